Source: an optimization exercise on an open RTL-to-GDS flow (aim: small area and a short achievable clock period). Production flows keep margins and buffers that such runs may drop. Only simulation tests tie the RTL to the original design; equivalence was not proved. The runs stand in the order in which they began. Some may have run side by side, so a run need not build on the results above it, and the first need not be the original design. Not every run is shown, and edits may drop behaviour that the tests do not exercise.

==> design/flow/design.v <==
module tgb_cos_rom (
    input  wire [7:0]        p,
    output reg  signed [9:0] c
);
    always @(*) begin
        case (p)
            8'd0: c =  10'sd511;
            8'd1: c =  10'sd511;
            8'd2: c =  10'sd510;
            8'd3: c =  10'sd510;
            8'd4: c =  10'sd509;
            8'd5: c =  10'sd507;
            8'd6: c =  10'sd505;
            8'd7: c =  10'sd503;
            8'd8: c =  10'sd501;
            8'd9: c =  10'sd499;
            8'd10: c =  10'sd496;
            8'd11: c =  10'sd492;
            8'd12: c =  10'sd489;
            8'd13: c =  10'sd485;
            8'd14: c =  10'sd481;
            8'd15: c =  10'sd477;
            8'd16: c =  10'sd472;
            8'd17: c =  10'sd467;
            8'd18: c =  10'sd462;
            8'd19: c =  10'sd456;
            8'd20: c =  10'sd451;
            8'd21: c =  10'sd445;
            8'd22: c =  10'sd438;
            8'd23: c =  10'sd432;
            8'd24: c =  10'sd425;
            8'd25: c =  10'sd418;
            8'd26: c =  10'sd410;
            8'd27: c =  10'sd403;
            8'd28: c =  10'sd395;
            8'd29: c =  10'sd387;
            8'd30: c =  10'sd379;
            8'd31: c =  10'sd370;
            8'd32: c =  10'sd361;
            8'd33: c =  10'sd352;
            8'd34: c =  10'sd343;
            8'd35: c =  10'sd334;
            8'd36: c =  10'sd324;
            8'd37: c =  10'sd314;
            8'd38: c =  10'sd304;
            8'd39: c =  10'sd294;
            8'd40: c =  10'sd284;
            8'd41: c =  10'sd273;
            8'd42: c =  10'sd263;
            8'd43: c =  10'sd252;
            8'd44: c =  10'sd241;
            8'd45: c =  10'sd230;
            8'd46: c =  10'sd218;
            8'd47: c =  10'sd207;
            8'd48: c =  10'sd196;
            8'd49: c =  10'sd184;
            8'd50: c =  10'sd172;
            8'd51: c =  10'sd160;
            8'd52: c =  10'sd148;
            8'd53: c =  10'sd136;
            8'd54: c =  10'sd124;
            8'd55: c =  10'sd112;
            8'd56: c =  10'sd100;
            8'd57: c =  10'sd87;
            8'd58: c =  10'sd75;
            8'd59: c =  10'sd63;
            8'd60: c =  10'sd50;
            8'd61: c =  10'sd38;
            8'd62: c =  10'sd25;
            8'd63: c =  10'sd13;
            8'd64: c =  10'sd0;
            8'd65: c = -10'sd13;
            8'd66: c = -10'sd25;
            8'd67: c = -10'sd38;
            8'd68: c = -10'sd50;
            8'd69: c = -10'sd63;
            8'd70: c = -10'sd75;
            8'd71: c = -10'sd87;
            8'd72: c = -10'sd100;
            8'd73: c = -10'sd112;
            8'd74: c = -10'sd124;
            8'd75: c = -10'sd136;
            8'd76: c = -10'sd148;
            8'd77: c = -10'sd160;
            8'd78: c = -10'sd172;
            8'd79: c = -10'sd184;
            8'd80: c = -10'sd196;
            8'd81: c = -10'sd207;
            8'd82: c = -10'sd218;
            8'd83: c = -10'sd230;
            8'd84: c = -10'sd241;
            8'd85: c = -10'sd252;
            8'd86: c = -10'sd263;
            8'd87: c = -10'sd273;
            8'd88: c = -10'sd284;
            8'd89: c = -10'sd294;
            8'd90: c = -10'sd304;
            8'd91: c = -10'sd314;
            8'd92: c = -10'sd324;
            8'd93: c = -10'sd334;
            8'd94: c = -10'sd343;
            8'd95: c = -10'sd352;
            8'd96: c = -10'sd361;
            8'd97: c = -10'sd370;
            8'd98: c = -10'sd379;
            8'd99: c = -10'sd387;
            8'd100: c = -10'sd395;
            8'd101: c = -10'sd403;
            8'd102: c = -10'sd410;
            8'd103: c = -10'sd418;
            8'd104: c = -10'sd425;
            8'd105: c = -10'sd432;
            8'd106: c = -10'sd438;
            8'd107: c = -10'sd445;
            8'd108: c = -10'sd451;
            8'd109: c = -10'sd456;
            8'd110: c = -10'sd462;
            8'd111: c = -10'sd467;
            8'd112: c = -10'sd472;
            8'd113: c = -10'sd477;
            8'd114: c = -10'sd481;
            8'd115: c = -10'sd485;
            8'd116: c = -10'sd489;
            8'd117: c = -10'sd492;
            8'd118: c = -10'sd496;
            8'd119: c = -10'sd499;
            8'd120: c = -10'sd501;
            8'd121: c = -10'sd503;
            8'd122: c = -10'sd505;
            8'd123: c = -10'sd507;
            8'd124: c = -10'sd509;
            8'd125: c = -10'sd510;
            8'd126: c = -10'sd510;
            8'd127: c = -10'sd511;
            8'd128: c = -10'sd511;
            8'd129: c = -10'sd511;
            8'd130: c = -10'sd510;
            8'd131: c = -10'sd510;
            8'd132: c = -10'sd509;
            8'd133: c = -10'sd507;
            8'd134: c = -10'sd505;
            8'd135: c = -10'sd503;
            8'd136: c = -10'sd501;
            8'd137: c = -10'sd499;
            8'd138: c = -10'sd496;
            8'd139: c = -10'sd492;
            8'd140: c = -10'sd489;
            8'd141: c = -10'sd485;
            8'd142: c = -10'sd481;
            8'd143: c = -10'sd477;
            8'd144: c = -10'sd472;
            8'd145: c = -10'sd467;
            8'd146: c = -10'sd462;
            8'd147: c = -10'sd456;
            8'd148: c = -10'sd451;
            8'd149: c = -10'sd445;
            8'd150: c = -10'sd438;
            8'd151: c = -10'sd432;
            8'd152: c = -10'sd425;
            8'd153: c = -10'sd418;
            8'd154: c = -10'sd410;
            8'd155: c = -10'sd403;
            8'd156: c = -10'sd395;
            8'd157: c = -10'sd387;
            8'd158: c = -10'sd379;
            8'd159: c = -10'sd370;
            8'd160: c = -10'sd361;
            8'd161: c = -10'sd352;
            8'd162: c = -10'sd343;
            8'd163: c = -10'sd334;
            8'd164: c = -10'sd324;
            8'd165: c = -10'sd314;
            8'd166: c = -10'sd304;
            8'd167: c = -10'sd294;
            8'd168: c = -10'sd284;
            8'd169: c = -10'sd273;
            8'd170: c = -10'sd263;
            8'd171: c = -10'sd252;
            8'd172: c = -10'sd241;
            8'd173: c = -10'sd230;
            8'd174: c = -10'sd218;
            8'd175: c = -10'sd207;
            8'd176: c = -10'sd196;
            8'd177: c = -10'sd184;
            8'd178: c = -10'sd172;
            8'd179: c = -10'sd160;
            8'd180: c = -10'sd148;
            8'd181: c = -10'sd136;
            8'd182: c = -10'sd124;
            8'd183: c = -10'sd112;
            8'd184: c = -10'sd100;
            8'd185: c = -10'sd87;
            8'd186: c = -10'sd75;
            8'd187: c = -10'sd63;
            8'd188: c = -10'sd50;
            8'd189: c = -10'sd38;
            8'd190: c = -10'sd25;
            8'd191: c = -10'sd13;
            8'd192: c =  10'sd0;
            8'd193: c =  10'sd13;
            8'd194: c =  10'sd25;
            8'd195: c =  10'sd38;
            8'd196: c =  10'sd50;
            8'd197: c =  10'sd63;
            8'd198: c =  10'sd75;
            8'd199: c =  10'sd87;
            8'd200: c =  10'sd100;
            8'd201: c =  10'sd112;
            8'd202: c =  10'sd124;
            8'd203: c =  10'sd136;
            8'd204: c =  10'sd148;
            8'd205: c =  10'sd160;
            8'd206: c =  10'sd172;
            8'd207: c =  10'sd184;
            8'd208: c =  10'sd196;
            8'd209: c =  10'sd207;
            8'd210: c =  10'sd218;
            8'd211: c =  10'sd230;
            8'd212: c =  10'sd241;
            8'd213: c =  10'sd252;
            8'd214: c =  10'sd263;
            8'd215: c =  10'sd273;
            8'd216: c =  10'sd284;
            8'd217: c =  10'sd294;
            8'd218: c =  10'sd304;
            8'd219: c =  10'sd314;
            8'd220: c =  10'sd324;
            8'd221: c =  10'sd334;
            8'd222: c =  10'sd343;
            8'd223: c =  10'sd352;
            8'd224: c =  10'sd361;
            8'd225: c =  10'sd370;
            8'd226: c =  10'sd379;
            8'd227: c =  10'sd387;
            8'd228: c =  10'sd395;
            8'd229: c =  10'sd403;
            8'd230: c =  10'sd410;
            8'd231: c =  10'sd418;
            8'd232: c =  10'sd425;
            8'd233: c =  10'sd432;
            8'd234: c =  10'sd438;
            8'd235: c =  10'sd445;
            8'd236: c =  10'sd451;
            8'd237: c =  10'sd456;
            8'd238: c =  10'sd462;
            8'd239: c =  10'sd467;
            8'd240: c =  10'sd472;
            8'd241: c =  10'sd477;
            8'd242: c =  10'sd481;
            8'd243: c =  10'sd485;
            8'd244: c =  10'sd489;
            8'd245: c =  10'sd492;
            8'd246: c =  10'sd496;
            8'd247: c =  10'sd499;
            8'd248: c =  10'sd501;
            8'd249: c =  10'sd503;
            8'd250: c =  10'sd505;
            8'd251: c =  10'sd507;
            8'd252: c =  10'sd509;
            8'd253: c =  10'sd510;
            8'd254: c =  10'sd510;
            8'd255: c =  10'sd511;
            default: c = 10'sd0;
        endcase
    end
endmodule
module tgb_chan_trial (
    input  wire               clk,
    input  wire               rst,         
    input  wire               scheme,      
    input  wire [3:0]         sps,         
    input  wire [7:0]         phase_inc,   
    input  wire [7:0]         sigma,       
    input  wire               start,       
    input  wire               s_valid,
    input  wire [1:0]         sym_i,       
    input  wire [1:0]         sym_q,       
    input  wire signed [9:0]  noise,       
    output reg                r_valid,
    output reg signed [25:0]  r_stat_i,
    output reg signed [25:0]  r_stat_q,
    output reg                r_dec_i,     
    output reg                r_dec_q,
    output reg  [15:0]        r_errs
);
    reg        [7:0]  phase;
    reg        [3:0]  cnt;
    reg signed [25:0] acc_i;
    reg signed [25:0] acc_q;
    reg        [15:0] errs;
    wire        [7:0]  cur_phase = start ? 8'd0  : phase;
    wire        [3:0]  cur_cnt   = start ? 4'd0  : cnt;
    wire signed [25:0] cur_acc_i = start ? 26'sd0 : acc_i;
    wire signed [25:0] cur_acc_q = start ? 26'sd0 : acc_q;
    wire        [15:0] cur_errs  = start ? 16'd0 : errs;
    wire signed [9:0] cos_c;
    wire signed [9:0] sin_c;
    tgb_cos_rom u_cos (.p(cur_phase),          .c(cos_c));
    tgb_cos_rom u_sin (.p(cur_phase - 8'd64),  .c(sin_c));
    wire signed [1:0]  lvl_i = sym_i;
    wire signed [1:0]  lvl_q = sym_q;
    wire signed [11:0] bpsk_tx = lvl_i * cos_c;
    wire signed [12:0] iq_sum  = lvl_i * cos_c + lvl_q * sin_c;
    wire signed [21:0] iq_scl  = iq_sum * $signed(9'sd181);     
    wire signed [12:0] qpsk_tx = iq_scl >>> 8;
    wire signed [12:0] tx = scheme ? qpsk_tx : bpsk_tx;
    wire signed [18:0] nz_full = $signed({1'b0, sigma}) * noise;
    wire signed [11:0] nz      = nz_full >>> 7;
    wire signed [13:0] rx = tx + nz;
    wire signed [23:0] prod_i = rx * cos_c;
    wire signed [23:0] prod_q = rx * sin_c;
    wire signed [25:0] sum_i = cur_acc_i + prod_i;
    wire signed [25:0] sum_q = cur_acc_q + prod_q;
    wire last = (cur_cnt == sps - 4'd1);
    wire dec_i = ~sum_i[25];
    wire dec_q = ~sum_q[25];
    wire err_i = dec_i != ~sym_i[1];
    wire err_q = scheme & (dec_q != ~sym_q[1]);
    wire [15:0] errs_new = cur_errs + {15'd0, err_i} + {15'd0, err_q};
    always @(posedge clk) begin
        if (rst) begin
            phase   <= 8'd0;
            cnt     <= 4'd0;
            acc_i   <= 26'sd0;
            acc_q   <= 26'sd0;
            errs    <= 16'd0;
            r_valid <= 1'b0;
        end else begin
            r_valid <= 1'b0;
            if (s_valid) begin
                phase <= cur_phase + phase_inc;
                if (last) begin
                    cnt      <= 4'd0;
                    acc_i    <= 26'sd0;
                    acc_q    <= 26'sd0;
                    errs     <= errs_new;
                    r_valid  <= 1'b1;
                    r_stat_i <= sum_i;
                    r_stat_q <= sum_q;
                    r_dec_i  <= dec_i;
                    r_dec_q  <= dec_q;
                    r_errs   <= errs_new;
                end else begin
                    cnt   <= cur_cnt + 4'd1;
                    acc_i <= sum_i;
                    acc_q <= sum_q;
                    errs  <= cur_errs;
                end
            end else if (start) begin
                phase <= 8'd0;
                cnt   <= 4'd0;
                acc_i <= 26'sd0;
                acc_q <= 26'sd0;
                errs  <= 16'd0;
            end
        end
    end
endmodule
==> design/flow/run.sh <==
#!/bin/bash
# synth_recipe.tcl (not shown) runs the flow's synth.tcl, then flattens the netlist and writes it again
# the make line also repeats each setting of config.mk as NAME=value (left out here)
make -C /OpenROAD-flow-scripts/flow DESIGN_CONFIG=/design/flow/config.mk WORK_HOME=/design/flow/orfs CLKGATE_MAP_FILE= SYNTH_SCRIPT=/design/flow/synth_recipe.tcl finish
==> design/flow/config.mk <==
export PLATFORM = sky130hd
export DESIGN_NAME = tgb_chan_trial
export DESIGN_NICKNAME = tgb_chan_trial
export VERILOG_FILES = /design/flow/design.v
export SDC_FILE = /design/flow/constraint.sdc
export NUM_CORES = 4
export LEC_CHECK = 0
export CAP_MARGIN = 20
export CORE_MARGIN = 2
export CORE_UTILIZATION = 40
export SLEW_MARGIN = 20
==> design/flow/constraint.sdc <==
create_clock -name core_clock -period 30.0 [get_ports {clk}]
set_input_delay 6.0000 -clock core_clock [delete_from_list [all_inputs] [get_ports {clk}]]
set_output_delay 6.0000 -clock core_clock [all_outputs]
set_load 0.01 [all_outputs]
==> flow_metrics.env, run 1 <==
export IMPL_drt_total_wl_um=78300
export IMPL_vias=22800
export IMPL_antenna_found_initial=3
export IMPL_maxSlewViolCount=0
export IMPL_area_growth_pct=9.74
export IMPL_r2r_start="phase[1]$_SDFF_PP0_"
export IMPL_synth_edff_count=70
export IMPL_syn_nets=4104
export IMPL_cpPeakStageDelay_ns=0.64
export IMPL_path_buf_inv=10
export IMPL_yosysSeqAreaShare_pct=13.0
export IMPL_fin_util_pct=44.2
export IMPL_portBuffers=109
export IMPL_grt_first_pass_wirelength_um=128000
export IMPL_grt_overflow_total=0
export IMPL_first_global_vias=23300
export IMPL_clock_latency_ns=0.49
export IMPL_crit_type="primary input to flop"
export IMPL_syn_area_per_cell_um2=8.60
export IMPL_clock_path_buffers=2
export IMPL_worst_clock_skew_ns=0.0125
export IMPL_tightestPinTransition_ns=1.15
export IMPL_fin_crit_sh_pct=89.5
export IMPL_avgViaCountPerCell=5.24
export IMPL_fmax_ghz=0.0373
export IMPL_drive_gt1_share_pct=4.01
export IMPL_cap_violations=0
export IMPL_gp_congestion=0.952
export IMPL_drc=0
export IMPL_ant_nets=0
export IMPL_cts_clk_slew_worst_paths_ns=0.07
export IMPL_synthArstFlopShare_pct=0
export IMPL_syn_area_um2=28700
export IMPL_cts_setup_buffers=0
export IMPL_die_area_um2=73800
export IMPL_cts_root_buf="clkbuf_16"
export IMPL_rsz0062_at_grt="no"
export IMPL_postCtsHoldBufs=0
export IMPL_finalWorstSetupSlack_ns=3.15
export IMPL_hp_start="cnt[3]$_SDFF_PP0_"
export IMPL_holdCritPathClass="flop to flop"
export IMPL_die_h_um=272
export IMPL_cts_tree="done"
export IMPL_synth_top_flop_cell="dfxtp_1"
export IMPL_grt_max_degree=61
export IMPL_ys_warn_count=2
export IMPL_hpwl_um=61600
export IMPL_core_area_um2=71200
export IMPL_synth_seq_cells=151
export IMPL_crit_path_frequent_cell="fa_1"
export IMPL_maxSlewHeadroom_pct=23.2
export IMPL_crit_path_end_kind="flop"
export IMPL_cts_resized_gates=0
export IMPL_start_util_pct=40.2
export IMPL_dp_slack_ns=2.69
export IMPL_drt_iter0_drc=1683
export IMPL_numCtsBuffers=17
export IMPL_h_tree_depth=4
export IMPL_track_usage_pct=21.9
export IMPL_status="finished clean"
export IMPL_finalNetCount=4153
export IMPL_wl_per_cell_um=18.0
export IMPL_r2r_slack_ns=8.25
export IMPL_tns_ns=0
export IMPL_crit_path_max_fanout=58
export IMPL_io_pins=110
export IMPL_slowest_stage="o41ai_1"
export IMPL_critPathTopFamily="adder cells"
export IMPL_hold_viol_final=0
export IMPL_cts_sinks=151
export IMPL_fin_crit_ns=26.85
export IMPL_ys_types=88
export IMPL_crit_required_ns=30.41
export IMPL_die_w_um=272
export IMPL_crit_path_start="start"
export IMPL_syn_inst=3333
export IMPL_cp_arrival_ns=27.26
export IMPL_setup_viol=0
export IMPL_diodes=0
export IMPL_dr_pass1_iters=6
export IMPL_startpoint_type="primary input"
export IMPL_rows=98
## cell usage after synthesis (all sizes together) (7+ instances only)
| cell | n | area share, % |
|---|---|---|
| nand4 | 7 | 0.15 |
| mux2i | 16 | 0.56 |
| nor2b | 72 | 1.6 |
| clkbuf | 102 | 1.3 |
| xnor2 | 114 | 3.5 |
| or3 | 15 | 0.33 |
| a22o | 7 | 0.21 |
| o211ai | 23 | 0.62 |
| a211oi | 14 | 0.40 |
| fa | 433 | 30 |
| ha | 299 | 13 |
| xor2 | 37 | 1.1 |
| o31ai | 8 | 0.21 |
| buf | 23 | 0.39 |
| o21a | 14 | 0.37 |
| edfxtp | 70 | 7.3 |
| nand2b | 37 | 0.82 |
| nor2 | 306 | 4.0 |
| a22oi | 30 | 0.79 |
| mux2 | 9 | 0.35 |
| a21o | 26 | 0.68 |
| and2 | 96 | 2.1 |
| nand2 | 287 | 3.8 |
| dfxtp | 81 | 5.7 |
| a21oi | 163 | 2.8 |
| or2 | 9 | 0.20 |
| a221oi | 9 | 0.28 |
| o22ai | 8 | 0.17 |
| and3 | 29 | 0.63 |
| o21ai | 113 | 2.0 |
| nand3b | 7 | 0.18 |
| nand3 | 42 | 0.73 |
| a31oi | 19 | 0.47 |
| nor3 | 44 | 0.77 |
| o21bai | 16 | 0.42 |
| inv | 649 | 8.5 |
## cell type report
cell class | count | area [µm²]
repair buffers | 155 | 1430
fillers | 7015 | 39800
flip-flops and latches | 151 | 3720
clock buffers | 20 | 457
well taps | 950 | 1190
multi-input cells | 2404 | 22100
inverters | 653 | 2450
clock inverters | 12 | 131
## worst min-delay path, delay by kind of cell (launching register included)
kind               cells  cell delay [ns]
and+or+nand+nor        1             0.06
AOI/OAI and AO/OA      1             0.05
DFF                    1             0.33
## final timing paths
check	to	depth (start not counted)
worst max-delay path	errs[14]$_SDFF_PP0_	75
worst min register to register	cnt[3]$_SDFF_PP0_	2
worst min-delay path	cnt[3]$_SDFF_PP0_	2
worst max register to register	errs[14]$_SDFF_PP0_	73
## state kept, by name, summed over array words and instances (netlist names)
name,count
r_stat_q,26
acc_q,26
r_errs,16
cnt,4
r_stat_i,26
r_dec_i,1
acc_i,26
r_dec_q,1
errs,16
phase,8
r_valid,1
## through the flow
stage | std cells | hold WS [ns] | area, µm²
4_1_cts | 4344 | 0.493 | 31400
6_report | 4345 | 0.494 | 31500
3_3_place_gp | 4312 | 0.474 | 30900
3_5_place_dp | 4312 | 0.484 | 30900
5_1_grt | 4345 | 0.507 | 31500
2_1_floorplan | 3333 | 0.436 | 28700
## cell families (layout without fill, tap and decap cells)
group | count (synthesis) | after routing | share of synthesized area, %
xor gates and xnor gates | 152 | 152 | 4.69
muxes | 27 | 27 | 1.07
and+or+nand+nor | 981 | 981 | 16.1
DFF | 151 | 151 | 13.0
buffers and inverters | 778 | 840 | 10.3
adders and majority gates | 732 | 732 | 43.3
AOI/OAI and AO/OA | 512 | 512 | 11.5
## metal layers
layer / GRT usage [%] / share of wire [%] / up-vias / routed length [µm]
met5: 0 / 0.018 / - / 14
met4: 7.61 / 3.4 / 2 / 2650
met3: 2.70 / 5.4 / 151 / 4210
met2: 37.5 / 49 / 747 / 38500
met1: 28.6 / 42 / 11100 / 32900
li1: - / - / 10700 / -
## cell usage in the layout, fill, tap and decap left out, types with 12 or more instances in the layout
cell,count
inv_1,647
fa_1,433
nor2_1,304
ha_1,299
nand2_1,287
a21oi_1,163
clkdlybuf4s50_1,107
xnor2_1,106
o21ai_0,103
and2_1,96
dfxtp_1,80
nor2b_1,71
edfxtp_1,70
buf_4,47
nor3_1,44
nand3_1,42
xor2_1,37
nand2b_1,36
a22oi_1,30
and3_1,29
a21o_1,26
o211ai_1,22
a31oi_1,18
clkbuf_16,17
mux2i_1,16
o21bai_1,16
or3_1,15
o21a_1,14
a211oi_1,12
Power of run 1 is not shown: default switching activity piles up to over one toggle a cycle in this logic, so the estimate is an artifact.
==> run 2, diff against run 1 <==
==> design/flow/design.v (replaced) <==
module tgb_cos_rom (
    input  wire [5:0] k,
    output reg  [8:0] a,
    output reg  [8:0] b
);
    always @(*) begin
        case (k)
            6'd0: begin a = 9'd511; b = 9'd0; end
            6'd1: begin a = 9'd511; b = 9'd13; end
            6'd2: begin a = 9'd510; b = 9'd25; end
            6'd3: begin a = 9'd510; b = 9'd38; end
            6'd4: begin a = 9'd509; b = 9'd50; end
            6'd5: begin a = 9'd507; b = 9'd63; end
            6'd6: begin a = 9'd505; b = 9'd75; end
            6'd7: begin a = 9'd503; b = 9'd87; end
            6'd8: begin a = 9'd501; b = 9'd100; end
            6'd9: begin a = 9'd499; b = 9'd112; end
            6'd10: begin a = 9'd496; b = 9'd124; end
            6'd11: begin a = 9'd492; b = 9'd136; end
            6'd12: begin a = 9'd489; b = 9'd148; end
            6'd13: begin a = 9'd485; b = 9'd160; end
            6'd14: begin a = 9'd481; b = 9'd172; end
            6'd15: begin a = 9'd477; b = 9'd184; end
            6'd16: begin a = 9'd472; b = 9'd196; end
            6'd17: begin a = 9'd467; b = 9'd207; end
            6'd18: begin a = 9'd462; b = 9'd218; end
            6'd19: begin a = 9'd456; b = 9'd230; end
            6'd20: begin a = 9'd451; b = 9'd241; end
            6'd21: begin a = 9'd445; b = 9'd252; end
            6'd22: begin a = 9'd438; b = 9'd263; end
            6'd23: begin a = 9'd432; b = 9'd273; end
            6'd24: begin a = 9'd425; b = 9'd284; end
            6'd25: begin a = 9'd418; b = 9'd294; end
            6'd26: begin a = 9'd410; b = 9'd304; end
            6'd27: begin a = 9'd403; b = 9'd314; end
            6'd28: begin a = 9'd395; b = 9'd324; end
            6'd29: begin a = 9'd387; b = 9'd334; end
            6'd30: begin a = 9'd379; b = 9'd343; end
            6'd31: begin a = 9'd370; b = 9'd352; end
            6'd32: begin a = 9'd361; b = 9'd361; end
            6'd33: begin a = 9'd352; b = 9'd370; end
            6'd34: begin a = 9'd343; b = 9'd379; end
            6'd35: begin a = 9'd334; b = 9'd387; end
            6'd36: begin a = 9'd324; b = 9'd395; end
            6'd37: begin a = 9'd314; b = 9'd403; end
            6'd38: begin a = 9'd304; b = 9'd410; end
            6'd39: begin a = 9'd294; b = 9'd418; end
            6'd40: begin a = 9'd284; b = 9'd425; end
            6'd41: begin a = 9'd273; b = 9'd432; end
            6'd42: begin a = 9'd263; b = 9'd438; end
            6'd43: begin a = 9'd252; b = 9'd445; end
            6'd44: begin a = 9'd241; b = 9'd451; end
            6'd45: begin a = 9'd230; b = 9'd456; end
            6'd46: begin a = 9'd218; b = 9'd462; end
            6'd47: begin a = 9'd207; b = 9'd467; end
            6'd48: begin a = 9'd196; b = 9'd472; end
            6'd49: begin a = 9'd184; b = 9'd477; end
            6'd50: begin a = 9'd172; b = 9'd481; end
            6'd51: begin a = 9'd160; b = 9'd485; end
            6'd52: begin a = 9'd148; b = 9'd489; end
            6'd53: begin a = 9'd136; b = 9'd492; end
            6'd54: begin a = 9'd124; b = 9'd496; end
            6'd55: begin a = 9'd112; b = 9'd499; end
            6'd56: begin a = 9'd100; b = 9'd501; end
            6'd57: begin a = 9'd87; b = 9'd503; end
            6'd58: begin a = 9'd75; b = 9'd505; end
            6'd59: begin a = 9'd63; b = 9'd507; end
            6'd60: begin a = 9'd50; b = 9'd509; end
            6'd61: begin a = 9'd38; b = 9'd510; end
            6'd62: begin a = 9'd25; b = 9'd510; end
            6'd63: begin a = 9'd13; b = 9'd511; end
            default: begin a = 9'd0; b = 9'd0; end
        endcase
    end
endmodule
module tgb_chan_trial (
    input  wire               clk,
    input  wire               rst,         
    input  wire               scheme,      
    input  wire [3:0]         sps,         
    input  wire [7:0]         phase_inc,   
    input  wire [7:0]         sigma,       
    input  wire               start,       
    input  wire               s_valid,
    input  wire [1:0]         sym_i,       
    input  wire [1:0]         sym_q,       
    input  wire signed [9:0]  noise,       
    output reg                r_valid,
    output wire signed [25:0] r_stat_i,
    output wire signed [25:0] r_stat_q,
    output wire               r_dec_i,     
    output wire               r_dec_q,
    output wire [15:0]        r_errs
);
    reg              v0, st0, sch0;
    reg        [3:0] sps0;
    reg        [7:0] pinc0, sig0;
    reg        [1:0] si0, sq0;
    reg signed [9:0] nz0;
    always @(posedge clk) begin
        v0    <= s_valid & ~rst;
        st0   <= start | rst;
        sch0  <= scheme;
        sps0  <= sps;
        pinc0 <= phase_inc;
        sig0  <= sigma;
        si0   <= sym_i;
        sq0   <= sym_q;
        nz0   <= noise;
    end
    reg  [7:0] phase;
    reg  [3:0] cnt;
    reg        ffirst;                     
    wire [7:0] ph    = st0 ? 8'd0 : phase;
    wire [3:0] ccnt  = st0 ? 4'd0 : cnt;
    wire       cff   = st0 | ffirst;
    wire       last  = (ccnt == sps0 - 4'd1);
    always @(posedge clk) begin
        if (v0) begin
            phase  <= ph + pinc0;
            cnt    <= last ? 4'd0 : ccnt + 4'd1;
            ffirst <= cff & ~last;
        end else begin
            phase  <= ph;
            cnt    <= ccnt;
            ffirst <= cff;
        end
    end
    wire [8:0] ma, mb;
    tgb_cos_rom u_rom (.k(ph[5:0]), .a(ma), .b(mb));
    wire [8:0] cmag = ph[6] ? mb : ma;
    wire [8:0] smag = ph[6] ? ma : mb;
    wire       cneg = ph[7] ^ ph[6];
    wire       sneg = ph[7];
    wire signed [9:0] cos_c = cneg ? -$signed({1'b0, cmag}) : $signed({1'b0, cmag});
    wire signed [9:0] sin_c = sneg ? -$signed({1'b0, smag}) : $signed({1'b0, smag});
    wire signed [1:0]  lvl_i = si0;
    wire signed [1:0]  lvl_q = sq0;
    wire signed [11:0] ic = lvl_i * cos_c;
    wire signed [11:0] qs = lvl_q * sin_c;
    wire signed [12:0] u1 = sch0 ? ic + qs : ic;
    wire signed [18:0] nzp = $signed({1'b0, sig0}) * nz0;
    reg               v1, l1, f1, ff1, sch1, ei1, eq1;
    reg signed [12:0] u1r;
    reg signed [11:0] nz1;
    reg signed [9:0]  c1, s1;
    always @(posedge clk) begin
        v1   <= v0 & ~rst;
        l1   <= last;
        f1   <= (ccnt == 4'd0);
        ff1  <= cff;
        sch1 <= sch0;
        ei1  <= ~si0[1];
        eq1  <= ~sq0[1];
        u1r  <= u1;
        nz1  <= nzp >>> 7;
        c1   <= cos_c;
        s1   <= sin_c;
    end
    wire signed [21:0] u_scl = u1r * $signed(9'sd181);
    wire signed [12:0] tx    = sch1 ? (u_scl >>> 8) : u1r;
    wire signed [12:0] rx    = tx + nz1;
    reg               v2, l2, f2, ff2, sch2, ei2, eq2;
    reg signed [12:0] rx2;
    reg signed [9:0]  c2, s2;
    always @(posedge clk) begin
        v2   <= v1 & ~rst;
        l2   <= l1;
        f2   <= f1;
        ff2  <= ff1;
        sch2 <= sch1;
        ei2  <= ei1;
        eq2  <= eq1;
        rx2  <= rx;
        c2   <= c1;
        s2   <= s1;
    end
    reg signed [25:0] acc_i, acc_q;
    reg        [15:0] errs;
    wire signed [25:0] base_i = f2 ? 26'sd0 : acc_i;
    wire signed [25:0] base_q = f2 ? 26'sd0 : acc_q;
    wire signed [25:0] sum_i  = base_i + rx2 * c2;
    wire signed [25:0] sum_q  = base_q + rx2 * s2;
    wire err_i = sum_i[25] == ei2;
    wire err_q = sch2 & (sum_q[25] == eq2);
    wire [15:0] eb  = ff2 ? 16'd0 : errs;
    wire [15:0] eb1 = eb + 16'd1;
    wire [15:0] eb2 = eb + 16'd2;
    wire [15:0] errs_new = (err_i & err_q) ? eb2 : (err_i | err_q) ? eb1 : eb;
    always @(posedge clk) begin
        if (rst) r_valid <= 1'b0;
        else     r_valid <= v2 & l2;
        if (v2) begin
            acc_i <= sum_i;
            acc_q <= sum_q;
            if (l2) errs <= errs_new;
        end
    end
    assign r_stat_i = acc_i;
    assign r_stat_q = acc_q;
    assign r_dec_i  = ~acc_i[25];
    assign r_dec_q  = ~acc_q[25];
    assign r_errs   = errs;
endmodule
==> flow_metrics.env, run 2 <==
export IMPL_antenna_found_initial=0
export IMPL_clock_path_buffers=3
export IMPL_finalNonFillerCells=3920
export IMPL_track_usage_pct=17.6
export IMPL_synthArstFlopShare_pct=0
export IMPL_gp_congestion=0.889
export IMPL_grtUsageMet1_pct=23.6
export IMPL_yosysMostFrequentCell="inv_1"
export IMPL_syn_nets=3708
export IMPL_hpwl_um=47800
export IMPL_fmax_ghz=0.130
export IMPL_yosysSeqAreaShare_pct=17.7
export IMPL_drc=0
export IMPL_synth_area_leaders="fa_1, ha_1, dfxtp_1"
export IMPL_cts_root_buf="clkbuf_16"
export IMPL_cts_setup_buffers=0
export IMPL_cap_violations=0
export IMPL_final_common_cell="inv_1"
export IMPL_worst_clock_skew_ns=0.0177
export IMPL_crit_path_max_fanout=9
export IMPL_crit_required_ns=24.00
export IMPL_syn_area_per_cell_um2=9.31
export IMPL_numCtsBuffers=29
export IMPL_wl_per_cell_um=15.4
export IMPL_path_buf_inv=1
export IMPL_cp_arrival_ns=1.71
export IMPL_synth_largest_area_cell="fa_1"
export IMPL_drt_total_wl_um=60500
export IMPL_final_cell_mix="inv_1, fa_1, ha_1, nand2_1, and2_1"
export IMPL_grt_first_pass_wirelength_um=103000
export IMPL_maxSlewHeadroom_pct=37.6
export IMPL_rsz0062_at_grt="no"
export IMPL_area_growth_pct=10.3
export IMPL_tightestPinTransition_ns=0.934
export IMPL_syn_inst=2970
export IMPL_maxSlewViolCount=0
export IMPL_busiest_layer="met2"
export IMPL_drt_iter0_drc=1168
export IMPL_fin_crit_ns=7.71
export IMPL_tns_ns=0
export IMPL_postCtsHoldBufs=0
export IMPL_synth_top_area_share_pct=29.4
export IMPL_ys_warn_count=2
export IMPL_avgViaCountPerCell=4.98
export IMPL_status="finished clean"
export IMPL_die_w_um=267
export IMPL_cpPeakStageDelay_ns=0.60
export IMPL_startpoint_type="flop"
export IMPL_cp_cell_sequence="clkdlybuf4s50_1"
export IMPL_hold_viol_final=0
export IMPL_syn_area_um2=27700
export IMPL_drive_gt1_share_pct=3.82
export IMPL_die_area_um2=71300
export IMPL_ys_top_cells_by_count="inv_1, fa_1, ha_1"
export IMPL_clock_latency_ns=0.60
export IMPL_cts_sinks=211
export IMPL_setup_viol=0
export IMPL_reg_top3="acc_i (26), acc_q (26), errs (16)"
export IMPL_cts_clk_slew_worst_paths_ns=0.07
export IMPL_cts_tree="done"
export IMPL_final_area_um2=30500
export IMPL_critPathTopFamily="buffers and inverters"
export IMPL_synth_seq_cells=211
export IMPL_start_util_pct=40.4
export IMPL_h_tree_depth=1
export IMPL_holdCritPathClass="flop to flop"
export IMPL_slowest_stage="clkdlybuf4s50_1"
export IMPL_synth_top_flop_cell="dfxtp_1"
export IMPL_grt_overflow_total=0
export IMPL_finalNetCount=3753
export IMPL_ys_types=91
export IMPL_synth_edff_count=68
export IMPL_vias=19500
export IMPL_ant_nets=0
export IMPL_die_h_um=267
export IMPL_grt_max_degree=56
export IMPL_diodes=0
export IMPL_crit_path_end_kind="primary output"
export IMPL_crit_type="flop to primary output"
export IMPL_dp_cells=3866
export IMPL_rows=96
export IMPL_fin_crit_sh_pct=25.7
export IMPL_dr_pass1_iters=5
export IMPL_grt_use_met2_pct=30.5
export IMPL_io_pins=110
export IMPL_dpl_cell_area_um2=29500
export IMPL_grt_use_met3_pct=1.71
export IMPL_cts_resized_gates=0
export IMPL_first_global_vias=20400
export IMPL_core_area_um2=68500
export IMPL_portBuffers=109
[run 2: changes by cell type after synthesis, moves of 28 or more]
cell	change
nor2_1	-152
and2_1	+81
a21oi_1	-65
inv_1	-65
dfxtp_1	+62
nand2_1	-58
o21ai_0	-30
clkbuf_1	-28
[run 2: worst paths after layout]
kind / slack (ns) / depth (start not counted) / start / to
worst min register to register: 0.32 / 0 / s1[0]$_DFF_P_ / s2[0]$_DFF_P_
worst min-delay path: 0.32 / 0 / s1[0]$_DFF_P_ / s2[0]$_DFF_P_
worst max-delay path: 22.29 / 1 / errs[8]$_DFFE_PP_ / r_errs[8]
worst max register to register: 22.51 / 28 / phase[1]$_DFF_P_ / u1r[12]$_DFF_P_
[run 2: final cells by class]
class                           count  area (µm²)
Inverter                          589        2210
Tap cell                          882        1100
Clock buffer                       37         850
Fill cell                        6638       38000
Timing Repair Buffer              120        1170
Sequential cell                   211        4910
Clock inverter                     17         164
Multi-Input combinational cell   2064       20100
[run 2: metal layers]
metal | part of all wire, % | vias up
met5 | 0 | -
met4 | 2.0 | 0
met3 | 3.6 | 75
met2 | 49 | 359
met1 | 45 | 9628
li1 | - | 9470
[run 2: cells by family after synthesis]
family / synth area share [%]
buffers and inverters: 9.59
flip-flops: 17.7
adder cells (fa/ha/maj): 42.9
XOR/XNOR: 4.69
multiplexers: 1.50
AND/OR/NAND/NOR: 14.9
AO/OA/AOI/OAI: 8.69
[run 2: metrics by stage]
stage                     hold slack, ns  setup slack, ns  util, %
after floorplan                    0.310            23.37        -
after global placement             0.310            22.76     43.1
after detailed placement           0.312            22.69     43.1
after CTS                          0.324            22.26     44.6
after global routing               0.322            21.81     44.6
final                              0.322            22.29     44.6
Power of run 2 is left out for the same reason.
==> run 3, diff against run 2 <==
--- a/design/flow/design.v
+++ b/design/flow/design.v
@@ -92,11 +92,11 @@
     output wire               r_dec_q,
     output wire [15:0]        r_errs
 );
-    reg              v0, st0, sch0;
-    reg        [3:0] sps0;
-    reg        [7:0] pinc0, sig0;
-    reg        [1:0] si0, sq0;
-    reg signed [9:0] nz0;
+    reg        v0, st0, sch0;
+    reg  [3:0] sps0;
+    reg  [7:0] pinc0, sig0;
+    reg  [1:0] si0, sq0;
+    reg  [9:0] nz0;
     always @(posedge clk) begin
         v0    <= s_valid & ~rst;
         st0   <= start | rst;
@@ -132,18 +132,17 @@
     wire [8:0] smag = ph[6] ? ma : mb;
     wire       cneg = ph[7] ^ ph[6];
     wire       sneg = ph[7];
-    wire signed [9:0] cos_c = cneg ? -$signed({1'b0, cmag}) : $signed({1'b0, cmag});
-    wire signed [9:0] sin_c = sneg ? -$signed({1'b0, smag}) : $signed({1'b0, smag});
-    wire signed [1:0]  lvl_i = si0;
-    wire signed [1:0]  lvl_q = sq0;
-    wire signed [11:0] ic = lvl_i * cos_c;
-    wire signed [11:0] qs = lvl_q * sin_c;
-    wire signed [12:0] u1 = sch0 ? ic + qs : ic;
-    wire signed [18:0] nzp = $signed({1'b0, sig0}) * nz0;
-    reg               v1, l1, f1, ff1, sch1, ei1, eq1;
-    reg signed [12:0] u1r;
-    reg signed [11:0] nz1;
-    reg signed [9:0]  c1, s1;
+    wire [9:0] xi = (si0 == 2'b00) ? 10'd0 : si0[1] & ~si0[0] ? {cmag, 1'b0} : {1'b0, cmag};
+    wire [9:0] xq = (sq0 == 2'b00 || !sch0) ? 10'd0 : sq0[1] & ~sq0[0] ? {smag, 1'b0} : {1'b0, smag};
+    wire       ni = si0[1] ^ cneg;
+    wire       nq = sch0 & (sq0[1] ^ sneg);
+    wire [11:0] u;
+    tgb_iqsum u_iq (.ti({2'b00, xi} ^ {12{ni}}), .tq({2'b00, xq} ^ {12{nq}}), .ni(ni), .nq(nq), .u(u));
+    wire [11:0] nzq;
+    tgb_nzmul u_nz (.sg(sig0), .nz(nz0), .q(nzq));
+    reg        v1, l1, f1, ff1, sch1, ei1, eq1, cn1, sn1;
+    reg [11:0] u1, nz1;
+    reg [8:0]  cm1, sm1;
     always @(posedge clk) begin
         v1   <= v0 & ~rst;
         l1   <= last;
@@ -152,37 +151,41 @@
         sch1 <= sch0;
         ei1  <= ~si0[1];
         eq1  <= ~sq0[1];
-        u1r  <= u1;
-        nz1  <= nzp >>> 7;
-        c1   <= cos_c;
-        s1   <= sin_c;
+        u1   <= u;
+        nz1  <= nzq;
+        cn1  <= cneg;
+        sn1  <= sneg;
+        cm1  <= cmag;
+        sm1  <= smag;
     end
-    wire signed [21:0] u_scl = u1r * $signed(9'sd181);
-    wire signed [12:0] tx    = sch1 ? (u_scl >>> 8) : u1r;
-    wire signed [12:0] rx    = tx + nz1;
-    reg               v2, l2, f2, ff2, sch2, ei2, eq2;
-    reg signed [12:0] rx2;
-    reg signed [9:0]  c2, s2;
+    wire [11:0] rxq;
+    tgb_qchan u_qc (.u(u1), .nz(nz1), .q(rxq));
+    wire [11:0] rxb = u1 + nz1;
+    wire [11:0] rx  = sch1 ? rxq : rxb;
+    reg        v2, l2, f2, ff2, sch2, ei2, eq2, cn2, sn2;
+    reg [11:0] rx2;
+    reg [8:0]  cm2, sm2;
     always @(posedge clk) begin
         v2   <= v1 & ~rst;
         l2   <= l1;
-        f2   <= f1;
+        f2   <= f1 & v1;
         ff2  <= ff1;
         sch2 <= sch1;
         ei2  <= ei1;
         eq2  <= eq1;
-        rx2  <= rx;
-        c2   <= c1;
-        s2   <= s1;
+        rx2  <= v1 ? rx : 12'd0;    
+        cn2  <= cn1;
+        sn2  <= sn1;
+        cm2  <= cm1;
+        sm2  <= sm1;
     end
-    reg signed [25:0] acc_i, acc_q;
-    reg        [15:0] errs;
-    wire signed [25:0] base_i = f2 ? 26'sd0 : acc_i;
-    wire signed [25:0] base_q = f2 ? 26'sd0 : acc_q;
-    wire signed [25:0] sum_i  = base_i + rx2 * c2;
-    wire signed [25:0] sum_q  = base_q + rx2 * s2;
-    wire err_i = sum_i[25] == ei2;
-    wire err_q = sch2 & (sum_q[25] == eq2);
+    reg  [24:0] acc_i, acc_q;
+    reg  [15:0] errs;
+    wire [24:0] sum_i, sum_q;
+    tgb_mac u_mi (.acc(f2 ? 25'd0 : acc_i), .x(rx2), .cneg(cn2), .cmag(cm2), .sum(sum_i));
+    tgb_mac u_mq (.acc(f2 ? 25'd0 : acc_q), .x(rx2), .cneg(sn2), .cmag(sm2), .sum(sum_q));
+    wire err_i = sum_i[24] == ei2;
+    wire err_q = sch2 & (sum_q[24] == eq2);
     wire [15:0] eb  = ff2 ? 16'd0 : errs;
     wire [15:0] eb1 = eb + 16'd1;
     wire [15:0] eb2 = eb + 16'd2;
@@ -190,15 +193,947 @@
     always @(posedge clk) begin
         if (rst) r_valid <= 1'b0;
         else     r_valid <= v2 & l2;
-        if (v2) begin
-            acc_i <= sum_i;
-            acc_q <= sum_q;
-            if (l2) errs <= errs_new;
-        end
+        acc_i <= sum_i;
+        acc_q <= sum_q;
+        if (v2 & l2) errs <= errs_new;
     end
-    assign r_stat_i = acc_i;
-    assign r_stat_q = acc_q;
-    assign r_dec_i  = ~acc_i[25];
-    assign r_dec_q  = ~acc_q[25];
+    assign r_stat_i = {acc_i[24], acc_i};
+    assign r_stat_q = {acc_q[24], acc_q};
+    assign r_dec_i  = ~acc_i[24];
+    assign r_dec_q  = ~acc_q[24];
     assign r_errs   = errs;
 endmodule
+module tgb_mac (
+    input  wire [24:0] acc,
+    input  wire [11:0] x,
+    input  wire        cneg,
+    input  wire [8:0]  cmag,
+    output wire [24:0] sum
+);
+    wire m_one0 = cmag[0] ^ 1'b0;
+    wire m_two0 = (cmag[1] & ~cmag[0] & ~1'b0) | (~cmag[1] & cmag[0] & 1'b0);
+    wire m_neg0 = cmag[1] ^ cneg;
+    wire m_one1 = cmag[2] ^ cmag[1];
+    wire m_two1 = (cmag[3] & ~cmag[2] & ~cmag[1]) | (~cmag[3] & cmag[2] & cmag[1]);
+    wire m_neg1 = cmag[3] ^ cneg;
+    wire m_one2 = cmag[4] ^ cmag[3];
+    wire m_two2 = (cmag[5] & ~cmag[4] & ~cmag[3]) | (~cmag[5] & cmag[4] & cmag[3]);
+    wire m_neg2 = cmag[5] ^ cneg;
+    wire m_one3 = cmag[6] ^ cmag[5];
+    wire m_two3 = (cmag[7] & ~cmag[6] & ~cmag[5]) | (~cmag[7] & cmag[6] & cmag[5]);
+    wire m_neg3 = cmag[7] ^ cneg;
+    wire m_one4 = cmag[8] ^ cmag[7];
+    wire m_two4 = (1'b0 & ~cmag[8] & ~cmag[7]) | (~1'b0 & cmag[8] & cmag[7]);
+    wire m_neg4 = 1'b0 ^ cneg;
+    wire m_p0_0 = (m_one0 & x[0]) ^ m_neg0;
+    wire m_p0_1 = ((m_one0 & x[1]) | (m_two0 & x[0])) ^ m_neg0;
+    wire m_p0_2 = ((m_one0 & x[2]) | (m_two0 & x[1])) ^ m_neg0;
+    wire m_p0_3 = ((m_one0 & x[3]) | (m_two0 & x[2])) ^ m_neg0;
+    wire m_p0_4 = ((m_one0 & x[4]) | (m_two0 & x[3])) ^ m_neg0;
+    wire m_p0_5 = ((m_one0 & x[5]) | (m_two0 & x[4])) ^ m_neg0;
+    wire m_p0_6 = ((m_one0 & x[6]) | (m_two0 & x[5])) ^ m_neg0;
+    wire m_p0_7 = ((m_one0 & x[7]) | (m_two0 & x[6])) ^ m_neg0;
+    wire m_p0_8 = ((m_one0 & x[8]) | (m_two0 & x[7])) ^ m_neg0;
+    wire m_p0_9 = ((m_one0 & x[9]) | (m_two0 & x[8])) ^ m_neg0;
+    wire m_p0_10 = ((m_one0 & x[10]) | (m_two0 & x[9])) ^ m_neg0;
+    wire m_p0_11 = ((m_one0 & x[11]) | (m_two0 & x[10])) ^ m_neg0;
+    wire m_p0_12 = ((m_one0 & x[11]) | (m_two0 & x[11])) ^ m_neg0;
+    wire m_p1_0 = (m_one1 & x[0]) ^ m_neg1;
+    wire m_p1_1 = ((m_one1 & x[1]) | (m_two1 & x[0])) ^ m_neg1;
+    wire m_p1_2 = ((m_one1 & x[2]) | (m_two1 & x[1])) ^ m_neg1;
+    wire m_p1_3 = ((m_one1 & x[3]) | (m_two1 & x[2])) ^ m_neg1;
+    wire m_p1_4 = ((m_one1 & x[4]) | (m_two1 & x[3])) ^ m_neg1;
+    wire m_p1_5 = ((m_one1 & x[5]) | (m_two1 & x[4])) ^ m_neg1;
+    wire m_p1_6 = ((m_one1 & x[6]) | (m_two1 & x[5])) ^ m_neg1;
+    wire m_p1_7 = ((m_one1 & x[7]) | (m_two1 & x[6])) ^ m_neg1;
+    wire m_p1_8 = ((m_one1 & x[8]) | (m_two1 & x[7])) ^ m_neg1;
+    wire m_p1_9 = ((m_one1 & x[9]) | (m_two1 & x[8])) ^ m_neg1;
+    wire m_p1_10 = ((m_one1 & x[10]) | (m_two1 & x[9])) ^ m_neg1;
+    wire m_p1_11 = ((m_one1 & x[11]) | (m_two1 & x[10])) ^ m_neg1;
+    wire m_p1_12 = ((m_one1 & x[11]) | (m_two1 & x[11])) ^ m_neg1;
+    wire m_p2_0 = (m_one2 & x[0]) ^ m_neg2;
+    wire m_p2_1 = ((m_one2 & x[1]) | (m_two2 & x[0])) ^ m_neg2;
+    wire m_p2_2 = ((m_one2 & x[2]) | (m_two2 & x[1])) ^ m_neg2;
+    wire m_p2_3 = ((m_one2 & x[3]) | (m_two2 & x[2])) ^ m_neg2;
+    wire m_p2_4 = ((m_one2 & x[4]) | (m_two2 & x[3])) ^ m_neg2;
+    wire m_p2_5 = ((m_one2 & x[5]) | (m_two2 & x[4])) ^ m_neg2;
+    wire m_p2_6 = ((m_one2 & x[6]) | (m_two2 & x[5])) ^ m_neg2;
+    wire m_p2_7 = ((m_one2 & x[7]) | (m_two2 & x[6])) ^ m_neg2;
+    wire m_p2_8 = ((m_one2 & x[8]) | (m_two2 & x[7])) ^ m_neg2;
+    wire m_p2_9 = ((m_one2 & x[9]) | (m_two2 & x[8])) ^ m_neg2;
+    wire m_p2_10 = ((m_one2 & x[10]) | (m_two2 & x[9])) ^ m_neg2;
+    wire m_p2_11 = ((m_one2 & x[11]) | (m_two2 & x[10])) ^ m_neg2;
+    wire m_p2_12 = ((m_one2 & x[11]) | (m_two2 & x[11])) ^ m_neg2;
+    wire m_p3_0 = (m_one3 & x[0]) ^ m_neg3;
+    wire m_p3_1 = ((m_one3 & x[1]) | (m_two3 & x[0])) ^ m_neg3;
+    wire m_p3_2 = ((m_one3 & x[2]) | (m_two3 & x[1])) ^ m_neg3;
+    wire m_p3_3 = ((m_one3 & x[3]) | (m_two3 & x[2])) ^ m_neg3;
+    wire m_p3_4 = ((m_one3 & x[4]) | (m_two3 & x[3])) ^ m_neg3;
+    wire m_p3_5 = ((m_one3 & x[5]) | (m_two3 & x[4])) ^ m_neg3;
+    wire m_p3_6 = ((m_one3 & x[6]) | (m_two3 & x[5])) ^ m_neg3;
+    wire m_p3_7 = ((m_one3 & x[7]) | (m_two3 & x[6])) ^ m_neg3;
+    wire m_p3_8 = ((m_one3 & x[8]) | (m_two3 & x[7])) ^ m_neg3;
+    wire m_p3_9 = ((m_one3 & x[9]) | (m_two3 & x[8])) ^ m_neg3;
+    wire m_p3_10 = ((m_one3 & x[10]) | (m_two3 & x[9])) ^ m_neg3;
+    wire m_p3_11 = ((m_one3 & x[11]) | (m_two3 & x[10])) ^ m_neg3;
+    wire m_p3_12 = ((m_one3 & x[11]) | (m_two3 & x[11])) ^ m_neg3;
+    wire m_p4_0 = (m_one4 & x[0]) ^ m_neg4;
+    wire m_p4_1 = ((m_one4 & x[1]) | (m_two4 & x[0])) ^ m_neg4;
+    wire m_p4_2 = ((m_one4 & x[2]) | (m_two4 & x[1])) ^ m_neg4;
+    wire m_p4_3 = ((m_one4 & x[3]) | (m_two4 & x[2])) ^ m_neg4;
+    wire m_p4_4 = ((m_one4 & x[4]) | (m_two4 & x[3])) ^ m_neg4;
+    wire m_p4_5 = ((m_one4 & x[5]) | (m_two4 & x[4])) ^ m_neg4;
+    wire m_p4_6 = ((m_one4 & x[6]) | (m_two4 & x[5])) ^ m_neg4;
+    wire m_p4_7 = ((m_one4 & x[7]) | (m_two4 & x[6])) ^ m_neg4;
+    wire m_p4_8 = ((m_one4 & x[8]) | (m_two4 & x[7])) ^ m_neg4;
+    wire m_p4_9 = ((m_one4 & x[9]) | (m_two4 & x[8])) ^ m_neg4;
+    wire m_p4_10 = ((m_one4 & x[10]) | (m_two4 & x[9])) ^ m_neg4;
+    wire m_p4_11 = ((m_one4 & x[11]) | (m_two4 & x[10])) ^ m_neg4;
+    wire m_p4_12 = ((m_one4 & x[11]) | (m_two4 & x[11])) ^ m_neg4;
+    wire m_t1 = m_p0_8 ^ m_p1_6;
+    wire m_t2 = m_p0_8 & m_p1_6;
+    wire m_t3 = m_p0_9 ^ m_p1_7;
+    wire m_t4 = m_p0_9 & m_p1_7;
+    wire m_t5 = m_p0_10 ^ m_p1_8;
+    wire m_t6 = m_p0_10 & m_p1_8;
+    wire m_t7 = m_p0_11 ^ m_p1_9;
+    wire m_t8 = m_p0_11 & m_p1_9;
+    wire m_t9 = ~m_p0_12 ^ m_p1_10 ^ m_p2_8;
+    wire m_t10 = (~m_p0_12 & m_p1_10) | (~m_p0_12 & m_p2_8) | (m_p1_10 & m_p2_8);
+    wire m_t11 = m_p1_11 ^ m_p2_9;
+    wire m_t12 = m_p1_11 & m_p2_9;
+    wire m_t13 = m_p0_4 ^ m_p1_2;
+    wire m_t14 = m_p0_4 & m_p1_2;
+    wire m_t15 = m_p0_5 ^ m_p1_3;
+    wire m_t16 = m_p0_5 & m_p1_3;
+    wire m_t17 = m_p0_6 ^ m_p1_4 ^ m_p2_2;
+    wire m_t18 = (m_p0_6 & m_p1_4) | (m_p0_6 & m_p2_2) | (m_p1_4 & m_p2_2);
+    wire m_t19 = m_p3_0 ^ m_neg3;
+    wire m_t20 = m_p3_0 & m_neg3;
+    wire m_t21 = m_p0_7 ^ m_p1_5 ^ m_p2_3;
+    wire m_t22 = (m_p0_7 & m_p1_5) | (m_p0_7 & m_p2_3) | (m_p1_5 & m_p2_3);
+    wire m_t23 = m_p3_1 ^ acc[7];
+    wire m_t24 = m_p3_1 & acc[7];
+    wire m_t25 = m_t1 ^ m_p2_4 ^ m_p3_2;
+    wire m_t26 = (m_t1 & m_p2_4) | (m_t1 & m_p3_2) | (m_p2_4 & m_p3_2);
+    wire m_t27 = m_p4_0 ^ m_neg4 ^ acc[8];
+    wire m_t28 = (m_p4_0 & m_neg4) | (m_p4_0 & acc[8]) | (m_neg4 & acc[8]);
+    wire m_t29 = m_t2 ^ m_t3 ^ m_p2_5;
+    wire m_t30 = (m_t2 & m_t3) | (m_t2 & m_p2_5) | (m_t3 & m_p2_5);
+    wire m_t31 = m_p3_3 ^ m_p4_1 ^ acc[9];
+    wire m_t32 = (m_p3_3 & m_p4_1) | (m_p3_3 & acc[9]) | (m_p4_1 & acc[9]);
+    wire m_t33 = m_t4 ^ m_t5 ^ m_p2_6;
+    wire m_t34 = (m_t4 & m_t5) | (m_t4 & m_p2_6) | (m_t5 & m_p2_6);
+    wire m_t35 = m_p3_4 ^ m_p4_2 ^ acc[10];
+    wire m_t36 = (m_p3_4 & m_p4_2) | (m_p3_4 & acc[10]) | (m_p4_2 & acc[10]);
+    wire m_t37 = m_t6 ^ m_t7 ^ m_p2_7;
+    wire m_t38 = (m_t6 & m_t7) | (m_t6 & m_p2_7) | (m_t7 & m_p2_7);
+    wire m_t39 = m_p3_5 ^ m_p4_3 ^ acc[11];
+    wire m_t40 = (m_p3_5 & m_p4_3) | (m_p3_5 & acc[11]) | (m_p4_3 & acc[11]);
+    wire m_t41 = m_t8 ^ m_t9 ^ m_p3_6;
+    wire m_t42 = (m_t8 & m_t9) | (m_t8 & m_p3_6) | (m_t9 & m_p3_6);
+    wire m_t43 = m_p4_4 ^ acc[12] ^ 1'b1;
+    wire m_t44 = (m_p4_4 & acc[12]) | (m_p4_4 & 1'b1) | (acc[12] & 1'b1);
+    wire m_t45 = m_t10 ^ m_t11 ^ m_p3_7;
+    wire m_t46 = (m_t10 & m_t11) | (m_t10 & m_p3_7) | (m_t11 & m_p3_7);
+    wire m_t47 = m_p4_5 ^ acc[13] ^ 1'b1;
+    wire m_t48 = (m_p4_5 & acc[13]) | (m_p4_5 & 1'b1) | (acc[13] & 1'b1);
+    wire m_t49 = m_t12 ^ ~m_p1_12 ^ m_p2_10;
+    wire m_t50 = (m_t12 & ~m_p1_12) | (m_t12 & m_p2_10) | (~m_p1_12 & m_p2_10);
+    wire m_t51 = m_p3_8 ^ m_p4_6 ^ acc[14];
+    wire m_t52 = (m_p3_8 & m_p4_6) | (m_p3_8 & acc[14]) | (m_p4_6 & acc[14]);
+    wire m_t53 = m_p2_11 ^ m_p3_9 ^ m_p4_7;
+    wire m_t54 = (m_p2_11 & m_p3_9) | (m_p2_11 & m_p4_7) | (m_p3_9 & m_p4_7);
+    wire m_t55 = acc[15] ^ 1'b1;
+    wire m_t56 = acc[15] & 1'b1;
+    wire m_t57 = ~m_p2_12 ^ m_p3_10 ^ m_p4_8;
+    wire m_t58 = (~m_p2_12 & m_p3_10) | (~m_p2_12 & m_p4_8) | (m_p3_10 & m_p4_8);
+    wire m_t59 = m_p3_11 ^ m_p4_9;
+    wire m_t60 = m_p3_11 & m_p4_9;
+    wire m_t61 = m_p0_2 ^ m_p1_0;
+    wire m_t62 = m_p0_2 & m_p1_0;
+    wire m_t63 = m_p0_3 ^ m_p1_1;
+    wire m_t64 = m_p0_3 & m_p1_1;
+    wire m_t65 = m_t13 ^ m_p2_0 ^ m_neg2;
+    wire m_t66 = (m_t13 & m_p2_0) | (m_t13 & m_neg2) | (m_p2_0 & m_neg2);
+    wire m_t67 = m_t14 ^ m_t15 ^ m_p2_1;
+    wire m_t68 = (m_t14 & m_t15) | (m_t14 & m_p2_1) | (m_t15 & m_p2_1);
+    wire m_t69 = m_t16 ^ m_t17 ^ m_t19;
+    wire m_t70 = (m_t16 & m_t17) | (m_t16 & m_t19) | (m_t17 & m_t19);
+    wire m_t71 = m_t18 ^ m_t20 ^ m_t21;
+    wire m_t72 = (m_t18 & m_t20) | (m_t18 & m_t21) | (m_t20 & m_t21);
+    wire m_t73 = m_t22 ^ m_t24 ^ m_t25;
+    wire m_t74 = (m_t22 & m_t24) | (m_t22 & m_t25) | (m_t24 & m_t25);
+    wire m_t75 = m_t26 ^ m_t28 ^ m_t29;
+    wire m_t76 = (m_t26 & m_t28) | (m_t26 & m_t29) | (m_t28 & m_t29);
+    wire m_t77 = m_t30 ^ m_t32 ^ m_t33;
+    wire m_t78 = (m_t30 & m_t32) | (m_t30 & m_t33) | (m_t32 & m_t33);
+    wire m_t79 = m_t34 ^ m_t36 ^ m_t37;
+    wire m_t80 = (m_t34 & m_t36) | (m_t34 & m_t37) | (m_t36 & m_t37);
+    wire m_t81 = m_t38 ^ m_t40 ^ m_t41;
+    wire m_t82 = (m_t38 & m_t40) | (m_t38 & m_t41) | (m_t40 & m_t41);
+    wire m_t83 = m_t42 ^ m_t44 ^ m_t45;
+    wire m_t84 = (m_t42 & m_t44) | (m_t42 & m_t45) | (m_t44 & m_t45);
+    wire m_t85 = m_t46 ^ m_t48 ^ m_t49;
+    wire m_t86 = (m_t46 & m_t48) | (m_t46 & m_t49) | (m_t48 & m_t49);
+    wire m_t87 = m_t50 ^ m_t52 ^ m_t53;
+    wire m_t88 = (m_t50 & m_t52) | (m_t50 & m_t53) | (m_t52 & m_t53);
+    wire m_t89 = m_t54 ^ m_t56 ^ m_t57;
+    wire m_t90 = (m_t54 & m_t56) | (m_t54 & m_t57) | (m_t56 & m_t57);
+    wire m_t91 = m_t58 ^ m_t59 ^ acc[17];
+    wire m_t92 = (m_t58 & m_t59) | (m_t58 & acc[17]) | (m_t59 & acc[17]);
+    wire m_t93 = m_t60 ^ ~m_p3_12 ^ m_p4_10;
+    wire m_t94 = (m_t60 & ~m_p3_12) | (m_t60 & m_p4_10) | (~m_p3_12 & m_p4_10);
+    wire m_t95 = m_p4_11 ^ acc[19];
+    wire m_t96 = m_p4_11 & acc[19];
+    wire m_t97 = m_p0_0 ^ m_neg0;
+    wire m_t98 = m_p0_0 & m_neg0;
+    wire m_t99 = m_p0_1 ^ acc[1];
+    wire m_t100 = m_p0_1 & acc[1];
+    wire m_t101 = m_t61 ^ m_neg1 ^ acc[2];
+    wire m_t102 = (m_t61 & m_neg1) | (m_t61 & acc[2]) | (m_neg1 & acc[2]);
+    wire m_t103 = m_t62 ^ m_t63 ^ acc[3];
+    wire m_t104 = (m_t62 & m_t63) | (m_t62 & acc[3]) | (m_t63 & acc[3]);
+    wire m_t105 = m_t64 ^ m_t65 ^ acc[4];
+    wire m_t106 = (m_t64 & m_t65) | (m_t64 & acc[4]) | (m_t65 & acc[4]);
+    wire m_t107 = m_t66 ^ m_t67 ^ acc[5];
+    wire m_t108 = (m_t66 & m_t67) | (m_t66 & acc[5]) | (m_t67 & acc[5]);
+    wire m_t109 = m_t68 ^ m_t69 ^ acc[6];
+    wire m_t110 = (m_t68 & m_t69) | (m_t68 & acc[6]) | (m_t69 & acc[6]);
+    wire m_t111 = m_t70 ^ m_t71 ^ m_t23;
+    wire m_t112 = (m_t70 & m_t71) | (m_t70 & m_t23) | (m_t71 & m_t23);
+    wire m_t113 = m_t72 ^ m_t73 ^ m_t27;
+    wire m_t114 = (m_t72 & m_t73) | (m_t72 & m_t27) | (m_t73 & m_t27);
+    wire m_t115 = m_t74 ^ m_t75 ^ m_t31;
+    wire m_t116 = (m_t74 & m_t75) | (m_t74 & m_t31) | (m_t75 & m_t31);
+    wire m_t117 = m_t76 ^ m_t77 ^ m_t35;
+    wire m_t118 = (m_t76 & m_t77) | (m_t76 & m_t35) | (m_t77 & m_t35);
+    wire m_t119 = m_t78 ^ m_t79 ^ m_t39;
+    wire m_t120 = (m_t78 & m_t79) | (m_t78 & m_t39) | (m_t79 & m_t39);
+    wire m_t121 = m_t80 ^ m_t81 ^ m_t43;
+    wire m_t122 = (m_t80 & m_t81) | (m_t80 & m_t43) | (m_t81 & m_t43);
+    wire m_t123 = m_t82 ^ m_t83 ^ m_t47;
+    wire m_t124 = (m_t82 & m_t83) | (m_t82 & m_t47) | (m_t83 & m_t47);
+    wire m_t125 = m_t84 ^ m_t85 ^ m_t51;
+    wire m_t126 = (m_t84 & m_t85) | (m_t84 & m_t51) | (m_t85 & m_t51);
+    wire m_t127 = m_t86 ^ m_t87 ^ m_t55;
+    wire m_t128 = (m_t86 & m_t87) | (m_t86 & m_t55) | (m_t87 & m_t55);
+    wire m_t129 = m_t88 ^ m_t89 ^ acc[16];
+    wire m_t130 = (m_t88 & m_t89) | (m_t88 & acc[16]) | (m_t89 & acc[16]);
+    wire m_t131 = m_t90 ^ m_t91 ^ 1'b1;
+    wire m_t132 = (m_t90 & m_t91) | (m_t90 & 1'b1) | (m_t91 & 1'b1);
+    wire m_t133 = m_t92 ^ m_t93 ^ acc[18];
+    wire m_t134 = (m_t92 & m_t93) | (m_t92 & acc[18]) | (m_t93 & acc[18]);
+    wire m_t135 = m_t94 ^ m_t95 ^ 1'b1;
+    wire m_t136 = (m_t94 & m_t95) | (m_t94 & 1'b1) | (m_t95 & 1'b1);
+    wire m_t137 = m_t96 ^ ~m_p4_12 ^ acc[20];
+    wire m_t138 = (m_t96 & ~m_p4_12) | (m_t96 & acc[20]) | (~m_p4_12 & acc[20]);
+    wire m_t139 = acc[21] ^ 1'b1;
+    wire m_t140 = acc[21] & 1'b1;
+    wire m_t141 = acc[22] ^ 1'b1;
+    wire m_t142 = acc[22] & 1'b1;
+    wire m_t143 = acc[23] ^ 1'b1;
+    wire m_t144 = acc[23] & 1'b1;
+    wire m_t145 = acc[24] ^ 1'b1;
+    wire m_t146 = acc[24] & 1'b1;
+    wire m_t147p = m_t97 ^ acc[0];
+    wire m_t148g = m_t97 & acc[0];
+    wire m_t149p = m_t98 ^ m_t99;
+    wire m_t150g = m_t98 & m_t99;
+    wire m_t151p = m_t100 ^ m_t101;
+    wire m_t152g = m_t100 & m_t101;
+    wire m_t153p = m_t102 ^ m_t103;
+    wire m_t154g = m_t102 & m_t103;
+    wire m_t155p = m_t104 ^ m_t105;
+    wire m_t156g = m_t104 & m_t105;
+    wire m_t157p = m_t106 ^ m_t107;
+    wire m_t158g = m_t106 & m_t107;
+    wire m_t159p = m_t108 ^ m_t109;
+    wire m_t160g = m_t108 & m_t109;
+    wire m_t161p = m_t110 ^ m_t111;
+    wire m_t162g = m_t110 & m_t111;
+    wire m_t163p = m_t112 ^ m_t113;
+    wire m_t164g = m_t112 & m_t113;
+    wire m_t165p = m_t114 ^ m_t115;
+    wire m_t166g = m_t114 & m_t115;
+    wire m_t167p = m_t116 ^ m_t117;
+    wire m_t168g = m_t116 & m_t117;
+    wire m_t169p = m_t118 ^ m_t119;
+    wire m_t170g = m_t118 & m_t119;
+    wire m_t171p = m_t120 ^ m_t121;
+    wire m_t172g = m_t120 & m_t121;
+    wire m_t173p = m_t122 ^ m_t123;
+    wire m_t174g = m_t122 & m_t123;
+    wire m_t175p = m_t124 ^ m_t125;
+    wire m_t176g = m_t124 & m_t125;
+    wire m_t177p = m_t126 ^ m_t127;
+    wire m_t178g = m_t126 & m_t127;
+    wire m_t179p = m_t128 ^ m_t129;
+    wire m_t180g = m_t128 & m_t129;
+    wire m_t181p = m_t130 ^ m_t131;
+    wire m_t182g = m_t130 & m_t131;
+    wire m_t183p = m_t132 ^ m_t133;
+    wire m_t184g = m_t132 & m_t133;
+    wire m_t185p = m_t134 ^ m_t135;
+    wire m_t186g = m_t134 & m_t135;
+    wire m_t187p = m_t136 ^ m_t137;
+    wire m_t188g = m_t136 & m_t137;
+    wire m_t189p = m_t138 ^ m_t139;
+    wire m_t190g = m_t138 & m_t139;
+    wire m_t191p = m_t140 ^ m_t141;
+    wire m_t192g = m_t140 & m_t141;
+    wire m_t193p = m_t142 ^ m_t143;
+    wire m_t194g = m_t142 & m_t143;
+    wire m_t195p = m_t144 ^ m_t145;
+    wire m_t196g = m_t144 & m_t145;
+    wire m_t197G = m_t150g | (m_t149p & m_t148g);
+    wire m_t198P = m_t149p & m_t147p;
+    wire m_t199G = m_t154g | (m_t153p & m_t152g);
+    wire m_t200P = m_t153p & m_t151p;
+    wire m_t201G = m_t158g | (m_t157p & m_t156g);
+    wire m_t202P = m_t157p & m_t155p;
+    wire m_t203G = m_t162g | (m_t161p & m_t160g);
+    wire m_t204P = m_t161p & m_t159p;
+    wire m_t205G = m_t166g | (m_t165p & m_t164g);
+    wire m_t206P = m_t165p & m_t163p;
+    wire m_t207G = m_t170g | (m_t169p & m_t168g);
+    wire m_t208P = m_t169p & m_t167p;
+    wire m_t209G = m_t174g | (m_t173p & m_t172g);
+    wire m_t210P = m_t173p & m_t171p;
+    wire m_t211G = m_t178g | (m_t177p & m_t176g);
+    wire m_t212P = m_t177p & m_t175p;
+    wire m_t213G = m_t182g | (m_t181p & m_t180g);
+    wire m_t214P = m_t181p & m_t179p;
+    wire m_t215G = m_t186g | (m_t185p & m_t184g);
+    wire m_t216P = m_t185p & m_t183p;
+    wire m_t217G = m_t190g | (m_t189p & m_t188g);
+    wire m_t218P = m_t189p & m_t187p;
+    wire m_t219G = m_t194g | (m_t193p & m_t192g);
+    wire m_t220P = m_t193p & m_t191p;
+    wire m_t221G = m_t199G | (m_t200P & m_t197G);
+    wire m_t222P = m_t200P & m_t198P;
+    wire m_t223G = m_t203G | (m_t204P & m_t201G);
+    wire m_t224P = m_t204P & m_t202P;
+    wire m_t225G = m_t207G | (m_t208P & m_t205G);
+    wire m_t226P = m_t208P & m_t206P;
+    wire m_t227G = m_t211G | (m_t212P & m_t209G);
+    wire m_t228P = m_t212P & m_t210P;
+    wire m_t229G = m_t215G | (m_t216P & m_t213G);
+    wire m_t230P = m_t216P & m_t214P;
+    wire m_t231G = m_t219G | (m_t220P & m_t217G);
+    wire m_t232P = m_t220P & m_t218P;
+    wire m_t233G = m_t223G | (m_t224P & m_t221G);
+    wire m_t234P = m_t224P & m_t222P;
+    wire m_t235G = m_t227G | (m_t228P & m_t225G);
+    wire m_t236P = m_t228P & m_t226P;
+    wire m_t237G = m_t231G | (m_t232P & m_t229G);
+    wire m_t238P = m_t232P & m_t230P;
+    wire m_t239G = m_t235G | (m_t236P & m_t233G);
+    wire m_t240P = m_t236P & m_t234P;
+    wire m_t241G = m_t237G | (m_t238P & m_t239G);
+    wire m_t242G = m_t225G | (m_t226P & m_t233G);
+    wire m_t243G = m_t229G | (m_t230P & m_t239G);
+    wire m_t244G = m_t201G | (m_t202P & m_t221G);
+    wire m_t245G = m_t205G | (m_t206P & m_t233G);
+    wire m_t246G = m_t209G | (m_t210P & m_t242G);
+    wire m_t247G = m_t213G | (m_t214P & m_t239G);
+    wire m_t248G = m_t217G | (m_t218P & m_t243G);
+    wire m_t249G = m_t152g | (m_t151p & m_t197G);
+    wire m_t250G = m_t156g | (m_t155p & m_t221G);
+    wire m_t251G = m_t160g | (m_t159p & m_t244G);
+    wire m_t252G = m_t164g | (m_t163p & m_t233G);
+    wire m_t253G = m_t168g | (m_t167p & m_t245G);
+    wire m_t254G = m_t172g | (m_t171p & m_t242G);
+    wire m_t255G = m_t176g | (m_t175p & m_t246G);
+    wire m_t256G = m_t180g | (m_t179p & m_t239G);
+    wire m_t257G = m_t184g | (m_t183p & m_t247G);
+    wire m_t258G = m_t188g | (m_t187p & m_t243G);
+    wire m_t259G = m_t192g | (m_t191p & m_t248G);
+    wire m_t260G = m_t196g | (m_t195p & m_t241G);
+    wire m_t261s = m_t147p;
+    wire m_t262s = m_t149p ^ m_t148g;
+    wire m_t263s = m_t151p ^ m_t197G;
+    wire m_t264s = m_t153p ^ m_t249G;
+    wire m_t265s = m_t155p ^ m_t221G;
+    wire m_t266s = m_t157p ^ m_t250G;
+    wire m_t267s = m_t159p ^ m_t244G;
+    wire m_t268s = m_t161p ^ m_t251G;
+    wire m_t269s = m_t163p ^ m_t233G;
+    wire m_t270s = m_t165p ^ m_t252G;
+    wire m_t271s = m_t167p ^ m_t245G;
+    wire m_t272s = m_t169p ^ m_t253G;
+    wire m_t273s = m_t171p ^ m_t242G;
+    wire m_t274s = m_t173p ^ m_t254G;
+    wire m_t275s = m_t175p ^ m_t246G;
+    wire m_t276s = m_t177p ^ m_t255G;
+    wire m_t277s = m_t179p ^ m_t239G;
+    wire m_t278s = m_t181p ^ m_t256G;
+    wire m_t279s = m_t183p ^ m_t247G;
+    wire m_t280s = m_t185p ^ m_t257G;
+    wire m_t281s = m_t187p ^ m_t243G;
+    wire m_t282s = m_t189p ^ m_t258G;
+    wire m_t283s = m_t191p ^ m_t248G;
+    wire m_t284s = m_t193p ^ m_t259G;
+    wire m_t285s = m_t195p ^ m_t241G;
+    wire [24:0] m_s = {m_t285s, m_t284s, m_t283s, m_t282s, m_t281s, m_t280s, m_t279s, m_t278s, m_t277s, m_t276s, m_t275s, m_t274s, m_t273s, m_t272s, m_t271s, m_t270s, m_t269s, m_t268s, m_t267s, m_t266s, m_t265s, m_t264s, m_t263s, m_t262s, m_t261s};
+    assign sum = m_s;
+endmodule
+module tgb_nzmul (
+    input  wire [7:0]  sg,
+    input  wire [9:0]  nz,
+    output wire [11:0] q
+);
+    wire n_one0 = nz[0] ^ 1'b0;
+    wire n_two0 = (nz[1] & ~nz[0] & ~1'b0) | (~nz[1] & nz[0] & 1'b0);
+    wire n_neg0 = nz[1];
+    wire n_one1 = nz[2] ^ nz[1];
+    wire n_two1 = (nz[3] & ~nz[2] & ~nz[1]) | (~nz[3] & nz[2] & nz[1]);
+    wire n_neg1 = nz[3];
+    wire n_one2 = nz[4] ^ nz[3];
+    wire n_two2 = (nz[5] & ~nz[4] & ~nz[3]) | (~nz[5] & nz[4] & nz[3]);
+    wire n_neg2 = nz[5];
+    wire n_one3 = nz[6] ^ nz[5];
+    wire n_two3 = (nz[7] & ~nz[6] & ~nz[5]) | (~nz[7] & nz[6] & nz[5]);
+    wire n_neg3 = nz[7];
+    wire n_one4 = nz[8] ^ nz[7];
+    wire n_two4 = (nz[9] & ~nz[8] & ~nz[7]) | (~nz[9] & nz[8] & nz[7]);
+    wire n_neg4 = nz[9];
+    wire n_p0_0 = (n_one0 & sg[0]) ^ n_neg0;
+    wire n_p0_1 = ((n_one0 & sg[1]) | (n_two0 & sg[0])) ^ n_neg0;
+    wire n_p0_2 = ((n_one0 & sg[2]) | (n_two0 & sg[1])) ^ n_neg0;
+    wire n_p0_3 = ((n_one0 & sg[3]) | (n_two0 & sg[2])) ^ n_neg0;
+    wire n_p0_4 = ((n_one0 & sg[4]) | (n_two0 & sg[3])) ^ n_neg0;
+    wire n_p0_5 = ((n_one0 & sg[5]) | (n_two0 & sg[4])) ^ n_neg0;
+    wire n_p0_6 = ((n_one0 & sg[6]) | (n_two0 & sg[5])) ^ n_neg0;
+    wire n_p0_7 = ((n_one0 & sg[7]) | (n_two0 & sg[6])) ^ n_neg0;
+    wire n_p0_8 = ((n_one0 & 1'b0) | (n_two0 & sg[7])) ^ n_neg0;
+    wire n_p0_9 = ((n_one0 & 1'b0) | (n_two0 & 1'b0)) ^ n_neg0;
+    wire n_p1_0 = (n_one1 & sg[0]) ^ n_neg1;
+    wire n_p1_1 = ((n_one1 & sg[1]) | (n_two1 & sg[0])) ^ n_neg1;
+    wire n_p1_2 = ((n_one1 & sg[2]) | (n_two1 & sg[1])) ^ n_neg1;
+    wire n_p1_3 = ((n_one1 & sg[3]) | (n_two1 & sg[2])) ^ n_neg1;
+    wire n_p1_4 = ((n_one1 & sg[4]) | (n_two1 & sg[3])) ^ n_neg1;
+    wire n_p1_5 = ((n_one1 & sg[5]) | (n_two1 & sg[4])) ^ n_neg1;
+    wire n_p1_6 = ((n_one1 & sg[6]) | (n_two1 & sg[5])) ^ n_neg1;
+    wire n_p1_7 = ((n_one1 & sg[7]) | (n_two1 & sg[6])) ^ n_neg1;
+    wire n_p1_8 = ((n_one1 & 1'b0) | (n_two1 & sg[7])) ^ n_neg1;
+    wire n_p1_9 = ((n_one1 & 1'b0) | (n_two1 & 1'b0)) ^ n_neg1;
+    wire n_p2_0 = (n_one2 & sg[0]) ^ n_neg2;
+    wire n_p2_1 = ((n_one2 & sg[1]) | (n_two2 & sg[0])) ^ n_neg2;
+    wire n_p2_2 = ((n_one2 & sg[2]) | (n_two2 & sg[1])) ^ n_neg2;
+    wire n_p2_3 = ((n_one2 & sg[3]) | (n_two2 & sg[2])) ^ n_neg2;
+    wire n_p2_4 = ((n_one2 & sg[4]) | (n_two2 & sg[3])) ^ n_neg2;
+    wire n_p2_5 = ((n_one2 & sg[5]) | (n_two2 & sg[4])) ^ n_neg2;
+    wire n_p2_6 = ((n_one2 & sg[6]) | (n_two2 & sg[5])) ^ n_neg2;
+    wire n_p2_7 = ((n_one2 & sg[7]) | (n_two2 & sg[6])) ^ n_neg2;
+    wire n_p2_8 = ((n_one2 & 1'b0) | (n_two2 & sg[7])) ^ n_neg2;
+    wire n_p2_9 = ((n_one2 & 1'b0) | (n_two2 & 1'b0)) ^ n_neg2;
+    wire n_p3_0 = (n_one3 & sg[0]) ^ n_neg3;
+    wire n_p3_1 = ((n_one3 & sg[1]) | (n_two3 & sg[0])) ^ n_neg3;
+    wire n_p3_2 = ((n_one3 & sg[2]) | (n_two3 & sg[1])) ^ n_neg3;
+    wire n_p3_3 = ((n_one3 & sg[3]) | (n_two3 & sg[2])) ^ n_neg3;
+    wire n_p3_4 = ((n_one3 & sg[4]) | (n_two3 & sg[3])) ^ n_neg3;
+    wire n_p3_5 = ((n_one3 & sg[5]) | (n_two3 & sg[4])) ^ n_neg3;
+    wire n_p3_6 = ((n_one3 & sg[6]) | (n_two3 & sg[5])) ^ n_neg3;
+    wire n_p3_7 = ((n_one3 & sg[7]) | (n_two3 & sg[6])) ^ n_neg3;
+    wire n_p3_8 = ((n_one3 & 1'b0) | (n_two3 & sg[7])) ^ n_neg3;
+    wire n_p3_9 = ((n_one3 & 1'b0) | (n_two3 & 1'b0)) ^ n_neg3;
+    wire n_p4_0 = (n_one4 & sg[0]) ^ n_neg4;
+    wire n_p4_1 = ((n_one4 & sg[1]) | (n_two4 & sg[0])) ^ n_neg4;
+    wire n_p4_2 = ((n_one4 & sg[2]) | (n_two4 & sg[1])) ^ n_neg4;
+    wire n_p4_3 = ((n_one4 & sg[3]) | (n_two4 & sg[2])) ^ n_neg4;
+    wire n_p4_4 = ((n_one4 & sg[4]) | (n_two4 & sg[3])) ^ n_neg4;
+    wire n_p4_5 = ((n_one4 & sg[5]) | (n_two4 & sg[4])) ^ n_neg4;
+    wire n_p4_6 = ((n_one4 & sg[6]) | (n_two4 & sg[5])) ^ n_neg4;
+    wire n_p4_7 = ((n_one4 & sg[7]) | (n_two4 & sg[6])) ^ n_neg4;
+    wire n_p4_8 = ((n_one4 & 1'b0) | (n_two4 & sg[7])) ^ n_neg4;
+    wire n_p4_9 = ((n_one4 & 1'b0) | (n_two4 & 1'b0)) ^ n_neg4;
+    wire n_t1 = n_p0_6 ^ n_p1_4;
+    wire n_t2 = n_p0_6 & n_p1_4;
+    wire n_t3 = n_p0_7 ^ n_p1_5;
+    wire n_t4 = n_p0_7 & n_p1_5;
+    wire n_t5 = n_p0_8 ^ n_p1_6 ^ n_p2_4;
+    wire n_t6 = (n_p0_8 & n_p1_6) | (n_p0_8 & n_p2_4) | (n_p1_6 & n_p2_4);
+    wire n_t7 = n_p3_2 ^ n_p4_0;
+    wire n_t8 = n_p3_2 & n_p4_0;
+    wire n_t9 = ~n_p0_9 ^ n_p1_7 ^ n_p2_5;
+    wire n_t10 = (~n_p0_9 & n_p1_7) | (~n_p0_9 & n_p2_5) | (n_p1_7 & n_p2_5);
+    wire n_t11 = n_p3_3 ^ n_p4_1 ^ 1'b1;
+    wire n_t12 = (n_p3_3 & n_p4_1) | (n_p3_3 & 1'b1) | (n_p4_1 & 1'b1);
+    wire n_t13 = n_p1_8 ^ n_p2_6 ^ n_p3_4;
+    wire n_t14 = (n_p1_8 & n_p2_6) | (n_p1_8 & n_p3_4) | (n_p2_6 & n_p3_4);
+    wire n_t15 = n_p4_2 ^ 1'b1;
+    wire n_t16 = n_p4_2 & 1'b1;
+    wire n_t17 = ~n_p1_9 ^ n_p2_7 ^ n_p3_5;
+    wire n_t18 = (~n_p1_9 & n_p2_7) | (~n_p1_9 & n_p3_5) | (n_p2_7 & n_p3_5);
+    wire n_t19 = n_p2_8 ^ n_p3_6;
+    wire n_t20 = n_p2_8 & n_p3_6;
+    wire n_t21 = n_p0_4 ^ n_p1_2;
+    wire n_t22 = n_p0_4 & n_p1_2;
+    wire n_t23 = n_p0_5 ^ n_p1_3;
+    wire n_t24 = n_p0_5 & n_p1_3;
+    wire n_t25 = n_t1 ^ n_p2_2 ^ n_p3_0;
+    wire n_t26 = (n_t1 & n_p2_2) | (n_t1 & n_p3_0) | (n_p2_2 & n_p3_0);
+    wire n_t27 = n_t2 ^ n_t3 ^ n_p2_3;
+    wire n_t28 = (n_t2 & n_t3) | (n_t2 & n_p2_3) | (n_t3 & n_p2_3);
+    wire n_t29 = n_t4 ^ n_t5 ^ n_t7;
+    wire n_t30 = (n_t4 & n_t5) | (n_t4 & n_t7) | (n_t5 & n_t7);
+    wire n_t31 = n_t6 ^ n_t8 ^ n_t9;
+    wire n_t32 = (n_t6 & n_t8) | (n_t6 & n_t9) | (n_t8 & n_t9);
+    wire n_t33 = n_t10 ^ n_t12 ^ n_t13;
+    wire n_t34 = (n_t10 & n_t12) | (n_t10 & n_t13) | (n_t12 & n_t13);
+    wire n_t35 = n_t14 ^ n_t16 ^ n_t17;
+    wire n_t36 = (n_t14 & n_t16) | (n_t14 & n_t17) | (n_t16 & n_t17);
+    wire n_t37 = n_t18 ^ n_t19 ^ n_p4_4;
+    wire n_t38 = (n_t18 & n_t19) | (n_t18 & n_p4_4) | (n_t19 & n_p4_4);
+    wire n_t39 = n_t20 ^ ~n_p2_9 ^ n_p3_7;
+    wire n_t40 = (n_t20 & ~n_p2_9) | (n_t20 & n_p3_7) | (~n_p2_9 & n_p3_7);
+    wire n_t41 = n_p3_8 ^ n_p4_6;
+    wire n_t42 = n_p3_8 & n_p4_6;
+    wire n_t43 = n_p0_2 ^ n_p1_0;
+    wire n_t44 = n_p0_2 & n_p1_0;
+    wire n_t45 = n_p0_3 ^ n_p1_1;
+    wire n_t46 = n_p0_3 & n_p1_1;
+    wire n_t47 = n_t21 ^ n_p2_0 ^ n_neg2;
+    wire n_t48 = (n_t21 & n_p2_0) | (n_t21 & n_neg2) | (n_p2_0 & n_neg2);
+    wire n_t49 = n_t22 ^ n_t23 ^ n_p2_1;
+    wire n_t50 = (n_t22 & n_t23) | (n_t22 & n_p2_1) | (n_t23 & n_p2_1);
+    wire n_t51 = n_t24 ^ n_t25 ^ n_neg3;
+    wire n_t52 = (n_t24 & n_t25) | (n_t24 & n_neg3) | (n_t25 & n_neg3);
+    wire n_t53 = n_t26 ^ n_t27 ^ n_p3_1;
+    wire n_t54 = (n_t26 & n_t27) | (n_t26 & n_p3_1) | (n_t27 & n_p3_1);
+    wire n_t55 = n_t28 ^ n_t29 ^ n_neg4;
+    wire n_t56 = (n_t28 & n_t29) | (n_t28 & n_neg4) | (n_t29 & n_neg4);
+    wire n_t57 = n_t30 ^ n_t31 ^ n_t11;
+    wire n_t58 = (n_t30 & n_t31) | (n_t30 & n_t11) | (n_t31 & n_t11);
+    wire n_t59 = n_t32 ^ n_t33 ^ n_t15;
+    wire n_t60 = (n_t32 & n_t33) | (n_t32 & n_t15) | (n_t33 & n_t15);
+    wire n_t61 = n_t34 ^ n_t35 ^ n_p4_3;
+    wire n_t62 = (n_t34 & n_t35) | (n_t34 & n_p4_3) | (n_t35 & n_p4_3);
+    wire n_t63 = n_t36 ^ n_t37 ^ 1'b1;
+    wire n_t64 = (n_t36 & n_t37) | (n_t36 & 1'b1) | (n_t37 & 1'b1);
+    wire n_t65 = n_t38 ^ n_t39 ^ n_p4_5;
+    wire n_t66 = (n_t38 & n_t39) | (n_t38 & n_p4_5) | (n_t39 & n_p4_5);
+    wire n_t67 = n_t40 ^ n_t41 ^ 1'b1;
+    wire n_t68 = (n_t40 & n_t41) | (n_t40 & 1'b1) | (n_t41 & 1'b1);
+    wire n_t69 = n_t42 ^ ~n_p3_9 ^ n_p4_7;
+    wire n_t70 = (n_t42 & ~n_p3_9) | (n_t42 & n_p4_7) | (~n_p3_9 & n_p4_7);
+    wire n_t71 = n_p4_8 ^ 1'b1;
+    wire n_t72 = n_p4_8 & 1'b1;
+    wire n_t73p = n_p0_0 ^ n_neg0;
+    wire n_t74g = n_p0_0 & n_neg0;
+    wire n_t75p = n_p0_1 ^ 1'b0;
+    wire n_t76g = n_p0_1 & 1'b0;
+    wire n_t77p = n_t43 ^ n_neg1;
+    wire n_t78g = n_t43 & n_neg1;
+    wire n_t79p = n_t44 ^ n_t45;
+    wire n_t80g = n_t44 & n_t45;
+    wire n_t81p = n_t46 ^ n_t47;
+    wire n_t82g = n_t46 & n_t47;
+    wire n_t83p = n_t48 ^ n_t49;
+    wire n_t84g = n_t48 & n_t49;
+    wire n_t85p = n_t50 ^ n_t51;
+    wire n_t86g = n_t50 & n_t51;
+    wire n_t87p = n_t52 ^ n_t53;
+    wire n_t88g = n_t52 & n_t53;
+    wire n_t89p = n_t54 ^ n_t55;
+    wire n_t90g = n_t54 & n_t55;
+    wire n_t91p = n_t56 ^ n_t57;
+    wire n_t92g = n_t56 & n_t57;
+    wire n_t93p = n_t58 ^ n_t59;
+    wire n_t94g = n_t58 & n_t59;
+    wire n_t95p = n_t60 ^ n_t61;
+    wire n_t96g = n_t60 & n_t61;
+    wire n_t97p = n_t62 ^ n_t63;
+    wire n_t98g = n_t62 & n_t63;
+    wire n_t99p = n_t64 ^ n_t65;
+    wire n_t100g = n_t64 & n_t65;
+    wire n_t101p = n_t66 ^ n_t67;
+    wire n_t102g = n_t66 & n_t67;
+    wire n_t103p = n_t68 ^ n_t69;
+    wire n_t104g = n_t68 & n_t69;
+    wire n_t105p = n_t70 ^ n_t71;
+    wire n_t106g = n_t70 & n_t71;
+    wire n_t107p = n_t72 ^ ~n_p4_9;
+    wire n_t108g = n_t72 & ~n_p4_9;
+    wire n_t109p = 1'b1 ^ 1'b0;
+    wire n_t110g = 1'b1 & 1'b0;
+    wire n_t111G = n_t76g | (n_t75p & n_t74g);
+    wire n_t112P = n_t75p & n_t73p;
+    wire n_t113G = n_t80g | (n_t79p & n_t78g);
+    wire n_t114P = n_t79p & n_t77p;
+    wire n_t115G = n_t84g | (n_t83p & n_t82g);
+    wire n_t116P = n_t83p & n_t81p;
+    wire n_t117G = n_t88g | (n_t87p & n_t86g);
+    wire n_t118P = n_t87p & n_t85p;
+    wire n_t119G = n_t92g | (n_t91p & n_t90g);
+    wire n_t120P = n_t91p & n_t89p;
+    wire n_t121G = n_t96g | (n_t95p & n_t94g);
+    wire n_t122P = n_t95p & n_t93p;
+    wire n_t123G = n_t100g | (n_t99p & n_t98g);
+    wire n_t124P = n_t99p & n_t97p;
+    wire n_t125G = n_t104g | (n_t103p & n_t102g);
+    wire n_t126P = n_t103p & n_t101p;
+    wire n_t127G = n_t108g | (n_t107p & n_t106g);
+    wire n_t128P = n_t107p & n_t105p;
+    wire n_t129G = n_t113G | (n_t114P & n_t111G);
+    wire n_t130P = n_t114P & n_t112P;
+    wire n_t131G = n_t117G | (n_t118P & n_t115G);
+    wire n_t132P = n_t118P & n_t116P;
+    wire n_t133G = n_t121G | (n_t122P & n_t119G);
+    wire n_t134P = n_t122P & n_t120P;
+    wire n_t135G = n_t125G | (n_t126P & n_t123G);
+    wire n_t136P = n_t126P & n_t124P;
+    wire n_t137G = n_t131G | (n_t132P & n_t129G);
+    wire n_t138P = n_t132P & n_t130P;
+    wire n_t139G = n_t135G | (n_t136P & n_t133G);
+    wire n_t140P = n_t136P & n_t134P;
+    wire n_t141G = n_t139G | (n_t140P & n_t137G);
+    wire n_t142P = n_t140P & n_t138P;
+    wire n_t143G = n_t133G | (n_t134P & n_t137G);
+    wire n_t144G = n_t115G | (n_t116P & n_t129G);
+    wire n_t145G = n_t119G | (n_t120P & n_t137G);
+    wire n_t146G = n_t123G | (n_t124P & n_t143G);
+    wire n_t147G = n_t127G | (n_t128P & n_t141G);
+    wire n_t148G = n_t78g | (n_t77p & n_t111G);
+    wire n_t149G = n_t82g | (n_t81p & n_t129G);
+    wire n_t150G = n_t86g | (n_t85p & n_t144G);
+    wire n_t151G = n_t90g | (n_t89p & n_t137G);
+    wire n_t152G = n_t94g | (n_t93p & n_t145G);
+    wire n_t153G = n_t98g | (n_t97p & n_t143G);
+    wire n_t154G = n_t102g | (n_t101p & n_t146G);
+    wire n_t155G = n_t106g | (n_t105p & n_t141G);
+    wire n_t156G = n_t110g | (n_t109p & n_t147G);
+    wire n_t157s = n_t73p;
+    wire n_t158s = n_t75p ^ n_t74g;
+    wire n_t159s = n_t77p ^ n_t111G;
+    wire n_t160s = n_t79p ^ n_t148G;
+    wire n_t161s = n_t81p ^ n_t129G;
+    wire n_t162s = n_t83p ^ n_t149G;
+    wire n_t163s = n_t85p ^ n_t144G;
+    wire n_t164s = n_t87p ^ n_t150G;
+    wire n_t165s = n_t89p ^ n_t137G;
+    wire n_t166s = n_t91p ^ n_t151G;
+    wire n_t167s = n_t93p ^ n_t145G;
+    wire n_t168s = n_t95p ^ n_t152G;
+    wire n_t169s = n_t97p ^ n_t143G;
+    wire n_t170s = n_t99p ^ n_t153G;
+    wire n_t171s = n_t101p ^ n_t146G;
+    wire n_t172s = n_t103p ^ n_t154G;
+    wire n_t173s = n_t105p ^ n_t141G;
+    wire n_t174s = n_t107p ^ n_t155G;
+    wire n_t175s = n_t109p ^ n_t147G;
+    wire [18:0] n_s = {n_t175s, n_t174s, n_t173s, n_t172s, n_t171s, n_t170s, n_t169s, n_t168s, n_t167s, n_t166s, n_t165s, n_t164s, n_t163s, n_t162s, n_t161s, n_t160s, n_t159s, n_t158s, n_t157s};
+    assign q = n_s[18:7];
+endmodule
+module tgb_qchan (
+    input  wire [11:0] u,
+    input  wire [11:0] nz,
+    output wire [11:0] q
+);
+    wire s_t1 = u[4] ^ u[6];
+    wire s_t2 = u[4] & u[6];
+    wire s_t3 = u[5] ^ u[7];
+    wire s_t4 = u[5] & u[7];
+    wire s_t5 = u[0] ^ u[2];
+    wire s_t6 = u[0] & u[2];
+    wire s_t7 = u[1] ^ u[3] ^ u[4];
+    wire s_t8 = (u[1] & u[3]) | (u[1] & u[4]) | (u[3] & u[4]);
+    wire s_t9 = u[6] ^ u[8];
+    wire s_t10 = u[6] & u[8];
+    wire s_t11 = u[2] ^ u[4] ^ u[5];
+    wire s_t12 = (u[2] & u[4]) | (u[2] & u[5]) | (u[4] & u[5]);
+    wire s_t13 = u[7] ^ u[9] ^ nz[1];
+    wire s_t14 = (u[7] & u[9]) | (u[7] & nz[1]) | (u[9] & nz[1]);
+    wire s_t15 = u[3] ^ u[5] ^ u[6];
+    wire s_t16 = (u[3] & u[5]) | (u[3] & u[6]) | (u[5] & u[6]);
+    wire s_t17 = u[8] ^ u[10] ^ nz[2];
+    wire s_t18 = (u[8] & u[10]) | (u[8] & nz[2]) | (u[10] & nz[2]);
+    wire s_t19 = s_t1 ^ u[7] ^ u[9];
+    wire s_t20 = (s_t1 & u[7]) | (s_t1 & u[9]) | (u[7] & u[9]);
+    wire s_t21 = ~u[11] ^ nz[3] ^ 1'b1;
+    wire s_t22 = (~u[11] & nz[3]) | (~u[11] & 1'b1) | (nz[3] & 1'b1);
+    wire s_t23 = s_t2 ^ s_t3 ^ u[8];
+    wire s_t24 = (s_t2 & s_t3) | (s_t2 & u[8]) | (s_t3 & u[8]);
+    wire s_t25 = u[10] ^ nz[4] ^ 1'b1;
+    wire s_t26 = (u[10] & nz[4]) | (u[10] & 1'b1) | (nz[4] & 1'b1);
+    wire s_t27 = s_t4 ^ u[6] ^ u[8];
+    wire s_t28 = (s_t4 & u[6]) | (s_t4 & u[8]) | (u[6] & u[8]);
+    wire s_t29 = u[9] ^ ~u[11] ^ nz[5];
+    wire s_t30 = (u[9] & ~u[11]) | (u[9] & nz[5]) | (~u[11] & nz[5]);
+    wire s_t31 = u[7] ^ u[9] ^ u[10];
+    wire s_t32 = (u[7] & u[9]) | (u[7] & u[10]) | (u[9] & u[10]);
+    wire s_t33 = nz[6] ^ 1'b1;
+    wire s_t34 = nz[6] & 1'b1;
+    wire s_t35 = u[8] ^ u[10] ^ ~u[11];
+    wire s_t36 = (u[8] & u[10]) | (u[8] & ~u[11]) | (u[10] & ~u[11]);
+    wire s_t37 = u[0] ^ u[1];
+    wire s_t38 = u[0] & u[1];
+    wire s_t39 = u[1] ^ u[2] ^ u[4];
+    wire s_t40 = (u[1] & u[2]) | (u[1] & u[4]) | (u[2] & u[4]);
+    wire s_t41 = s_t5 ^ u[3] ^ u[5];
+    wire s_t42 = (s_t5 & u[3]) | (s_t5 & u[5]) | (u[3] & u[5]);
+    wire s_t43 = s_t6 ^ s_t7 ^ s_t9;
+    wire s_t44 = (s_t6 & s_t7) | (s_t6 & s_t9) | (s_t7 & s_t9);
+    wire s_t45 = s_t8 ^ s_t10 ^ s_t11;
+    wire s_t46 = (s_t8 & s_t10) | (s_t8 & s_t11) | (s_t10 & s_t11);
+    wire s_t47 = s_t12 ^ s_t14 ^ s_t15;
+    wire s_t48 = (s_t12 & s_t14) | (s_t12 & s_t15) | (s_t14 & s_t15);
+    wire s_t49 = s_t16 ^ s_t18 ^ s_t19;
+    wire s_t50 = (s_t16 & s_t18) | (s_t16 & s_t19) | (s_t18 & s_t19);
+    wire s_t51 = s_t20 ^ s_t22 ^ s_t23;
+    wire s_t52 = (s_t20 & s_t22) | (s_t20 & s_t23) | (s_t22 & s_t23);
+    wire s_t53 = s_t24 ^ s_t26 ^ s_t27;
+    wire s_t54 = (s_t24 & s_t26) | (s_t24 & s_t27) | (s_t26 & s_t27);
+    wire s_t55 = s_t28 ^ s_t30 ^ s_t31;
+    wire s_t56 = (s_t28 & s_t30) | (s_t28 & s_t31) | (s_t30 & s_t31);
+    wire s_t57 = s_t32 ^ s_t34 ^ s_t35;
+    wire s_t58 = (s_t32 & s_t34) | (s_t32 & s_t35) | (s_t34 & s_t35);
+    wire s_t59 = s_t36 ^ u[9] ^ ~u[11];
+    wire s_t60 = (s_t36 & u[9]) | (s_t36 & ~u[11]) | (u[9] & ~u[11]);
+    wire s_t61 = u[10] ^ nz[9];
+    wire s_t62 = u[10] & nz[9];
+    wire s_t63 = u[0] ^ u[2];
+    wire s_t64 = u[0] & u[2];
+    wire s_t65 = s_t37 ^ u[3] ^ u[5];
+    wire s_t66 = (s_t37 & u[3]) | (s_t37 & u[5]) | (u[3] & u[5]);
+    wire s_t67 = s_t38 ^ s_t39 ^ u[6];
+    wire s_t68 = (s_t38 & s_t39) | (s_t38 & u[6]) | (s_t39 & u[6]);
+    wire s_t69 = s_t40 ^ s_t41 ^ u[7];
+    wire s_t70 = (s_t40 & s_t41) | (s_t40 & u[7]) | (s_t41 & u[7]);
+    wire s_t71 = s_t42 ^ s_t43 ^ nz[0];
+    wire s_t72 = (s_t42 & s_t43) | (s_t42 & nz[0]) | (s_t43 & nz[0]);
+    wire s_t73 = s_t44 ^ s_t45 ^ s_t13;
+    wire s_t74 = (s_t44 & s_t45) | (s_t44 & s_t13) | (s_t45 & s_t13);
+    wire s_t75 = s_t46 ^ s_t47 ^ s_t17;
+    wire s_t76 = (s_t46 & s_t47) | (s_t46 & s_t17) | (s_t47 & s_t17);
+    wire s_t77 = s_t48 ^ s_t49 ^ s_t21;
+    wire s_t78 = (s_t48 & s_t49) | (s_t48 & s_t21) | (s_t49 & s_t21);
+    wire s_t79 = s_t50 ^ s_t51 ^ s_t25;
+    wire s_t80 = (s_t50 & s_t51) | (s_t50 & s_t25) | (s_t51 & s_t25);
+    wire s_t81 = s_t52 ^ s_t53 ^ s_t29;
+    wire s_t82 = (s_t52 & s_t53) | (s_t52 & s_t29) | (s_t53 & s_t29);
+    wire s_t83 = s_t54 ^ s_t55 ^ s_t33;
+    wire s_t84 = (s_t54 & s_t55) | (s_t54 & s_t33) | (s_t55 & s_t33);
+    wire s_t85 = s_t56 ^ s_t57 ^ nz[7];
+    wire s_t86 = (s_t56 & s_t57) | (s_t56 & nz[7]) | (s_t57 & nz[7]);
+    wire s_t87 = s_t58 ^ s_t59 ^ nz[8];
+    wire s_t88 = (s_t58 & s_t59) | (s_t58 & nz[8]) | (s_t59 & nz[8]);
+    wire s_t89 = s_t60 ^ s_t61 ^ 1'b1;
+    wire s_t90 = (s_t60 & s_t61) | (s_t60 & 1'b1) | (s_t61 & 1'b1);
+    wire s_t91 = s_t62 ^ ~u[11] ^ nz[10];
+    wire s_t92 = (s_t62 & ~u[11]) | (s_t62 & nz[10]) | (~u[11] & nz[10]);
+    wire s_t93p = u[0] ^ 1'b0;
+    wire s_t94g = u[0] & 1'b0;
+    wire s_t95p = u[1] ^ 1'b0;
+    wire s_t96g = u[1] & 1'b0;
+    wire s_t97p = u[0] ^ u[2];
+    wire s_t98g = u[0] & u[2];
+    wire s_t99p = u[1] ^ u[3];
+    wire s_t100g = u[1] & u[3];
+    wire s_t101p = s_t63 ^ u[4];
+    wire s_t102g = s_t63 & u[4];
+    wire s_t103p = s_t64 ^ s_t65;
+    wire s_t104g = s_t64 & s_t65;
+    wire s_t105p = s_t66 ^ s_t67;
+    wire s_t106g = s_t66 & s_t67;
+    wire s_t107p = s_t68 ^ s_t69;
+    wire s_t108g = s_t68 & s_t69;
+    wire s_t109p = s_t70 ^ s_t71;
+    wire s_t110g = s_t70 & s_t71;
+    wire s_t111p = s_t72 ^ s_t73;
+    wire s_t112g = s_t72 & s_t73;
+    wire s_t113p = s_t74 ^ s_t75;
+    wire s_t114g = s_t74 & s_t75;
+    wire s_t115p = s_t76 ^ s_t77;
+    wire s_t116g = s_t76 & s_t77;
+    wire s_t117p = s_t78 ^ s_t79;
+    wire s_t118g = s_t78 & s_t79;
+    wire s_t119p = s_t80 ^ s_t81;
+    wire s_t120g = s_t80 & s_t81;
+    wire s_t121p = s_t82 ^ s_t83;
+    wire s_t122g = s_t82 & s_t83;
+    wire s_t123p = s_t84 ^ s_t85;
+    wire s_t124g = s_t84 & s_t85;
+    wire s_t125p = s_t86 ^ s_t87;
+    wire s_t126g = s_t86 & s_t87;
+    wire s_t127p = s_t88 ^ s_t89;
+    wire s_t128g = s_t88 & s_t89;
+    wire s_t129p = s_t90 ^ s_t91;
+    wire s_t130g = s_t90 & s_t91;
+    wire s_t131p = s_t92 ^ ~nz[11];
+    wire s_t132g = s_t92 & ~nz[11];
+    wire s_t133G = s_t96g | (s_t95p & s_t94g);
+    wire s_t134P = s_t95p & s_t93p;
+    wire s_t135G = s_t100g | (s_t99p & s_t98g);
+    wire s_t136P = s_t99p & s_t97p;
+    wire s_t137G = s_t104g | (s_t103p & s_t102g);
+    wire s_t138P = s_t103p & s_t101p;
+    wire s_t139G = s_t108g | (s_t107p & s_t106g);
+    wire s_t140P = s_t107p & s_t105p;
+    wire s_t141G = s_t112g | (s_t111p & s_t110g);
+    wire s_t142P = s_t111p & s_t109p;
+    wire s_t143G = s_t116g | (s_t115p & s_t114g);
+    wire s_t144P = s_t115p & s_t113p;
+    wire s_t145G = s_t120g | (s_t119p & s_t118g);
+    wire s_t146P = s_t119p & s_t117p;
+    wire s_t147G = s_t124g | (s_t123p & s_t122g);
+    wire s_t148P = s_t123p & s_t121p;
+    wire s_t149G = s_t128g | (s_t127p & s_t126g);
+    wire s_t150P = s_t127p & s_t125p;
+    wire s_t151G = s_t132g | (s_t131p & s_t130g);
+    wire s_t152P = s_t131p & s_t129p;
+    wire s_t153G = s_t135G | (s_t136P & s_t133G);
+    wire s_t154P = s_t136P & s_t134P;
+    wire s_t155G = s_t139G | (s_t140P & s_t137G);
+    wire s_t156P = s_t140P & s_t138P;
+    wire s_t157G = s_t143G | (s_t144P & s_t141G);
+    wire s_t158P = s_t144P & s_t142P;
+    wire s_t159G = s_t147G | (s_t148P & s_t145G);
+    wire s_t160P = s_t148P & s_t146P;
+    wire s_t161G = s_t151G | (s_t152P & s_t149G);
+    wire s_t162P = s_t152P & s_t150P;
+    wire s_t163G = s_t155G | (s_t156P & s_t153G);
+    wire s_t164P = s_t156P & s_t154P;
+    wire s_t165G = s_t159G | (s_t160P & s_t157G);
+    wire s_t166P = s_t160P & s_t158P;
+    wire s_t167G = s_t165G | (s_t166P & s_t163G);
+    wire s_t168P = s_t166P & s_t164P;
+    wire s_t169G = s_t157G | (s_t158P & s_t163G);
+    wire s_t170G = s_t161G | (s_t162P & s_t167G);
+    wire s_t171G = s_t137G | (s_t138P & s_t153G);
+    wire s_t172G = s_t141G | (s_t142P & s_t163G);
+    wire s_t173G = s_t145G | (s_t146P & s_t169G);
+    wire s_t174G = s_t149G | (s_t150P & s_t167G);
+    wire s_t175G = s_t98g | (s_t97p & s_t133G);
+    wire s_t176G = s_t102g | (s_t101p & s_t153G);
+    wire s_t177G = s_t106g | (s_t105p & s_t171G);
+    wire s_t178G = s_t110g | (s_t109p & s_t163G);
+    wire s_t179G = s_t114g | (s_t113p & s_t172G);
+    wire s_t180G = s_t118g | (s_t117p & s_t169G);
+    wire s_t181G = s_t122g | (s_t121p & s_t173G);
+    wire s_t182G = s_t126g | (s_t125p & s_t167G);
+    wire s_t183G = s_t130g | (s_t129p & s_t174G);
+    wire s_t184s = s_t93p;
+    wire s_t185s = s_t95p ^ s_t94g;
+    wire s_t186s = s_t97p ^ s_t133G;
+    wire s_t187s = s_t99p ^ s_t175G;
+    wire s_t188s = s_t101p ^ s_t153G;
+    wire s_t189s = s_t103p ^ s_t176G;
+    wire s_t190s = s_t105p ^ s_t171G;
+    wire s_t191s = s_t107p ^ s_t177G;
+    wire s_t192s = s_t109p ^ s_t163G;
+    wire s_t193s = s_t111p ^ s_t178G;
+    wire s_t194s = s_t113p ^ s_t172G;
+    wire s_t195s = s_t115p ^ s_t179G;
+    wire s_t196s = s_t117p ^ s_t169G;
+    wire s_t197s = s_t119p ^ s_t180G;
+    wire s_t198s = s_t121p ^ s_t173G;
+    wire s_t199s = s_t123p ^ s_t181G;
+    wire s_t200s = s_t125p ^ s_t167G;
+    wire s_t201s = s_t127p ^ s_t182G;
+    wire s_t202s = s_t129p ^ s_t174G;
+    wire s_t203s = s_t131p ^ s_t183G;
+    wire [19:0] s_s = {s_t203s, s_t202s, s_t201s, s_t200s, s_t199s, s_t198s, s_t197s, s_t196s, s_t195s, s_t194s, s_t193s, s_t192s, s_t191s, s_t190s, s_t189s, s_t188s, s_t187s, s_t186s, s_t185s, s_t184s};
+    assign q = s_s[19:8];
+endmodule
+module tgb_iqsum (
+    input  wire [11:0] ti,
+    input  wire [11:0] tq,
+    input  wire        ni,
+    input  wire        nq,
+    output wire [11:0] u
+);
+    wire u_t1 = ti[0] ^ tq[0];
+    wire u_t2 = ti[0] & tq[0];
+    wire u_t3 = u_t1 ^ ni;
+    wire u_t4 = u_t1 & ni;
+    wire u_t5 = u_t2 ^ ti[1] ^ tq[1];
+    wire u_t6 = (u_t2 & ti[1]) | (u_t2 & tq[1]) | (ti[1] & tq[1]);
+    wire u_t7 = ti[2] ^ tq[2];
+    wire u_t8 = ti[2] & tq[2];
+    wire u_t9 = ti[3] ^ tq[3];
+    wire u_t10 = ti[3] & tq[3];
+    wire u_t11 = ti[4] ^ tq[4];
+    wire u_t12 = ti[4] & tq[4];
+    wire u_t13 = ti[5] ^ tq[5];
+    wire u_t14 = ti[5] & tq[5];
+    wire u_t15 = ti[6] ^ tq[6];
+    wire u_t16 = ti[6] & tq[6];
+    wire u_t17 = ti[7] ^ tq[7];
+    wire u_t18 = ti[7] & tq[7];
+    wire u_t19 = ti[8] ^ tq[8];
+    wire u_t20 = ti[8] & tq[8];
+    wire u_t21 = ti[9] ^ tq[9];
+    wire u_t22 = ti[9] & tq[9];
+    wire u_t23 = ti[10] ^ tq[10];
+    wire u_t24 = ti[10] & tq[10];
+    wire u_t25 = ti[11] ^ tq[11];
+    wire u_t26 = ti[11] & tq[11];
+    wire u_t27p = u_t3 ^ nq;
+    wire u_t28g = u_t3 & nq;
+    wire u_t29p = u_t4 ^ u_t5;
+    wire u_t30g = u_t4 & u_t5;
+    wire u_t31p = u_t6 ^ u_t7;
+    wire u_t32g = u_t6 & u_t7;
+    wire u_t33p = u_t8 ^ u_t9;
+    wire u_t34g = u_t8 & u_t9;
+    wire u_t35p = u_t10 ^ u_t11;
+    wire u_t36g = u_t10 & u_t11;
+    wire u_t37p = u_t12 ^ u_t13;
+    wire u_t38g = u_t12 & u_t13;
+    wire u_t39p = u_t14 ^ u_t15;
+    wire u_t40g = u_t14 & u_t15;
+    wire u_t41p = u_t16 ^ u_t17;
+    wire u_t42g = u_t16 & u_t17;
+    wire u_t43p = u_t18 ^ u_t19;
+    wire u_t44g = u_t18 & u_t19;
+    wire u_t45p = u_t20 ^ u_t21;
+    wire u_t46g = u_t20 & u_t21;
+    wire u_t47p = u_t22 ^ u_t23;
+    wire u_t48g = u_t22 & u_t23;
+    wire u_t49p = u_t24 ^ u_t25;
+    wire u_t50g = u_t24 & u_t25;
+    wire u_t51G = u_t30g | (u_t29p & u_t28g);
+    wire u_t52P = u_t29p & u_t27p;
+    wire u_t53G = u_t34g | (u_t33p & u_t32g);
+    wire u_t54P = u_t33p & u_t31p;
+    wire u_t55G = u_t38g | (u_t37p & u_t36g);
+    wire u_t56P = u_t37p & u_t35p;
+    wire u_t57G = u_t42g | (u_t41p & u_t40g);
+    wire u_t58P = u_t41p & u_t39p;
+    wire u_t59G = u_t46g | (u_t45p & u_t44g);
+    wire u_t60P = u_t45p & u_t43p;
+    wire u_t61G = u_t50g | (u_t49p & u_t48g);
+    wire u_t62P = u_t49p & u_t47p;
+    wire u_t63G = u_t53G | (u_t54P & u_t51G);
+    wire u_t64P = u_t54P & u_t52P;
+    wire u_t65G = u_t57G | (u_t58P & u_t55G);
+    wire u_t66P = u_t58P & u_t56P;
+    wire u_t67G = u_t61G | (u_t62P & u_t59G);
+    wire u_t68P = u_t62P & u_t60P;
+    wire u_t69G = u_t65G | (u_t66P & u_t63G);
+    wire u_t70P = u_t66P & u_t64P;
+    wire u_t71G = u_t67G | (u_t68P & u_t69G);
+    wire u_t72G = u_t55G | (u_t56P & u_t63G);
+    wire u_t73G = u_t59G | (u_t60P & u_t69G);
+    wire u_t74G = u_t32g | (u_t31p & u_t51G);
+    wire u_t75G = u_t36g | (u_t35p & u_t63G);
+    wire u_t76G = u_t40g | (u_t39p & u_t72G);
+    wire u_t77G = u_t44g | (u_t43p & u_t69G);
+    wire u_t78G = u_t48g | (u_t47p & u_t73G);
+    wire u_t79s = u_t27p;
+    wire u_t80s = u_t29p ^ u_t28g;
+    wire u_t81s = u_t31p ^ u_t51G;
+    wire u_t82s = u_t33p ^ u_t74G;
+    wire u_t83s = u_t35p ^ u_t63G;
+    wire u_t84s = u_t37p ^ u_t75G;
+    wire u_t85s = u_t39p ^ u_t72G;
+    wire u_t86s = u_t41p ^ u_t76G;
+    wire u_t87s = u_t43p ^ u_t69G;
+    wire u_t88s = u_t45p ^ u_t77G;
+    wire u_t89s = u_t47p ^ u_t73G;
+    wire u_t90s = u_t49p ^ u_t78G;
+    wire [11:0] u_s = {u_t90s, u_t89s, u_t88s, u_t87s, u_t86s, u_t85s, u_t84s, u_t83s, u_t82s, u_t81s, u_t80s, u_t79s};
+    assign u = u_s;
+endmodule
==> flow_metrics.env, run 3 <==
export IMPL_hpwl_um=42600
export IMPL_portBuffers=109
export IMPL_multiInputGateArea_um2=16900
export IMPL_drive_gt1_share_pct=5.09
export IMPL_synth_compound_area_share_pct=19.3
export IMPL_maxSlewViolCount=0
export IMPL_crit_type="flop to primary output"
export IMPL_synth_fa_ha_area_share_pct=27.4
export IMPL_cts_clk_slew_worst_paths_ns=0.06
export IMPL_cap_violations=0
export IMPL_crit_required_ns=24.00
export IMPL_dr_pass1_iters=8
export IMPL_synth_top_area_share_pct=16.5
export IMPL_syn_area_per_cell_um2=8.47
export IMPL_synth_comb_area_leader="adder cells"
export IMPL_synth_area_leaders="fa_1, dfxtp_1, ha_1"
export IMPL_die_w_um=245
export IMPL_postCtsHoldBufs=0
export IMPL_hold_depth=0
export IMPL_diodes=0
export IMPL_cts_sinks=207
export IMPL_grt_overflow_total=0
export IMPL_avgViaCountPerCell=5.39
export IMPL_cts_root_buf="clkbuf_16"
export IMPL_clock_latency_ns=0.58
export IMPL_ant_nets=0
export IMPL_rows=88
export IMPL_reg_top3="acc_i (25), acc_q (25), errs (16)"
export IMPL_ys_top_cells_by_count="inv_1, fa_1, dfxtp_1"
export IMPL_final_area_um2=25700
export IMPL_vias=18800
export IMPL_io_pins=110
export IMPL_cts_resized_gates=0
export IMPL_hold_viol_final=0
export IMPL_yosys_mux_area_fraction_pct=3.19
export IMPL_fin_crit_sh_pct=25.4
export IMPL_first_global_vias=18400
export IMPL_gp_congestion=0.877
export IMPL_h_tree_depth=1
export IMPL_yosysMostFrequentCell="inv_1"
export IMPL_final_common_cell="inv_1"
export IMPL_ys_types=91
export IMPL_r2r_end="errs[4]$_DFFE_PP_"
export IMPL_path_buf_inv=1
export IMPL_dpl_cell_area_um2=24700
export IMPL_crit_path_max_fanout=6
export IMPL_cp_cell_sequence="clkdlybuf4s50_1"
export IMPL_start_util_pct=40.4
export IMPL_crit_path_end_kind="primary output"
export IMPL_finalNetCount=3127
export IMPL_cpPeakStageDelay_ns=0.58
export IMPL_synth_largest_area_cell="fa_1"
export IMPL_track_usage_pct=18.9
export IMPL_seq_area_um2=4310
export IMPL_worst_clock_skew_ns=0.0223
export IMPL_syn_nets=3168
export IMPL_setup_viol=0
export IMPL_holdCritPathClass="flop to flop"
export IMPL_drc=0
export IMPL_slowest_stage="clkdlybuf4s50_1"
export IMPL_maxSlewHeadroom_pct=31.0
export IMPL_clock_path_buffers=3
export IMPL_worst_hold_path_endpoint="sm2[6]$_DFF_P_"
export IMPL_status="finished clean"
export IMPL_r2r_slack_ns=22.68
export IMPL_cts_setup_buffers=0
export IMPL_core_area_um2=57700
export IMPL_wl_per_cell_um=16.3
export IMPL_r2r_start="sm2[1]$_DFF_P_"
export IMPL_yosys_area_share_simple_pct=12.7
export IMPL_synthArstFlopShare_pct=0
export IMPL_numCtsBuffers=28
export IMPL_fmax_ghz=0.131
export IMPL_synth_edff_count=16
export IMPL_synth_seq_cells=207
export IMPL_area_growth_pct=10.2
export IMPL_final_cell_mix="inv_1, fa_1, dfxtp_1, ha_1, a21oi_1"
export IMPL_crit_path_start="errs[0]$_DFFE_PP_"
export IMPL_n_fill_cell=5694
export IMPL_ys_warn_count=2
export IMPL_hp_start="sm1[6]$_DFF_P_"
export IMPL_cts_tree="done"
export IMPL_tns_ns=0
export IMPL_die_area_um2=60200
export IMPL_yosysSeqAreaShare_pct=18.5
export IMPL_synth_xor_area_share_pct=9.81
export IMPL_synth_top_flop_cell="dfxtp_1"
export IMPL_startpoint_type="flop"
export IMPL_grt_max_degree=66
export IMPL_drt_total_wl_um=57000
export IMPL_drt_iter0_drc=1282
export IMPL_tightestPinTransition_ns=1.04
export IMPL_grt_first_pass_wirelength_um=94800
export IMPL_critPathTopFamily="buffers and inverters"
export IMPL_rsz0062_at_grt="no"
export IMPL_cp_arrival_ns=1.62
export IMPL_antenna_found_initial=0
export IMPL_syn_area_um2=23300
export IMPL_dp_cells=3443
export IMPL_die_h_um=245
export IMPL_fin_crit_ns=7.62
export IMPL_syn_inst=2750
export IMPL_reg2regPathDepth=22
export IMPL_finalNonFillerCells=3495
## run 3: cell count changes in the layout (fill, tap and decap cells not counted), sizes merged, moves of 66 or more
cell    change
and2      -144
ha        -106
a21oi      +84
nand2b     +66
inv       -246
fa        -214
xor2       +89
nand2      -67
## run 3: cells by family (layout without fill, tap and decap cells)
family	Yosys count	count (layout)
adders and majority gates	399	399
buffers and inverters	556	536
and+or+nand+nor	588	588
muxes	65	65
DFF	207	207
AOI/OAI and AO/OA	674	674
xor gates and xnor gates	261	261
## run 3: worst max-delay path by stage
stage | to | slack, ns | depth (start not counted)
2_1_floorplan | r_stat_i[25] | 23.45 | 1
3_3_place_gp | errs[4]$_DFFE_PP_ | 22.90 | 22
3_5_place_dp | errs[4]$_DFFE_PP_ | 22.70 | 22
4_1_cts | r_errs[0] | 22.33 | 1
5_1_grt | errs[4]$_DFFE_PP_ | 22.25 | 22
6_report | r_errs[0] | 22.38 | 1
## run 3: area by class of cell
type                            instances  area share [%]
Clock buffer                           38            3.07
Tap cell                              765            3.73
Multi-Input combinational cell       1987            65.7
Sequential cell                       207            16.8
Clock inverter                         13           0.526
Inverter                              350            5.12
Timing Repair Buffer                  135            5.04
## run 3: through the flow
stage	utilization [%]	worst slack, ns	hold slack (ns)
detailed placement	42.9	22.70	0.312
global placement	42.9	22.90	0.311
global route	44.5	22.25	0.329
finish	44.5	22.38	0.325
floorplan	-	23.45	0.310
CTS	44.5	22.33	0.323
## run 3: metal layers
layer | GRT usage [%] | routed length, µm | share of wire (%) | vias up
met4 | 4.96 | 1250 | 2.2 | 0
met3 | 2.11 | 2920 | 5.1 | 80
met5 | 0 | 0 | 0 | -
met2 | 31.9 | 26800 | 47 | 455
li1 | - | - | - | 9205
met1 | 25.8 | 26000 | 46 | 9095
Power of run 3 is not shown: the default activity estimate is doubtful for this run.
==> run 4, diff against run 3 <==
--- a/design/flow/config.mk
+++ b/design/flow/config.mk
@@ -5,6 +5,7 @@
 export SDC_FILE = /design/flow/constraint.sdc
 export NUM_CORES = 4
 export LEC_CHECK = 0
+export ABC_AREA = 1
 export CAP_MARGIN = 20
 export CORE_MARGIN = 2
 export CORE_UTILIZATION = 40
==> flow_metrics.env, run 4 <==
export IMPL_holdCritPathClass="flop to flop"
export IMPL_cpPeakStageDelay_ns=0.58
export IMPL_cts_tree="done"
export IMPL_synth_edff_count=16
export IMPL_fin_crit_sh_pct=25.2
export IMPL_numCtsBuffers=27
export IMPL_status="finished clean"
export IMPL_rows=83
export IMPL_cts_clk_slew_worst_paths_ns=0.06
export IMPL_cts_resized_gates=0
export IMPL_grt_overflow_total=0
export IMPL_drive_gt1_share_pct=5.17
export IMPL_busiest_layer="met2"
export IMPL_die_h_um=231
export IMPL_area_growth_pct=12.3
export IMPL_reg2regPathDepth=23
export IMPL_cp_depth=1
export IMPL_crit_path_end_kind="primary output"
export IMPL_clock_path_buffers=3
export IMPL_grt_use_met3_pct=2.69
export IMPL_setup_viol=0
export IMPL_cap_violations=0
export IMPL_cts_sinks=207
export IMPL_syn_area_per_cell_um2=8.03
export IMPL_crit_type="flop to primary output"
export IMPL_path_buf_inv=1
export IMPL_yosysMostFrequentCell="inv_1"
export IMPL_ys_warn_count=2
export IMPL_syn_inst=2575
export IMPL_portBuffers=109
export IMPL_critPathTopFamily="buffers and inverters"
export IMPL_dr_pass1_iters=6
export IMPL_postCtsHoldBufs=0
export IMPL_drc=0
export IMPL_yosysSeqAreaShare_pct=20.8
export IMPL_startpoint_type="flop"
export IMPL_drt_iter0_drc=892
export IMPL_finalNetCount=3052
export IMPL_rsz0062_at_grt="no"
export IMPL_synth_largest_area_cell="fa_1"
export IMPL_die_area_um2=53600
export IMPL_worst_clock_skew_ns=0.0350
export IMPL_grt_max_degree=36
export IMPL_syn_area_um2=20700
export IMPL_core_area_um2=51200
export IMPL_vias=16800
export IMPL_syn_nets=2993
export IMPL_grt_first_pass_wirelength_um=86100
export IMPL_final_common_cell="inv_1"
export IMPL_gp_congestion=0.922
export IMPL_grtUsageMet1_pct=25.6
export IMPL_clock_latency_ns=0.58
export IMPL_tightestPinTransition_ns=1.03
export IMPL_hold_depth=0
export IMPL_die_w_um=231
export IMPL_synth_seq_cells=207
export IMPL_first_global_vias=16900
export IMPL_synthArstFlopShare_pct=0
export IMPL_ant_nets=0
export IMPL_grt_use_met2_pct=34.0
export IMPL_cp_arrival_ns=1.57
export IMPL_maxSlewViolCount=0
export IMPL_diodes=0
export IMPL_antenna_found_initial=0
export IMPL_ys_top_cells_by_count="inv_1, nand2_1, xor2_1"
export IMPL_final_cell_mix="inv_1, nand2_1, xor2_1, fa_1, dfxtp_1"
export IMPL_synth_top_area_share_pct=18.6
export IMPL_fmax_ghz=0.132
export IMPL_slowest_stage="clkdlybuf4s50_1"
export IMPL_crit_required_ns=24.00
export IMPL_ys_types=61
export IMPL_track_usage_pct=19.7
export IMPL_hold_viol_final=0
export IMPL_io_pins=110
export IMPL_avgViaCountPerCell=5.04
export IMPL_start_util_pct=40.4
export IMPL_crit_path_max_fanout=5
export IMPL_cts_root_buf="clkbuf_16"
export IMPL_fin_crit_ns=7.57
export IMPL_tns_ns=0
export IMPL_h_tree_depth=1
export IMPL_cts_setup_buffers=0
export IMPL_cp_cell_sequence="clkdlybuf4s50_1"
export IMPL_reg_top3="acc_i (25), acc_q (25), errs (16)"
export IMPL_synth_top_flop_cell="dfxtp_1"
export IMPL_drt_total_wl_um=52300
export IMPL_wl_per_cell_um=15.7
export IMPL_hpwl_um=41500
export IMPL_maxSlewHeadroom_pct=31.1
export IMPL_synth_area_leaders="fa_1, dfxtp_1, ha_1"
run 4: area by class of cell:
cell class	instances	area (µm²)
inverter	499	1880
sequential	207	4300
clock buffer	35	767
timing repair buffer	120	1170
multi-input combinational	1779	14100
fill	5126	28000
clock inverter	12	179
tap	680	851
run 4: cells by family (layout without fill, tap and decap cells):
family	count (synthesis)	count (layout)	share of synthesized area, %
compound gates	372	372	10.8
fa+ha+maj	380	380	29.9
xor+xnor	251	251	10.7
mux	2	2	0.103
buf+inv	589	666	11.2
flops	207	207	20.8
simple gates	774	774	16.5
run 4: path summary, 6_finish.rpt:
kind | startpoint | endpoint | slack, ns
min reg2reg | cm1[5]$_DFF_P_ | cm2[5]$_DFF_P_ | 0.32
max reg2reg | cn2$_DFF_P_ | errs[1]$_DFFE_PP_ | 23.81
max | acc_i[24]$_DFF_P_ | r_stat_i[25] | 22.43
min | cm1[5]$_DFF_P_ | cm2[5]$_DFF_P_ | 0.32
run 4: metrics by stage:
| step | setup slack (ns) | cell area [µm²] | cells | utilization, % | hold WS [ns] |
|---|---|---|---|---|---|
| 3_3_place_gp | 23.00 | 22300 | 3285 | 43.5 | 0.315 |
| 4_1_cts | 22.36 | 23200 | 3332 | 45.4 | 0.325 |
| 2_1_floorplan | 23.45 | 20700 | 2575 | - | 0.310 |
| 5_1_grt | 22.33 | 23200 | 3332 | 45.4 | 0.328 |
| 3_5_place_dp | 22.99 | 22300 | 3285 | 43.5 | 0.312 |
| 6_report | 22.43 | 23200 | 3332 | 45.4 | 0.325 |
run 4: metal layers:
metal	wire (µm)	vias up
met5	0	-
met4	1280	0
met3	2520	67
met2	24900	376
met1	23500	8032
li1	-	8329
Power of run 4 is not shown: the default activity estimate is doubtful for this run.
==> run 5, diff against run 4 <==
==> design/flow/flow/run.sh (new file) <==
#!/bin/bash
set -euo pipefail
cd "$(dirname "$0")/.."
bash standard.sh "BUFFER_PORTS_ARGS=-buffer_cell sky130_fd_sc_hd__buf_2" finish > standard_flow.log 2>&1
==> design/flow/standard.sh (new file) <==
#!/bin/bash
# synth_recipe.tcl (not shown) runs the flow's synth.tcl, then flattens the netlist and writes it again
# the make line also repeats each setting of config.mk as NAME=value (left out here)
make -C /OpenROAD-flow-scripts/flow DESIGN_CONFIG=/design/flow/config.mk WORK_HOME=/design/flow/orfs CLKGATE_MAP_FILE= SYNTH_SCRIPT=/design/flow/synth_recipe.tcl "${@:-finish}"
removed: design/flow/run.sh
==> flow_metrics.env, run 5 <==
export IMPL_critPathTopFamily="flip-flops"
export IMPL_synthArstFlopShare_pct=0
export IMPL_yosysSeqAreaShare_pct=20.8
export IMPL_hpwl_um=41600
export IMPL_cts_setup_buffers=0
export IMPL_startpoint_type="flop"
export IMPL_drc=0
export IMPL_grt_overflow_total=0
export IMPL_avgViaCountPerCell=5.03
export IMPL_cts_resized_gates=0
export IMPL_crit_required_ns=24.00
export IMPL_drt_total_wl_um=52100
export IMPL_cap_violations=0
export IMPL_syn_inst=2575
export IMPL_status="finished clean"
export IMPL_yosysMostFrequentCell="inv_1"
export IMPL_syn_nets=2993
export IMPL_cpPeakStageDelay_ns=0.45
export IMPL_diodes=0
export IMPL_synth_top_flop_cell="dfxtp_1"
export IMPL_synth_edff_count=16
export IMPL_drive_gt1_share_pct=9.17
export IMPL_synth_area_leaders="fa_1, dfxtp_1, ha_1"
export IMPL_cp_arrival_ns=1.19
export IMPL_syn_area_per_cell_um2=8.03
export IMPL_vias=16700
export IMPL_fin_util_pct=44.0
export IMPL_hold_viol_final=0
export IMPL_final_common_cell="inv_1"
export IMPL_holdCritPathClass="flop to flop"
export IMPL_die_h_um=231
export IMPL_drt_iter0_drc=920
export IMPL_fmax_ghz=0.139
export IMPL_r2r_end="errs[5]$_DFFE_PP_"
export IMPL_fin_crit_ns=7.19
export IMPL_cp_depth=1
export IMPL_reg_top3="acc_i (25), acc_q (25), errs (16)"
export IMPL_syn_area_um2=20700
export IMPL_crit_end="r_errs[0]"
export IMPL_slowest_stage="edfxtp_1"
export IMPL_ys_warn_count=2
export IMPL_grt_max_degree=36
export IMPL_path_buf_inv=1
export IMPL_synth_largest_area_cell="fa_1"
export IMPL_cts_sinks=207
export IMPL_die_area_um2=53600
export IMPL_start_util_pct=40.4
export IMPL_tns_ns=0
export IMPL_numCtsBuffers=25
export IMPL_dp_slack_ns=23.39
export IMPL_cts_root_buf="clkbuf_16"
export IMPL_first_global_vias=16800
export IMPL_grt_first_pass_wirelength_um=85500
export IMPL_rsz0062_at_grt="no"
export IMPL_maxSlewHeadroom_pct=29.1
export IMPL_io_pins=110
export IMPL_antenna_found_initial=1
export IMPL_reg2regPathDepth=23
export IMPL_ys_top_cells_by_count="inv_1, nand2_1, xor2_1"
export IMPL_crit_path_max_fanout=5
export IMPL_setup_viol=0
export IMPL_postCtsHoldBufs=0
export IMPL_h_tree_depth=1
export IMPL_cp_cell_sequence="buf_2"
export IMPL_ant_nets=0
export IMPL_cts_clk_slew_worst_paths_ns=0.07
export IMPL_portBuffers=109
export IMPL_wl_per_cell_um=15.6
export IMPL_crit_path_end_kind="primary output"
export IMPL_track_usage_pct=19.6
export IMPL_worst_clock_skew_ns=0.0349
export IMPL_crit_type="flop to primary output"
export IMPL_finalWorstSetupSlack_ns=22.81
export IMPL_final_cell_mix="inv_1, nand2_1, xor2_1, fa_1, dfxtp_1"
export IMPL_dr_pass1_iters=5
export IMPL_maxSlewViolCount=0
export IMPL_gp_congestion=0.882
export IMPL_tightestPinTransition_ns=1.06
export IMPL_finalNonFillerCells=3329
export IMPL_clock_path_buffers=3
export IMPL_finalNetCount=3049
export IMPL_cts_tree="done"
export IMPL_area_growth_pct=9.01
export IMPL_r2r_slack_ns=23.83
export IMPL_clock_latency_ns=0.57
export IMPL_r2r_start="cn2$_DFF_P_"
export IMPL_crit_path_start="errs[0]$_DFFE_PP_"
export IMPL_synth_top_area_share_pct=18.6
export IMPL_core_area_um2=51200
export IMPL_dp_cells=3284
export IMPL_ys_types=61
export IMPL_die_w_um=231
export IMPL_rows=83
export IMPL_synth_seq_cells=207
export IMPL_fin_crit_sh_pct=24.0
## run 5: stage by stage
stage                     hold slack [ns]  area (µm²)
after floorplan                     0.310       20700
after global placement              0.313       21700
after detailed placement            0.313       21700
after CTS                           0.302       22500
after global routing                0.315       22500
final                               0.299       22500
## run 5: worst min-delay path by stage
| stage | startpoint | to | slack, ns | depth (start not counted) |
|---|---|---|---|---|
| 3_3_place_gp | cm1[7]$_DFF_P_ | cm2[7]$_DFF_P_ | 0.31 | 0 |
| 4_1_cts | cm1[7]$_DFF_P_ | cm2[7]$_DFF_P_ | 0.30 | 0 |
| 3_5_place_dp | cn1$_DFF_P_ | cn2$_DFF_P_ | 0.31 | 0 |
| 6_report | cm1[7]$_DFF_P_ | cm2[7]$_DFF_P_ | 0.30 | 0 |
| 2_1_floorplan | cm1[0]$_DFF_P_ | cm2[0]$_DFF_P_ | 0.31 | 0 |
| 5_1_grt | cm1[7]$_DFF_P_ | cm2[7]$_DFF_P_ | 0.32 | 0 |
## run 5: per-layer routing
layer	share of wire (%)	track usage, %	vias up
met3	4.1	2.08	66
met5	0	0	-
li1	-	-	8314
met2	48	34.1	385
met4	2.5	5.38	0
met1	46	25.8	7976
## run 5: layout make-up
| cell class | count | area, µm² |
|---|---|---|
| Multi-Input combinational cell | 1779 | 14100 |
| Sequential cell | 207 | 4300 |
| Tap cell | 680 | 851 |
| Clock buffer | 31 | 678 |
| Clock inverter | 14 | 143 |
| Timing Repair Buffer | 119 | 621 |
| Inverter | 499 | 1880 |
| Fill cell | 5168 | 28600 |
## run 5: kinds of logic (layout without fill, tap and decap cells)
family / after synthesis / in the layout / share of synthesized area [%]
adder cells (fa/ha/maj): 380 / 380 / 29.9
XOR/XNOR: 251 / 251 / 10.7
AO/OA/AOI/OAI: 372 / 372 / 10.8
AND/OR/NAND/NOR: 774 / 774 / 16.5
flip-flops: 207 / 207 / 20.8
buffers and inverters: 589 / 663 / 11.2
multiplexers: 2 / 2 / 0.103
Power of run 5 is not shown: the default activity estimate is doubtful for this run.
==> run 6, diff against run 5 <==
==> design/flow/flow/run.sh (replaced) <==
#!/bin/bash
set -euo pipefail
cd "$(dirname "$0")/.."
bash standard.sh "BUFFER_PORTS_ARGS=-buffer_cell sky130_fd_sc_hd__buf_2" "SETUP_SLACK_MARGIN=23.2" finish > standard_flow.log 2>&1
==> flow_metrics.env, run 6 <==
export IMPL_status="finished clean"
export IMPL_syn_area_per_cell_um2=8.03
export IMPL_slowest_stage="edfxtp_1"
export IMPL_busiest_layer="met2"
export IMPL_die_h_um=231
export IMPL_rsz0062_at_grt="yes"
export IMPL_yosysMostFrequentCell="inv_1"
export IMPL_setup_viol=0
export IMPL_synth_top_area_share_pct=18.6
export IMPL_hpwl_um=41600
export IMPL_area_growth_pct=12.5
export IMPL_avgViaCountPerCell=5.04
export IMPL_crit_type="flop to primary output"
export IMPL_cp_arrival_ns=1.14
export IMPL_dr_pass1_iters=7
export IMPL_ys_types=61
export IMPL_startpoint_type="flop"
export IMPL_grt_use_met2_pct=34.4
export IMPL_path_buf_inv=1
export IMPL_vias=17000
export IMPL_h_tree_depth=1
export IMPL_maxSlewViolCount=0
export IMPL_wl_per_cell_um=15.6
export IMPL_antenna_found_initial=1
export IMPL_fin_crit_sh_pct=23.8
export IMPL_syn_inst=2575
export IMPL_synth_edff_count=16
export IMPL_final_cell_mix="inv_1, nand2_1, xor2_1, fa_1, ha_1"
export IMPL_rows=83
export IMPL_cts_root_buf="clkbuf_16"
export IMPL_grt_max_degree=36
export IMPL_dpl_cell_area_um2=21700
export IMPL_cpPeakStageDelay_ns=0.42
export IMPL_reg_top3="acc_i (25), acc_q (25), errs (16)"
export IMPL_synthArstFlopShare_pct=0
export IMPL_die_area_um2=53600
export IMPL_cap_violations=0
export IMPL_hold_viol_final=0
export IMPL_syn_nets=2993
export IMPL_finalNetCount=3092
export IMPL_cts_sinks=207
export IMPL_worst_clock_skew_ns=0.0267
export IMPL_tns_ns=0
export IMPL_syn_area_um2=20700
export IMPL_clock_latency_ns=0.57
export IMPL_start_util_pct=40.4
export IMPL_synth_area_leaders="fa_1, dfxtp_1, ha_1"
export IMPL_critPathTopFamily="flip-flops"
export IMPL_synth_largest_area_cell="fa_1"
export IMPL_grt_overflow_total=0
export IMPL_fmax_ghz=0.140
export IMPL_maxSlewHeadroom_pct=29.0
export IMPL_portBuffers=109
export IMPL_yosysSeqAreaShare_pct=20.8
export IMPL_final_common_cell="inv_1"
export IMPL_drc=0
export IMPL_drt_total_wl_um=52800
export IMPL_numCtsBuffers=25
export IMPL_grt_use_met3_pct=2.14
export IMPL_track_usage_pct=19.8
export IMPL_cp_cell_sequence="buf_2"
export IMPL_clock_path_buffers=3
export IMPL_ant_nets=0
export IMPL_core_area_um2=51200
export IMPL_drive_gt1_share_pct=12.6
export IMPL_grtUsageMet1_pct=26.0
export IMPL_tightestPinTransition_ns=1.07
export IMPL_synth_top_flop_cell="dfxtp_1"
export IMPL_cts_tree="done"
export IMPL_first_global_vias=17000
export IMPL_crit_path_end_kind="primary output"
export IMPL_ys_top_cells_by_count="inv_1, nand2_1, xor2_1"
export IMPL_gp_congestion=0.882
export IMPL_cts_clk_slew_worst_paths_ns=0.07
export IMPL_die_w_um=231
export IMPL_crit_required_ns=24.00
export IMPL_holdCritPathClass="flop to flop"
export IMPL_fin_crit_ns=7.14
export IMPL_crit_path_max_fanout=2
export IMPL_grt_first_pass_wirelength_um=86400
export IMPL_drt_iter0_drc=931
export IMPL_ys_warn_count=2
export IMPL_diodes=0
export IMPL_postCtsHoldBufs=0
export IMPL_final_area_um2=23300
export IMPL_io_pins=110
export IMPL_synth_seq_cells=207
## run 6: layout make-up
class                           instances  area, µm²
Clock buffer                           31        678
Timing Repair Buffer                  162       1280
Tap cell                              680        851
Multi-Input combinational cell       1779      14100
Clock inverter                         14        143
Fill cell                            5091      27900
Sequential cell                       207       4370
Inverter                              499       1880
## run 6: worst paths after layout
kind                startpoint                end  slack, ns  depth (start not counted)
max          errs[9]$_DFFE_PP_          r_errs[9]      22.86                          1
min             cm1[7]$_DFF_P_     cm2[7]$_DFF_P_       0.31                          0
max reg2reg        cn2$_DFF_P_  errs[5]$_DFFE_PP_      23.83                         23
min reg2reg     cm1[7]$_DFF_P_     cm2[7]$_DFF_P_       0.31                          0
## run 6: per-stage QoR
stage / setup slack [ns] / instances / hold slack (ns) / util, %
final: 22.86 / 3372 / 0.306 / 45.5
after detailed placement: 23.39 / 3284 / 0.313 / 42.4
after CTS: 22.85 / 3361 / 0.302 / 45.3
after global placement: 23.40 / 3284 / 0.313 / 42.4
after floorplan: 23.45 / 2575 / 0.310 / -
after global routing: 22.82 / 3372 / 0.320 / 45.5
## run 6: cell families after synthesis
family | after synthesis | synth area share, %
and+or+nand+nor | 774 | 16.5
muxes | 2 | 0.103
AOI/OAI and AO/OA | 372 | 10.8
DFF | 207 | 20.8
xor gates and xnor gates | 251 | 10.7
adders and majority gates | 380 | 29.9
buffers and inverters | 589 | 11.2
## run 6: what timing repair did
item	CTS	global route
setup buffers	32	11
hold endpoints to repair	0	0
resized for setup	107	2
gates cloned	0	0
endpoints found under the setup margin	71	71
pin swaps	0	0
## run 6: routing by layer
metal	share of wire, %	up-vias	routed length [µm]
li1	-	8401	-
met3	4.3	84	2290
met1	45	8107	23800
met4	2.9	0	1510
met5	0	-	0
met2	48	408	25200
Power of run 6 is not shown: the default activity estimate is doubtful for this run.
==> run 7, diff against run 6 <==
==> design/flow/design.v (replaced) <==
module tgb_cos_rom (
    input  wire [5:0] k,
    output reg  [8:0] a,
    output reg  [8:0] b
);
    always @(*) begin
        case (k)
            6'd0: begin a = 9'd511; b = 9'd0; end
            6'd1: begin a = 9'd511; b = 9'd13; end
            6'd2: begin a = 9'd510; b = 9'd25; end
            6'd3: begin a = 9'd510; b = 9'd38; end
            6'd4: begin a = 9'd509; b = 9'd50; end
            6'd5: begin a = 9'd507; b = 9'd63; end
            6'd6: begin a = 9'd505; b = 9'd75; end
            6'd7: begin a = 9'd503; b = 9'd87; end
            6'd8: begin a = 9'd501; b = 9'd100; end
            6'd9: begin a = 9'd499; b = 9'd112; end
            6'd10: begin a = 9'd496; b = 9'd124; end
            6'd11: begin a = 9'd492; b = 9'd136; end
            6'd12: begin a = 9'd489; b = 9'd148; end
            6'd13: begin a = 9'd485; b = 9'd160; end
            6'd14: begin a = 9'd481; b = 9'd172; end
            6'd15: begin a = 9'd477; b = 9'd184; end
            6'd16: begin a = 9'd472; b = 9'd196; end
            6'd17: begin a = 9'd467; b = 9'd207; end
            6'd18: begin a = 9'd462; b = 9'd218; end
            6'd19: begin a = 9'd456; b = 9'd230; end
            6'd20: begin a = 9'd451; b = 9'd241; end
            6'd21: begin a = 9'd445; b = 9'd252; end
            6'd22: begin a = 9'd438; b = 9'd263; end
            6'd23: begin a = 9'd432; b = 9'd273; end
            6'd24: begin a = 9'd425; b = 9'd284; end
            6'd25: begin a = 9'd418; b = 9'd294; end
            6'd26: begin a = 9'd410; b = 9'd304; end
            6'd27: begin a = 9'd403; b = 9'd314; end
            6'd28: begin a = 9'd395; b = 9'd324; end
            6'd29: begin a = 9'd387; b = 9'd334; end
            6'd30: begin a = 9'd379; b = 9'd343; end
            6'd31: begin a = 9'd370; b = 9'd352; end
            6'd32: begin a = 9'd361; b = 9'd361; end
            6'd33: begin a = 9'd352; b = 9'd370; end
            6'd34: begin a = 9'd343; b = 9'd379; end
            6'd35: begin a = 9'd334; b = 9'd387; end
            6'd36: begin a = 9'd324; b = 9'd395; end
            6'd37: begin a = 9'd314; b = 9'd403; end
            6'd38: begin a = 9'd304; b = 9'd410; end
            6'd39: begin a = 9'd294; b = 9'd418; end
            6'd40: begin a = 9'd284; b = 9'd425; end
            6'd41: begin a = 9'd273; b = 9'd432; end
            6'd42: begin a = 9'd263; b = 9'd438; end
            6'd43: begin a = 9'd252; b = 9'd445; end
            6'd44: begin a = 9'd241; b = 9'd451; end
            6'd45: begin a = 9'd230; b = 9'd456; end
            6'd46: begin a = 9'd218; b = 9'd462; end
            6'd47: begin a = 9'd207; b = 9'd467; end
            6'd48: begin a = 9'd196; b = 9'd472; end
            6'd49: begin a = 9'd184; b = 9'd477; end
            6'd50: begin a = 9'd172; b = 9'd481; end
            6'd51: begin a = 9'd160; b = 9'd485; end
            6'd52: begin a = 9'd148; b = 9'd489; end
            6'd53: begin a = 9'd136; b = 9'd492; end
            6'd54: begin a = 9'd124; b = 9'd496; end
            6'd55: begin a = 9'd112; b = 9'd499; end
            6'd56: begin a = 9'd100; b = 9'd501; end
            6'd57: begin a = 9'd87; b = 9'd503; end
            6'd58: begin a = 9'd75; b = 9'd505; end
            6'd59: begin a = 9'd63; b = 9'd507; end
            6'd60: begin a = 9'd50; b = 9'd509; end
            6'd61: begin a = 9'd38; b = 9'd510; end
            6'd62: begin a = 9'd25; b = 9'd510; end
            6'd63: begin a = 9'd13; b = 9'd511; end
            default: begin a = 9'd0; b = 9'd0; end
        endcase
    end
endmodule
module tgb_chan_trial (
    input  wire               clk,
    input  wire               rst,         
    input  wire               scheme,      
    input  wire [3:0]         sps,         
    input  wire [7:0]         phase_inc,   
    input  wire [7:0]         sigma,       
    input  wire               start,       
    input  wire               s_valid,
    input  wire [1:0]         sym_i,       
    input  wire [1:0]         sym_q,       
    input  wire signed [9:0]  noise,       
    output reg                r_valid,
    output wire signed [25:0] r_stat_i,
    output wire signed [25:0] r_stat_q,
    output wire               r_dec_i,     
    output wire               r_dec_q,
    output wire [15:0]        r_errs
);
    reg        v0, st0, sch0;
    reg  [3:0] sps0;
    reg  [7:0] pinc0, sig0;
    reg  [1:0] si0, sq0;
    reg  [9:0] nz0;
    always @(posedge clk) begin
        v0    <= s_valid & ~rst;
        st0   <= start | rst;
        sch0  <= scheme;
        sps0  <= sps;
        pinc0 <= phase_inc;
        sig0  <= sigma;
        si0   <= sym_i;
        sq0   <= sym_q;
        nz0   <= noise;
    end
    reg  [7:0] phase;
    reg  [3:0] cnt;
    reg        ffirst;                     
    wire [7:0] ph    = st0 ? 8'd0 : phase;
    wire [3:0] ccnt  = st0 ? 4'd0 : cnt;
    wire       cff   = st0 | ffirst;
    wire       last  = (ccnt == sps0 - 4'd1);
    always @(posedge clk) begin
        if (v0) begin
            phase  <= ph + pinc0;
            cnt    <= last ? 4'd0 : ccnt + 4'd1;
            ffirst <= cff & ~last;
        end else begin
            phase  <= ph;
            cnt    <= ccnt;
            ffirst <= cff;
        end
    end
    wire [8:0] ma, mb;
    tgb_cos_rom u_rom (.k(ph[5:0]), .a(ma), .b(mb));
    wire [8:0] cmag = ph[6] ? mb : ma;
    wire [8:0] smag = ph[6] ? ma : mb;
    wire       cneg = ph[7] ^ ph[6];
    wire       sneg = ph[7];
    wire [9:0] xi = (si0 == 2'b00) ? 10'd0 : si0[1] & ~si0[0] ? {cmag, 1'b0} : {1'b0, cmag};
    wire [9:0] xq = (sq0 == 2'b00 || !sch0) ? 10'd0 : sq0[1] & ~sq0[0] ? {smag, 1'b0} : {1'b0, smag};
    wire       ni = si0[1] ^ cneg;
    wire       nq = sch0 & (sq0[1] ^ sneg);
    wire [11:0] u;
    tgb_iqsum u_iq (.ti({2'b00, xi} ^ {12{ni}}), .tq({2'b00, xq} ^ {12{nq}}), .ni(ni), .u(u));
    wire [11:0] nzq;
    tgb_nzmul u_nz (.sg(sig0), .nz(nz0), .q(nzq));
    reg        v1, l1, f1, ff1, sch1, ei1, eq1, cn1, sn1, nq1;
    reg [11:0] u1, nz1;
    reg [8:0]  cm1, sm1;
    always @(posedge clk) begin
        v1   <= v0 & ~rst;
        l1   <= last;
        f1   <= (ccnt == 4'd0);
        ff1  <= cff;
        sch1 <= sch0;
        ei1  <= ~si0[1];
        eq1  <= ~sq0[1];
        u1   <= u;                
        nq1  <= nq;
        nz1  <= nzq;
        cn1  <= cneg;
        sn1  <= sneg;
        cm1  <= cmag;
        sm1  <= smag;
    end
    wire [11:0] rxq;
    tgb_qchan u_qc (.u(u1), .nq(nq1), .nz(nz1), .q(rxq));
    wire [11:0] rxb = u1 + nz1;
    wire [11:0] rx  = sch1 ? rxq : rxb;
    reg        v2, l2, f2, ff2, sch2, ei2, eq2, cn2, sn2;
    reg [11:0] rx2;
    reg [8:0]  cm2, sm2;
    always @(posedge clk) begin
        v2   <= v1 & ~rst;
        l2   <= l1;
        f2   <= f1 & v1;
        ff2  <= ff1;
        sch2 <= sch1;
        ei2  <= ei1;
        eq2  <= eq1;
        rx2  <= v1 ? rx : 12'd0;    
        cn2  <= cn1;
        sn2  <= sn1;
        cm2  <= cm1;
        sm2  <= sm1;
    end
    reg  [24:0] acc_i, acc_q;
    reg  [15:0] errs;
    wire [24:0] sum_i, sum_q;
    tgb_mac u_mi (.acc(f2 ? 25'd0 : acc_i), .x(rx2), .cneg(cn2), .cmag(cm2), .sum(sum_i));
    tgb_mac u_mq (.acc(f2 ? 25'd0 : acc_q), .x(rx2), .cneg(sn2), .cmag(sm2), .sum(sum_q));
    wire err_i = sum_i[24] == ei2;
    wire err_q = sch2 & (sum_q[24] == eq2);
    wire [15:0] eb  = ff2 ? 16'd0 : errs;
    wire [14:0] eu1 = eb[15:1] + 15'd1;
    wire        ec1 = (err_i & err_q) | ((err_i ^ err_q) & eb[0]);
    wire [15:0] errs_new = {ec1 ? eu1 : eb[15:1], eb[0] ^ err_i ^ err_q};
    always @(posedge clk) begin
        if (rst) r_valid <= 1'b0;
        else     r_valid <= v2 & l2;
        acc_i <= sum_i;
        acc_q <= sum_q;
        if (v2 & l2) errs <= errs_new;
    end
    assign r_stat_i = {acc_i[24], acc_i};
    assign r_stat_q = {acc_q[24], acc_q};
    assign r_dec_i  = ~acc_i[24];
    assign r_dec_q  = ~acc_q[24];
    assign r_errs   = errs;
endmodule
module tgb_mac (
    input  wire [24:0] acc,
    input  wire [11:0] x,
    input  wire        cneg,
    input  wire [8:0]  cmag,
    output wire [24:0] sum
);
    wire m_one0_1 = cmag[0] ^ 1'b0;
    wire m_two0_2 = (cmag[1] & ~cmag[0] & ~1'b0) | (~cmag[1] & cmag[0] & 1'b0);
    wire m_neg0_3 = cmag[1] ^ cneg;
    wire m_one1_4 = cmag[2] ^ cmag[1];
    wire m_two1_5 = (cmag[3] & ~cmag[2] & ~cmag[1]) | (~cmag[3] & cmag[2] & cmag[1]);
    wire m_neg1_6 = cmag[3] ^ cneg;
    wire m_one2_7 = cmag[4] ^ cmag[3];
    wire m_two2_8 = (cmag[5] & ~cmag[4] & ~cmag[3]) | (~cmag[5] & cmag[4] & cmag[3]);
    wire m_neg2_9 = cmag[5] ^ cneg;
    wire m_one3_10 = cmag[6] ^ cmag[5];
    wire m_two3_11 = (cmag[7] & ~cmag[6] & ~cmag[5]) | (~cmag[7] & cmag[6] & cmag[5]);
    wire m_neg3_12 = cmag[7] ^ cneg;
    wire m_one4_13 = cmag[8] ^ cmag[7];
    wire m_two4_14 = (1'b0 & ~cmag[8] & ~cmag[7]) | (~1'b0 & cmag[8] & cmag[7]);
    wire m_neg4_15 = 1'b0 ^ cneg;
    wire m_b0_16 = (m_one0_1 & x[0]) ^ m_neg0_3;
    wire m_b0_17 = ((m_one0_1 & x[1]) | (m_two0_2 & x[0])) ^ m_neg0_3;
    wire m_b0_18 = ((m_one0_1 & x[2]) | (m_two0_2 & x[1])) ^ m_neg0_3;
    wire m_b0_19 = ((m_one0_1 & x[3]) | (m_two0_2 & x[2])) ^ m_neg0_3;
    wire m_b0_20 = ((m_one0_1 & x[4]) | (m_two0_2 & x[3])) ^ m_neg0_3;
    wire m_b0_21 = ((m_one0_1 & x[5]) | (m_two0_2 & x[4])) ^ m_neg0_3;
    wire m_b0_22 = ((m_one0_1 & x[6]) | (m_two0_2 & x[5])) ^ m_neg0_3;
    wire m_b0_23 = ((m_one0_1 & x[7]) | (m_two0_2 & x[6])) ^ m_neg0_3;
    wire m_b0_24 = ((m_one0_1 & x[8]) | (m_two0_2 & x[7])) ^ m_neg0_3;
    wire m_b0_25 = ((m_one0_1 & x[9]) | (m_two0_2 & x[8])) ^ m_neg0_3;
    wire m_b0_26 = ((m_one0_1 & x[10]) | (m_two0_2 & x[9])) ^ m_neg0_3;
    wire m_b0_27 = ((m_one0_1 & x[11]) | (m_two0_2 & x[10])) ^ m_neg0_3;
    wire m_b0_28 = ((m_one0_1 & x[11]) | (m_two0_2 & x[11])) ^ m_neg0_3;
    wire m_n29 = ~(((m_one0_1 & x[11]) | (m_two0_2 & x[11])) ^ m_neg0_3);
    wire m_b1_30 = (m_one1_4 & x[0]) ^ m_neg1_6;
    wire m_b1_31 = ((m_one1_4 & x[1]) | (m_two1_5 & x[0])) ^ m_neg1_6;
    wire m_b1_32 = ((m_one1_4 & x[2]) | (m_two1_5 & x[1])) ^ m_neg1_6;
    wire m_b1_33 = ((m_one1_4 & x[3]) | (m_two1_5 & x[2])) ^ m_neg1_6;
    wire m_b1_34 = ((m_one1_4 & x[4]) | (m_two1_5 & x[3])) ^ m_neg1_6;
    wire m_b1_35 = ((m_one1_4 & x[5]) | (m_two1_5 & x[4])) ^ m_neg1_6;
    wire m_b1_36 = ((m_one1_4 & x[6]) | (m_two1_5 & x[5])) ^ m_neg1_6;
    wire m_b1_37 = ((m_one1_4 & x[7]) | (m_two1_5 & x[6])) ^ m_neg1_6;
    wire m_b1_38 = ((m_one1_4 & x[8]) | (m_two1_5 & x[7])) ^ m_neg1_6;
    wire m_b1_39 = ((m_one1_4 & x[9]) | (m_two1_5 & x[8])) ^ m_neg1_6;
    wire m_b1_40 = ((m_one1_4 & x[10]) | (m_two1_5 & x[9])) ^ m_neg1_6;
    wire m_b1_41 = ((m_one1_4 & x[11]) | (m_two1_5 & x[10])) ^ m_neg1_6;
    wire m_b1_42 = ((m_one1_4 & x[11]) | (m_two1_5 & x[11])) ^ m_neg1_6;
    wire m_n43 = ~(((m_one1_4 & x[11]) | (m_two1_5 & x[11])) ^ m_neg1_6);
    wire m_b2_44 = (m_one2_7 & x[0]) ^ m_neg2_9;
    wire m_b2_45 = ((m_one2_7 & x[1]) | (m_two2_8 & x[0])) ^ m_neg2_9;
    wire m_b2_46 = ((m_one2_7 & x[2]) | (m_two2_8 & x[1])) ^ m_neg2_9;
    wire m_b2_47 = ((m_one2_7 & x[3]) | (m_two2_8 & x[2])) ^ m_neg2_9;
    wire m_b2_48 = ((m_one2_7 & x[4]) | (m_two2_8 & x[3])) ^ m_neg2_9;
    wire m_b2_49 = ((m_one2_7 & x[5]) | (m_two2_8 & x[4])) ^ m_neg2_9;
    wire m_b2_50 = ((m_one2_7 & x[6]) | (m_two2_8 & x[5])) ^ m_neg2_9;
    wire m_b2_51 = ((m_one2_7 & x[7]) | (m_two2_8 & x[6])) ^ m_neg2_9;
    wire m_b2_52 = ((m_one2_7 & x[8]) | (m_two2_8 & x[7])) ^ m_neg2_9;
    wire m_b2_53 = ((m_one2_7 & x[9]) | (m_two2_8 & x[8])) ^ m_neg2_9;
    wire m_b2_54 = ((m_one2_7 & x[10]) | (m_two2_8 & x[9])) ^ m_neg2_9;
    wire m_b2_55 = ((m_one2_7 & x[11]) | (m_two2_8 & x[10])) ^ m_neg2_9;
    wire m_b2_56 = ((m_one2_7 & x[11]) | (m_two2_8 & x[11])) ^ m_neg2_9;
    wire m_n57 = ~(((m_one2_7 & x[11]) | (m_two2_8 & x[11])) ^ m_neg2_9);
    wire m_b3_58 = (m_one3_10 & x[0]) ^ m_neg3_12;
    wire m_b3_59 = ((m_one3_10 & x[1]) | (m_two3_11 & x[0])) ^ m_neg3_12;
    wire m_b3_60 = ((m_one3_10 & x[2]) | (m_two3_11 & x[1])) ^ m_neg3_12;
    wire m_b3_61 = ((m_one3_10 & x[3]) | (m_two3_11 & x[2])) ^ m_neg3_12;
    wire m_b3_62 = ((m_one3_10 & x[4]) | (m_two3_11 & x[3])) ^ m_neg3_12;
    wire m_b3_63 = ((m_one3_10 & x[5]) | (m_two3_11 & x[4])) ^ m_neg3_12;
    wire m_b3_64 = ((m_one3_10 & x[6]) | (m_two3_11 & x[5])) ^ m_neg3_12;
    wire m_b3_65 = ((m_one3_10 & x[7]) | (m_two3_11 & x[6])) ^ m_neg3_12;
    wire m_b3_66 = ((m_one3_10 & x[8]) | (m_two3_11 & x[7])) ^ m_neg3_12;
    wire m_b3_67 = ((m_one3_10 & x[9]) | (m_two3_11 & x[8])) ^ m_neg3_12;
    wire m_b3_68 = ((m_one3_10 & x[10]) | (m_two3_11 & x[9])) ^ m_neg3_12;
    wire m_b3_69 = ((m_one3_10 & x[11]) | (m_two3_11 & x[10])) ^ m_neg3_12;
    wire m_b3_70 = ((m_one3_10 & x[11]) | (m_two3_11 & x[11])) ^ m_neg3_12;
    wire m_n71 = ~(((m_one3_10 & x[11]) | (m_two3_11 & x[11])) ^ m_neg3_12);
    wire m_b4_72 = (m_one4_13 & x[0]) ^ m_neg4_15;
    wire m_b4_73 = ((m_one4_13 & x[1]) | (m_two4_14 & x[0])) ^ m_neg4_15;
    wire m_b4_74 = ((m_one4_13 & x[2]) | (m_two4_14 & x[1])) ^ m_neg4_15;
    wire m_b4_75 = ((m_one4_13 & x[3]) | (m_two4_14 & x[2])) ^ m_neg4_15;
    wire m_b4_76 = ((m_one4_13 & x[4]) | (m_two4_14 & x[3])) ^ m_neg4_15;
    wire m_b4_77 = ((m_one4_13 & x[5]) | (m_two4_14 & x[4])) ^ m_neg4_15;
    wire m_b4_78 = ((m_one4_13 & x[6]) | (m_two4_14 & x[5])) ^ m_neg4_15;
    wire m_b4_79 = ((m_one4_13 & x[7]) | (m_two4_14 & x[6])) ^ m_neg4_15;
    wire m_b4_80 = ((m_one4_13 & x[8]) | (m_two4_14 & x[7])) ^ m_neg4_15;
    wire m_b4_81 = ((m_one4_13 & x[9]) | (m_two4_14 & x[8])) ^ m_neg4_15;
    wire m_b4_82 = ((m_one4_13 & x[10]) | (m_two4_14 & x[9])) ^ m_neg4_15;
    wire m_b4_83 = ((m_one4_13 & x[11]) | (m_two4_14 & x[10])) ^ m_neg4_15;
    wire m_b4_84 = ((m_one4_13 & x[11]) | (m_two4_14 & x[11])) ^ m_neg4_15;
    wire m_n85 = ~(((m_one4_13 & x[11]) | (m_two4_14 & x[11])) ^ m_neg4_15);
    wire m_k86 = ~(~(((m_one0_1 & x[11]) | (m_two0_2 & x[11])) ^ m_neg0_3));
    wire m_k87 = ~(((m_one1_4 & x[11]) | (m_two1_5 & x[10])) ^ m_neg1_6);
    wire m_k88 = ~(((m_one2_7 & x[11]) | (m_two2_8 & x[10])) ^ m_neg2_9);
    wire m_k89 = ~(((m_one3_10 & x[11]) | (m_two3_11 & x[10])) ^ m_neg3_12);
    wire m_k90 = ~(((m_one4_13 & x[11]) | (m_two4_14 & x[10])) ^ m_neg4_15);
    wire m_k91 = ~acc[21];
    wire m_k92 = ~acc[22];
    wire m_k93 = ~acc[23];
    wire m_k94 = ~acc[24];
    wire m_s95, m_c96;
    tgb_ha m_s95_ha (.a(m_b0_24), .b(m_b1_36), .s(m_s95), .co(m_c96));
    wire m_s97, m_c98;
    tgb_ha m_s97_ha (.a(m_b0_25), .b(m_b1_37), .s(m_s97), .co(m_c98));
    wire m_s99, m_c100;
    tgb_ha m_s99_ha (.a(m_b0_26), .b(m_b1_38), .s(m_s99), .co(m_c100));
    wire m_s101, m_c102;
    tgb_ha m_s101_ha (.a(m_b0_27), .b(m_b1_39), .s(m_s101), .co(m_c102));
    wire m_s103, m_c104;
    tgb_ha m_s103_ha (.a(m_k86), .b(m_b1_40), .s(m_s103), .co(m_c104));
    wire m_s105, m_c106;
    tgb_ha m_s105_ha (.a(m_k87), .b(m_b2_53), .s(m_s105), .co(m_c106));
    wire m_s107, m_c108;
    tgb_ha m_s107_ha (.a(m_n43), .b(m_b2_54), .s(m_s107), .co(m_c108));
    wire m_s109, m_c110;
    tgb_ha m_s109_ha (.a(m_b0_20), .b(m_b1_32), .s(m_s109), .co(m_c110));
    wire m_s111, m_c112;
    tgb_ha m_s111_ha (.a(m_b0_21), .b(m_b1_33), .s(m_s111), .co(m_c112));
    wire m_s113, m_c114;
    tgb_fa m_s113_fa (.a(m_b0_22), .b(m_b1_34), .c(m_b2_46), .s(m_s113), .co(m_c114));
    wire m_s115, m_c116;
    tgb_ha m_s115_ha (.a(m_b3_58), .b(m_neg3_12), .s(m_s115), .co(m_c116));
    wire m_s117, m_c118;
    tgb_fa m_s117_fa (.a(m_b0_23), .b(m_b1_35), .c(m_b2_47), .s(m_s117), .co(m_c118));
    wire m_s119, m_c120;
    tgb_ha m_s119_ha (.a(m_b3_59), .b(acc[7]), .s(m_s119), .co(m_c120));
    wire m_s121, m_c122;
    tgb_fa m_s121_fa (.a(m_s95), .b(m_b2_48), .c(m_b3_60), .s(m_s121), .co(m_c122));
    wire m_s123, m_c124;
    tgb_fa m_s123_fa (.a(m_b4_72), .b(m_neg4_15), .c(acc[8]), .s(m_s123), .co(m_c124));
    wire m_s125, m_c126;
    tgb_fa m_s125_fa (.a(m_c96), .b(m_s97), .c(m_b2_49), .s(m_s125), .co(m_c126));
    wire m_s127, m_c128;
    tgb_fa m_s127_fa (.a(m_b3_61), .b(m_b4_73), .c(acc[9]), .s(m_s127), .co(m_c128));
    wire m_s129, m_c130;
    tgb_fa m_s129_fa (.a(m_c98), .b(m_s99), .c(m_b2_50), .s(m_s129), .co(m_c130));
    wire m_s131, m_c132;
    tgb_fa m_s131_fa (.a(m_b3_62), .b(m_b4_74), .c(acc[10]), .s(m_s131), .co(m_c132));
    wire m_s133, m_c134;
    tgb_fa m_s133_fa (.a(m_c100), .b(m_s101), .c(m_b2_51), .s(m_s133), .co(m_c134));
    wire m_s135, m_c136;
    tgb_fa m_s135_fa (.a(m_b3_63), .b(m_b4_75), .c(acc[11]), .s(m_s135), .co(m_c136));
    wire m_s137, m_c138;
    tgb_fa m_s137_fa (.a(m_c102), .b(m_s103), .c(m_b2_52), .s(m_s137), .co(m_c138));
    wire m_s139, m_c140;
    tgb_fa m_s139_fa (.a(m_b3_64), .b(m_b4_76), .c(acc[12]), .s(m_s139), .co(m_c140));
    wire m_s141, m_c142;
    tgb_fa m_s141_fa (.a(m_c104), .b(m_s105), .c(m_b3_65), .s(m_s141), .co(m_c142));
    wire m_s143, m_c144;
    tgb_fa m_s143_fa (.a(m_b4_77), .b(acc[13]), .c(m_n29), .s(m_s143), .co(m_c144));
    wire m_s145, m_c146;
    tgb_fa m_s145_fa (.a(m_c106), .b(m_s107), .c(m_b3_66), .s(m_s145), .co(m_c146));
    wire m_s147, m_c148;
    tgb_fa m_s147_fa (.a(m_b4_78), .b(acc[14]), .c(m_b1_41), .s(m_s147), .co(m_c148));
    wire m_s149, m_c150;
    tgb_fa m_s149_fa (.a(m_c108), .b(m_k88), .c(m_b3_67), .s(m_s149), .co(m_c150));
    wire m_s151, m_c152;
    tgb_ha m_s151_ha (.a(m_b4_79), .b(acc[15]), .s(m_s151), .co(m_c152));
    wire m_s153, m_c154;
    tgb_fa m_s153_fa (.a(m_n57), .b(m_b3_68), .c(m_b4_80), .s(m_s153), .co(m_c154));
    wire m_s155, m_c156;
    tgb_ha m_s155_ha (.a(acc[16]), .b(m_b2_55), .s(m_s155), .co(m_c156));
    wire m_s157, m_c158;
    tgb_ha m_s157_ha (.a(m_k89), .b(m_b4_81), .s(m_s157), .co(m_c158));
    wire m_s159, m_c160;
    tgb_ha m_s159_ha (.a(m_n71), .b(m_b4_82), .s(m_s159), .co(m_c160));
    wire m_s161, m_c162;
    tgb_ha m_s161_ha (.a(m_b0_18), .b(m_b1_30), .s(m_s161), .co(m_c162));
    wire m_s163, m_c164;
    tgb_ha m_s163_ha (.a(m_b0_19), .b(m_b1_31), .s(m_s163), .co(m_c164));
    wire m_s165, m_c166;
    tgb_fa m_s165_fa (.a(m_s109), .b(m_b2_44), .c(m_neg2_9), .s(m_s165), .co(m_c166));
    wire m_s167, m_c168;
    tgb_fa m_s167_fa (.a(m_c110), .b(m_s111), .c(m_b2_45), .s(m_s167), .co(m_c168));
    wire m_s169, m_c170;
    tgb_fa m_s169_fa (.a(m_c112), .b(m_s113), .c(m_s115), .s(m_s169), .co(m_c170));
    wire m_s171, m_c172;
    tgb_fa m_s171_fa (.a(m_c114), .b(m_c116), .c(m_s117), .s(m_s171), .co(m_c172));
    wire m_s173, m_c174;
    tgb_fa m_s173_fa (.a(m_c118), .b(m_c120), .c(m_s121), .s(m_s173), .co(m_c174));
    wire m_s175, m_c176;
    tgb_fa m_s175_fa (.a(m_c122), .b(m_c124), .c(m_s125), .s(m_s175), .co(m_c176));
    wire m_s177, m_c178;
    tgb_fa m_s177_fa (.a(m_c126), .b(m_c128), .c(m_s129), .s(m_s177), .co(m_c178));
    wire m_s179, m_c180;
    tgb_fa m_s179_fa (.a(m_c130), .b(m_c132), .c(m_s133), .s(m_s179), .co(m_c180));
    wire m_s181, m_c182;
    tgb_fa m_s181_fa (.a(m_c134), .b(m_c136), .c(m_s137), .s(m_s181), .co(m_c182));
    wire m_s183, m_c184;
    tgb_fa m_s183_fa (.a(m_c138), .b(m_c140), .c(m_s141), .s(m_s183), .co(m_c184));
    wire m_s185, m_c186;
    tgb_fa m_s185_fa (.a(m_c142), .b(m_c144), .c(m_s145), .s(m_s185), .co(m_c186));
    wire m_s187, m_c188;
    tgb_fa m_s187_fa (.a(m_c146), .b(m_c148), .c(m_s149), .s(m_s187), .co(m_c188));
    wire m_s189, m_c190;
    tgb_fa m_s189_fa (.a(m_c150), .b(m_c152), .c(m_s153), .s(m_s189), .co(m_c190));
    wire m_s191, m_c192;
    tgb_fa m_s191_fa (.a(m_c154), .b(m_c156), .c(m_s157), .s(m_s191), .co(m_c192));
    wire m_s193, m_c194;
    tgb_fa m_s193_fa (.a(m_c158), .b(m_s159), .c(acc[18]), .s(m_s193), .co(m_c194));
    wire m_s195, m_c196;
    tgb_ha m_s195_ha (.a(m_c160), .b(m_k90), .s(m_s195), .co(m_c196));
    wire m_s197, m_c198;
    tgb_ha m_s197_ha (.a(m_n85), .b(acc[20]), .s(m_s197), .co(m_c198));
    wire m_s199, m_c200;
    tgb_ha m_s199_ha (.a(m_b0_16), .b(m_neg0_3), .s(m_s199), .co(m_c200));
    wire m_s201, m_c202;
    tgb_ha m_s201_ha (.a(m_b0_17), .b(acc[1]), .s(m_s201), .co(m_c202));
    wire m_s203, m_c204;
    tgb_fa m_s203_fa (.a(m_s161), .b(m_neg1_6), .c(acc[2]), .s(m_s203), .co(m_c204));
    wire m_s205, m_c206;
    tgb_fa m_s205_fa (.a(m_c162), .b(m_s163), .c(acc[3]), .s(m_s205), .co(m_c206));
    wire m_s207, m_c208;
    tgb_fa m_s207_fa (.a(m_c164), .b(m_s165), .c(acc[4]), .s(m_s207), .co(m_c208));
    wire m_s209, m_c210;
    tgb_fa m_s209_fa (.a(m_c166), .b(m_s167), .c(acc[5]), .s(m_s209), .co(m_c210));
    wire m_s211, m_c212;
    tgb_fa m_s211_fa (.a(m_c168), .b(m_s169), .c(acc[6]), .s(m_s211), .co(m_c212));
    wire m_s213, m_c214;
    tgb_fa m_s213_fa (.a(m_c170), .b(m_s171), .c(m_s119), .s(m_s213), .co(m_c214));
    wire m_s215, m_c216;
    tgb_fa m_s215_fa (.a(m_c172), .b(m_s173), .c(m_s123), .s(m_s215), .co(m_c216));
    wire m_s217, m_c218;
    tgb_fa m_s217_fa (.a(m_c174), .b(m_s175), .c(m_s127), .s(m_s217), .co(m_c218));
    wire m_s219, m_c220;
    tgb_fa m_s219_fa (.a(m_c176), .b(m_s177), .c(m_s131), .s(m_s219), .co(m_c220));
    wire m_s221, m_c222;
    tgb_fa m_s221_fa (.a(m_c178), .b(m_s179), .c(m_s135), .s(m_s221), .co(m_c222));
    wire m_s223, m_c224;
    tgb_fa m_s223_fa (.a(m_c180), .b(m_s181), .c(m_s139), .s(m_s223), .co(m_c224));
    wire m_s225, m_c226;
    tgb_fa m_s225_fa (.a(m_c182), .b(m_s183), .c(m_s143), .s(m_s225), .co(m_c226));
    wire m_s227, m_c228;
    tgb_fa m_s227_fa (.a(m_c184), .b(m_s185), .c(m_s147), .s(m_s227), .co(m_c228));
    wire m_s229, m_c230;
    tgb_fa m_s229_fa (.a(m_c186), .b(m_s187), .c(m_s151), .s(m_s229), .co(m_c230));
    wire m_s231, m_c232;
    tgb_fa m_s231_fa (.a(m_c188), .b(m_s189), .c(m_s155), .s(m_s231), .co(m_c232));
    wire m_s233, m_c234;
    tgb_fa m_s233_fa (.a(m_c190), .b(m_s191), .c(acc[17]), .s(m_s233), .co(m_c234));
    wire m_s235, m_c236;
    tgb_fa m_s235_fa (.a(m_c192), .b(m_s193), .c(m_b3_69), .s(m_s235), .co(m_c236));
    wire m_s237, m_c238;
    tgb_fa m_s237_fa (.a(m_c194), .b(m_s195), .c(acc[19]), .s(m_s237), .co(m_c238));
    wire m_s239, m_c240;
    tgb_fa m_s239_fa (.a(m_c196), .b(m_s197), .c(m_b4_83), .s(m_s239), .co(m_c240));
    wire m_s241, m_c242;
    tgb_ha m_s241_ha (.a(m_c198), .b(m_k91), .s(m_s241), .co(m_c242));
    wire m_s243, m_c244;
    tgb_ha m_s243_ha (.a(m_k92), .b(acc[21]), .s(m_s243), .co(m_c244));
    wire m_s245, m_c246;
    tgb_ha m_s245_ha (.a(m_k93), .b(acc[22]), .s(m_s245), .co(m_c246));
    wire m_s247, m_c248;
    tgb_ha m_s247_ha (.a(m_k94), .b(acc[23]), .s(m_s247), .co(m_c248));
    wire m_s249, m_c250;
    tgb_ha m_s249_ha (.a(m_s199), .b(acc[0]), .s(m_s249), .co(m_c250));
    wire m_s251, m_c252;
    tgb_ha m_s251_ha (.a(m_c200), .b(m_s201), .s(m_s251), .co(m_c252));
    wire m_s253, m_c254;
    tgb_ha m_s253_ha (.a(m_c202), .b(m_s203), .s(m_s253), .co(m_c254));
    wire m_s255, m_c256;
    tgb_ha m_s255_ha (.a(m_c204), .b(m_s205), .s(m_s255), .co(m_c256));
    wire m_s257, m_c258;
    tgb_ha m_s257_ha (.a(m_c206), .b(m_s207), .s(m_s257), .co(m_c258));
    wire m_s259, m_c260;
    tgb_ha m_s259_ha (.a(m_c208), .b(m_s209), .s(m_s259), .co(m_c260));
    wire m_s261, m_c262;
    tgb_ha m_s261_ha (.a(m_c210), .b(m_s211), .s(m_s261), .co(m_c262));
    wire m_s263, m_c264;
    tgb_ha m_s263_ha (.a(m_c212), .b(m_s213), .s(m_s263), .co(m_c264));
    wire m_s265, m_c266;
    tgb_ha m_s265_ha (.a(m_c214), .b(m_s215), .s(m_s265), .co(m_c266));
    wire m_s267, m_c268;
    tgb_ha m_s267_ha (.a(m_c216), .b(m_s217), .s(m_s267), .co(m_c268));
    wire m_s269, m_c270;
    tgb_ha m_s269_ha (.a(m_c218), .b(m_s219), .s(m_s269), .co(m_c270));
    wire m_s271, m_c272;
    tgb_ha m_s271_ha (.a(m_c220), .b(m_s221), .s(m_s271), .co(m_c272));
    wire m_s273, m_c274;
    tgb_ha m_s273_ha (.a(m_c222), .b(m_s223), .s(m_s273), .co(m_c274));
    wire m_s275, m_c276;
    tgb_ha m_s275_ha (.a(m_c224), .b(m_s225), .s(m_s275), .co(m_c276));
    wire m_s277, m_c278;
    tgb_ha m_s277_ha (.a(m_c226), .b(m_s227), .s(m_s277), .co(m_c278));
    wire m_s279, m_c280;
    tgb_ha m_s279_ha (.a(m_c228), .b(m_s229), .s(m_s279), .co(m_c280));
    wire m_s281, m_c282;
    tgb_ha m_s281_ha (.a(m_c230), .b(m_s231), .s(m_s281), .co(m_c282));
    wire m_s283, m_c284;
    tgb_ha m_s283_ha (.a(m_c232), .b(m_s233), .s(m_s283), .co(m_c284));
    wire m_s285, m_c286;
    tgb_ha m_s285_ha (.a(m_c234), .b(m_s235), .s(m_s285), .co(m_c286));
    wire m_s287, m_c288;
    tgb_ha m_s287_ha (.a(m_c236), .b(m_s237), .s(m_s287), .co(m_c288));
    wire m_s289, m_c290;
    tgb_ha m_s289_ha (.a(m_c238), .b(m_s239), .s(m_s289), .co(m_c290));
    wire m_s291, m_c292;
    tgb_ha m_s291_ha (.a(m_c240), .b(m_s241), .s(m_s291), .co(m_c292));
    wire m_s293, m_c294;
    tgb_ha m_s293_ha (.a(m_c242), .b(m_s243), .s(m_s293), .co(m_c294));
    wire m_s295, m_c296;
    tgb_ha m_s295_ha (.a(m_c244), .b(m_s245), .s(m_s295), .co(m_c296));
    wire m_s297, m_c298;
    tgb_ha m_s297_ha (.a(m_c246), .b(m_s247), .s(m_s297), .co(m_c298));
    wire m_g299 = m_c252 | (m_s251 & m_c250);
    wire m_q300 = m_s251 & m_s249;
    wire m_g301 = m_c256 | (m_s255 & m_c254);
    wire m_q302 = m_s255 & m_s253;
    wire m_g303 = m_c260 | (m_s259 & m_c258);
    wire m_q304 = m_s259 & m_s257;
    wire m_g305 = m_c264 | (m_s263 & m_c262);
    wire m_q306 = m_s263 & m_s261;
    wire m_g307 = m_c268 | (m_s267 & m_c266);
    wire m_q308 = m_s267 & m_s265;
    wire m_g309 = m_c272 | (m_s271 & m_c270);
    wire m_q310 = m_s271 & m_s269;
    wire m_g311 = m_c276 | (m_s275 & m_c274);
    wire m_q312 = m_s275 & m_s273;
    wire m_g313 = m_c280 | (m_s279 & m_c278);
    wire m_q314 = m_s279 & m_s277;
    wire m_g315 = m_c284 | (m_s283 & m_c282);
    wire m_q316 = m_s283 & m_s281;
    wire m_g317 = m_c288 | (m_s287 & m_c286);
    wire m_q318 = m_s287 & m_s285;
    wire m_g319 = m_c292 | (m_s291 & m_c290);
    wire m_q320 = m_s291 & m_s289;
    wire m_g321 = m_c296 | (m_s295 & m_c294);
    wire m_q322 = m_s295 & m_s293;
    wire m_g323 = m_g301 | (m_q302 & m_g299);
    wire m_q324 = m_q302 & m_q300;
    wire m_g325 = m_g305 | (m_q306 & m_g303);
    wire m_q326 = m_q306 & m_q304;
    wire m_g327 = m_g309 | (m_q310 & m_g307);
    wire m_q328 = m_q310 & m_q308;
    wire m_g329 = m_g313 | (m_q314 & m_g311);
    wire m_q330 = m_q314 & m_q312;
    wire m_g331 = m_g317 | (m_q318 & m_g315);
    wire m_q332 = m_q318 & m_q316;
    wire m_g333 = m_g321 | (m_q322 & m_g319);
    wire m_q334 = m_q322 & m_q320;
    wire m_g335 = m_g325 | (m_q326 & m_g323);
    wire m_q336 = m_q326 & m_q324;
    wire m_g337 = m_g329 | (m_q330 & m_g327);
    wire m_q338 = m_q330 & m_q328;
    wire m_g339 = m_g333 | (m_q334 & m_g331);
    wire m_q340 = m_q334 & m_q332;
    wire m_g341 = m_g337 | (m_q338 & m_g335);
    wire m_q342 = m_q338 & m_q336;
    wire m_g343 = m_g339 | (m_q340 & m_g341);
    wire m_g344 = m_g327 | (m_q328 & m_g335);
    wire m_g345 = m_g331 | (m_q332 & m_g341);
    wire m_g346 = m_g303 | (m_q304 & m_g323);
    wire m_g347 = m_g307 | (m_q308 & m_g335);
    wire m_g348 = m_g311 | (m_q312 & m_g344);
    wire m_g349 = m_g315 | (m_q316 & m_g341);
    wire m_g350 = m_g319 | (m_q320 & m_g345);
    wire m_g351 = m_c254 | (m_s253 & m_g299);
    wire m_g352 = m_c258 | (m_s257 & m_g323);
    wire m_g353 = m_c262 | (m_s261 & m_g346);
    wire m_g354 = m_c266 | (m_s265 & m_g335);
    wire m_g355 = m_c270 | (m_s269 & m_g347);
    wire m_g356 = m_c274 | (m_s273 & m_g344);
    wire m_g357 = m_c278 | (m_s277 & m_g348);
    wire m_g358 = m_c282 | (m_s281 & m_g341);
    wire m_g359 = m_c286 | (m_s285 & m_g349);
    wire m_g360 = m_c290 | (m_s289 & m_g345);
    wire m_g361 = m_c294 | (m_s293 & m_g350);
    wire m_g362 = m_c298 | (m_s297 & m_g343);
    wire m_o363 = m_s249;
    wire m_o364 = m_s251 ^ m_c250;
    wire m_o365 = m_s253 ^ m_g299;
    wire m_o366 = m_s255 ^ m_g351;
    wire m_o367 = m_s257 ^ m_g323;
    wire m_o368 = m_s259 ^ m_g352;
    wire m_o369 = m_s261 ^ m_g346;
    wire m_o370 = m_s263 ^ m_g353;
    wire m_o371 = m_s265 ^ m_g335;
    wire m_o372 = m_s267 ^ m_g354;
    wire m_o373 = m_s269 ^ m_g347;
    wire m_o374 = m_s271 ^ m_g355;
    wire m_o375 = m_s273 ^ m_g344;
    wire m_o376 = m_s275 ^ m_g356;
    wire m_o377 = m_s277 ^ m_g348;
    wire m_o378 = m_s279 ^ m_g357;
    wire m_o379 = m_s281 ^ m_g341;
    wire m_o380 = m_s283 ^ m_g358;
    wire m_o381 = m_s285 ^ m_g349;
    wire m_o382 = m_s287 ^ m_g359;
    wire m_o383 = m_s289 ^ m_g345;
    wire m_o384 = m_s291 ^ m_g360;
    wire m_o385 = m_s293 ^ m_g350;
    wire m_o386 = m_s295 ^ m_g361;
    wire m_o387 = m_s297 ^ m_g343;
    wire [24:0] m_sum = {m_o387, m_o386, m_o385, m_o384, m_o383, m_o382, m_o381, m_o380, m_o379, m_o378, m_o377, m_o376, m_o375, m_o374, m_o373, m_o372, m_o371, m_o370, m_o369, m_o368, m_o367, m_o366, m_o365, m_o364, m_o363};
    assign sum = m_sum;
endmodule
module tgb_nzmul (
    input  wire [7:0]  sg,
    input  wire [9:0]  nz,
    output wire [11:0] q
);
    wire n_one0_1 = nz[0] ^ 1'b0;
    wire n_two0_2 = (nz[1] & ~nz[0] & ~1'b0) | (~nz[1] & nz[0] & 1'b0);
    wire n_neg0_3 = nz[1];
    wire n_one1_4 = nz[2] ^ nz[1];
    wire n_two1_5 = (nz[3] & ~nz[2] & ~nz[1]) | (~nz[3] & nz[2] & nz[1]);
    wire n_neg1_6 = nz[3];
    wire n_one2_7 = nz[4] ^ nz[3];
    wire n_two2_8 = (nz[5] & ~nz[4] & ~nz[3]) | (~nz[5] & nz[4] & nz[3]);
    wire n_neg2_9 = nz[5];
    wire n_one3_10 = nz[6] ^ nz[5];
    wire n_two3_11 = (nz[7] & ~nz[6] & ~nz[5]) | (~nz[7] & nz[6] & nz[5]);
    wire n_neg3_12 = nz[7];
    wire n_one4_13 = nz[8] ^ nz[7];
    wire n_two4_14 = (nz[9] & ~nz[8] & ~nz[7]) | (~nz[9] & nz[8] & nz[7]);
    wire n_neg4_15 = nz[9];
    wire n_b0_16 = (n_one0_1 & sg[0]) ^ n_neg0_3;
    wire n_b0_17 = ((n_one0_1 & sg[1]) | (n_two0_2 & sg[0])) ^ n_neg0_3;
    wire n_b0_18 = ((n_one0_1 & sg[2]) | (n_two0_2 & sg[1])) ^ n_neg0_3;
    wire n_b0_19 = ((n_one0_1 & sg[3]) | (n_two0_2 & sg[2])) ^ n_neg0_3;
    wire n_b0_20 = ((n_one0_1 & sg[4]) | (n_two0_2 & sg[3])) ^ n_neg0_3;
    wire n_b0_21 = ((n_one0_1 & sg[5]) | (n_two0_2 & sg[4])) ^ n_neg0_3;
    wire n_b0_22 = ((n_one0_1 & sg[6]) | (n_two0_2 & sg[5])) ^ n_neg0_3;
    wire n_b0_23 = ((n_one0_1 & sg[7]) | (n_two0_2 & sg[6])) ^ n_neg0_3;
    wire n_b0_24 = ((n_one0_1 & 1'b0) | (n_two0_2 & sg[7])) ^ n_neg0_3;
    wire n_b0_25 = ((n_one0_1 & 1'b0) | (n_two0_2 & 1'b0)) ^ n_neg0_3;
    wire n_n26 = ~(((n_one0_1 & 1'b0) | (n_two0_2 & 1'b0)) ^ n_neg0_3);
    wire n_b1_27 = (n_one1_4 & sg[0]) ^ n_neg1_6;
    wire n_b1_28 = ((n_one1_4 & sg[1]) | (n_two1_5 & sg[0])) ^ n_neg1_6;
    wire n_b1_29 = ((n_one1_4 & sg[2]) | (n_two1_5 & sg[1])) ^ n_neg1_6;
    wire n_b1_30 = ((n_one1_4 & sg[3]) | (n_two1_5 & sg[2])) ^ n_neg1_6;
    wire n_b1_31 = ((n_one1_4 & sg[4]) | (n_two1_5 & sg[3])) ^ n_neg1_6;
    wire n_b1_32 = ((n_one1_4 & sg[5]) | (n_two1_5 & sg[4])) ^ n_neg1_6;
    wire n_b1_33 = ((n_one1_4 & sg[6]) | (n_two1_5 & sg[5])) ^ n_neg1_6;
    wire n_b1_34 = ((n_one1_4 & sg[7]) | (n_two1_5 & sg[6])) ^ n_neg1_6;
    wire n_b1_35 = ((n_one1_4 & 1'b0) | (n_two1_5 & sg[7])) ^ n_neg1_6;
    wire n_b1_36 = ((n_one1_4 & 1'b0) | (n_two1_5 & 1'b0)) ^ n_neg1_6;
    wire n_n37 = ~(((n_one1_4 & 1'b0) | (n_two1_5 & 1'b0)) ^ n_neg1_6);
    wire n_b2_38 = (n_one2_7 & sg[0]) ^ n_neg2_9;
    wire n_b2_39 = ((n_one2_7 & sg[1]) | (n_two2_8 & sg[0])) ^ n_neg2_9;
    wire n_b2_40 = ((n_one2_7 & sg[2]) | (n_two2_8 & sg[1])) ^ n_neg2_9;
    wire n_b2_41 = ((n_one2_7 & sg[3]) | (n_two2_8 & sg[2])) ^ n_neg2_9;
    wire n_b2_42 = ((n_one2_7 & sg[4]) | (n_two2_8 & sg[3])) ^ n_neg2_9;
    wire n_b2_43 = ((n_one2_7 & sg[5]) | (n_two2_8 & sg[4])) ^ n_neg2_9;
    wire n_b2_44 = ((n_one2_7 & sg[6]) | (n_two2_8 & sg[5])) ^ n_neg2_9;
    wire n_b2_45 = ((n_one2_7 & sg[7]) | (n_two2_8 & sg[6])) ^ n_neg2_9;
    wire n_b2_46 = ((n_one2_7 & 1'b0) | (n_two2_8 & sg[7])) ^ n_neg2_9;
    wire n_b2_47 = ((n_one2_7 & 1'b0) | (n_two2_8 & 1'b0)) ^ n_neg2_9;
    wire n_n48 = ~(((n_one2_7 & 1'b0) | (n_two2_8 & 1'b0)) ^ n_neg2_9);
    wire n_b3_49 = (n_one3_10 & sg[0]) ^ n_neg3_12;
    wire n_b3_50 = ((n_one3_10 & sg[1]) | (n_two3_11 & sg[0])) ^ n_neg3_12;
    wire n_b3_51 = ((n_one3_10 & sg[2]) | (n_two3_11 & sg[1])) ^ n_neg3_12;
    wire n_b3_52 = ((n_one3_10 & sg[3]) | (n_two3_11 & sg[2])) ^ n_neg3_12;
    wire n_b3_53 = ((n_one3_10 & sg[4]) | (n_two3_11 & sg[3])) ^ n_neg3_12;
    wire n_b3_54 = ((n_one3_10 & sg[5]) | (n_two3_11 & sg[4])) ^ n_neg3_12;
    wire n_b3_55 = ((n_one3_10 & sg[6]) | (n_two3_11 & sg[5])) ^ n_neg3_12;
    wire n_b3_56 = ((n_one3_10 & sg[7]) | (n_two3_11 & sg[6])) ^ n_neg3_12;
    wire n_b3_57 = ((n_one3_10 & 1'b0) | (n_two3_11 & sg[7])) ^ n_neg3_12;
    wire n_b3_58 = ((n_one3_10 & 1'b0) | (n_two3_11 & 1'b0)) ^ n_neg3_12;
    wire n_n59 = ~(((n_one3_10 & 1'b0) | (n_two3_11 & 1'b0)) ^ n_neg3_12);
    wire n_b4_60 = (n_one4_13 & sg[0]) ^ n_neg4_15;
    wire n_b4_61 = ((n_one4_13 & sg[1]) | (n_two4_14 & sg[0])) ^ n_neg4_15;
    wire n_b4_62 = ((n_one4_13 & sg[2]) | (n_two4_14 & sg[1])) ^ n_neg4_15;
    wire n_b4_63 = ((n_one4_13 & sg[3]) | (n_two4_14 & sg[2])) ^ n_neg4_15;
    wire n_b4_64 = ((n_one4_13 & sg[4]) | (n_two4_14 & sg[3])) ^ n_neg4_15;
    wire n_b4_65 = ((n_one4_13 & sg[5]) | (n_two4_14 & sg[4])) ^ n_neg4_15;
    wire n_b4_66 = ((n_one4_13 & sg[6]) | (n_two4_14 & sg[5])) ^ n_neg4_15;
    wire n_b4_67 = ((n_one4_13 & sg[7]) | (n_two4_14 & sg[6])) ^ n_neg4_15;
    wire n_b4_68 = ((n_one4_13 & 1'b0) | (n_two4_14 & sg[7])) ^ n_neg4_15;
    wire n_b4_69 = ((n_one4_13 & 1'b0) | (n_two4_14 & 1'b0)) ^ n_neg4_15;
    wire n_n70 = ~(((n_one4_13 & 1'b0) | (n_two4_14 & 1'b0)) ^ n_neg4_15);
    wire n_k71 = ~(~(((n_one0_1 & 1'b0) | (n_two0_2 & 1'b0)) ^ n_neg0_3));
    wire n_k72 = ~(((n_one1_4 & 1'b0) | (n_two1_5 & sg[7])) ^ n_neg1_6);
    wire n_k73 = ~(((n_one2_7 & 1'b0) | (n_two2_8 & sg[7])) ^ n_neg2_9);
    wire n_k74 = ~(((n_one3_10 & 1'b0) | (n_two3_11 & sg[7])) ^ n_neg3_12);
    wire n_k75 = ~(((n_one4_13 & 1'b0) | (n_two4_14 & sg[7])) ^ n_neg4_15);
    wire n_s76, n_c77;
    tgb_ha n_s76_ha (.a(n_b0_22), .b(n_b1_31), .s(n_s76), .co(n_c77));
    wire n_s78, n_c79;
    tgb_ha n_s78_ha (.a(n_b0_23), .b(n_b1_32), .s(n_s78), .co(n_c79));
    wire n_s80, n_c81;
    tgb_fa n_s80_fa (.a(n_b0_24), .b(n_b1_33), .c(n_b2_42), .s(n_s80), .co(n_c81));
    wire n_s82, n_c83;
    tgb_ha n_s82_ha (.a(n_b3_51), .b(n_b4_60), .s(n_s82), .co(n_c83));
    wire n_s84, n_c85;
    tgb_fa n_s84_fa (.a(n_k71), .b(n_b1_34), .c(n_b2_43), .s(n_s84), .co(n_c85));
    wire n_s86, n_c87;
    tgb_ha n_s86_ha (.a(n_b3_52), .b(n_b4_61), .s(n_s86), .co(n_c87));
    wire n_s88, n_c89;
    tgb_fa n_s88_fa (.a(n_k72), .b(n_b2_44), .c(n_b3_53), .s(n_s88), .co(n_c89));
    wire n_s90, n_c91;
    tgb_ha n_s90_ha (.a(n_b4_62), .b(n_n26), .s(n_s90), .co(n_c91));
    wire n_s92, n_c93;
    tgb_fa n_s92_fa (.a(n_n37), .b(n_b2_45), .c(n_b3_54), .s(n_s92), .co(n_c93));
    wire n_s94, n_c95;
    tgb_ha n_s94_ha (.a(n_b4_63), .b(n_b1_35), .s(n_s94), .co(n_c95));
    wire n_s96, n_c97;
    tgb_ha n_s96_ha (.a(n_k73), .b(n_b3_55), .s(n_s96), .co(n_c97));
    wire n_s98, n_c99;
    tgb_ha n_s98_ha (.a(n_n48), .b(n_b3_56), .s(n_s98), .co(n_c99));
    wire n_s100, n_c101;
    tgb_ha n_s100_ha (.a(n_b0_20), .b(n_b1_29), .s(n_s100), .co(n_c101));
    wire n_s102, n_c103;
    tgb_ha n_s102_ha (.a(n_b0_21), .b(n_b1_30), .s(n_s102), .co(n_c103));
    wire n_s104, n_c105;
    tgb_fa n_s104_fa (.a(n_s76), .b(n_b2_40), .c(n_b3_49), .s(n_s104), .co(n_c105));
    wire n_s106, n_c107;
    tgb_fa n_s106_fa (.a(n_c77), .b(n_s78), .c(n_b2_41), .s(n_s106), .co(n_c107));
    wire n_s108, n_c109;
    tgb_fa n_s108_fa (.a(n_c79), .b(n_s80), .c(n_s82), .s(n_s108), .co(n_c109));
    wire n_s110, n_c111;
    tgb_fa n_s110_fa (.a(n_c81), .b(n_c83), .c(n_s84), .s(n_s110), .co(n_c111));
    wire n_s112, n_c113;
    tgb_fa n_s112_fa (.a(n_c85), .b(n_c87), .c(n_s88), .s(n_s112), .co(n_c113));
    wire n_s114, n_c115;
    tgb_fa n_s114_fa (.a(n_c89), .b(n_c91), .c(n_s92), .s(n_s114), .co(n_c115));
    wire n_s116, n_c117;
    tgb_fa n_s116_fa (.a(n_c93), .b(n_c95), .c(n_s96), .s(n_s116), .co(n_c117));
    wire n_s118, n_c119;
    tgb_fa n_s118_fa (.a(n_c97), .b(n_s98), .c(n_b4_65), .s(n_s118), .co(n_c119));
    wire n_s120, n_c121;
    tgb_ha n_s120_ha (.a(n_c99), .b(n_k74), .s(n_s120), .co(n_c121));
    wire n_s122, n_c123;
    tgb_ha n_s122_ha (.a(n_n59), .b(n_b4_67), .s(n_s122), .co(n_c123));
    wire n_s124, n_c125;
    tgb_ha n_s124_ha (.a(n_b0_18), .b(n_b1_27), .s(n_s124), .co(n_c125));
    wire n_s126, n_c127;
    tgb_ha n_s126_ha (.a(n_b0_19), .b(n_b1_28), .s(n_s126), .co(n_c127));
    wire n_s128, n_c129;
    tgb_fa n_s128_fa (.a(n_s100), .b(n_b2_38), .c(n_neg2_9), .s(n_s128), .co(n_c129));
    wire n_s130, n_c131;
    tgb_fa n_s130_fa (.a(n_c101), .b(n_s102), .c(n_b2_39), .s(n_s130), .co(n_c131));
    wire n_s132, n_c133;
    tgb_fa n_s132_fa (.a(n_c103), .b(n_s104), .c(n_neg3_12), .s(n_s132), .co(n_c133));
    wire n_s134, n_c135;
    tgb_fa n_s134_fa (.a(n_c105), .b(n_s106), .c(n_b3_50), .s(n_s134), .co(n_c135));
    wire n_s136, n_c137;
    tgb_fa n_s136_fa (.a(n_c107), .b(n_s108), .c(n_neg4_15), .s(n_s136), .co(n_c137));
    wire n_s138, n_c139;
    tgb_fa n_s138_fa (.a(n_c109), .b(n_s110), .c(n_s86), .s(n_s138), .co(n_c139));
    wire n_s140, n_c141;
    tgb_fa n_s140_fa (.a(n_c111), .b(n_s112), .c(n_s90), .s(n_s140), .co(n_c141));
    wire n_s142, n_c143;
    tgb_fa n_s142_fa (.a(n_c113), .b(n_s114), .c(n_s94), .s(n_s142), .co(n_c143));
    wire n_s144, n_c145;
    tgb_fa n_s144_fa (.a(n_c115), .b(n_s116), .c(n_b4_64), .s(n_s144), .co(n_c145));
    wire n_s146, n_c147;
    tgb_fa n_s146_fa (.a(n_c117), .b(n_s118), .c(n_b2_46), .s(n_s146), .co(n_c147));
    wire n_s148, n_c149;
    tgb_fa n_s148_fa (.a(n_c119), .b(n_s120), .c(n_b4_66), .s(n_s148), .co(n_c149));
    wire n_s150, n_c151;
    tgb_fa n_s150_fa (.a(n_c121), .b(n_s122), .c(n_b3_57), .s(n_s150), .co(n_c151));
    wire n_s152, n_c153;
    tgb_ha n_s152_ha (.a(n_c123), .b(n_k75), .s(n_s152), .co(n_c153));
    wire n_s154, n_c155;
    tgb_ha n_s154_ha (.a(n_n70), .b(n_b4_68), .s(n_s154), .co(n_c155));
    wire n_r156 = n_b0_16 & n_neg0_3;
    wire n_r157 = n_b0_17 & n_r156;
    wire n_r158 = (n_s124 & n_neg1_6) | (n_s124 & n_r157) | (n_neg1_6 & n_r157);
    wire n_r159 = (n_c125 & n_s126) | (n_c125 & n_r158) | (n_s126 & n_r158);
    wire n_r160 = (n_c127 & n_s128) | (n_c127 & n_r159) | (n_s128 & n_r159);
    wire n_r161 = (n_c129 & n_s130) | (n_c129 & n_r160) | (n_s130 & n_r160);
    wire n_r162 = (n_c131 & n_s132) | (n_c131 & n_r161) | (n_s132 & n_r161);
    wire n_s163, n_c164;
    tgb_ha n_s163_ha (.a(n_c133), .b(n_s134), .s(n_s163), .co(n_c164));
    wire n_s165, n_c166;
    tgb_ha n_s165_ha (.a(n_c135), .b(n_s136), .s(n_s165), .co(n_c166));
    wire n_s167, n_c168;
    tgb_ha n_s167_ha (.a(n_c137), .b(n_s138), .s(n_s167), .co(n_c168));
    wire n_s169, n_c170;
    tgb_ha n_s169_ha (.a(n_c139), .b(n_s140), .s(n_s169), .co(n_c170));
    wire n_s171, n_c172;
    tgb_ha n_s171_ha (.a(n_c141), .b(n_s142), .s(n_s171), .co(n_c172));
    wire n_s173, n_c174;
    tgb_ha n_s173_ha (.a(n_c143), .b(n_s144), .s(n_s173), .co(n_c174));
    wire n_s175, n_c176;
    tgb_ha n_s175_ha (.a(n_c145), .b(n_s146), .s(n_s175), .co(n_c176));
    wire n_s177, n_c178;
    tgb_ha n_s177_ha (.a(n_c147), .b(n_s148), .s(n_s177), .co(n_c178));
    wire n_s179, n_c180;
    tgb_ha n_s179_ha (.a(n_c149), .b(n_s150), .s(n_s179), .co(n_c180));
    wire n_s181, n_c182;
    tgb_ha n_s181_ha (.a(n_c151), .b(n_s152), .s(n_s181), .co(n_c182));
    wire n_s183, n_c184;
    tgb_ha n_s183_ha (.a(n_c153), .b(n_s154), .s(n_s183), .co(n_c184));
    wire n_g185 = n_c164 | (n_s163 & n_r162);
    wire n_g186 = n_c166 | (n_s165 & n_g185);
    wire n_q187 = n_s165 & n_s163;
    wire n_g188 = n_c170 | (n_s169 & n_c168);
    wire n_q189 = n_s169 & n_s167;
    wire n_g190 = n_c174 | (n_s173 & n_c172);
    wire n_q191 = n_s173 & n_s171;
    wire n_g192 = n_c178 | (n_s177 & n_c176);
    wire n_q193 = n_s177 & n_s175;
    wire n_g194 = n_c182 | (n_s181 & n_c180);
    wire n_q195 = n_s181 & n_s179;
    wire n_g196 = n_c155 | (~n_c155 & n_c184);
    wire n_q197 = ~n_c155 & n_s183;
    wire n_g198 = n_g188 | (n_q189 & n_g186);
    wire n_q199 = n_q189 & n_q187;
    wire n_g200 = n_g192 | (n_q193 & n_g190);
    wire n_q201 = n_q193 & n_q191;
    wire n_g202 = n_g196 | (n_q197 & n_g194);
    wire n_q203 = n_q197 & n_q195;
    wire n_g204 = n_g200 | (n_q201 & n_g198);
    wire n_q205 = n_q201 & n_q199;
    wire n_g206 = n_g202 | (n_q203 & n_g204);
    wire n_g207 = n_g190 | (n_q191 & n_g198);
    wire n_g208 = n_g194 | (n_q195 & n_g204);
    wire n_g209 = n_c168 | (n_s167 & n_g186);
    wire n_g210 = n_c172 | (n_s171 & n_g198);
    wire n_g211 = n_c176 | (n_s175 & n_g207);
    wire n_g212 = n_c180 | (n_s179 & n_g204);
    wire n_g213 = n_c184 | (n_s183 & n_g208);
    wire n_o214 = n_s163 ^ n_r162;
    wire n_o215 = n_s165 ^ n_g185;
    wire n_o216 = n_s167 ^ n_g186;
    wire n_o217 = n_s169 ^ n_g209;
    wire n_o218 = n_s171 ^ n_g198;
    wire n_o219 = n_s173 ^ n_g210;
    wire n_o220 = n_s175 ^ n_g207;
    wire n_o221 = n_s177 ^ n_g211;
    wire n_o222 = n_s179 ^ n_g204;
    wire n_o223 = n_s181 ^ n_g212;
    wire n_o224 = n_s183 ^ n_g208;
    wire n_o225 = ~n_c155 ^ n_g213;
    wire [18:0] n_sum = {n_o225, n_o224, n_o223, n_o222, n_o221, n_o220, n_o219, n_o218, n_o217, n_o216, n_o215, n_o214, 1'b0, 1'b0, 1'b0, 1'b0, 1'b0, 1'b0, 1'b0};
    assign q = n_sum[18:7];
endmodule
module tgb_qchan (
    input  wire [11:0] u,
    input  wire        nq,
    input  wire [11:0] nz,
    output wire [11:0] q
);
    wire s_u1 = u[0];
    wire s_u2 = u[1];
    wire s_u3 = u[2];
    wire s_u4 = u[3];
    wire s_u5 = u[4];
    wire s_u6 = u[5];
    wire s_u7 = u[6];
    wire s_u8 = u[7];
    wire s_u9 = u[8];
    wire s_u10 = u[9];
    wire s_u11 = u[10];
    wire s_u12 = u[11];
    wire s_n13 = ~(u[11]);
    wire s_u14 = u[0];
    wire s_u15 = u[1];
    wire s_u16 = u[2];
    wire s_u17 = u[3];
    wire s_u18 = u[4];
    wire s_u19 = u[5];
    wire s_u20 = u[6];
    wire s_u21 = u[7];
    wire s_u22 = u[8];
    wire s_u23 = u[9];
    wire s_u24 = u[10];
    wire s_u25 = u[11];
    wire s_n26 = ~(u[11]);
    wire s_u27 = u[0];
    wire s_u28 = u[1];
    wire s_u29 = u[2];
    wire s_u30 = u[3];
    wire s_u31 = u[4];
    wire s_u32 = u[5];
    wire s_u33 = u[6];
    wire s_u34 = u[7];
    wire s_u35 = u[8];
    wire s_u36 = u[9];
    wire s_u37 = u[10];
    wire s_u38 = u[11];
    wire s_n39 = ~(u[11]);
    wire s_u40 = u[0];
    wire s_u41 = u[1];
    wire s_u42 = u[2];
    wire s_u43 = u[3];
    wire s_u44 = u[4];
    wire s_u45 = u[5];
    wire s_u46 = u[6];
    wire s_u47 = u[7];
    wire s_u48 = u[8];
    wire s_u49 = u[9];
    wire s_u50 = u[10];
    wire s_u51 = u[11];
    wire s_n52 = ~(u[11]);
    wire s_u53 = u[0];
    wire s_u54 = u[1];
    wire s_u55 = u[2];
    wire s_u56 = u[3];
    wire s_u57 = u[4];
    wire s_u58 = u[5];
    wire s_u59 = u[6];
    wire s_u60 = u[7];
    wire s_u61 = u[8];
    wire s_u62 = u[9];
    wire s_u63 = u[10];
    wire s_u64 = u[11];
    wire s_n65 = ~(u[11]);
    wire s_z66 = nz[0];
    wire s_z67 = nz[1];
    wire s_z68 = nz[2];
    wire s_z69 = nz[3];
    wire s_z70 = nz[4];
    wire s_z71 = nz[5];
    wire s_z72 = nz[6];
    wire s_z73 = nz[7];
    wire s_z74 = nz[8];
    wire s_z75 = nz[9];
    wire s_z76 = nz[10];
    wire s_z77 = nz[11];
    wire s_n78 = ~(nz[11]);
    wire s_q79 = nq;
    wire s_q80 = nq;
    wire s_q81 = nq;
    wire s_q82 = nq;
    wire s_q83 = nq;
    wire s_k84 = ~(u[4]);
    wire s_k85 = ~(u[5]);
    wire s_k86 = ~(u[7]);
    wire s_k87 = ~(u[10]);
    wire s_s88, s_c89;
    tgb_ha s_s88_ha (.a(s_u14), .b(s_u28), .s(s_s88), .co(s_c89));
    wire s_s90, s_c91;
    tgb_ha s_s90_ha (.a(s_u15), .b(s_u29), .s(s_s90), .co(s_c91));
    wire s_s92, s_c93;
    tgb_fa s_s92_fa (.a(s_u1), .b(s_u16), .c(s_u30), .s(s_s92), .co(s_c93));
    wire s_s94, s_c95;
    tgb_ha s_s94_ha (.a(s_u45), .b(s_u60), .s(s_s94), .co(s_c95));
    wire s_s96, s_c97;
    tgb_fa s_s96_fa (.a(s_u2), .b(s_u17), .c(s_u31), .s(s_s96), .co(s_c97));
    wire s_s98, s_c99;
    tgb_fa s_s98_fa (.a(s_u46), .b(s_u61), .c(s_z66), .s(s_s98), .co(s_c99));
    wire s_s100, s_c101;
    tgb_fa s_s100_fa (.a(s_u3), .b(s_u18), .c(s_u32), .s(s_s100), .co(s_c101));
    wire s_s102, s_c103;
    tgb_fa s_s102_fa (.a(s_u47), .b(s_u62), .c(s_z67), .s(s_s102), .co(s_c103));
    wire s_s104, s_c105;
    tgb_fa s_s104_fa (.a(s_u4), .b(s_u19), .c(s_u33), .s(s_s104), .co(s_c105));
    wire s_s106, s_c107;
    tgb_fa s_s106_fa (.a(s_u48), .b(s_u63), .c(s_z68), .s(s_s106), .co(s_c107));
    wire s_s108, s_c109;
    tgb_fa s_s108_fa (.a(s_k84), .b(s_u20), .c(s_u34), .s(s_s108), .co(s_c109));
    wire s_s110, s_c111;
    tgb_fa s_s110_fa (.a(s_u49), .b(s_n65), .c(s_z69), .s(s_s110), .co(s_c111));
    wire s_s112, s_c113;
    tgb_fa s_s112_fa (.a(s_k85), .b(s_u21), .c(s_u35), .s(s_s112), .co(s_c113));
    wire s_s114, s_c115;
    tgb_fa s_s114_fa (.a(s_u50), .b(s_z70), .c(s_u5), .s(s_s114), .co(s_c115));
    wire s_s116, s_c117;
    tgb_fa s_s116_fa (.a(s_u7), .b(s_u22), .c(s_u36), .s(s_s116), .co(s_c117));
    wire s_s118, s_c119;
    tgb_fa s_s118_fa (.a(s_n52), .b(s_z71), .c(s_u6), .s(s_s118), .co(s_c119));
    wire s_s120, s_c121;
    tgb_fa s_s120_fa (.a(s_k86), .b(s_u23), .c(s_u37), .s(s_s120), .co(s_c121));
    wire s_s122, s_c123;
    tgb_fa s_s122_fa (.a(s_u9), .b(s_u24), .c(s_n39), .s(s_s122), .co(s_c123));
    wire s_s124, s_c125;
    tgb_ha s_s124_ha (.a(s_u27), .b(s_u42), .s(s_s124), .co(s_c125));
    wire s_s126, s_c127;
    tgb_fa s_s126_fa (.a(s_s88), .b(s_u43), .c(s_u58), .s(s_s126), .co(s_c127));
    wire s_s128, s_c129;
    tgb_fa s_s128_fa (.a(s_c89), .b(s_s90), .c(s_u44), .s(s_s128), .co(s_c129));
    wire s_s130, s_c131;
    tgb_fa s_s130_fa (.a(s_c91), .b(s_s92), .c(s_s94), .s(s_s130), .co(s_c131));
    wire s_s132, s_c133;
    tgb_fa s_s132_fa (.a(s_c93), .b(s_c95), .c(s_s96), .s(s_s132), .co(s_c133));
    wire s_s134, s_c135;
    tgb_fa s_s134_fa (.a(s_c97), .b(s_c99), .c(s_s100), .s(s_s134), .co(s_c135));
    wire s_s136, s_c137;
    tgb_fa s_s136_fa (.a(s_c101), .b(s_c103), .c(s_s104), .s(s_s136), .co(s_c137));
    wire s_s138, s_c139;
    tgb_fa s_s138_fa (.a(s_c105), .b(s_c107), .c(s_s108), .s(s_s138), .co(s_c139));
    wire s_s140, s_c141;
    tgb_fa s_s140_fa (.a(s_c109), .b(s_c111), .c(s_s112), .s(s_s140), .co(s_c141));
    wire s_s142, s_c143;
    tgb_fa s_s142_fa (.a(s_c113), .b(s_c115), .c(s_s116), .s(s_s142), .co(s_c143));
    wire s_s144, s_c145;
    tgb_fa s_s144_fa (.a(s_c117), .b(s_c119), .c(s_s120), .s(s_s144), .co(s_c145));
    wire s_s146, s_c147;
    tgb_fa s_s146_fa (.a(s_c121), .b(s_s122), .c(s_z73), .s(s_s146), .co(s_c147));
    wire s_s148, s_c149;
    tgb_fa s_s148_fa (.a(s_c123), .b(s_u10), .c(s_n26), .s(s_s148), .co(s_c149));
    wire s_s150, s_c151;
    tgb_ha s_s150_ha (.a(s_u40), .b(s_u55), .s(s_s150), .co(s_c151));
    wire s_s152, s_c153;
    tgb_ha s_s152_ha (.a(s_u41), .b(s_u56), .s(s_s152), .co(s_c153));
    wire s_s154, s_c155;
    tgb_fa s_s154_fa (.a(s_s124), .b(s_u57), .c(s_q81), .s(s_s154), .co(s_c155));
    wire s_s156, s_c157;
    tgb_fa s_s156_fa (.a(s_c125), .b(s_s126), .c(s_q80), .s(s_s156), .co(s_c157));
    wire s_s158, s_c159;
    tgb_fa s_s158_fa (.a(s_c127), .b(s_s128), .c(s_u59), .s(s_s158), .co(s_c159));
    wire s_s160, s_c161;
    tgb_fa s_s160_fa (.a(s_c129), .b(s_s130), .c(s_q79), .s(s_s160), .co(s_c161));
    wire s_s162, s_c163;
    tgb_fa s_s162_fa (.a(s_c131), .b(s_s132), .c(s_s98), .s(s_s162), .co(s_c163));
    wire s_s164, s_c165;
    tgb_fa s_s164_fa (.a(s_c133), .b(s_s134), .c(s_s102), .s(s_s164), .co(s_c165));
    wire s_s166, s_c167;
    tgb_fa s_s166_fa (.a(s_c135), .b(s_s136), .c(s_s106), .s(s_s166), .co(s_c167));
    wire s_s168, s_c169;
    tgb_fa s_s168_fa (.a(s_c137), .b(s_s138), .c(s_s110), .s(s_s168), .co(s_c169));
    wire s_s170, s_c171;
    tgb_fa s_s170_fa (.a(s_c139), .b(s_s140), .c(s_s114), .s(s_s170), .co(s_c171));
    wire s_s172, s_c173;
    tgb_fa s_s172_fa (.a(s_c141), .b(s_s142), .c(s_s118), .s(s_s172), .co(s_c173));
    wire s_s174, s_c175;
    tgb_fa s_s174_fa (.a(s_c143), .b(s_s144), .c(s_z72), .s(s_s174), .co(s_c175));
    wire s_s176, s_c177;
    tgb_fa s_s176_fa (.a(s_c145), .b(s_s146), .c(s_u8), .s(s_s176), .co(s_c177));
    wire s_s178, s_c179;
    tgb_fa s_s178_fa (.a(s_c147), .b(s_s148), .c(s_z74), .s(s_s178), .co(s_c179));
    wire s_s180, s_c181;
    tgb_fa s_s180_fa (.a(s_c149), .b(s_k87), .c(s_z75), .s(s_s180), .co(s_c181));
    wire s_s182, s_c183;
    tgb_fa s_s182_fa (.a(s_n13), .b(s_z76), .c(s_u11), .s(s_s182), .co(s_c183));
    wire s_r184 = s_u53 & s_q83;
    wire s_r185 = s_u54 & s_r184;
    wire s_r186 = (s_s150 & s_q82) | (s_s150 & s_r185) | (s_q82 & s_r185);
    wire s_r187 = (s_c151 & s_s152) | (s_c151 & s_r186) | (s_s152 & s_r186);
    wire s_r188 = (s_c153 & s_s154) | (s_c153 & s_r187) | (s_s154 & s_r187);
    wire s_r189 = (s_c155 & s_s156) | (s_c155 & s_r188) | (s_s156 & s_r188);
    wire s_r190 = (s_c157 & s_s158) | (s_c157 & s_r189) | (s_s158 & s_r189);
    wire s_r191 = (s_c159 & s_s160) | (s_c159 & s_r190) | (s_s160 & s_r190);
    wire s_s192, s_c193;
    tgb_ha s_s192_ha (.a(s_c161), .b(s_s162), .s(s_s192), .co(s_c193));
    wire s_s194, s_c195;
    tgb_ha s_s194_ha (.a(s_c163), .b(s_s164), .s(s_s194), .co(s_c195));
    wire s_s196, s_c197;
    tgb_ha s_s196_ha (.a(s_c165), .b(s_s166), .s(s_s196), .co(s_c197));
    wire s_s198, s_c199;
    tgb_ha s_s198_ha (.a(s_c167), .b(s_s168), .s(s_s198), .co(s_c199));
    wire s_s200, s_c201;
    tgb_ha s_s200_ha (.a(s_c169), .b(s_s170), .s(s_s200), .co(s_c201));
    wire s_s202, s_c203;
    tgb_ha s_s202_ha (.a(s_c171), .b(s_s172), .s(s_s202), .co(s_c203));
    wire s_s204, s_c205;
    tgb_ha s_s204_ha (.a(s_c173), .b(s_s174), .s(s_s204), .co(s_c205));
    wire s_s206, s_c207;
    tgb_ha s_s206_ha (.a(s_c175), .b(s_s176), .s(s_s206), .co(s_c207));
    wire s_s208, s_c209;
    tgb_ha s_s208_ha (.a(s_c177), .b(s_s178), .s(s_s208), .co(s_c209));
    wire s_s210, s_c211;
    tgb_ha s_s210_ha (.a(s_c179), .b(s_s180), .s(s_s210), .co(s_c211));
    wire s_s212, s_c213;
    tgb_ha s_s212_ha (.a(s_c181), .b(s_s182), .s(s_s212), .co(s_c213));
    wire s_s214, s_c215;
    tgb_ha s_s214_ha (.a(s_c183), .b(s_n78), .s(s_s214), .co(s_c215));
    wire s_g216 = s_c193 | (s_s192 & s_r191);
    wire s_g217 = s_c195 | (s_s194 & s_g216);
    wire s_q218 = s_s194 & s_s192;
    wire s_g219 = s_c199 | (s_s198 & s_c197);
    wire s_q220 = s_s198 & s_s196;
    wire s_g221 = s_c203 | (s_s202 & s_c201);
    wire s_q222 = s_s202 & s_s200;
    wire s_g223 = s_c207 | (s_s206 & s_c205);
    wire s_q224 = s_s206 & s_s204;
    wire s_g225 = s_c211 | (s_s210 & s_c209);
    wire s_q226 = s_s210 & s_s208;
    wire s_g227 = s_c215 | (s_s214 & s_c213);
    wire s_q228 = s_s214 & s_s212;
    wire s_g229 = s_g219 | (s_q220 & s_g217);
    wire s_q230 = s_q220 & s_q218;
    wire s_g231 = s_g223 | (s_q224 & s_g221);
    wire s_q232 = s_q224 & s_q222;
    wire s_g233 = s_g227 | (s_q228 & s_g225);
    wire s_q234 = s_q228 & s_q226;
    wire s_g235 = s_g231 | (s_q232 & s_g229);
    wire s_q236 = s_q232 & s_q230;
    wire s_g237 = s_g233 | (s_q234 & s_g235);
    wire s_g238 = s_g221 | (s_q222 & s_g229);
    wire s_g239 = s_g225 | (s_q226 & s_g235);
    wire s_g240 = s_c197 | (s_s196 & s_g217);
    wire s_g241 = s_c201 | (s_s200 & s_g229);
    wire s_g242 = s_c205 | (s_s204 & s_g238);
    wire s_g243 = s_c209 | (s_s208 & s_g235);
    wire s_g244 = s_c213 | (s_s212 & s_g239);
    wire s_o245 = s_s192 ^ s_r191;
    wire s_o246 = s_s194 ^ s_g216;
    wire s_o247 = s_s196 ^ s_g217;
    wire s_o248 = s_s198 ^ s_g240;
    wire s_o249 = s_s200 ^ s_g229;
    wire s_o250 = s_s202 ^ s_g241;
    wire s_o251 = s_s204 ^ s_g238;
    wire s_o252 = s_s206 ^ s_g242;
    wire s_o253 = s_s208 ^ s_g235;
    wire s_o254 = s_s210 ^ s_g243;
    wire s_o255 = s_s212 ^ s_g239;
    wire s_o256 = s_s214 ^ s_g244;
    wire [19:0] s_sum = {s_o256, s_o255, s_o254, s_o253, s_o252, s_o251, s_o250, s_o249, s_o248, s_o247, s_o246, s_o245, 1'b0, 1'b0, 1'b0, 1'b0, 1'b0, 1'b0, 1'b0, 1'b0};
    assign q = s_sum[19:8];
endmodule
module tgb_iqsum (
    input  wire [11:0] ti,
    input  wire [11:0] tq,
    input  wire        ni,
    output wire [11:0] u
);
    wire u_s1, u_c2;
    tgb_ha u_s1_ha (.a(ti[0]), .b(tq[0]), .s(u_s1), .co(u_c2));
    wire u_s3, u_c4;
    tgb_ha u_s3_ha (.a(ti[1]), .b(tq[1]), .s(u_s3), .co(u_c4));
    wire u_s5, u_c6;
    tgb_ha u_s5_ha (.a(ti[2]), .b(tq[2]), .s(u_s5), .co(u_c6));
    wire u_s7, u_c8;
    tgb_ha u_s7_ha (.a(ti[3]), .b(tq[3]), .s(u_s7), .co(u_c8));
    wire u_s9, u_c10;
    tgb_ha u_s9_ha (.a(ti[4]), .b(tq[4]), .s(u_s9), .co(u_c10));
    wire u_s11, u_c12;
    tgb_ha u_s11_ha (.a(ti[5]), .b(tq[5]), .s(u_s11), .co(u_c12));
    wire u_s13, u_c14;
    tgb_ha u_s13_ha (.a(ti[6]), .b(tq[6]), .s(u_s13), .co(u_c14));
    wire u_s15, u_c16;
    tgb_ha u_s15_ha (.a(ti[7]), .b(tq[7]), .s(u_s15), .co(u_c16));
    wire u_s17, u_c18;
    tgb_ha u_s17_ha (.a(ti[8]), .b(tq[8]), .s(u_s17), .co(u_c18));
    wire u_s19, u_c20;
    tgb_ha u_s19_ha (.a(ti[9]), .b(tq[9]), .s(u_s19), .co(u_c20));
    wire u_s21, u_c22;
    tgb_ha u_s21_ha (.a(ti[10]), .b(tq[10]), .s(u_s21), .co(u_c22));
    wire u_s23, u_c24;
    tgb_ha u_s23_ha (.a(ti[11]), .b(tq[11]), .s(u_s23), .co(u_c24));
    wire u_g25 = u_c2 | (u_s1 & ni);
    wire u_g26 = u_c4 | (u_s3 & u_g25);
    wire u_q27 = u_s3 & u_s1;
    wire u_g28 = u_c8 | (u_s7 & u_c6);
    wire u_q29 = u_s7 & u_s5;
    wire u_g30 = u_c12 | (u_s11 & u_c10);
    wire u_q31 = u_s11 & u_s9;
    wire u_g32 = u_c16 | (u_s15 & u_c14);
    wire u_q33 = u_s15 & u_s13;
    wire u_g34 = u_c20 | (u_s19 & u_c18);
    wire u_q35 = u_s19 & u_s17;
    wire u_g36 = u_c24 | (u_s23 & u_c22);
    wire u_q37 = u_s23 & u_s21;
    wire u_g38 = u_g28 | (u_q29 & u_g26);
    wire u_q39 = u_q29 & u_q27;
    wire u_g40 = u_g32 | (u_q33 & u_g30);
    wire u_q41 = u_q33 & u_q31;
    wire u_g42 = u_g36 | (u_q37 & u_g34);
    wire u_q43 = u_q37 & u_q35;
    wire u_g44 = u_g40 | (u_q41 & u_g38);
    wire u_q45 = u_q41 & u_q39;
    wire u_g46 = u_g42 | (u_q43 & u_g44);
    wire u_g47 = u_g30 | (u_q31 & u_g38);
    wire u_g48 = u_g34 | (u_q35 & u_g44);
    wire u_g49 = u_c6 | (u_s5 & u_g26);
    wire u_g50 = u_c10 | (u_s9 & u_g38);
    wire u_g51 = u_c14 | (u_s13 & u_g47);
    wire u_g52 = u_c18 | (u_s17 & u_g44);
    wire u_g53 = u_c22 | (u_s21 & u_g48);
    wire u_o54 = u_s1 ^ ni;
    wire u_o55 = u_s3 ^ u_g25;
    wire u_o56 = u_s5 ^ u_g26;
    wire u_o57 = u_s7 ^ u_g49;
    wire u_o58 = u_s9 ^ u_g38;
    wire u_o59 = u_s11 ^ u_g50;
    wire u_o60 = u_s13 ^ u_g47;
    wire u_o61 = u_s15 ^ u_g51;
    wire u_o62 = u_s17 ^ u_g44;
    wire u_o63 = u_s19 ^ u_g52;
    wire u_o64 = u_s21 ^ u_g48;
    wire u_o65 = u_s23 ^ u_g53;
    wire [11:0] u_sum = {u_o65, u_o64, u_o63, u_o62, u_o61, u_o60, u_o59, u_o58, u_o57, u_o56, u_o55, u_o54};
    assign u = u_sum;
endmodule
module tgb_fa (input wire a, input wire b, input wire c, output wire s, output wire co);
    assign s  = a ^ b ^ c;
    assign co = (a & b) | (a & c) | (b & c);
endmodule
module tgb_ha (input wire a, input wire b, output wire s, output wire co);
    assign s  = a ^ b;
    assign co = a & b;
endmodule
==> design/flow/flow/run.sh (replaced) <==
#!/bin/bash
set -euo pipefail
cd "$(dirname "$0")/.."
bash standard.sh "BUFFER_PORTS_ARGS=-buffer_cell sky130_fd_sc_hd__buf_2" finish > standard_flow.log 2>&1
==> flow_metrics.env, run 7 <==
export IMPL_grt_first_pass_wirelength_um=81300
export IMPL_drive_gt1_share_pct=9.72
export IMPL_die_w_um=230
export IMPL_critPathTopFamily="flip-flops"
export IMPL_reg_top3="acc_i (25), acc_q (25), errs (16)"
export IMPL_rsz0062_at_grt="no"
export IMPL_h_tree_depth=1
export IMPL_core_area_um2=50300
export IMPL_synth_top_flop_cell="dfxtp_1"
export IMPL_cts_setup_buffers=0
export IMPL_wl_per_cell_um=15.2
export IMPL_ant_nets=0
export IMPL_dpl_cell_area_um2=21300
export IMPL_finalNetCount=2913
export IMPL_yosysMostFrequentCell="inv_1"
export IMPL_grt_overflow_total=0
export IMPL_synth_area_leaders="fa_1, dfxtp_1, ha_1"
export IMPL_holdWs_ns=0.317
export IMPL_hold_depth=0
export IMPL_track_usage_pct=18.6
export IMPL_syn_area_um2=20400
export IMPL_ys_warn_count=2
export IMPL_slowest_stage="edfxtp_1"
export IMPL_first_global_vias=16000
export IMPL_clock_latency_ns=0.58
export IMPL_finalWorstSetupSlack_ns=22.80
export IMPL_syn_inst=2435
export IMPL_drt_iter0_drc=883
export IMPL_fmax_ghz=0.139
export IMPL_dr_pass1_iters=5
export IMPL_crit_path_end_kind="primary output"
export IMPL_diodes=0
export IMPL_status="finished clean"
export IMPL_synth_seq_cells=208
export IMPL_synth_top_area_share_pct=20.8
export IMPL_dp_slack_ns=23.08
export IMPL_cts_sinks=208
export IMPL_die_area_um2=52800
export IMPL_gp_congestion=0.905
export IMPL_fin_crit_ns=7.20
export IMPL_drt_total_wl_um=48400
export IMPL_syn_nets=2858
export IMPL_cp_cell_sequence="buf_2"
export IMPL_startpoint_type="flop"
export IMPL_r2r_start="cn2$_DFF_P_"
export IMPL_maxSlewViolCount=0
export IMPL_path_buf_inv=1
export IMPL_ys_top_cells_by_count="inv_1, nand2_1, fa_1"
export IMPL_synth_largest_area_cell="fa_1"
export IMPL_synthArstFlopShare_pct=0
export IMPL_cts_tree="done"
export IMPL_synth_edff_count=16
export IMPL_vias=15900
export IMPL_hpwl_um=38200
export IMPL_r2r_end="errs[11]$_DFFE_PP_"
export IMPL_cap_violations=0
export IMPL_cts_clk_slew_worst_paths_ns=0.06
export IMPL_cp_arrival_ns=1.20
export IMPL_rows=82
export IMPL_r2r_slack_ns=23.15
export IMPL_crit_path_max_fanout=5
export IMPL_hold_viol_final=0
export IMPL_cpPeakStageDelay_ns=0.46
export IMPL_numCtsBuffers=28
export IMPL_avgViaCountPerCell=5.01
export IMPL_fin_crit_sh_pct=24.0
export IMPL_syn_area_per_cell_um2=8.38
export IMPL_cts_resized_gates=0
export IMPL_antenna_found_initial=0
export IMPL_grt_max_degree=30
export IMPL_crit_type="flop to primary output"
export IMPL_postCtsHoldBufs=0
export IMPL_io_pins=110
export IMPL_worst_clock_skew_ns=0.0175
export IMPL_final_area_um2=22300
export IMPL_hp_start="sn1$_DFF_P_"
export IMPL_crit_required_ns=24.00
export IMPL_start_util_pct=40.6
export IMPL_die_h_um=230
export IMPL_reg2regPathDepth=27
export IMPL_clock_path_buffers=3
export IMPL_final_common_cell="inv_1"
export IMPL_area_growth_pct=9.50
export IMPL_setup_viol=0
export IMPL_final_cell_mix="inv_1, nand2_1, fa_1, xor2_1, dfxtp_1"
export IMPL_portBuffers=109
export IMPL_holdCritPathClass="flop to flop"
export IMPL_worst_hold_path_endpoint="sn2$_DFF_P_"
export IMPL_ys_types=65
export IMPL_maxSlewHeadroom_pct=27.5
export IMPL_tns_ns=0
export IMPL_tightestPinTransition_ns=1.08
export IMPL_drc=0
export IMPL_yosysSeqAreaShare_pct=21.2
export IMPL_cts_root_buf="clkbuf_16"
run 7: logic make-up (layout without fill, tap and decap cells):
kind of cell / Yosys count / count (layout) / synth area share, %
buffers and inverters: 567 / 641 / 11.3
XOR/XNOR: 242 / 242 / 10.6
flip-flops: 208 / 208 / 21.2
adder cells (fa/ha/maj): 384 / 384 / 31.3
AO/OA/AOI/OAI: 351 / 351 / 10.5
multiplexers: 2 / 2 / 0.0981
AND/OR/NAND/NOR: 681 / 681 / 15.1
run 7: layout make-up:
class / instances / area [µm²]
fillers: 4966 / 27900
multi-input cells: 1660 / 13800
flip-flops and latches: 208 / 4320
inverters: 475 / 1800
well taps: 672 / 841
clock buffers: 32 / 767
repair buffers: 117 / 613
clock inverters: 17 / 216
run 7: how the worst max path moves through the flow:
stage,startpoint,to,slack (ns),cells past startpoint
after floorplan,acc_i[24]$_DFF_P_,r_stat_i[25],23.46,1
after global placement,cn2$_DFF_P_,errs[11]$_DFFE_PP_,23.33,27
after detailed placement,cn2$_DFF_P_,errs[11]$_DFFE_PP_,23.08,27
after CTS,errs[4]$_DFFE_PP_,r_errs[4],22.75,1
after global routing,cn2$_DFF_P_,errs[11]$_DFFE_PP_,22.62,27
final,errs[5]$_DFFE_PP_,r_errs[5],22.80,1
run 7: metal layers:
| metal | GRT usage [%] | routed length, µm | up-vias |
|---|---|---|---|
| li1 | - | - | 7835 |
| met5 | 0 | 0 | - |
| met3 | 2.77 | 2400 | 75 |
| met2 | 30.9 | 22600 | 397 |
| met4 | 5.32 | 1250 | 0 |
| met1 | 25.1 | 22200 | 7624 |
run 7: stage by stage:
stage	util [%]	std cells
finish	44.5	3181
global route	44.5	3181
CTS	44.4	3180
detailed placement	42.5	3131
global placement	42.5	3131
floorplan	-	2435
Power of run 7 is not shown: the default activity estimate is doubtful for this run.
--- run 8: outline of the changes from run 7 ---
design/flow/design.v: 1183 -> 1610 lines; modules unchanged: 3
  tgb_chan_trial: edited, 131 -> 1527 lines, shown in part
  removed: tgb_mac, tgb_nzmul, tgb_qchan, tgb_iqsum
==> module tgb_chan_trial, changes in run 8, first 48 of 1428 lines <==
@@ -62,9 +62,325 @@
     wire       ni = si0[1] ^ cneg;
     wire       nq = sch0 & (sq0[1] ^ sneg);
     wire [11:0] u;
-    tgb_iqsum u_iq (.ti({2'b00, xi} ^ {12{ni}}), .tq({2'b00, xq} ^ {12{nq}}), .ni(ni), .u(u));
+    wire [11:0] ti = {2'b00, xi} ^ {12{ni}};
+    wire [11:0] tq = {2'b00, xq} ^ {12{nq}};
+    wire iq_i1 = ti[0];
+    wire iq_i2 = ti[1];
+    wire iq_i3 = ti[2];
+    wire iq_i4 = ti[3];
+    wire iq_i5 = ti[4];
+    wire iq_i6 = ti[5];
+    wire iq_i7 = ti[6];
+    wire iq_i8 = ti[7];
+    wire iq_i9 = ti[8];
+    wire iq_i10 = ti[9];
+    wire iq_i11 = ti[10];
+    wire iq_i12 = ti[11];
+    wire iq_i13 = tq[0];
+    wire iq_i14 = tq[1];
+    wire iq_i15 = tq[2];
+    wire iq_i16 = tq[3];
+    wire iq_i17 = tq[4];
+    wire iq_i18 = tq[5];
+    wire iq_i19 = tq[6];
+    wire iq_i20 = tq[7];
+    wire iq_i21 = tq[8];
+    wire iq_i22 = tq[9];
+    wire iq_i23 = tq[10];
+    wire iq_i24 = tq[11];
+    wire iq_s25, iq_c26;
+    tgb_ha iq_s25_ha (.a(iq_i1), .b(iq_i13), .s(iq_s25), .co(iq_c26));
+    wire iq_s27, iq_c28;
+    tgb_ha iq_s27_ha (.a(iq_i2), .b(iq_i14), .s(iq_s27), .co(iq_c28));
+    wire iq_s29, iq_c30;
+    tgb_ha iq_s29_ha (.a(iq_i3), .b(iq_i15), .s(iq_s29), .co(iq_c30));
+    wire iq_s31, iq_c32;
+    tgb_ha iq_s31_ha (.a(iq_i4), .b(iq_i16), .s(iq_s31), .co(iq_c32));
+    wire iq_s33, iq_c34;
+    tgb_ha iq_s33_ha (.a(iq_i5), .b(iq_i17), .s(iq_s33), .co(iq_c34));
+    wire iq_s35, iq_c36;
+    tgb_ha iq_s35_ha (.a(iq_i6), .b(iq_i18), .s(iq_s35), .co(iq_c36));
+    wire iq_s37, iq_c38;
+    tgb_ha iq_s37_ha (.a(iq_i7), .b(iq_i19), .s(iq_s37), .co(iq_c38));
+    wire iq_s39, iq_c40;
+    tgb_ha iq_s39_ha (.a(iq_i8), .b(iq_i20), .s(iq_s39), .co(iq_c40));
+    wire iq_s41, iq_c42;
--- a/design/flow/config.mk
+++ b/design/flow/config.mk
@@ -10,3 +10,4 @@
 export CORE_MARGIN = 2
 export CORE_UTILIZATION = 40
 export SLEW_MARGIN = 20
+export SYNTH_HIERARCHICAL = 1
==> flow_metrics.env, run 8 <==
export IMPL_cp_arrival_ns=1.15
export IMPL_crit_path_end_kind="primary output"
export IMPL_hpwl_um=36400
export IMPL_ys_types=49
export IMPL_die_area_um2=50900
export IMPL_synth_top_flop_cell="dfxtp_1"
export IMPL_final_common_cell="nand2_1"
export IMPL_tns_ns=0
export IMPL_synth_edff_count=16
export IMPL_yosysMostFrequentCell="nand2_1"
export IMPL_rsz0062_at_grt="no"
export IMPL_first_global_vias=15400
export IMPL_finalWorstSetupSlack_ns=22.85
export IMPL_grt_max_degree=44
export IMPL_core_area_um2=48700
export IMPL_fin_crit_ns=7.15
export IMPL_cp_cell_sequence="buf_2"
export IMPL_dp_slack_ns=22.95
export IMPL_fin_util_pct=44.3
export IMPL_maxSlewHeadroom_pct=34.3
export IMPL_synth_seq_cells=208
export IMPL_gp_congestion=0.894
export IMPL_cts_tree="done"
export IMPL_ant_nets=0
export IMPL_yosysSeqAreaShare_pct=22.0
export IMPL_track_usage_pct=18.5
export IMPL_fmax_ghz=0.140
export IMPL_ys_warn_count=8
export IMPL_crit_type="flop to primary output"
export IMPL_crit_path_max_fanout=4
export IMPL_drc=0
export IMPL_synth_top_area_share_pct=19.6
export IMPL_grt_first_pass_wirelength_um=76900
export IMPL_syn_area_um2=19600
export IMPL_syn_inst=2315
export IMPL_cts_setup_buffers=0
export IMPL_numCtsBuffers=27
export IMPL_io_pins=110
export IMPL_clock_path_buffers=3
export IMPL_r2r_start="sn2$_DFF_P_"
export IMPL_postCtsHoldBufs=0
export IMPL_syn_nets=2770
export IMPL_die_h_um=226
export IMPL_critPathTopFamily="flip-flops"
export IMPL_crit_required_ns=24.00
export IMPL_grt_overflow_total=0
export IMPL_maxSlewViolCount=0
export IMPL_dr_pass1_iters=5
export IMPL_portBuffers=109
export IMPL_drt_total_wl_um=46400
export IMPL_status="finished clean"
export IMPL_hold_viol_final=0
export IMPL_crit_path_start="errs[4]$_DFFE_PP_"
export IMPL_reg_top3="acc_i (25), acc_q (25), errs (16)"
export IMPL_cap_violations=0
export IMPL_final_cell_mix="nand2_1, inv_1, ha_1, nor2_1, xor2_1"
export IMPL_area_growth_pct=9.98
export IMPL_startpoint_type="flop"
export IMPL_finalNetCount=2833
export IMPL_synthArstFlopShare_pct=0
export IMPL_fin_crit_sh_pct=23.8
export IMPL_clock_latency_ns=0.56
export IMPL_synth_largest_area_cell="dfxtp_1"
export IMPL_slowest_stage="edfxtp_1"
export IMPL_cts_root_buf="clkbuf_16"
export IMPL_path_buf_inv=1
export IMPL_drive_gt1_share_pct=8.92
export IMPL_cts_resized_gates=0
export IMPL_syn_area_per_cell_um2=8.49
export IMPL_rows=81
export IMPL_start_util_pct=40.3
export IMPL_die_w_um=226
export IMPL_diodes=0
export IMPL_holdCritPathClass="flop to flop"
export IMPL_cts_clk_slew_worst_paths_ns=0.06
export IMPL_setup_viol=0
export IMPL_synth_area_leaders="dfxtp_1, fa_1, ha_1"
export IMPL_avgViaCountPerCell=5.01
export IMPL_vias=15300
export IMPL_antenna_found_initial=0
export IMPL_drt_iter0_drc=866
export IMPL_wl_per_cell_um=15.1
export IMPL_h_tree_depth=1
export IMPL_n_fill_cell=4863
export IMPL_tightestPinTransition_ns=0.986
export IMPL_ys_top_cells_by_count="nand2_1, inv_1, ha_1"
export IMPL_hp_start="ei1$_DFF_P_"
export IMPL_cpPeakStageDelay_ns=0.44
export IMPL_worst_clock_skew_ns=0.0258
export IMPL_cts_sinks=208
==> run 8: kinds of logic after synthesis <==
kind of cell               after synthesis  synth area share [%]
and+or+nand+nor                        695                  14.6
AOI/OAI and AO/OA                      357                  10.5
buffers and inverters                  378                  8.03
adders and majority gates              416                  33.1
DFF                                    208                  22.0
xor gates and xnor gates               261                  11.7
==> run 8: worst paths after layout <==
kind,to,slack (ns),depth (start not counted)
max reg2reg,errs[12]$_DFFE_PP_,22.94,24
min reg2reg,ei2$_DFF_P_,0.32,0
min,ei2$_DFF_P_,0.32,0
max,r_errs[4],22.85,1
==> run 8: area by class of cell <==
cell class | instances | area, µm² | share of cell area [%]
clock buffer | 34 | 753 | 3.49
timing repair buffer | 121 | 636 | 2.94
inverter | 291 | 1100 | 5.11
clock inverter | 15 | 206 | 0.955
tap | 664 | 831 | 3.85
multi-input combinational | 1729 | 13800 | 63.6
sequential | 208 | 4330 | 20.0
==> run 8: worst register-to-register path, delay by kind of cell, from the launching register on <==
| kind | cells | cell delay [ns] |
|---|---|---|
| DFF | 1 | 0.91 |
| AOI/OAI and AO/OA | 1 | 0.19 |
| and+or+nand+nor | 13 | 1.86 |
| xor gates and xnor gates | 3 | 0.56 |
| adders and majority gates | 6 | 2.73 |
| buffers and inverters | 1 | 0.50 |
==> run 8: modules after synthesis (local to each module, per instance) <==
module | cells | flip-flops and latches | times used
tgb_ha | 1 | 0 | 157
tgb_fa | 1 | 0 | 170
tgb_cos_rom | 297 | 0 | 1
tgb_chan_trial | 1691 | 208 | 1
==> run 8: stage by stage <==
stage / hold WS (ns) / std cells / instance area (µm²)
6_report: 0.324 / 3062 / 21600
4_1_cts: 0.327 / 3062 / 21600
2_1_floorplan: 0.310 / 2315 / 19600
3_5_place_dp: 0.312 / 3013 / 20600
3_3_place_gp: 0.312 / 3013 / 20600
5_1_grt: 0.329 / 3062 / 21600
==> run 8: metal layers <==
layer	GRT usage [%]	routed length, µm	vias to the layer above
li1	-	-	7689
met1	24.6	21300	7220
met2	31.6	21900	363
met3	1.80	1670	69
met4	6.28	1480	0
met5	0	0	-
Power of run 8 is not shown: the default activity estimate is doubtful for this run.
==> run 9, diff against run 8 <==
--- a/design/flow/config.mk
+++ b/design/flow/config.mk
@@ -9,5 +9,6 @@
 export CAP_MARGIN = 20
 export CORE_MARGIN = 2
 export CORE_UTILIZATION = 40
+export CTS_BUF_LIST = sky130_fd_sc_hd__clkbuf_4
 export SLEW_MARGIN = 20
 export SYNTH_HIERARCHICAL = 1
==> flow_metrics.env, run 9 <==
export IMPL_fin_crit_ns=7.44
export IMPL_startpoint_type="flop"
export IMPL_drt_total_wl_um=46800
export IMPL_start_util_pct=40.3
export IMPL_cp_arrival_ns=1.44
export IMPL_cpPeakStageDelay_ns=0.44
export IMPL_area_growth_pct=9.43
export IMPL_gp_congestion=0.894
export IMPL_first_global_vias=15700
export IMPL_hpwl_um=36400
export IMPL_syn_area_per_cell_um2=8.49
export IMPL_antenna_found_initial=2
export IMPL_syn_inst=2315
export IMPL_avgViaCountPerCell=4.98
export IMPL_tightestPinTransition_ns=1.01
export IMPL_syn_nets=2770
export IMPL_die_w_um=226
export IMPL_synth_area_leaders="dfxtp_1, fa_1, ha_1"
export IMPL_h_tree_depth=2
export IMPL_numCtsBuffers=60
export IMPL_rows=81
export IMPL_io_pins=110
export IMPL_crit_path_end_kind="primary output"
export IMPL_synthArstFlopShare_pct=0
export IMPL_crit_path_max_fanout=4
export IMPL_finalNetCount=2866
export IMPL_hold_viol_final=0
export IMPL_portBuffers=109
export IMPL_postCtsHoldBufs=0
export IMPL_clock_latency_ns=0.83
export IMPL_tns_ns=0
export IMPL_r2r_slack_ns=22.98
export IMPL_grt_overflow_total=0
export IMPL_synth_largest_area_cell="dfxtp_1"
export IMPL_maxSlewHeadroom_pct=32.7
export IMPL_slowest_stage="edfxtp_1"
export IMPL_cts_tree="done"
export IMPL_die_area_um2=50900
export IMPL_drive_gt1_share_pct=10.7
export IMPL_grt_max_degree=44
export IMPL_synth_seq_cells=208
export IMPL_critPathTopFamily="flip-flops"
export IMPL_final_cell_mix="nand2_1, inv_1, ha_1, nor2_1, xor2_1"
export IMPL_holdCritPathClass="flop to flop"
export IMPL_finalNonFillerCells=3131
export IMPL_crit_type="flop to primary output"
export IMPL_maxSlewViolCount=0
export IMPL_cts_root_buf="clkbuf_4"
export IMPL_grt_first_pass_wirelength_um=77200
export IMPL_n_fill_cell=4907
export IMPL_core_area_um2=48700
export IMPL_cp_cell_sequence="buf_2"
export IMPL_synth_top_flop_cell="dfxtp_1"
export IMPL_wl_per_cell_um=14.9
export IMPL_track_usage_pct=18.7
export IMPL_ant_nets=0
export IMPL_fin_crit_sh_pct=24.8
export IMPL_status="finished clean"
export IMPL_cts_resized_gates=0
export IMPL_setup_viol=0
export IMPL_cts_clk_slew_worst_paths_ns=0.07
export IMPL_ys_types=49
export IMPL_cts_sinks=208
export IMPL_fmax_ghz=0.134
export IMPL_fin_util_pct=44.1
export IMPL_reg_top3="acc_i (25), acc_q (25), errs (16)"
export IMPL_dr_pass1_iters=5
export IMPL_final_common_cell="nand2_1"
export IMPL_cts_setup_buffers=0
export IMPL_yosysSeqAreaShare_pct=22.0
export IMPL_die_h_um=226
export IMPL_path_buf_inv=1
export IMPL_crit_required_ns=24.00
export IMPL_syn_area_um2=19600
export IMPL_drc=0
export IMPL_vias=15600
export IMPL_clock_path_buffers=3
export IMPL_dp_cells=3013
export IMPL_cap_violations=0
export IMPL_synth_top_area_share_pct=19.6
export IMPL_yosysMostFrequentCell="nand2_1"
export IMPL_rsz0062_at_grt="no"
export IMPL_ys_top_cells_by_count="nand2_1, inv_1, ha_1"
export IMPL_synth_edff_count=16
export IMPL_ys_warn_count=8
export IMPL_worst_clock_skew_ns=0.0628
export IMPL_drt_iter0_drc=869
[run 9: cell counts after synthesis]
Identical to the previous run, type by type.
[run 9: Yosys stat by module (local to each module, per instance)]
module | times used | flops+latches | area [µm²] | cells inside
tgb_fa | 170 | 0 | 20.0 | 1
tgb_ha | 157 | 0 | 12.5 | 1
tgb_chan_trial | 1 | 208 | 12800 | 1691
tgb_cos_rom | 1 | 0 | 1450 | 297
[run 9: final cells by class]
| class | count | area (µm²) | share of cell area (%) |
|---|---|---|---|
| Multi-Input combinational cell | 1729 | 13800 | 64.0 |
| Sequential cell | 208 | 4330 | 20.1 |
| Inverter | 291 | 1100 | 5.13 |
| Tap cell | 664 | 831 | 3.86 |
| Timing Repair Buffer | 121 | 636 | 2.96 |
| Clock buffer | 78 | 586 | 2.72 |
| Clock inverter | 34 | 250 | 1.16 |
| Antenna cell | 6 | 15.0 | 0.0698 |
[run 9: kinds of logic (layout without fill, tap and decap cells)]
| group | Yosys count | after routing | share of synthesized area, % |
|---|---|---|---|
| AO/OA/AOI/OAI | 357 | 357 | 10.5 |
| XOR/XNOR | 261 | 261 | 11.7 |
| adder cells (fa/ha/maj) | 416 | 416 | 33.1 |
| buffers and inverters | 378 | 524 | 8.03 |
| flip-flops | 208 | 208 | 22.0 |
| other | 0 | 6 | 0 |
| AND/OR/NAND/NOR | 695 | 695 | 14.6 |
[run 9: final timing paths]
path | from | endpoint | depth (start not counted)
worst min register to register | ff1$_DFF_P_ | ff2$_DFF_P_ | 0
worst max-delay path | errs[4]$_DFFE_PP_ | r_errs[4] | 1
worst max register to register | sn2$_DFF_P_ | errs[12]$_DFFE_PP_ | 24
worst min-delay path | ff1$_DFF_P_ | ff2$_DFF_P_ | 0
[run 9: through the flow]
stage	hold WS [ns]	instance area, µm²	worst slack, ns
global placement	0.312	20600	23.08
floorplan	0.310	19600	23.47
CTS	0.324	21500	22.46
detailed placement	0.312	20600	22.95
finish	0.319	21500	22.56
global route	0.333	21500	22.44
[run 9: per-layer routing]
layer  track usage, %  wire [µm]  vias to the layer above
li1                 -          -                     7799
met3             2.75       1960                       98
met1             24.3      21100                     7285
met2             31.5      22000                      401
met4             7.39       1660                        0
met5                0          0                        -
Power of run 9 is not shown: the default activity estimate is doubtful for this run.
==> run 10, diff against run 9 <==
--- a/design/flow/config.mk
+++ b/design/flow/config.mk
@@ -9,6 +9,6 @@
 export CAP_MARGIN = 20
 export CORE_MARGIN = 2
 export CORE_UTILIZATION = 40
-export CTS_BUF_LIST = sky130_fd_sc_hd__clkbuf_4
+export CTS_BUF_LIST = sky130_fd_sc_hd__clkbuf_8
 export SLEW_MARGIN = 20
 export SYNTH_HIERARCHICAL = 1
==> flow_metrics.env, run 10 <==
export IMPL_drt_total_wl_um=46500
export IMPL_cts_setup_buffers=0
export IMPL_start_util_pct=40.3
export IMPL_postCtsHoldBufs=0
export IMPL_crit_path_max_fanout=4
export IMPL_met2WireLength_um=21900
export IMPL_numCtsBuffers=40
export IMPL_rsz0062_at_grt="no"
export IMPL_hold_viol_final=0
export IMPL_synth_top_flop_cell="dfxtp_1"
export IMPL_final_cell_mix="nand2_1, inv_1, ha_1, nor2_1, xor2_1"
export IMPL_status="finished clean"
export IMPL_dr_pass1_iters=5
export IMPL_worst_hold_path_endpoint="cm2[8]$_DFF_P_"
export IMPL_area_growth_pct=9.28
export IMPL_clock_path_buffers=3
export IMPL_syn_area_um2=19600
export IMPL_cts_root_buf="clkbuf_8"
export IMPL_finalNonFillerCells=3086
export IMPL_cpPeakStageDelay_ns=0.44
export IMPL_synth_top_area_share_pct=19.6
export IMPL_synth_area_leaders="dfxtp_1, fa_1, ha_1"
export IMPL_ys_types=49
export IMPL_ys_top_cells_by_count="nand2_1, inv_1, ha_1"
export IMPL_yosysSeqAreaShare_pct=22.0
export IMPL_cts_clk_slew_worst_paths_ns=0.07
export IMPL_die_h_um=226
export IMPL_drt_iter0_drc=833
export IMPL_hold_depth=0
export IMPL_cts_resized_gates=0
export IMPL_hpwl_um=36400
export IMPL_synthArstFlopShare_pct=0
export IMPL_hp_start="cm1[8]$_DFF_P_"
export IMPL_drc=0
export IMPL_fin_util_pct=44.0
export IMPL_cts_tree="done"
export IMPL_rows=81
export IMPL_finalNetCount=2846
export IMPL_startpoint_type="flop"
export IMPL_routed_top_layer="met4"
export IMPL_r2r_end="errs[12]$_DFFE_PP_"
export IMPL_h_tree_depth=2
export IMPL_syn_nets=2770
export IMPL_crit_required_ns=24.00
export IMPL_wl_per_cell_um=15.1
export IMPL_crit_type="flop to primary output"
export IMPL_yosysMostFrequentCell="nand2_1"
export IMPL_antenna_found_initial=1
export IMPL_cp_arrival_ns=1.22
export IMPL_fin_crit_sh_pct=24.1
export IMPL_core_area_um2=48700
export IMPL_gp_congestion=0.894
export IMPL_reg_top3="acc_i (25), acc_q (25), errs (16)"
export IMPL_synth_largest_area_cell="dfxtp_1"
export IMPL_wl_met1_um=21300
export IMPL_vias=15400
export IMPL_io_pins=110
export IMPL_grt_overflow_total=0
export IMPL_ys_warn_count=8
export IMPL_wl_met3_um=1850
export IMPL_maxSlewHeadroom_pct=30.7
export IMPL_crit_path_end_kind="primary output"
export IMPL_avgViaCountPerCell=4.98
export IMPL_synth_seq_cells=208
export IMPL_setup_viol=0
export IMPL_clock_latency_ns=0.61
export IMPL_r2r_slack_ns=23.01
export IMPL_die_area_um2=50900
export IMPL_r2r_start="sn2$_DFF_P_"
export IMPL_track_usage_pct=18.7
export IMPL_ant_nets=0
export IMPL_cp_depth=1
export IMPL_final_common_cell="nand2_1"
export IMPL_worst_clock_skew_ns=0.0542
export IMPL_fin_crit_ns=7.22
export IMPL_holdCritPathClass="flop to flop"
export IMPL_cts_sinks=208
export IMPL_critPathTopFamily="flip-flops"
export IMPL_drive_gt1_share_pct=9.58
export IMPL_slowest_stage="edfxtp_1"
export IMPL_grt_first_pass_wirelength_um=76800
export IMPL_n_fill_cell=4891
export IMPL_syn_inst=2315
export IMPL_path_buf_inv=1
export IMPL_grt_max_degree=44
export IMPL_fmax_ghz=0.138
export IMPL_cap_violations=0
export IMPL_reg2regPathDepth=24
export IMPL_tns_ns=0
export IMPL_dp_cells=3013
export IMPL_die_w_um=226
export IMPL_first_global_vias=15500
export IMPL_syn_area_per_cell_um2=8.49
export IMPL_cp_cell_sequence="buf_2"
export IMPL_synth_edff_count=16
export IMPL_tightestPinTransition_ns=1.04
export IMPL_portBuffers=109
export IMPL_maxSlewViolCount=0
run 10: cell count changes in the layout (fill, tap and decap cells not counted), moves of 2 or more:
cell and delta:
bufinv_16 -4, clkbuf_4 -78, clkbuf_8 +51, clkinv_1 -17, clkinv_2 -4, diode_2 -5, inv_1 +8, inv_6 +2
run 10: metal layers:
layer	track usage, %	vias up
met5	0	-
met4	6.77	0
met3	2.67	67
met2	31.3	355
met1	24.4	7215
li1	-	7720
run 10: Yosys stat by module (local to each module, per instance):
| module | cell area (µm²) | copies in the design | flops+latches | cells inside |
|---|---|---|---|---|
| tgb_cos_rom | 1450 | 1 | 0 | 297 |
| tgb_ha | 12.5 | 157 | 0 | 1 |
| tgb_fa | 20.0 | 170 | 0 | 1 |
| tgb_chan_trial | 12800 | 1 | 208 | 1691 |
run 10: layout make-up:
cell class | instances | area, µm² | share of cell area, %
multi-input combinational | 1729 | 13800 | 64.1
sequential | 208 | 4330 | 20.1
inverter | 291 | 1100 | 5.14
tap | 664 | 831 | 3.87
clock buffer | 51 | 702 | 3.27
timing repair buffer | 121 | 636 | 2.96
clock inverter | 21 | 118 | 0.548
antenna | 1 | 2.50 | 0.0117
run 10: how the worst max path moves through the flow:
| stage | end | slack [ns] | startpoint |
|---|---|---|---|
| 2_1_floorplan | r_stat_i[25] | 23.47 | acc_i[24]$_DFF_P_ |
| 3_3_place_gp | errs[12]$_DFFE_PP_ | 23.08 | sn2$_DFF_P_ |
| 3_5_place_dp | errs[12]$_DFFE_PP_ | 22.95 | sn2$_DFF_P_ |
| 4_1_cts | r_errs[4] | 22.71 | errs[4]$_DFFE_PP_ |
| 5_1_grt | errs[12]$_DFFE_PP_ | 22.58 | sn2$_DFF_P_ |
| 6_report | r_errs[4] | 22.78 | errs[4]$_DFFE_PP_ |
run 10: metrics by stage:
stage               instance area [µm²]  setup slack (ns)  hold slack (ns)
floorplan                         19600             23.47            0.310
global placement                  20600             23.08            0.312
detailed placement                20600             22.95            0.312
CTS                               21500             22.71            0.274
global route                      21500             22.58            0.305
finish                            21500             22.78            0.284
run 10: logic make-up (layout without fill, tap and decap cells):
logic type / count (synthesis) / in the layout / share of synthesized area (%)
buffers and inverters: 378 / 484 / 8.03
and+or+nand+nor: 695 / 695 / 14.6
xor gates and xnor gates: 261 / 261 / 11.7
other: 0 / 1 / 0
adders and majority gates: 416 / 416 / 33.1
AOI/OAI and AO/OA: 357 / 357 / 10.5
DFF: 208 / 208 / 22.0
Power of run 10 is not shown: the default activity estimate is doubtful for this run.
==> run 11, diff against run 10 <==
--- a/design/flow/design.v
+++ b/design/flow/design.v
@@ -115,9 +115,27 @@
     wire [3:0] ccnt  = st0 ? 4'd0 : cnt;
     wire       cff   = st0 | ffirst;
     wire       last  = (ccnt == sps0 - 4'd1);
+    wire [7:0] ph_next;
+    wire pa_s1, pa_c2;
+    tgb_ha pa_s1_ha (.a(ph[0]), .b(pinc0[0]), .s(pa_s1), .co(pa_c2));
+    wire pa_s3, pa_c4;
+    tgb_fa pa_s3_fa (.a(ph[1]), .b(pinc0[1]), .c(pa_c2), .s(pa_s3), .co(pa_c4));
+    wire pa_s5, pa_c6;
+    tgb_fa pa_s5_fa (.a(ph[2]), .b(pinc0[2]), .c(pa_c4), .s(pa_s5), .co(pa_c6));
+    wire pa_s7, pa_c8;
+    tgb_fa pa_s7_fa (.a(ph[3]), .b(pinc0[3]), .c(pa_c6), .s(pa_s7), .co(pa_c8));
+    wire pa_s9, pa_c10;
+    tgb_fa pa_s9_fa (.a(ph[4]), .b(pinc0[4]), .c(pa_c8), .s(pa_s9), .co(pa_c10));
+    wire pa_s11, pa_c12;
+    tgb_fa pa_s11_fa (.a(ph[5]), .b(pinc0[5]), .c(pa_c10), .s(pa_s11), .co(pa_c12));
+    wire pa_s13, pa_c14;
+    tgb_fa pa_s13_fa (.a(ph[6]), .b(pinc0[6]), .c(pa_c12), .s(pa_s13), .co(pa_c14));
+    wire pa_s15, pa_c16;
+    tgb_fa pa_s15_fa (.a(ph[7]), .b(pinc0[7]), .c(pa_c14), .s(pa_s15), .co(pa_c16));
+    assign ph_next = {pa_s15, pa_s13, pa_s11, pa_s9, pa_s7, pa_s5, pa_s3, pa_s1};
     always @(posedge clk) begin
         if (v0) begin
-            phase  <= ph + pinc0;
+            phase  <= ph_next;
             cnt    <= last ? 4'd0 : ccnt + 4'd1;
             ffirst <= cff & ~last;
         end else begin
@@ -733,7 +751,32 @@
     wire qc_o255 = qc_s212 ^ qc_g239;
     wire qc_o256 = qc_s214 ^ qc_g244;
     assign rxq = {qc_o256, qc_o255, qc_o254, qc_o253, qc_o252, qc_o251, qc_o250, qc_o249, qc_o248, qc_o247, qc_o246, qc_o245};
-    wire [11:0] rxb = u1 + nz1;
+    wire [11:0] rxb;
+    wire rb_s1, rb_c2;
+    tgb_ha rb_s1_ha (.a(u1[0]), .b(nz1[0]), .s(rb_s1), .co(rb_c2));
+    wire rb_s3, rb_c4;
+    tgb_fa rb_s3_fa (.a(u1[1]), .b(nz1[1]), .c(rb_c2), .s(rb_s3), .co(rb_c4));
+    wire rb_s5, rb_c6;
+    tgb_fa rb_s5_fa (.a(u1[2]), .b(nz1[2]), .c(rb_c4), .s(rb_s5), .co(rb_c6));
+    wire rb_s7, rb_c8;
+    tgb_fa rb_s7_fa (.a(u1[3]), .b(nz1[3]), .c(rb_c6), .s(rb_s7), .co(rb_c8));
+    wire rb_s9, rb_c10;
+    tgb_fa rb_s9_fa (.a(u1[4]), .b(nz1[4]), .c(rb_c8), .s(rb_s9), .co(rb_c10));
+    wire rb_s11, rb_c12;
+    tgb_fa rb_s11_fa (.a(u1[5]), .b(nz1[5]), .c(rb_c10), .s(rb_s11), .co(rb_c12));
+    wire rb_s13, rb_c14;
+    tgb_fa rb_s13_fa (.a(u1[6]), .b(nz1[6]), .c(rb_c12), .s(rb_s13), .co(rb_c14));
+    wire rb_s15, rb_c16;
+    tgb_fa rb_s15_fa (.a(u1[7]), .b(nz1[7]), .c(rb_c14), .s(rb_s15), .co(rb_c16));
+    wire rb_s17, rb_c18;
+    tgb_fa rb_s17_fa (.a(u1[8]), .b(nz1[8]), .c(rb_c16), .s(rb_s17), .co(rb_c18));
+    wire rb_s19, rb_c20;
+    tgb_fa rb_s19_fa (.a(u1[9]), .b(nz1[9]), .c(rb_c18), .s(rb_s19), .co(rb_c20));
+    wire rb_s21, rb_c22;
+    tgb_fa rb_s21_fa (.a(u1[10]), .b(nz1[10]), .c(rb_c20), .s(rb_s21), .co(rb_c22));
+    wire rb_s23, rb_c24;
+    tgb_fa rb_s23_fa (.a(u1[11]), .b(nz1[11]), .c(rb_c22), .s(rb_s23), .co(rb_c24));
+    assign rxb = {rb_s23, rb_s21, rb_s19, rb_s17, rb_s15, rb_s13, rb_s11, rb_s9, rb_s7, rb_s5, rb_s3, rb_s1};
     wire [11:0] rx  = sch1 ? rxq : rxb;
     reg        v2, l2, f2, ff2, sch2, ei2, eq2, cn2, sn2;
     reg [11:0] rx2;
@@ -1584,7 +1627,37 @@
     wire err_i = sum_i[24] == ei2;
     wire err_q = sch2 & (sum_q[24] == eq2);
     wire [15:0] eb  = ff2 ? 16'd0 : errs;
-    wire [14:0] eu1 = eb[15:1] + 15'd1;
+    wire [14:0] eu1;
+    wire ei_o1 = ~eb[1];
+    wire ei_s2, ei_c3;
+    tgb_ha ei_s2_ha (.a(eb[2]), .b(eb[1]), .s(ei_s2), .co(ei_c3));
+    wire ei_s4, ei_c5;
+    tgb_ha ei_s4_ha (.a(eb[3]), .b(ei_c3), .s(ei_s4), .co(ei_c5));
+    wire ei_s6, ei_c7;
+    tgb_ha ei_s6_ha (.a(eb[4]), .b(ei_c5), .s(ei_s6), .co(ei_c7));
+    wire ei_s8, ei_c9;
+    tgb_ha ei_s8_ha (.a(eb[5]), .b(ei_c7), .s(ei_s8), .co(ei_c9));
+    wire ei_s10, ei_c11;
+    tgb_ha ei_s10_ha (.a(eb[6]), .b(ei_c9), .s(ei_s10), .co(ei_c11));
+    wire ei_s12, ei_c13;
+    tgb_ha ei_s12_ha (.a(eb[7]), .b(ei_c11), .s(ei_s12), .co(ei_c13));
+    wire ei_s14, ei_c15;
+    tgb_ha ei_s14_ha (.a(eb[8]), .b(ei_c13), .s(ei_s14), .co(ei_c15));
+    wire ei_s16, ei_c17;
+    tgb_ha ei_s16_ha (.a(eb[9]), .b(ei_c15), .s(ei_s16), .co(ei_c17));
+    wire ei_s18, ei_c19;
+    tgb_ha ei_s18_ha (.a(eb[10]), .b(ei_c17), .s(ei_s18), .co(ei_c19));
+    wire ei_s20, ei_c21;
+    tgb_ha ei_s20_ha (.a(eb[11]), .b(ei_c19), .s(ei_s20), .co(ei_c21));
+    wire ei_s22, ei_c23;
+    tgb_ha ei_s22_ha (.a(eb[12]), .b(ei_c21), .s(ei_s22), .co(ei_c23));
+    wire ei_s24, ei_c25;
+    tgb_ha ei_s24_ha (.a(eb[13]), .b(ei_c23), .s(ei_s24), .co(ei_c25));
+    wire ei_s26, ei_c27;
+    tgb_ha ei_s26_ha (.a(eb[14]), .b(ei_c25), .s(ei_s26), .co(ei_c27));
+    wire ei_s28, ei_c29;
+    tgb_ha ei_s28_ha (.a(eb[15]), .b(ei_c27), .s(ei_s28), .co(ei_c29));
+    assign eu1 = {ei_s28, ei_s26, ei_s24, ei_s22, ei_s20, ei_s18, ei_s16, ei_s14, ei_s12, ei_s10, ei_s8, ei_s6, ei_s4, ei_s2, ei_o1};
     wire        ec1 = (err_i & err_q) | ((err_i ^ err_q) & eb[0]);
     wire [15:0] errs_new = {ec1 ? eu1 : eb[15:1], eb[0] ^ err_i ^ err_q};
     always @(posedge clk) begin
--- a/design/flow/config.mk
+++ b/design/flow/config.mk
@@ -9,6 +9,5 @@
 export CAP_MARGIN = 20
 export CORE_MARGIN = 2
 export CORE_UTILIZATION = 40
-export CTS_BUF_LIST = sky130_fd_sc_hd__clkbuf_8
 export SLEW_MARGIN = 20
 export SYNTH_HIERARCHICAL = 1
==> flow_metrics.env, run 11 <==
export IMPL_status="finished clean"
export IMPL_first_global_vias=14700
export IMPL_syn_area_um2=19400
export IMPL_die_h_um=224
export IMPL_portBuffers=109
export IMPL_vias=14600
export IMPL_crit_path_end_kind="primary output"
export IMPL_reg_top3="acc_i (25), acc_q (25), errs (16)"
export IMPL_ys_top_cells_by_count="nand2_1, ha_1, inv_1"
export IMPL_postCtsHoldBufs=0
export IMPL_cp_cell_sequence="buf_2"
export IMPL_worst_clock_skew_ns=0.0241
export IMPL_cts_tree="done"
export IMPL_drc=0
export IMPL_wl_per_cell_um=15.2
export IMPL_routed_top_layer="met4"
export IMPL_crit_path_max_fanout=2
export IMPL_startpoint_type="flop"
export IMPL_maxSlewHeadroom_pct=33.9
export IMPL_syn_inst=2202
export IMPL_synth_edff_count=16
export IMPL_r2r_slack_ns=23.29
export IMPL_dr_pass1_iters=5
export IMPL_area_growth_pct=9.26
export IMPL_critPathTopFamily="flip-flops"
export IMPL_n_fill_cell=4653
export IMPL_rsz0062_at_grt="no"
export IMPL_holdCritPathClass="flop to flop"
export IMPL_crit_required_ns=24.00
export IMPL_diodes=0
export IMPL_final_cell_mix="nand2_1, ha_1, inv_1, nor2_1, dfxtp_1"
export IMPL_drt_iter0_drc=808
export IMPL_fin_crit_ns=7.14
export IMPL_wl_met1_um=19500
export IMPL_hpwl_um=34800
export IMPL_maxSlewViolCount=0
export IMPL_r2r_start="sn2$_DFF_P_"
export IMPL_gp_congestion=0.888
export IMPL_cap_violations=0
export IMPL_cp_depth=1
export IMPL_cts_clk_slew_worst_paths_ns=0.06
export IMPL_grt_overflow_total=0
export IMPL_die_area_um2=50200
export IMPL_synth_largest_area_cell="dfxtp_1"
export IMPL_syn_area_per_cell_um2=8.79
export IMPL_clock_latency_ns=0.56
export IMPL_synth_top_area_share_pct=19.8
export IMPL_yosysMostFrequentCell="nand2_1"
export IMPL_grt_first_pass_wirelength_um=73900
export IMPL_clock_path_buffers=3
export IMPL_crit_path_start="errs[7]$_DFFE_PP_"
export IMPL_wl_met3_um=2260
export IMPL_h_tree_depth=1
export IMPL_finalNetCount=2730
export IMPL_synth_top_flop_cell="dfxtp_1"
export IMPL_setup_viol=0
export IMPL_start_util_pct=40.6
export IMPL_cp_arrival_ns=1.14
export IMPL_fmax_ghz=0.140
export IMPL_cts_setup_buffers=0
export IMPL_drt_total_wl_um=44000
export IMPL_hold_viol_final=0
export IMPL_r2r_end="errs[1]$_DFFE_PP_"
export IMPL_antenna_found_initial=0
export IMPL_fin_crit_sh_pct=23.8
export IMPL_drive_gt1_share_pct=10.4
export IMPL_cts_sinks=208
export IMPL_numCtsBuffers=26
export IMPL_grt_max_degree=44
export IMPL_io_pins=110
export IMPL_cts_root_buf="clkbuf_16"
export IMPL_crit_end="r_errs[7]"
export IMPL_tns_ns=0
export IMPL_yosysSeqAreaShare_pct=22.3
export IMPL_ant_nets=0
export IMPL_syn_nets=2670
export IMPL_cts_resized_gates=0
export IMPL_reg2regPathDepth=22
export IMPL_core_area_um2=47700
export IMPL_die_w_um=224
export IMPL_track_usage_pct=17.9
export IMPL_avgViaCountPerCell=5.04
export IMPL_rows=80
export IMPL_synth_seq_cells=208
export IMPL_ys_warn_count=8
export IMPL_crit_type="flop to primary output"
export IMPL_synth_area_leaders="dfxtp_1, fa_1, ha_1"
export IMPL_path_buf_inv=1
export IMPL_tightestPinTransition_ns=0.990
export IMPL_ys_types=50
export IMPL_slowest_stage="edfxtp_1"
export IMPL_met2WireLength_um=21400
export IMPL_cpPeakStageDelay_ns=0.41
export IMPL_final_common_cell="nand2_1"
export IMPL_holdWs_ns=0.322
export IMPL_synthArstFlopShare_pct=0
run 11: cell count changes in the layout (fill, tap and decap cells not counted), sizes merged, moves of 15 or more:
cell	delta
o21ai	-20
fa	+16
inv	-45
a21oi	-21
nand3	-15
clkbuf	-21
run 11: worst min-delay path by stage:
stage / startpoint / to / slack, ns / depth (start not counted)
finish: sn1$_DFF_P_ / sn2$_DFF_P_ / 0.32 / 0
global route: sm1[7]$_DFF_P_ / sm2[7]$_DFF_P_ / 0.33 / 0
CTS: sn1$_DFF_P_ / sn2$_DFF_P_ / 0.32 / 0
detailed placement: cm1[0]$_DFF_P_ / cm2[0]$_DFF_P_ / 0.31 / 0
global placement: cn1$_DFF_P_ / cn2$_DFF_P_ / 0.31 / 0
floorplan: cm1[0]$_DFF_P_ / cm2[0]$_DFF_P_ / 0.31 / 0
run 11: kinds of logic after synthesis:
logic type	synth area share [%]
XOR/XNOR	11.1
AND/OR/NAND/NOR	14.0
adder cells (fa/ha/maj)	35.0
AO/OA/AOI/OAI	9.81
buffers and inverters	7.71
flip-flops	22.3
run 11: final cells by class:
class / count / area, µm² / share of cell area, %
multi-input cells: 1653 / 13600 / 64.1
flip-flops and latches: 208 / 4320 / 20.4
inverters: 251 / 955 / 4.51
well taps: 615 / 769 / 3.64
clock buffers: 30 / 696 / 3.29
repair buffers: 122 / 643 / 3.04
clock inverters: 17 / 216 / 1.02
run 11: metal layers:
layer	vias up	track usage, %
met1	6926	23.9
met5	-	0
met2	328	31.0
met4	0	3.83
met3	50	2.33
li1	7284	-
run 11: per-module statistics from Yosys, one instance, submodules excluded:
| module | cells | area (µm²) | times used |
|---|---|---|---|
| tgb_fa | 1 | 20.0 | 188 |
| tgb_ha | 1 | 12.5 | 173 |
| tgb_chan_trial | 1544 | 12000 | 1 |
| tgb_cos_rom | 297 | 1450 | 1 |
run 11: per-stage QoR:
step / instance area [µm²] / setup WS, ns / util (%) / std cells
floorplan: 19400 / 23.47 / - / 2202
global placement: 20200 / 23.37 / 42.4 / 2849
detailed placement: 20200 / 23.22 / 42.4 / 2849
CTS: 21200 / 22.83 / 44.3 / 2896
global route: 21200 / 22.79 / 44.3 / 2896
finish: 21200 / 22.86 / 44.3 / 2896
Power of run 11 is not shown: the default activity estimate is doubtful for this run.
==> run 12, diff against run 11 <==
--- a/design/flow/config.mk
+++ b/design/flow/config.mk
@@ -8,6 +8,6 @@
 export ABC_AREA = 1
 export CAP_MARGIN = 20
 export CORE_MARGIN = 2
-export CORE_UTILIZATION = 40
+export CORE_UTILIZATION = 60
 export SLEW_MARGIN = 20
 export SYNTH_HIERARCHICAL = 1
==> flow_metrics.env, run 12 <==
export IMPL_status="finished clean"
export IMPL_synth_xor_area_share_pct=11.1
export IMPL_yosys_mux_area_fraction_pct=0
export IMPL_drt_total_wl_um=42400
export IMPL_synth_top_flop_cell="dfxtp_1"
export IMPL_fmax_ghz=0.140
export IMPL_vias=14700
export IMPL_ys_warn_count=8
export IMPL_cts_root_buf="clkbuf_16"
export IMPL_synth_seq_cells=208
export IMPL_n_fill_cell=2692
export IMPL_die_h_um=184
export IMPL_syn_area_um2=19400
export IMPL_multiInputGateArea_um2=13600
export IMPL_synth_top_area_share_pct=19.8
export IMPL_yosysMostFrequentCell="nand2_1"
export IMPL_cts_setup_buffers=0
export IMPL_cts_resized_gates=0
export IMPL_reg2regPathDepth=23
export IMPL_final_cell_mix="nand2_1, ha_1, inv_1, nor2_1, dfxtp_1"
export IMPL_setup_viol=0
export IMPL_h_tree_depth=1
export IMPL_drc=0
export IMPL_hp_start="ei1$_DFF_P_"
export IMPL_ys_top_cells_by_count="nand2_1, ha_1, inv_1"
export IMPL_tightestPinTransition_ns=1.02
export IMPL_slowest_stage="edfxtp_1"
export IMPL_synthArstFlopShare_pct=0
export IMPL_ys_types=50
export IMPL_grt_first_pass_wirelength_um=71100
export IMPL_cap_violations=0
export IMPL_io_pins=110
export IMPL_grt_overflow_total=0
export IMPL_start_util_pct=61.2
export IMPL_maxSlewHeadroom_pct=32.3
export IMPL_tns_ns=0
export IMPL_worst_hold_path_endpoint="ei2$_DFF_P_"
export IMPL_rsz0062_at_grt="no"
export IMPL_synth_comb_area_leader="adder cells"
export IMPL_path_buf_inv=1
export IMPL_avgViaCountPerCell=5.48
export IMPL_syn_inst=2202
export IMPL_postCtsHoldBufs=0
export IMPL_crit_required_ns=24.00
export IMPL_drive_gt1_share_pct=10.3
export IMPL_r2r_end="errs[1]$_DFFE_PP_"
export IMPL_area_growth_pct=7.64
export IMPL_grt_max_degree=44
export IMPL_final_common_cell="nand2_1"
export IMPL_antenna_found_initial=1
export IMPL_cts_sinks=208
export IMPL_track_usage_pct=25.8
export IMPL_clock_path_buffers=3
export IMPL_synth_fa_ha_area_share_pct=35.0
export IMPL_cts_tree="done"
export IMPL_yosysSeqAreaShare_pct=22.3
export IMPL_hold_viol_final=0
export IMPL_first_global_vias=14700
export IMPL_core_area_um2=31600
export IMPL_fin_crit_sh_pct=23.7
export IMPL_synth_area_leaders="dfxtp_1, fa_1, ha_1"
export IMPL_finalNetCount=2730
export IMPL_portBuffers=109
export IMPL_crit_path_start="errs[0]$_DFFE_PP_"
export IMPL_crit_type="flop to primary output"
export IMPL_gp_congestion=0.908
export IMPL_hpwl_um=32800
export IMPL_crit_path_max_fanout=2
export IMPL_critPathTopFamily="flip-flops"
export IMPL_syn_area_per_cell_um2=8.79
export IMPL_cp_cell_sequence="buf_2"
export IMPL_cpPeakStageDelay_ns=0.40
export IMPL_cts_clk_slew_worst_paths_ns=0.06
export IMPL_crit_path_end_kind="primary output"
export IMPL_wl_per_cell_um=15.8
export IMPL_maxSlewViolCount=0
export IMPL_rows=65
export IMPL_startpoint_type="flop"
export IMPL_holdWs_ns=0.320
export IMPL_yosys_area_share_simple_pct=14.0
export IMPL_numCtsBuffers=25
export IMPL_die_w_um=184
export IMPL_synth_edff_count=16
export IMPL_worst_clock_skew_ns=0.0279
export IMPL_clock_latency_ns=0.56
export IMPL_synth_largest_area_cell="dfxtp_1"
export IMPL_hold_depth=0
export IMPL_reg_top3="acc_i (25), acc_q (25), errs (16)"
export IMPL_dr_pass1_iters=6
export IMPL_r2r_start="sn2$_DFF_P_"
export IMPL_seq_area_um2=4320
export IMPL_holdCritPathClass="flop to flop"
export IMPL_synth_compound_area_share_pct=9.81
export IMPL_die_area_um2=33700
export IMPL_fin_crit_ns=7.12
export IMPL_cp_arrival_ns=1.12
export IMPL_drt_iter0_drc=1103
export IMPL_r2r_slack_ns=23.28
export IMPL_syn_nets=2670
export IMPL_ant_nets=0
run 12: cells by family (layout without fill, tap and decap cells):
kind of cell    Yosys count  in the layout
simple gates            666            666
fa+ha+maj               429            429
buf+inv                 341            420
compound gates          313            313
xor+xnor                245            245
flops                   208            208
other cells               0              1
run 12: through the flow:
stage | std cells | cell area, µm² | utilization, % | worst slack [ns]
CTS | 2683 | 20800 | 65.9 | 22.85
detailed placement | 2637 | 20000 | 63.2 | 23.23
global route | 2683 | 20800 | 65.9 | 22.71
global placement | 2637 | 20000 | 63.2 | 23.35
finish | 2684 | 20800 | 65.9 | 22.88
floorplan | 2202 | 19400 | - | 23.47
run 12: layout make-up:
cell class / instances / share of cell area (%)
antenna: 1 / 0.0120
clock buffer: 32 / 3.42
clock inverter: 14 / 0.678
inverter: 251 / 4.58
multi-input combinational: 1653 / 65.0
sequential: 208 / 20.7
tap: 402 / 2.41
timing repair buffer: 123 / 3.12
run 12: modules after synthesis (local to each module, per instance):
| module | cell area, µm² | cells | copies in the design |
|---|---|---|---|
| tgb_cos_rom | 1450 | 297 | 1 |
| tgb_ha | 12.5 | 1 | 173 |
| tgb_chan_trial | 12000 | 1544 | 1 |
| tgb_fa | 20.0 | 1 | 188 |
run 12: per-layer routing:
| layer | share of wire (%) | vias up | track usage [%] |
|---|---|---|---|
| met3 | 5.7 | 75 | 4.06 |
| li1 | - | 7284 | - |
| met2 | 47 | 389 | 42.9 |
| met5 | 0 | - | 0 |
| met1 | 45 | 6972 | 35.1 |
| met4 | 2.5 | 0 | 7.42 |
run 12: worst max path at each step:
stage,to,slack [ns],depth (start not counted)
final,r_errs[0],22.88,1
after global routing,errs[1]$_DFFE_PP_,22.71,23
after CTS,r_errs[0],22.85,1
after detailed placement,errs[1]$_DFFE_PP_,23.23,23
after global placement,errs[1]$_DFFE_PP_,23.35,22
after floorplan,r_stat_i[25],23.47,1
Power of run 12 is not shown: the default activity estimate is doubtful for this run.
==> run 13, diff against run 12 <==
==> design/flow/flow/run.sh (replaced) <==
#!/bin/bash
set -euo pipefail
cd "$(dirname "$0")/.."
bash standard.sh "BUFFER_PORTS_ARGS=-buffer_cell sky130_fd_sc_hd__buf_1" finish > standard_flow.log 2>&1
--- a/design/flow/config.mk
+++ b/design/flow/config.mk
@@ -8,6 +8,6 @@
 export ABC_AREA = 1
 export CAP_MARGIN = 20
 export CORE_MARGIN = 2
-export CORE_UTILIZATION = 60
+export CORE_UTILIZATION = 40
 export SLEW_MARGIN = 20
 export SYNTH_HIERARCHICAL = 1
==> flow_metrics.env, run 13 <==
export IMPL_ant_nets=0
export IMPL_maxSlewViolCount=0
export IMPL_status="finished clean"
export IMPL_syn_area_um2=19400
export IMPL_die_w_um=224
export IMPL_crit_path_start="errs[15]$_DFFE_PP_"
export IMPL_reg_top3="acc_i (25), acc_q (25), errs (16)"
export IMPL_cts_resized_gates=0
export IMPL_cpPeakStageDelay_ns=0.41
export IMPL_r2r_start="sn2$_DFF_P_"
export IMPL_clock_path_buffers=3
export IMPL_yosysSeqAreaShare_pct=22.3
export IMPL_fmax_ghz=0.141
export IMPL_hp_start="cm1[8]$_DFF_P_"
export IMPL_maxSlewHeadroom_pct=33.6
export IMPL_fin_crit_sh_pct=23.7
export IMPL_crit_required_ns=24.00
export IMPL_dp_slack_ns=23.27
export IMPL_cp_arrival_ns=1.11
export IMPL_setup_viol=0
export IMPL_final_cell_mix="nand2_1, ha_1, inv_1, nor2_1, dfxtp_1"
export IMPL_hold_viol_final=0
export IMPL_clock_latency_ns=0.55
export IMPL_cts_clk_slew_worst_paths_ns=0.06
export IMPL_synth_top_area_share_pct=19.8
export IMPL_syn_area_per_cell_um2=8.79
export IMPL_synth_seq_cells=208
export IMPL_wl_per_cell_um=15.2
export IMPL_r2r_slack_ns=23.31
export IMPL_fin_crit_ns=7.11
export IMPL_r2r_end="errs[1]$_DFFE_PP_"
export IMPL_syn_nets=2670
export IMPL_ys_types=50
export IMPL_hold_depth=0
export IMPL_startpoint_type="flop"
export IMPL_synthArstFlopShare_pct=0
export IMPL_ys_top_cells_by_count="nand2_1, ha_1, inv_1"
export IMPL_cp_cell_sequence="buf_1"
export IMPL_rsz0062_at_grt="no"
export IMPL_die_h_um=224
export IMPL_syn_inst=2202
export IMPL_dr_pass1_iters=6
export IMPL_finalWorstSetupSlack_ns=22.89
export IMPL_drive_gt1_share_pct=5.49
export IMPL_cp_depth=1
export IMPL_n_fill_cell=4673
export IMPL_gp_congestion=0.894
export IMPL_ys_warn_count=8
export IMPL_area_growth_pct=8.11
export IMPL_crit_path_end_kind="primary output"
export IMPL_worst_clock_skew_ns=0.00617
export IMPL_avgViaCountPerCell=5.07
export IMPL_reg2regPathDepth=22
export IMPL_rows=80
export IMPL_grt_overflow_total=0
export IMPL_h_tree_depth=1
export IMPL_cts_root_buf="clkbuf_16"
export IMPL_track_usage_pct=17.7
export IMPL_crit_type="flop to primary output"
export IMPL_start_util_pct=40.6
export IMPL_hpwl_um=34600
export IMPL_synth_largest_area_cell="dfxtp_1"
export IMPL_drt_total_wl_um=43900
export IMPL_synth_edff_count=16
export IMPL_die_area_um2=50200
export IMPL_antenna_found_initial=0
export IMPL_diodes=0
export IMPL_finalNetCount=2729
export IMPL_cap_violations=0
export IMPL_final_common_cell="nand2_1"
export IMPL_io_pins=110
export IMPL_drc=0
export IMPL_portBuffers=109
export IMPL_seq_area_um2=4320
export IMPL_drt_iter0_drc=741
export IMPL_holdCritPathClass="flop to flop"
export IMPL_slowest_stage="edfxtp_1"
export IMPL_critPathTopFamily="flip-flops"
export IMPL_vias=14700
export IMPL_tns_ns=0
export IMPL_synth_top_flop_cell="dfxtp_1"
export IMPL_postCtsHoldBufs=0
export IMPL_synth_area_leaders="dfxtp_1, fa_1, ha_1"
export IMPL_cts_tree="done"
export IMPL_grt_max_degree=44
export IMPL_cts_setup_buffers=0
export IMPL_first_global_vias=14800
export IMPL_tightestPinTransition_ns=0.994
export IMPL_crit_path_max_fanout=2
export IMPL_numCtsBuffers=25
export IMPL_yosysMostFrequentCell="nand2_1"
export IMPL_path_buf_inv=1
export IMPL_multiInputGateArea_um2=13600
export IMPL_worst_hold_path_endpoint="cm2[8]$_DFF_P_"
export IMPL_grt_first_pass_wirelength_um=73100
export IMPL_cts_sinks=208
export IMPL_core_area_um2=47700
run 13: per-layer routing:
metal	global-route usage (%)	vias to the layer above	share of wire, %
met5	0	-	0
met4	4.75	0	2.2
met3	2.48	59	4.6
met2	30.5	306	49
met1	23.3	7050	44
li1	-	7258	-
run 13: cell type report:
| cell class | count | area share [%] |
|---|---|---|
| clock buffer | 30 | 3.32 |
| multi-input combinational | 1653 | 64.7 |
| timing repair buffer | 122 | 2.42 |
| clock inverter | 14 | 0.621 |
| tap | 615 | 3.68 |
| inverter | 251 | 4.56 |
| sequential | 208 | 20.7 |
run 13: how the worst max path moves through the flow:
stage | slack (ns) | end
final | 22.89 | r_errs[15]
after global routing | 22.81 | errs[1]$_DFFE_PP_
after CTS | 22.85 | r_errs[10]
after detailed placement | 23.27 | errs[1]$_DFFE_PP_
after global placement | 23.37 | errs[1]$_DFFE_PP_
after floorplan | 23.47 | r_stat_i[25]
run 13: per-stage QoR:
stage                     utilization (%)  cell area [µm²]  instances  hold WS (ns)
after floorplan                         -            19400       2202         0.310
after global placement               42.1            20100       2849         0.311
after detailed placement             42.1            20100       2849         0.312
after CTS                            43.9            20900       2893         0.326
after global routing                 43.9            20900       2893         0.333
final                                43.9            20900       2893         0.325
run 13: logic make-up after synthesis:
family / share of synthesized area (%)
compound gates: 9.81
xor+xnor: 11.1
fa+ha+maj: 35.0
buf+inv: 7.71
flops: 22.3
simple gates: 14.0
run 13: Yosys stat by module (local to each module, per instance):
module | flip-flops and latches | cell area [µm²] | cells | copies in the design
tgb_chan_trial | 208 | 12000 | 1544 | 1
tgb_fa | 0 | 20.0 | 1 | 188
tgb_ha | 0 | 12.5 | 1 | 173
tgb_cos_rom | 0 | 1450 | 297 | 1
Power of run 13 is not shown: the default activity estimate is doubtful for this run.
==> run 14, diff against run 13 <==
--- a/design/flow/config.mk
+++ b/design/flow/config.mk
@@ -8,6 +8,6 @@
 export ABC_AREA = 1
 export CAP_MARGIN = 20
 export CORE_MARGIN = 2
-export CORE_UTILIZATION = 40
+export CORE_UTILIZATION = 60
 export SLEW_MARGIN = 20
 export SYNTH_HIERARCHICAL = 1
==> flow_metrics.env, run 14 <==
export IMPL_first_global_vias=14700
export IMPL_area_growth_pct=6.78
export IMPL_dr_pass1_iters=8
export IMPL_avgViaCountPerCell=5.50
export IMPL_holdCritPathClass="flop to flop"
export IMPL_finalNetCount=2729
export IMPL_synth_seq_cells=208
export IMPL_fin_crit_sh_pct=23.7
export IMPL_rows=65
export IMPL_core_area_um2=31600
export IMPL_ant_nets=0
export IMPL_tightestPinTransition_ns=0.972
export IMPL_cts_tree="done"
export IMPL_cts_sinks=208
export IMPL_final_cell_mix="nand2_1, ha_1, inv_1, nor2_1, dfxtp_1"
export IMPL_hold_viol_final=0
export IMPL_postCtsHoldBufs=0
export IMPL_cpPeakStageDelay_ns=0.38
export IMPL_ys_top_cells_by_count="nand2_1, ha_1, inv_1"
export IMPL_rsz0062_at_grt="no"
export IMPL_syn_area_um2=19400
export IMPL_status="finished clean"
export IMPL_maxSlewViolCount=0
export IMPL_drc=0
export IMPL_fmax_ghz=0.141
export IMPL_startpoint_type="flop"
export IMPL_cap_violations=0
export IMPL_track_usage_pct=26.0
export IMPL_synth_top_area_share_pct=19.8
export IMPL_synth_area_leaders="dfxtp_1, fa_1, ha_1"
export IMPL_path_buf_inv=1
export IMPL_crit_path_end_kind="primary output"
export IMPL_fin_crit_ns=7.10
export IMPL_synthArstFlopShare_pct=0
export IMPL_crit_required_ns=24.00
export IMPL_syn_nets=2670
export IMPL_hpwl_um=32900
export IMPL_crit_type="flop to primary output"
export IMPL_wl_per_cell_um=15.8
export IMPL_maxSlewHeadroom_pct=35.2
export IMPL_start_util_pct=61.2
export IMPL_drt_total_wl_um=42500
export IMPL_drive_gt1_share_pct=5.22
export IMPL_synth_largest_area_cell="dfxtp_1"
export IMPL_slowest_stage="dfxtp_1"
export IMPL_grt_first_pass_wirelength_um=71200
export IMPL_reg_top3="acc_i (25), acc_q (25), errs (16)"
export IMPL_critPathTopFamily="flip-flops"
export IMPL_cp_cell_sequence="buf_1"
export IMPL_portBuffers=109
export IMPL_h_tree_depth=1
export IMPL_ys_types=50
export IMPL_yosysMostFrequentCell="nand2_1"
export IMPL_setup_viol=0
export IMPL_worst_clock_skew_ns=0.0206
export IMPL_cts_root_buf="clkbuf_16"
export IMPL_grt_overflow_total=0
export IMPL_cts_setup_buffers=0
export IMPL_n_fill_cell=2713
export IMPL_vias=14700
export IMPL_antenna_found_initial=1
export IMPL_die_w_um=184
export IMPL_cts_clk_slew_worst_paths_ns=0.06
export IMPL_crit_path_max_fanout=2
export IMPL_die_h_um=184
export IMPL_drt_iter0_drc=1091
export IMPL_io_pins=110
export IMPL_cp_arrival_ns=1.10
export IMPL_yosysSeqAreaShare_pct=22.3
export IMPL_syn_area_per_cell_um2=8.79
export IMPL_ys_warn_count=8
export IMPL_clock_path_buffers=3
export IMPL_tns_ns=0
export IMPL_syn_inst=2202
export IMPL_numCtsBuffers=24
export IMPL_grt_max_degree=44
export IMPL_cts_resized_gates=0
export IMPL_synth_edff_count=16
export IMPL_clock_latency_ns=0.56
export IMPL_final_common_cell="nand2_1"
export IMPL_gp_congestion=0.894
export IMPL_die_area_um2=33700
export IMPL_synth_top_flop_cell="dfxtp_1"
-- run 14: cell families (layout without fill, tap and decap cells) --
logic type / Yosys count / after routing / share of synthesized area (%)
flops: 208 / 208 / 22.3
fa+ha+maj: 429 / 429 / 35.0
xor+xnor: 245 / 245 / 11.1
buf+inv: 341 / 417 / 7.71
other cells: 0 / 1 / 0
compound gates: 313 / 313 / 9.81
simple gates: 666 / 666 / 14.0
-- run 14: per-layer routing --
layer	track usage (%)	up-vias	wire length, µm
li1	-	7281	-
met1	35.0	6976	19000
met2	44.5	414	20300
met3	3.59	63	2400
met4	6.14	0	757
met5	0	-	0
-- run 14: final cells by class --
type	instances	area, µm²	area share, %
Timing Repair Buffer	123	514	2.49
Clock inverter	15	199	0.962
Clock buffer	28	626	3.03
Tap cell	402	503	2.43
Multi-Input combinational cell	1653	13600	65.6
Antenna cell	1	2.50	0.0121
Sequential cell	208	4320	20.9
Inverter	251	955	4.62
-- run 14: final timing paths --
kind | cells past startpoint | end | startpoint | slack (ns)
hold reg to reg | 0 | sm2[8]$_DFF_P_ | sm1[8]$_DFF_P_ | 0.33
hold / removal | 0 | sm2[8]$_DFF_P_ | sm1[8]$_DFF_P_ | 0.33
setup / recovery | 1 | r_stat_i[1] | acc_i[1]$_DFF_P_ | 22.90
setup reg to reg | 22 | errs[1]$_DFFE_PP_ | sn2$_DFF_P_ | 23.30
-- run 14: per-stage QoR --
step / util (%) / instances / setup WS, ns / instance area [µm²] / hold slack, ns
finish: 65.4 / 2681 / 22.90 / 20700 / 0.325
global route: 65.4 / 2680 / 22.78 / 20700 / 0.332
CTS: 65.4 / 2680 / 22.87 / 20700 / 0.326
detailed placement: 62.8 / 2637 / 23.22 / 19900 / 0.312
global placement: 62.8 / 2637 / 23.34 / 19900 / 0.312
floorplan: - / 2202 / 23.47 / 19400 / 0.310
-- run 14: per-module statistics from Yosys, one instance, submodules excluded --
module          cell area (µm²)  cells
tgb_cos_rom                1450    297
tgb_fa                     20.0      1
tgb_ha                     12.5      1
tgb_chan_trial            12000   1544
Power of run 14 is not shown: the default activity estimate is doubtful for this run.

-- static timing again, ports no longer ideal --
In the flow no input, the clock included, has a driving cell. The finished layouts below were timed again as built, in two steps. Step 1: set_driving_cell puts a clkbuf_16 on clk and a buf_2 on each other input, an assumption about the parent block. Step 2 adds t to the input delays and takes it off the output delays; t is the mean of the earliest and latest rising clock arrival at the registers after step 1. Input paths then give back, and output paths get back, about the clock's delay inside the block. Three values: no drivers, after step 1, after step 2; two values: the first two.
run | t, ns | setup WS [ns] | worst hold slack (ns) | latest minus earliest clock arrival (ns)
run 1 | 0.538 | 3.154 / 3.187 / 2.650 | 0.494 / 0.494 / 0.494 | 0.013 / 0.013
run 2 | 0.651 | 22.291 / 22.226 / 22.506 | 0.322 / 0.322 / 0.322 | 0.019 / 0.018
run 3 | 0.631 | 22.378 / 22.318 / 22.676 | 0.325 / 0.325 / 0.325 | 0.023 / 0.023
run 4 | 0.620 | 22.428 / 22.371 / 22.991 | 0.325 / 0.325 / 0.325 | 0.035 / 0.036
run 5 | 0.611 | 22.805 / 22.749 / 23.359 | 0.299 / 0.299 / 0.299 | 0.035 / 0.035
run 6 | 0.611 | 22.857 / 22.799 / 23.410 | 0.306 / 0.306 / 0.306 | 0.026 / 0.027
run 7 | 0.625 | 22.796 / 22.737 / 23.152 | 0.317 / 0.317 / 0.317 | 0.018 / 0.019
run 8 | 0.607 | 22.848 / 22.790 / 22.941 | 0.324 / 0.324 / 0.324 | 0.027 / 0.027
run 9 | 0.846 | 22.559 / 22.507 / 22.979 | 0.319 / 0.319 / 0.319 | 0.064 / 0.064
run 10 | 0.638 | 22.776 / 22.725 / 23.010 | 0.284 / 0.284 / 0.284 | 0.055 / 0.054
run 11 | 0.605 | 22.863 / 22.808 / 23.289 | 0.322 / 0.322 / 0.322 | 0.025 / 0.025
run 12 | 0.602 | 22.878 / 22.826 / 23.276 | 0.320 / 0.320 / 0.320 | 0.029 / 0.028
run 13 | 0.602 | 22.895 / 22.840 / 23.308 | 0.325 / 0.325 / 0.325 | 0.007 / 0.008
run 14 | 0.603 | 22.899 / 22.843 / 23.303 | 0.325 / 0.325 / 0.325 | 0.021 / 0.020
After both steps every run listed still meets setup and hold. For run 1, which loses most, drivers alone change the setup slack by +0.033 ns; drivers and shift together by -0.504 ns.
